This is an optimization exercise on Yosys and OpenROAD, whose aim is small area, not a production implementation.
RTL that was checked went through simulation tests only; none was proved equivalent to the original.
Order is by start time. A run may have started before the one above it ended, and the first run may already hold edits.
The series may have gaps, and a smaller design here may also do less where the tests do not look.
Function not checked in runs 3 to 7: the RTL went through the layout flow alone.
Power is estimated from default activity; no workload was simulated.

===== flow/design.v =====
module jic_scale (
    input  wire [15:0] raw,
    input  wire [15:0] offset,
    output wire [15:0] scaled
);
    localparam SCALE_NUM = 100;
    localparam DZ_THRESH = 7;
    wire [16:0] d     = {1'b0, raw} - {1'b0, offset};
    wire        neg   = d[16];
    wire [16:0] mag_d = neg ? (17'd0 - d) : d;
    wire [23:0] prod  = mag_d * SCALE_NUM;
    wire [12:0] mag_s = prod[23:11];
    wire [12:0] mag_dz = (mag_s < DZ_THRESH) ? 13'd0 : mag_s;
    assign scaled = neg ? (16'd0 - {3'b000, mag_dz}) : {3'b000, mag_dz};
endmodule
module jic_dec (
    input  wire [15:0] v,
    output wire [39:0] bytes,
    output wire [2:0]  len
);
    wire        neg = v[15];
    wire [15:0] m16 = neg ? (16'd0 - v) : v;
    wire [11:0] m   = m16[11:0];    
    reg [15:0] bcd;
    integer k;
    always @* begin
        bcd = 16'd0;
        for (k = 11; k >= 0; k = k - 1) begin
            if (bcd[3:0]   >= 4'd5) bcd[3:0]   = bcd[3:0]   + 4'd3;
            if (bcd[7:4]   >= 4'd5) bcd[7:4]   = bcd[7:4]   + 4'd3;
            if (bcd[11:8]  >= 4'd5) bcd[11:8]  = bcd[11:8]  + 4'd3;
            if (bcd[15:12] >= 4'd5) bcd[15:12] = bcd[15:12] + 4'd3;
            bcd = {bcd[14:0], m[k]};
        end
    end
    wire [3:0] d3 = bcd[15:12];
    wire [3:0] d2 = bcd[11:8];
    wire [3:0] d1 = bcd[7:4];
    wire [3:0] d0 = bcd[3:0];
    wire [2:0] nd = (d3 != 4'd0) ? 3'd4 :
                    (d2 != 4'd0) ? 3'd3 :
                    (d1 != 4'd0) ? 3'd2 : 3'd1;
    wire [31:0] digits = {4'h3, d3, 4'h3, d2, 4'h3, d1, 4'h3, d0};
    reg [39:0] text;
    always @* begin
        case (nd)
            3'd4:    text = {8'h00, digits};
            3'd3:    text = {16'h0000, digits[23:0]};
            3'd2:    text = {24'h000000, digits[15:0]};
            default: text = {32'h00000000, digits[7:0]};
        endcase
        if (neg)
            text = text | ({32'h0, 8'h2D} << (8 * nd));
    end
    assign bytes = text;
    assign len   = nd + {2'b00, neg};
endmodule
module jic_render (
    input  wire [7:0]   btn,
    input  wire [15:0]  ax0,
    input  wire [15:0]  ax1,
    input  wire [15:0]  ax2,
    input  wire [15:0]  ax3,
    output reg  [295:0] pkt,
    output wire [5:0]   len
);
    wire [39:0] f0, f1, f2, f3;
    wire [2:0]  l0, l1, l2, l3;
    jic_dec u_dec0 (.v(ax0), .bytes(f0), .len(l0));
    jic_dec u_dec1 (.v(ax1), .bytes(f1), .len(l1));
    jic_dec u_dec2 (.v(ax2), .bytes(f2), .len(l2));
    jic_dec u_dec3 (.v(ax3), .bytes(f3), .len(l3));
    wire [5:0] tail_len = {3'b000, l0} + {3'b000, l1} + {3'b000, l2} + {3'b000, l3} + 6'd4;
    reg [191:0] tail;       
    reg [191:0] tail_left;  
    integer i, j;
    always @* begin
        tail = {152'd0, f0};
        tail = (tail << 8) | 192'h2C;
        tail = (tail << (8 * l1)) | {152'd0, f1};
        tail = (tail << 8) | 192'h2C;
        tail = (tail << (8 * l2)) | {152'd0, f2};
        tail = (tail << 8) | 192'h2C;
        tail = (tail << (8 * l3)) | {152'd0, f3};
        tail = (tail << 8) | 192'h0A;
        tail_left = tail << (8 * (6'd24 - tail_len));
        pkt = 296'd0;
        pkt[7:0]   = 8'h42;    
        pkt[15:8]  = 8'h3A;    
        for (i = 0; i < 8; i = i + 1)
            pkt[8*(2+i) +: 8] = btn[i] ? 8'h31 : 8'h30;
        pkt[87:80]   = 8'h2C;  
        pkt[95:88]   = 8'h41;  
        pkt[103:96]  = 8'h3A;  
        for (j = 0; j < 24; j = j + 1)
            pkt[8*(13+j) +: 8] = tail_left[191-8*j -: 8];
    end
    assign len = 6'd13 + tail_len;
endmodule
module jic (
    input  wire        clk,
    input  wire        rst,
    input  wire [7:0]  btn_edge,
    input  wire        tick,
    input  wire [7:0]  pin,
    input  wire        conv_done,
    input  wire [15:0] raw0,
    input  wire [15:0] raw1,
    input  wire [15:0] raw2,
    input  wire [15:0] raw3,
    input  wire        tx_done,
    input  wire        plat_fault,
    input  wire [5:0]  tx_raddr,
    output reg         conv_start,
    output reg         tx_start,
    output wire [5:0]  tx_len,
    output wire [7:0]  tx_rdata,
    output wire        tx_busy,
    output wire [7:0]  frame_btn,
    output wire [15:0] frame_ax0,
    output wire [15:0] frame_ax1,
    output wire [15:0] frame_ax2,
    output wire [15:0] frame_ax3,
    output wire        frame_valid,
    output wire        halted
);
    localparam DEB_TICKS     = 15;
    localparam SNAP_PERIOD   = 20;
    localparam REPOLL_PERIOD = 100;
    localparam CAL_SAMPLES   = 20;
    localparam TXBUF_BYTES   = 37;
    reg         mode_q;             
    reg         halted_q;
    reg  [7:0]  edge_pending_q;
    reg  [3:0]  deb_q [0:7];
    reg  [7:0]  stable_q;
    reg  [4:0]  snap_cnt_q;
    reg  [6:0]  repoll_cnt_q;
    reg  [7:0]  btn_snap_q;
    reg         conv_busy_q;
    reg  [4:0]  cal_count_q;
    reg  [20:0] cal_sum_q [0:3];    
    reg  [15:0] zero_off_q [0:3];
    reg         frame_valid_q;
    reg  [7:0]  frame_btn_q;
    reg  [15:0] frame_ax_q [0:3];
    reg  [295:0] txbuf_q;
    reg  [5:0]  tx_len_q;
    reg         tx_busy_q;
    wire [15:0] raw [0:3];
    assign raw[0] = raw0;
    assign raw[1] = raw1;
    assign raw[2] = raw2;
    assign raw[3] = raw3;
    wire [15:0] ch_scaled [0:3];
    genvar g;
    generate
        for (g = 0; g < 4; g = g + 1) begin : g_scale
            jic_scale u_scale (
                .raw    (raw[g]),
                .offset (zero_off_q[g]),
                .scaled (ch_scaled[g])
            );
        end
    endgenerate
    wire [15:0] ax0 = 16'd0 - ch_scaled[1];
    wire [15:0] ax1 = ch_scaled[0];
    wire [15:0] ax2 = ch_scaled[3];
    wire [15:0] ax3 = 16'd0 - ch_scaled[2];
    wire [295:0] pkt;
    wire [5:0]   pkt_len;
    jic_render u_render (
        .btn (btn_snap_q),
        .ax0 (ax0),
        .ax1 (ax1),
        .ax2 (ax2),
        .ax3 (ax3),
        .pkt (pkt),
        .len (pkt_len)
    );
    reg         n_mode;
    reg         n_halted;
    reg  [7:0]  n_edge_pending;
    reg  [3:0]  n_deb [0:7];
    reg  [7:0]  n_stable;
    reg  [4:0]  n_snap_cnt;
    reg  [6:0]  n_repoll_cnt;
    reg  [7:0]  n_btn_snap;
    reg         n_conv_busy;
    reg  [4:0]  n_cal_count;
    reg  [20:0] n_cal_sum [0:3];
    reg  [15:0] n_zero_off [0:3];
    reg         n_frame_valid;
    reg  [7:0]  n_frame_btn;
    reg  [15:0] n_frame_ax [0:3];
    reg  [295:0] n_txbuf;
    reg  [5:0]  n_tx_len;
    reg         n_tx_busy;
    reg         n_conv_start;
    reg         n_tx_start;
    integer i, c;
    always @* begin
        n_mode         = mode_q;
        n_halted       = halted_q;
        n_edge_pending = edge_pending_q;
        for (i = 0; i < 8; i = i + 1)
            n_deb[i] = deb_q[i];
        n_stable       = stable_q;
        n_snap_cnt     = snap_cnt_q;
        n_repoll_cnt   = repoll_cnt_q;
        n_btn_snap     = btn_snap_q;
        n_conv_busy    = conv_busy_q;
        n_cal_count    = cal_count_q;
        for (c = 0; c < 4; c = c + 1) begin
            n_cal_sum[c]  = cal_sum_q[c];
            n_zero_off[c] = zero_off_q[c];
            n_frame_ax[c] = frame_ax_q[c];
        end
        n_frame_valid  = frame_valid_q;
        n_frame_btn    = frame_btn_q;
        n_txbuf        = txbuf_q;
        n_tx_len       = tx_len_q;
        n_tx_busy      = tx_busy_q;
        n_conv_start   = 1'b0;
        n_tx_start     = 1'b0;
        if (!halted_q) begin
            if (plat_fault) begin
                n_halted = 1'b1;
            end else begin
                if (tx_done)
                    n_tx_busy = 1'b0;
                if (conv_done) begin
                    if (!mode_q) begin
                        for (c = 0; c < 4; c = c + 1)
                            n_cal_sum[c] = cal_sum_q[c] + {5'd0, raw[c]};
                        n_cal_count = cal_count_q + 5'd1;
                        if (n_cal_count == CAL_SAMPLES) begin
                            for (c = 0; c < 4; c = c + 1)
                                n_zero_off[c] = n_cal_sum[c] / CAL_SAMPLES;
                            n_mode       = 1'b1;
                            n_snap_cnt   = 5'd0;
                            n_repoll_cnt = 7'd0;
                        end
                    end else if (conv_busy_q) begin
                        n_conv_busy   = 1'b0;
                        n_frame_btn   = btn_snap_q;
                        n_frame_ax[0] = ax0;
                        n_frame_ax[1] = ax1;
                        n_frame_ax[2] = ax2;
                        n_frame_ax[3] = ax3;
                        n_frame_valid = 1'b1;
                        if (!n_tx_busy) begin
                            n_txbuf    = pkt;
                            n_tx_len   = pkt_len;
                            n_tx_busy  = 1'b1;
                            n_tx_start = 1'b1;
                        end
                    end
                end
                if (tick && n_mode) begin
                    for (i = 0; i < 8; i = i + 1) begin
                        if (n_edge_pending[i]) begin
                            n_edge_pending[i] = 1'b0;
                            n_deb[i] = DEB_TICKS;
                        end
                        if (n_deb[i] != 4'd0) begin
                            n_deb[i] = n_deb[i] - 4'd1;
                            if (n_deb[i] == 4'd0)
                                n_stable[i] = ~pin[i];
                        end
                    end
                    n_snap_cnt   = (n_snap_cnt == SNAP_PERIOD - 1) ? 5'd0 : n_snap_cnt + 5'd1;
                    n_repoll_cnt = (n_repoll_cnt == REPOLL_PERIOD - 1) ? 7'd0 : n_repoll_cnt + 7'd1;
                    if (n_repoll_cnt == 7'd0) begin
                        for (i = 0; i < 8; i = i + 1)
                            if (n_deb[i] == 4'd0)
                                n_stable[i] = ~pin[i];
                    end
                    if (n_snap_cnt == 5'd0) begin
                        n_btn_snap   = n_stable;
                        n_conv_busy  = 1'b1;
                        n_conv_start = 1'b1;
                    end
                end
                n_edge_pending = n_edge_pending | btn_edge;
            end
        end
    end
    always @(posedge clk) begin
        if (rst) begin
            mode_q         <= 1'b0;
            halted_q       <= 1'b0;
            edge_pending_q <= 8'd0;
            for (i = 0; i < 8; i = i + 1)
                deb_q[i] <= 4'd0;
            stable_q       <= 8'd0;
            snap_cnt_q     <= 5'd0;
            repoll_cnt_q   <= 7'd0;
            btn_snap_q     <= 8'd0;
            conv_busy_q    <= 1'b0;
            cal_count_q    <= 5'd0;
            for (c = 0; c < 4; c = c + 1)
                cal_sum_q[c] <= 21'd0;
            frame_valid_q  <= 1'b0;
            tx_len_q       <= 6'd0;
            tx_busy_q      <= 1'b0;
            conv_start     <= 1'b0;
            tx_start       <= 1'b0;
        end else begin
            mode_q         <= n_mode;
            halted_q       <= n_halted;
            edge_pending_q <= n_edge_pending;
            for (i = 0; i < 8; i = i + 1)
                deb_q[i] <= n_deb[i];
            stable_q       <= n_stable;
            snap_cnt_q     <= n_snap_cnt;
            repoll_cnt_q   <= n_repoll_cnt;
            btn_snap_q     <= n_btn_snap;
            conv_busy_q    <= n_conv_busy;
            cal_count_q    <= n_cal_count;
            for (c = 0; c < 4; c = c + 1)
                cal_sum_q[c] <= n_cal_sum[c];
            frame_valid_q  <= n_frame_valid;
            tx_len_q       <= n_tx_len;
            tx_busy_q      <= n_tx_busy;
            conv_start     <= n_conv_start;
            tx_start       <= n_tx_start;
        end
    end
    always @(posedge clk) begin
        if (!rst) begin
            for (c = 0; c < 4; c = c + 1) begin
                zero_off_q[c] <= n_zero_off[c];
                frame_ax_q[c] <= n_frame_ax[c];
            end
            frame_btn_q <= n_frame_btn;
            txbuf_q     <= n_txbuf;
        end
    end
    assign tx_len      = tx_len_q;
    assign tx_busy     = tx_busy_q;
    assign tx_rdata    = (tx_raddr < TXBUF_BYTES) ? txbuf_q[8*tx_raddr +: 8] : 8'h00;
    assign frame_btn   = frame_btn_q;
    assign frame_ax0   = frame_ax_q[0];
    assign frame_ax1   = frame_ax_q[1];
    assign frame_ax2   = frame_ax_q[2];
    assign frame_ax3   = frame_ax_q[3];
    assign frame_valid = frame_valid_q;
    assign halted      = halted_q;
endmodule

===== flow/run.sh =====
#!/bin/bash
# synth_recipe.tcl (not shown) runs the flow's synth.tcl, then flattens the netlist and writes it again
# the make line also repeats each setting of config.mk as NAME=value (left out here)
make -C /OpenROAD-flow-scripts/flow DESIGN_CONFIG=/design/flow/config.mk WORK_HOME=/design/flow/orfs CLKGATE_MAP_FILE= SYNTH_SCRIPT=/design/flow/synth_recipe.tcl finish

===== flow/config.mk =====
export PLATFORM = sky130hd
export DESIGN_NAME = jic
export DESIGN_NICKNAME = jic
export VERILOG_FILES = /design/flow/design.v
export SDC_FILE = /design/flow/constraint.sdc
export NUM_CORES = 4
export LEC_CHECK = 0
export CAP_MARGIN = 20
export CORE_MARGIN = 2
export CORE_UTILIZATION = 40
export SLEW_MARGIN = 20

===== flow/constraint.sdc =====
create_clock -name core_clock -period 32.0 [get_ports {clk}]
set_input_delay 6.4000 -clock core_clock [delete_from_list [all_inputs] [get_ports {clk}]]
set_output_delay 6.4000 -clock core_clock [all_outputs]
set_load 0.01 [all_outputs]

==> key figures, run 1 <==
Yosys
  – Warnings from Yosys: 19
  – Mapped cell area: 0.0730 sq mm
  – Simple-gate area share of the yosys netlist: 21.7%
  – Combinational family with the most area after synthesis: compound AO/OA/AOI/OAI gates
  – Mux cell area share after synthesis: 7.20%
  – Yosys cell types: 134
  – Post-synthesis adder-cell area fraction: 11.1%
  – Compound-Gate Fraction of Synth Area: 31.8%
  – Sequential area share after synthesis: 16.1%
  – Synth area leader: edfxtp_1
  – Avg Cell Area, Syn: 7.40 sq um
  – Ys async rst share: 0%
  – Top cell type's share of synthesized area: 11.5%
  – Synth Flop Type: edfxtp_1
  – Area contributors post-synth: edfxtp_1, ha_1, nor2_1, nand2_1, a21oi_1
  – Syn_nets: 10,566
  – Mapped Cells: 9,870
  – Register bit count reported by yosys: 449
  – Xor and xnor area share after synthesis: 5.91%
  – Post-synth EDFFs: 279

Finish
  – Commonest cells after routing, fill and taps aside: buf_4, nor2_1, nand2_1, a21oi_1, inv_1
  – Layout Area Growth over Synthesis: 19.1%
  – Ratio of cells with drive above 1 in the final layout: 16.1%
  – Filler cells: 18,144
  – Fin area: 0.0870 sq mm
  – Fin nets: 11,304
  – Most common cell after layout, fill and taps aside: buf_4

Setup path
  – Critical Path Source: raw1[2]
  – Required time of the critical path: 32.57 ns
  – FF-to-FF setup slack: 6.90 ns
  – Cell family with most CP delay: simple AND/OR/NAND/NOR gates
  – CP peak stage delay: 0.57 ns
  – CP Buf/Inv Count: 19
  – Reg-to-Reg Start: zero_off_q[1][2]
  – CP Launch Type: primary input
  – Crit-path max FO: 6
  – Crit path kind: primary input to register
  – Critical path endpoint category: register
  – Slowest cell on the critical path: or4_4
  – Arrival time at the worst endpoint: 31.44 ns
  – CP most frequent cell: ha_1

GRT
  – All-layer global routing usage: 33.3%
  – Largest net degree at the start of global routing: 124
  – Initial antenna violation count: 21
  – GRT overflow: 0
  – First-pass GRT wire length: 484 mm
  – Vias in the first global route: 77,950
  – M1 GR Usage: 43.9%
  – M3 GR Usage: 5.77%
  – GR Layer Usage met2: 54.5%
  – Most crowded layer after global routing: met2

Timing
  – Tightest hold margin: 0.449 ns
  – RSZ-0062 raised after global routing: true
  – Final TNS setup: 0 ns
  – Max transition margin: 22.3%
  – Final Cycle Share: 96.5%
  – Setup ws final: 1.13 ns
  – Final setup vio count: 0
  – Slew Limit Fails: 0
  – Clock Skew: 0.0390 ns
  – Fin crit period: 30.87 ns
  – Final Hold Vio Count: 0
  – FMAX: 32.4 MHz
  – Worst-Margin Slew: 1.15 ns

Floorplanning
  – Total core area: 0.181 sq mm
  – DIE HEIGHT: 431 um
  – Die area: 0.186 sq mm
  – Die Wd: 431 um
  – Row Count: 156
  – I/O Pins: 183
  – Starting Density: 40.3%

Flow run
  – Max-cap viol count: 0

CTS
  – Clk root buf: clkbuf_16
  – Clock buffer depth: 3
  – Clk sinks: 449
  – CTS Buf Count: 59
  – H-tree depth: 2
  – CTS tree: done
  – Reg clk slew, reported paths: 0.07 ns
  – Cts hold-fix bufs: 0
  – Skew-Pair Late Insertion Delay: 0.75 ns

Worst hold path
  – Hold WC Path Type: register to register
  – Min-delay src: frame_valid_q

Routing
  – Number of vias per cell: 6.33
  – Drt pass-1 iters: 10
  – Drt total wl: 324 mm
  – Iter 0 DRT Violations: 8,112
  – Via count: 82,489
  – DRC violations left: 0
  – Average wire per cell in the routed design: 24.9 um
  – Detail Route Antenna Nets: 0

Placed design
  – Number of port buffers: 181
  – Placer Congestion: 1.04
  – DP Area: 0.0836 sq mm
  – DP HPWL: 256 mm
  – Pre-CTS WS: -0.436 ns

Status
  – Outcome: timing/DRC/antenna clean
==> flip-flops by register name (all words and copies together), names as in the netlist <==
signal          cells
mode_q              1
edge_pending_q      8
tx_len_q            6
cal_count_q         5
btn_snap_q          8
halted_q            1
deb_q              32
txbuf_q           145
stable_q            8
snap_cnt_q          5
cal_sum_q          84
tx_start            1
conv_start          1
frame_btn_q         8
frame_valid_q       1
frame_ax_q         62
tx_busy_q           1
conv_busy_q         1
repoll_cnt_q        7
zero_off_q         64
==> cells by family after synthesis <==
logic type	Yosys count
buf+inv	1176
flops	449
compound gates	3355
simple gates	3349
other cells	1
xor+xnor	487
fa+ha+maj	619
mux	434
==> metal layers <==
| layer | wire length [um] | up-vias | part of all wire (%) |
|---|---|---|---|
| met3 | 25300 | 671 | 7.8 |
| met5 | 87 | - | 0.027 |
| met4 | 13300 | 14 | 4.1 |
| met2 | 148000 | 3359 | 46 |
| met1 | 138000 | 39840 | 42 |
| li1 | - | 38605 | - |
==> worst reg2reg max path, delay by kind of cell (launching register included) <==
kind / cells / cell delay (ns)
and+or+nand+nor: 37 / 6.69
adders and majority gates: 22 / 6.50
AOI/OAI and AO/OA: 29 / 5.68
buffers and inverters: 19 / 2.24
xor gates and xnor gates: 10 / 1.76
muxes: 6 / 1.73
DFF: 1 / 0.37
==> area by class of cell <==
class | count | area [sq um] | share of cell area, %
clock buffers | 76 | 1600 | 1.84
inverters | 672 | 2530 | 2.91
clock inverters | 36 | 393 | 0.452
repair buffers | 1181 | 9510 | 10.9
multi-input cells | 8245 | 58200 | 66.9
well taps | 2370 | 2970 | 3.41
flip-flops and latches | 449 | 11800 | 13.5
diodes | 5 | 12.5 | 0.0144
==> Yosys cell counts (122+ instances only) <==
library cell	count
o21ai_0	531
nor2_1	991
ha_1	547
a31oi_1	159
nand2_1	948
edfxtp_1	279
mux2i_1	253
nand3_1	259
o22ai_1	134
xor2_1	132
xnor2_1	350
and2_1	122
inv_1	657
dfxtp_1	170
clkbuf_1	423
a21o_1	141
a21oi_1	693
nor3_1	296
o211ai_1	159
a211oi_1	169
==> final timing paths <==
check,endpoint,depth (start not counted)
min,frame_valid_q,2
min reg2reg,frame_valid_q,2
max,txbuf_q[121],123
max reg2reg,txbuf_q[121],123
==> stage by stage <==
stage	utilization (%)	instances
5_1_grt	48.0	13031
3_3_place_gp	46.1	12883
2_1_floorplan	-	9870
3_5_place_dp	46.1	12884
6_report	48.0	13034
4_1_cts	47.2	12996
==> timing repair <==
action / 4_1_cts / 5_1_grt
resized for setup: 0 / 230
setup endpoints to repair: 0 / 137
setup buffers: 0 / 33
Power of run 1 is left out: the tool's default activity adds up to more than one toggle a clock period on the data nets, which glitch-free logic cannot reach.
==> run 2, diff against run 1 <==
==> flow/design.v (replaced) <==
module jic_add #(parameter W = 8) (
    input  wire [W-1:0] a,
    input  wire [W-1:0] b,
    input  wire         ci,
    output wire [W-1:0] s,
    output wire         co
);
    wire [W:0] c;
    assign c[0] = ci;
    genvar i;
    generate
        for (i = 0; i < W; i = i + 1) begin : g_bit
            assign s[i]   = a[i] ^ b[i] ^ c[i];
            assign c[i+1] = (a[i] & b[i]) | ((a[i] ^ b[i]) & c[i]);
        end
    endgenerate
    assign co = c[W];
endmodule
module jic_scale (
    input  wire [16:0] d,
    output wire [12:0] scaled
);
    wire [18:0] d3;
    wire        co3;
    jic_add #(18) u_a3 (.a({d[16], d}), .b({d, 1'b0}), .ci(1'b0), .s(d3[17:0]), .co(co3));
    assign d3[18] = d[16];     
    wire [18:0] hi;
    wire        co25;
    jic_add #(19) u_a25 (.a(d3), .b({{5{d[16]}}, d[16:3]}), .ci(1'b0), .s(hi), .co(co25));
    wire [12:0] fl = hi[18:6];
    wire        inc = d[16] & (|d[8:0]);
    wire [12:0] tr;
    wire        cot;
    jic_add #(13) u_inc (.a(fl), .b(13'd0), .ci(inc), .s(tr), .co(cot));
    wire dz = (tr[12:3] == 10'd0 && tr[2:0] != 3'd7) ||
              (tr[12:3] == 10'h3FF && (tr[2] | tr[1]));
    assign scaled = dz ? 13'd0 : tr;
endmodule
module jic_dec (
    input  wire [11:0] m,
    input  wire [1:0]  j,
    output reg  [3:0]  digit
);
    function [3:0] a3;
        input [3:0] x;
        case (x)
            4'd5: a3 = 4'd8;
            4'd6: a3 = 4'd9;
            4'd7: a3 = 4'd10;
            4'd8: a3 = 4'd11;
            4'd9: a3 = 4'd12;
            default: a3 = x;
        endcase
    endfunction
    reg [15:0] bcd;
    integer k;
    always @* begin
        bcd = 16'd0;
        for (k = 11; k >= 0; k = k - 1) begin
            bcd[3:0]   = a3(bcd[3:0]);
            bcd[7:4]   = a3(bcd[7:4]);
            bcd[11:8]  = a3(bcd[11:8]);
            bcd = {bcd[14:0], m[k]};
        end
        case (j)
            2'd0: digit = bcd[3:0];
            2'd1: digit = bcd[7:4];
            2'd2: digit = bcd[11:8];
            default: digit = bcd[15:12];
        endcase
    end
endmodule
module jic_render (
    input  wire [7:0]  btn,
    input  wire [12:0] v0,
    input  wire [12:0] v1,
    input  wire [12:0] v2,
    input  wire [12:0] v3,
    input  wire [5:0]  a,
    output reg  [7:0]  q,
    output wire [5:0]  len
);
    function ge12;
        input [11:0] x;
        input [11:0] k;
        integer i;
        reg g;
        begin
            g = 1'b1;
            for (i = 0; i < 12; i = i + 1)
                g = k[i] ? (x[i] & g) : (x[i] | g);
            ge12 = g;
        end
    endfunction
    function [2:0] flen;
        input [12:0] v;
        reg [11:0] m1;    
        reg n, ge10, ge100, ge1000;
        reg [1:0] nd;     
        begin
            n      = v[12];
            m1     = v[11:0] ^ {12{n}};
            ge10   = n ? ge12(m1, 12'd9)   : ge12(m1, 12'd10);
            ge100  = n ? ge12(m1, 12'd99)  : ge12(m1, 12'd100);
            ge1000 = n ? ge12(m1, 12'd999) : ge12(m1, 12'd1000);
            nd     = {ge100, (ge10 & ~ge100) | ge1000};
            flen   = {nd[1] & (nd[0] | n), nd[1] ^ (nd[0] | n), ~(nd[0] ^ n)};
        end
    endfunction
    wire [2:0] l0 = flen(v0), l1 = flen(v1), l2 = flen(v2), l3 = flen(v3);
    wire [5:0] e0, e1, e2, e3;
    wire [4:0] co;
    jic_add #(6) u_e0 (.a(6'd12), .b({3'd0, l0}), .ci(1'b1), .s(e0), .co(co[0]));
    jic_add #(6) u_e1 (.a(e0), .b({3'd0, l1}), .ci(1'b1), .s(e1), .co(co[1]));
    jic_add #(6) u_e2 (.a(e1), .b({3'd0, l2}), .ci(1'b1), .s(e2), .co(co[2]));
    jic_add #(6) u_e3 (.a(e2), .b({3'd0, l3}), .ci(1'b1), .s(e3), .co(co[3]));
    jic_add #(6) u_len (.a(e3), .b(6'd0), .ci(1'b1), .s(len), .co(co[4]));
    wire [5:0] k0, k1, k2, k3;
    wire [3:0] ok;    
    jic_add #(6) u_k0 (.a(e0), .b(~a), .ci(1'b1), .s(k0), .co(ok[0]));
    jic_add #(6) u_k1 (.a(e1), .b(~a), .ci(1'b1), .s(k1), .co(ok[1]));
    jic_add #(6) u_k2 (.a(e2), .b(~a), .ci(1'b1), .s(k2), .co(ok[2]));
    jic_add #(6) u_k3 (.a(e3), .b(~a), .ci(1'b1), .s(k3), .co(ok[3]));
    reg  [12:0] vs;
    reg  [2:0]  ls;
    reg  [2:0]  k;
    reg         last;
    always @* begin
        if (ok[0])      begin vs = v0; ls = l0; k = k0[2:0]; last = 1'b0; end
        else if (ok[1]) begin vs = v1; ls = l1; k = k1[2:0]; last = 1'b0; end
        else if (ok[2]) begin vs = v2; ls = l2; k = k2[2:0]; last = 1'b0; end
        else            begin vs = v3; ls = l3; k = k3[2:0]; last = 1'b1; end
    end
    wire [11:0] m;
    wire        com;
    jic_add #(12) u_abs (.a(vs[11:0] ^ {12{vs[12]}}), .b(12'd0), .ci(vs[12]), .s(m), .co(com));
    wire [1:0]  j = {k[1] ^ ~k[0], ~k[0]};    
    wire [3:0]  dg;
    jic_dec u_dec (.m(m), .j(j), .digit(dg));
    wire hdr = ~a[5] & ~a[4] & ~(a[3] & a[2] & (a[1] | a[0]));    
    always @* begin
        if (hdr) begin
            case (a[3:0])
                4'd0:  q = 8'h42;
                4'd1:  q = 8'h3A;
                4'd10: q = 8'h2C;
                4'd11: q = 8'h41;
                4'd12: q = 8'h3A;
                4'd2:  q = {7'h18, btn[0]};
                4'd3:  q = {7'h18, btn[1]};
                4'd4:  q = {7'h18, btn[2]};
                4'd5:  q = {7'h18, btn[3]};
                4'd6:  q = {7'h18, btn[4]};
                4'd7:  q = {7'h18, btn[5]};
                4'd8:  q = {7'h18, btn[6]};
                default: q = {7'h18, btn[7]};
            endcase
        end else if (k == 3'd0) begin
            q = last ? 8'h0A : 8'h2C;
        end else if (vs[12] && k == ls) begin
            q = 8'h2D;
        end else begin
            q = {4'h3, dg};
        end
    end
endmodule
module jic (
    input  wire        clk,
    input  wire        rst,
    input  wire [7:0]  btn_edge,
    input  wire        tick,
    input  wire [7:0]  pin,
    input  wire        conv_done,
    input  wire [15:0] raw0,
    input  wire [15:0] raw1,
    input  wire [15:0] raw2,
    input  wire [15:0] raw3,
    input  wire        tx_done,
    input  wire        plat_fault,
    input  wire [5:0]  tx_raddr,
    output reg         conv_start,
    output reg         tx_start,
    output wire [5:0]  tx_len,
    output wire [7:0]  tx_rdata,
    output wire        tx_busy,
    output wire [7:0]  frame_btn,
    output wire [15:0] frame_ax0,
    output wire [15:0] frame_ax1,
    output wire [15:0] frame_ax2,
    output wire [15:0] frame_ax3,
    output wire        frame_valid,
    output wire        halted
);
    reg         mode_q;             
    reg         div_q;              
    reg         halted_q;
    reg  [7:0]  edge_pending_q;
    reg  [3:0]  deb_q [0:7];
    reg  [7:0]  stable_q;
    reg  [4:0]  cnt_q;              
    reg  [3:0]  rp_q;               
    reg  [7:0]  btn_snap_q;
    reg         conv_busy_q;
    reg  [20:0] acc_q [0:3];        
    reg         frame_valid_q;
    reg  [7:0]  frame_btn_q;
    reg  [12:0] frame_ax_q [0:3];
    reg  [7:0]  pkt_btn_q;
    reg  [12:0] pkt_ax_q [0:3];
    reg         tx_busy_q;
    wire [15:0] raw [0:3];
    assign raw[0] = raw0;
    assign raw[1] = raw1;
    assign raw[2] = raw2;
    assign raw[3] = raw3;
    wire active = !halted_q && !plat_fault;
    wire [12:0] ch_scaled [0:3];
    wire [20:0] acc_sum   [0:3];
    wire [20:0] acc_div   [0:3];
    genvar g;
    generate
        for (g = 0; g < 4; g = g + 1) begin : g_ch
            localparam NEG = (g == 1 || g == 2);
            wire        cin = NEG ? 1'b0 : mode_q;
            wire        c16, c21;
            wire [15:0] lo;
            wire [4:0]  hi;
            jic_add #(16) u_add (.a(raw[g]), .b(acc_q[g][15:0]), .ci(cin), .s(lo), .co(c16));
            jic_add #(5)  u_inc (.a(acc_q[g][20:16]), .b(5'd0), .ci(c16), .s(hi), .co(c21));
            assign acc_sum[g] = {hi, lo};
            wire [16:0] d   = NEG ? {c16, ~lo} : {~c16, lo};
            jic_scale u_scale (.d(d), .scaled(ch_scaled[g]));
            wire [5:0] r  = {acc_q[g][20:16], acc_q[g][15]};
            wire       qb = r[5] | (r[4] & (r[3] | r[2]));    
            wire [5:0] rs;
            wire       cs;
            jic_add #(6) u_sub (.a(r), .b(6'd44), .ci(1'b0), .s(rs), .co(cs));   
            wire [5:0] rn = qb ? rs : r;
            assign acc_div[g] = {rn[4:0], acc_q[g][14:0], ~qb};
        end
    endgenerate
    wire cal_conv  = active && conv_done && !mode_q;
    wire switch_en = cal_conv && (cnt_q == 5'd19);
    wire run       = mode_q || switch_en;
    wire commit    = active && conv_done && mode_q && conv_busy_q;
    wire busy_mid  = tx_busy_q && !tx_done;
    wire render    = commit && !busy_mid;
    wire run_tick  = active && tick && run;
    wire [4:0] cnt_inc;
    wire       cnt_co;
    jic_add #(5) u_cnt (.a(cnt_q), .b(5'd0), .ci(1'b1), .s(cnt_inc), .co(cnt_co));
    wire       cnt19   = (cnt_q == 5'd19);
    wire       wrap    = run_tick && !switch_en && cnt19;
    wire [4:0] cnt_n   = switch_en ? {4'd0, run_tick} :
                         (wrap ? 5'd0 : ((cal_conv || run_tick) ? cnt_inc : cnt_q));
    wire       rp_wrap = (rp_q == 4'd4);
    wire [3:0] rp_inc;
    wire       rp_co;
    jic_add #(4) u_rp (.a(rp_q), .b(4'd0), .ci(1'b1), .s(rp_inc), .co(rp_co));
    wire       repoll  = wrap && rp_wrap;
    wire       div_step = mode_q && div_q;
    wire [3:0] deb_dec [0:7];
    wire [7:0] deb_co;
    generate
        for (g = 0; g < 8; g = g + 1) begin : g_deb
            jic_add #(4) u_dec (.a(deb_q[g]), .b(4'hF), .ci(1'b0), .s(deb_dec[g]), .co(deb_co[g]));
        end
    endgenerate
    reg  [3:0] deb_n [0:7];
    reg  [7:0] stable_n;
    integer i;
    always @* begin
        for (i = 0; i < 8; i = i + 1) begin
            deb_n[i]    = deb_q[i];
            stable_n[i] = stable_q[i];
            if (run_tick) begin
                if (edge_pending_q[i]) begin
                    deb_n[i] = 4'd14;
                end else if (deb_q[i] != 4'd0) begin
                    deb_n[i] = deb_dec[i];
                    if (deb_q[i] == 4'd1)
                        stable_n[i] = ~pin[i];
                end else if (repoll) begin
                    stable_n[i] = ~pin[i];
                end
            end
        end
    end
    integer c;
    always @(posedge clk) begin
        if (rst) begin
            mode_q         <= 1'b0;
            halted_q       <= 1'b0;
            edge_pending_q <= 8'd0;
            for (i = 0; i < 8; i = i + 1)
                deb_q[i] <= 4'd0;
            stable_q       <= 8'd0;
            cnt_q          <= 5'd0;
            rp_q           <= 4'd0;
            conv_busy_q    <= 1'b0;
            for (c = 0; c < 4; c = c + 1)
                acc_q[c] <= 21'd0;
            frame_valid_q  <= 1'b0;
            tx_busy_q      <= 1'b0;
            conv_start     <= 1'b0;
            tx_start       <= 1'b0;
        end else begin
            if (plat_fault)
                halted_q <= 1'b1;
            if (switch_en) begin
                mode_q <= 1'b1;
                div_q  <= 1'b1;
            end
            if (active) begin
                edge_pending_q <= run_tick ? btn_edge : (edge_pending_q | btn_edge);
                for (i = 0; i < 8; i = i + 1)
                    deb_q[i] <= deb_n[i];
                stable_q <= stable_n;
                cnt_q    <= cnt_n;
                if (tx_done)
                    tx_busy_q <= 1'b0;
                if (commit)
                    frame_valid_q <= 1'b1;
                if (render)
                    tx_busy_q <= 1'b1;
                if (wrap)
                    conv_busy_q <= 1'b1;
                else if (commit)
                    conv_busy_q <= 1'b0;
            end
            if (div_step) begin
                rp_q <= rp_inc;
                if (rp_q == 4'd15)
                    div_q <= 1'b0;
            end else if (active && wrap) begin
                rp_q <= rp_wrap ? 4'd0 : rp_inc;
            end
            for (c = 0; c < 4; c = c + 1) begin
                if (cal_conv)
                    acc_q[c] <= acc_sum[c];
                else if (div_step)
                    acc_q[c] <= acc_div[c];
            end
            conv_start <= active && wrap;
            tx_start   <= render;
        end
    end
    always @(posedge clk) begin
        if (!rst) begin
            if (active && wrap)
                btn_snap_q <= stable_n;
            if (commit) begin
                frame_btn_q   <= btn_snap_q;
                frame_ax_q[0] <= ch_scaled[1];
                frame_ax_q[1] <= ch_scaled[0];
                frame_ax_q[2] <= ch_scaled[3];
                frame_ax_q[3] <= ch_scaled[2];
            end
            if (render) begin
                pkt_btn_q   <= btn_snap_q;
                pkt_ax_q[0] <= ch_scaled[1];
                pkt_ax_q[1] <= ch_scaled[0];
                pkt_ax_q[2] <= ch_scaled[3];
                pkt_ax_q[3] <= ch_scaled[2];
            end
        end
    end
    jic_render u_render (
        .btn (pkt_btn_q),
        .v0  (pkt_ax_q[0]),
        .v1  (pkt_ax_q[1]),
        .v2  (pkt_ax_q[2]),
        .v3  (pkt_ax_q[3]),
        .a   (tx_raddr),
        .q   (tx_rdata),
        .len (tx_len)
    );
    assign tx_busy     = tx_busy_q;
    assign frame_btn   = frame_btn_q;
    assign frame_ax0   = {{3{frame_ax_q[0][12]}}, frame_ax_q[0]};
    assign frame_ax1   = {{3{frame_ax_q[1][12]}}, frame_ax_q[1]};
    assign frame_ax2   = {{3{frame_ax_q[2][12]}}, frame_ax_q[2]};
    assign frame_ax3   = {{3{frame_ax_q[3][12]}}, frame_ax_q[3]};
    assign frame_valid = frame_valid_q;
    assign halted      = halted_q;
endmodule
--- a/flow/config.mk
+++ b/flow/config.mk
@@ -5,6 +5,7 @@
 export SDC_FILE = /design/flow/constraint.sdc
 export NUM_CORES = 4
 export LEC_CHECK = 0
+export ABC_AREA = 1
 export CAP_MARGIN = 20
 export CORE_MARGIN = 2
 export CORE_UTILIZATION = 40
==> run 2 against run 1 <==
Net effect: still clean on timing, DRC and antenna; die area shrank 70%; final cell count decreased by 74%; via count shrank 80%; critical path depth shrank 70; critical endpoint is now tx_rdata[3]; highest routed layer is now met4.
==> key figures, run 2 <==
GRT
  – Vias in the first global route: 17,140 (-78%)
  – All-layer global routing usage: 19.8% (-13 points)
  – First-pass GRT wire length: 89.3 mm (-82%)
  – Initial antenna violation count: 0 (-100%)
  – GRT overflow: 0 (unchanged)
  – Largest net degree at the start of global routing: 75 (-40%)

Timing
  – Max transition margin: 30.7% (+8.4 points)
  – Slew Limit Fails: 0 (unchanged)
  – Final Hold Vio Count: 0 (unchanged)
  – RSZ-0062 raised after global routing: false
  – FMAX: 46.6 MHz (+44%)
  – Tightest hold margin: 0.451 ns (+0.00242 ns)
  – Clock Skew: 0.0339 ns (-0.00512 ns)
  – Final TNS setup: 0 ns (unchanged)
  – Final setup vio count: 0 (unchanged)
  – Fin crit period: 21.47 ns (-9.40 ns)
  – Final Cycle Share: 67.1% (-29 points)
  – Worst-Margin Slew: 1.03 ns (-0.125 ns)

Setup path
  – CP most frequent cell: nand2_1
  – Reg-to-Reg Start: mode_q
  – Crit path kind: primary input to output port
  – Slowest cell on the critical path: clkdlybuf4s50_1
  – Arrival time at the worst endpoint: 15.07 ns (-16.37 ns)
  – Critical path endpoint category: output port
  – Reg2Reg Depth: 31 (-75%)
  – Required time of the critical path: 25.60 ns (-6.97 ns)
  – Critical Path Source: tx_raddr[0]
  – Crit-path max FO: 25 (+19)
  – CP Launch Type: primary input
  – CP peak stage delay: 0.58 ns (about the same)

Yosys
  – Area contributors post-synth: edfxtp_1, fa_1, dfxtp_1, ha_1, inv_1
  – Ys async rst share: 0% (unchanged)
  – Top cell type's share of synthesized area: 18.0% (+6.5 points)
  – Warnings from Yosys: 13 (-6)
  – Avg Cell Area, Syn: 8.67 sq um (+17%)
  – Syn_nets: 2,947 (-72%)
  – Sequential area share after synthesis: 31.7% (+16 points)
  – Mapped Cells: 2,487 (-75%)
  – Synth Flop Type: dfxtp_1
  – Most frequent cell after synthesis: inv_1
  – Synth cell count leaders: inv_1, nor2_1, nand2_1, ha_1, fa_1
  – Synth area leader: edfxtp_1
  – Register bit count reported by yosys: 277 (-38%)
  – Post-synth EDFFs: 129 (-54%)
  – Yosys cell types: 57 (-57%)
  – Mapped cell area: 0.0216 sq mm (-70%)

Floorplanning
  – Die Wd: 236 um (-45%)
  – DIE HEIGHT: 236 um (-45%)
  – I/O Pins: 183 (unchanged)
  – Total core area: 0.0536 sq mm (-70%)
  – Row Count: 85 (-46%)
  – Die area: 0.0558 sq mm (-70%)
  – Starting Density: 40.2% (-0.082 points)

Pwr
  – Pleak: 0.0110 uW
  – Total power: 1880 uW
  – Peak supply drop: 0.0000475 V
  – PD cells: 74.8 mW/mm^2

CTS
  – PostCTS Resize Cnt: 0 (unchanged)
  – Clk root buf: clkbuf_16
  – Cts hold-fix bufs: 0 (unchanged)
  – Clock buffer depth: 3 (unchanged)
  – Setup Fix Bufs, Post-CTS: 0 (unchanged)
  – CTS Buf Count: 34 (-42%)
  – Clk sinks: 277 (-38%)
  – Reg clk slew, reported paths: 0.06 ns (about the same)
  – CTS tree: done
  – H-tree depth: 2 (unchanged)
  – Skew-Pair Late Insertion Delay: 0.55 ns (-0.20 ns)

Routing
  – Average wire per cell in the routed design: 16.2 um (-35%)
  – Drt total wl: 54.3 mm (-83%)
  – DRC violations left: 0 (unchanged)
  – Iter 0 DRT Violations: 1,001 (-88%)
  – Number of vias per cell: 4.99 (-21%)
  – Detail Route Antenna Nets: 0 (unchanged)
  – Via count: 16,743 (-80%)
  – Drt pass-1 iters: 7 (-3)

Finish
  – Max reg flops: 84 (-42%)
  – Fin area: 0.0251 sq mm (-71%)
  – Ant. Diodes: 0 (-5)
  – Ratio of cells with drive above 1 in the final layout: 5.22% (-11 points)
  – Fin nets: 3,095 (-73%)
  – Layout Area Growth over Synthesis: 16.4%
  – Commonest cells after routing, fill and taps aside: inv_1, nor2_1, nand2_1, ha_1
  – Most common cell after layout, fill and taps aside: inv_1
  – Largest registers: acc_q x84, frame_ax_q x52, pkt_ax_q x52
  – Largest reg by FF count: acc_q

Flow run
  – Max-cap viol count: 0 (unchanged)

Placed design
  – DP HPWL: 42.3 mm (-84%)
  – DP Area: 0.0240 sq mm (-71%)
  – Placer Congestion: 0.911 (-13%)
  – Number of port buffers: 181 (unchanged)

Worst hold path
  – Min-delay src: btn_snap_q[7]
  – Hold WC Path Type: register to register
  – Hold depth: 0 (-2)

Status
  – Outcome: timing/DRC/antenna clean
[run 2: cell count changes after synthesis, moves of 253 or more]
cell      previous run  this run
nand2_1            948       252
nor3_1             296        16
clkbuf_1           423        57
a21oi_1            693       156
nor2_1             991       270
mux2i_1            253         0
o21ai_0            531        80
xnor2_1            350        36
ha_1               547       188
[run 2: metrics by stage]
step	worst slack, ns	util, %	instances
6_report	10.53	46.8	3357
5_1_grt	9.64	46.8	3357
4_1_cts	10.51	46.8	3357
3_5_place_dp	10.51	44.8	3295
3_3_place_gp	10.63	44.8	3295
2_1_floorplan	12.55	-	2487
[run 2: critical path: cells and delay by family]
kind	cells	cell delay [ns]
fa+ha+maj	13	2.89
compound gates	8	1.61
buf+inv	9	1.79
simple gates	22	2.11
xor+xnor	1	0.21
[run 2: area by class of cell]
type	instances	area, sq um
Sequential cell	277	6840
Timing Repair Buffer	189	1870
Inverter	545	2050
Clock buffer	44	950
Clock inverter	18	143
Fill cell	5136	28500
Multi-Input combinational cell	1588	12400
Tap cell	696	871
[run 2: per-layer routing]
layer | track usage [%] | vias to the layer above | wire length (um)
li1 | - | 8347 | -
met5 | 0 | - | 0
met1 | 25.6 | 8013 | 24100
met3 | 2.26 | 77 | 1850
met4 | 5.73 | 0 | 1370
met2 | 34.9 | 306 | 27000
[run 2: report_power, final]
part / internal, uW / total (uW) / switching, uW
Clock: 219 / 380 / 161
Combinational: 375 / 1040 / 665
Sequential: 453 / 458 / 4.35
[run 2: kinds of logic (layout without fill, tap and decap cells)]
family / count (synthesis) / in the layout / share of synthesized area (%)
buf+inv: 622 / 796 / 11.1
fa+ha+maj: 368 / 368 / 27.6
flops: 277 / 277 / 31.7
compound gates: 437 / 437 / 12.5
simple gates: 707 / 707 / 14.0
xor+xnor: 75 / 75 / 3.05
other cells: 1 / 1 / 0.0174
[run 2: final timing paths]
path                        to  slack [ns]
max                tx_rdata[3]       10.53
min               pkt_btn_q[7]        0.45
max reg2reg  frame_ax_q[2][10]       20.68
min reg2reg       pkt_btn_q[7]        0.45
==> run 3, diff against run 2 <==
--- a/flow/design.v
+++ b/flow/design.v
@@ -259,29 +259,25 @@
     jic_add #(4) u_rp (.a(rp_q), .b(4'd0), .ci(1'b1), .s(rp_inc), .co(rp_co));
     wire       repoll  = wrap && rp_wrap;
     wire       div_step = mode_q && div_q;
-    wire [3:0] deb_dec [0:7];
-    wire [7:0] deb_co;
-    generate
-        for (g = 0; g < 8; g = g + 1) begin : g_deb
-            jic_add #(4) u_dec (.a(deb_q[g]), .b(4'hF), .ci(1'b0), .s(deb_dec[g]), .co(deb_co[g]));
-        end
-    endgenerate
+    localparam [3:0] DEB_LOAD = 4'b0001;
+    localparam [3:0] DEB_LAST = 4'b1100;    
     reg  [3:0] deb_n [0:7];
     reg  [7:0] stable_n;
+    reg        last, idle;
     integer i;
     always @* begin
         for (i = 0; i < 8; i = i + 1) begin
             deb_n[i]    = deb_q[i];
             stable_n[i] = stable_q[i];
+            last = (deb_q[i] == DEB_LAST);
+            idle = (deb_q[i] == 4'd0);
             if (run_tick) begin
                 if (edge_pending_q[i]) begin
-                    deb_n[i] = 4'd14;
-                end else if (deb_q[i] != 4'd0) begin
-                    deb_n[i] = deb_dec[i];
-                    if (deb_q[i] == 4'd1)
+                    deb_n[i] = DEB_LOAD;
+                end else begin
+                    deb_n[i] = {deb_q[i][2] & ~last, deb_q[i][1:0], deb_q[i][3] ^ deb_q[i][2]};
+                    if (last || (idle && repoll))
                         stable_n[i] = ~pin[i];
-                end else if (repoll) begin
-                    stable_n[i] = ~pin[i];
                 end
             end
         end
==> flow/flow/run.sh (new file) <==
#!/bin/bash
# Standard layout, with the smallest buffer cell on the ports.
export BUFFER_PORTS_ARGS="-buffer_cell sky130_fd_sc_hd__buf_1"
bash standard.sh > standard.log 2>&1
status=$?
tail -20 standard.log
exit $status
==> flow/standard.sh (new file) <==
#!/bin/bash
# synth_recipe.tcl (not shown) runs the flow's synth.tcl, then flattens the netlist and writes it again
# the make line also repeats each setting of config.mk as NAME=value (left out here)
make -C /OpenROAD-flow-scripts/flow DESIGN_CONFIG=/design/flow/config.mk WORK_HOME=/design/flow/orfs CLKGATE_MAP_FILE= SYNTH_SCRIPT=/design/flow/synth_recipe.tcl "${@:-finish}"
removed: flow/run.sh
==> run 3 against run 2 <==
Net effect: still clean; count of clock-buffer cells in the layout shrank 13; global-route usage shrank 0.79 points; sequential share of layout area grew 1.7 points; worst setup slack better by 0.45 ns; die area fell by 1.4%; final cell count decreased by 2.4%; utilization fell by 1.8 points; sequential power is essentially flat; largest power group unchanged; highest routed layer unchanged.
==> key figures, run 3 <==
Status
  – Outcome: timing/DRC/antenna clean

CTS
  – CTS Buf Count: 31 (-8.8%)
  – Clk root buf: clkbuf_16
  – Skew-Pair Late Insertion Delay: 0.59 ns (+0.04 ns)
  – CTS tree: done
  – Setup Fix Bufs, Post-CTS: 0 (unchanged)
  – Clock buffer depth: 3 (unchanged)
  – PostCTS Resize Cnt: 0 (unchanged)
  – H-tree depth: 1 (-1)
  – Clk sinks: 277 (unchanged)
  – Reg clk slew, reported paths: 0.06 ns (about the same)
  – Cts hold-fix bufs: 0 (unchanged)

Floorplanning
  – Starting Density: 40.4% (+0.20 points)
  – Die area: 0.0550 sq mm (-1.4%)
  – Die Wd: 234 um (-0.73%)
  – Total core area: 0.0526 sq mm (-2.0%)
  – I/O Pins: 183 (unchanged)
  – DIE HEIGHT: 234 um (-0.73%)
  – Row Count: 84 (-1.2%)

Yosys
  – Register bit count reported by yosys: 277 (unchanged)
  – Ys async rst share: 0% (unchanged)
  – Synth area leader: edfxtp_1
  – Yosys cell types: 61 (+7.0%)
  – Warnings from Yosys: 13 (unchanged)
  – Synth Flop Type: dfxtp_1
  – Avg Cell Area, Syn: 8.77 sq um (+1.1%)
  – Synth cell count leaders: inv_1, nor2_1, nand2_1, fa_1, ha_1
  – Top cell type's share of synthesized area: 18.2% (+0.27 points)
  – Mapped cell area: 0.0212 sq mm (-1.5%)
  – Post-synth EDFFs: 129 (unchanged)
  – Syn_nets: 2,875 (-2.4%)
  – Sequential area share after synthesis: 32.2% (+0.47 points)
  – Most frequent cell after synthesis: inv_1
  – Area contributors post-synth: edfxtp_1, fa_1, dfxtp_1, ha_1, inv_1
  – Mapped Cells: 2,423 (-2.6%)

Finish
  – Fin nets: 3,016 (-2.6%)
  – Largest registers: acc_q x84, frame_ax_q x52, pkt_ax_q x52
  – Ant. Diodes: 0 (unchanged)
  – Largest reg by FF count: acc_q
  – Commonest cells after routing, fill and taps aside: inv_1, nor2_1, nand2_1
  – Ratio of cells with drive above 1 in the final layout: 5.68% (+0.46 points)
  – Most common cell after layout, fill and taps aside: inv_1
  – Fin area: 0.0237 sq mm (-5.7%)
  – Max reg flops: 84 (unchanged)
  – Layout Area Growth over Synthesis: 11.3%

Setup path
  – Arrival time at the worst endpoint: 14.62 ns (-0.45 ns)
  – Required time of the critical path: 25.60 ns (about the same)
  – CP Launch Type: primary input
  – CP most frequent cell: nand2_1
  – Crit-path max FO: 29 (+16%)
  – Critical path endpoint category: output port
  – FF-to-FF setup slack: 20.74 ns (+0.06 ns)
  – Slowest cell on the critical path: nand2_1
  – Crit path kind: primary input to output port
  – CP peak stage delay: 0.67 ns (+0.09 ns)

Timing
  – Max transition margin: 33.7% (+3.0 points)
  – Final Hold Vio Count: 0 (unchanged)
  – FMAX: 47.6 MHz (+2.2%)
  – Final Cycle Share: 65.7% (-1.4 points)
  – Final setup vio count: 0 (unchanged)
  – Final TNS setup: 0 ns (unchanged)
  – Fin crit period: 21.02 ns (-0.454 ns)
  – Slew Limit Fails: 0 (unchanged)
  – RSZ-0062 raised after global routing: false
  – Clock Skew: 0.0260 ns (-0.00793 ns)
  – Worst-Margin Slew: 0.988 ns (-0.0392 ns)

Flow run
  – Max-cap viol count: 0 (unchanged)

Routing
  – Iter 0 DRT Violations: 1,025 (+2.4%)
  – Detail Route Antenna Nets: 0 (unchanged)
  – Via count: 16,461 (-1.7%)
  – Average wire per cell in the routed design: 16.0 um (-0.97%)
  – Number of vias per cell: 5.02 (+0.75%)
  – Drt total wl: 52.4 mm (-3.4%)
  – DRC violations left: 0 (unchanged)
  – Drt pass-1 iters: 5 (-2)

Pwr
  – PD cells: 78.6 mW/mm^2 (+5.0%)
  – Peak supply drop: 0.0000569 V (+20%)
  – Pleak: 0.0106 uW (-3.7%)

Worst hold path
  – Hold WC Path Type: register to register

GRT
  – All-layer global routing usage: 19.0% (-0.79 points)
  – Initial antenna violation count: 0 (unchanged)
  – Largest net degree at the start of global routing: 76 (+1.3%)
  – First-pass GRT wire length: 83.8 mm (-6.1%)
  – Vias in the first global route: 16,171 (-5.7%)
  – GRT overflow: 0 (unchanged)

Placed design
  – DP Area: 0.0225 sq mm (-6.1%)
  – Placer Congestion: 0.946 (+3.9%)
  – Number of port buffers: 181 (unchanged)
  – DP HPWL: 40.4 mm (-4.3%)
-- run 3: changes by cell type in the layout (fill, tap and decap cells not counted), sizes merged, moves of 12 or more --
cell / before / now
a221oi: 31 / 19
clkdlybuf4s50: 180 / 0
nand2: 274 / 257
a22oi: 13 / 27
buf: 9 / 191
inv: 543 / 508
nand3: 92 / 71
nor2: 273 / 318
a21oi: 162 / 122
clkbuf: 44 / 32
-- run 3: layer usage --
metal	GRT usage, %	routed length (um)
met1	26.6	24200
met2	31.3	24500
met3	1.65	2280
met4	5.84	1430
met5	0	0
-- run 3: power by group --
group | total [uW] | internal, uW | switching [uW] | leakage, uW
registers | 458 | 454 | 4.31 | 0.00238
clock network | 389 | 229 | 160 | 0.000527
logic | 1010 | 365 | 645 | 0.00770
total | 1860 | 1050 | 810 | 0.0106
-- run 3: per-stage QoR --
stage	hold WS (ns)	setup slack, ns	cells	utilization, %	total power, uW
2_1_floorplan	0.421	12.48	2423	-	1210
3_3_place_gp	0.455	11.39	3219	42.9	1440
3_5_place_dp	0.458	11.01	3219	42.9	1460
4_1_cts	0.469	11.02	3276	45.0	1870
5_1_grt	0.484	10.26	3276	45.0	2050
6_report	0.467	10.98	3276	45.0	1860
-- run 3: cell families after synthesis --
family,count (synthesis),share of synthesized area (%)
xor gates and xnor gates,73,3.01
muxes,5,0.236
adders and majority gates,360,27.6
buffers and inverters,588,10.7
DFF,277,32.2
AOI/OAI and AO/OA,400,11.9
other,1,0.0177
and+or+nand+nor,719,14.4
-- run 3: final timing paths --
| check | startpoint | depth (start not counted) | end |
|---|---|---|---|
| worst max register to register | mode_q | 32 | pkt_ax_q[2][2] |
| worst max-delay path | tx_raddr[0] | 51 | tx_rdata[0] |
| worst min-delay path | conv_busy_q | 2 | conv_busy_q |
| worst min register to register | conv_busy_q | 2 | conv_busy_q |
-- run 3: critical path, delay by kind of cell --
family                     cells  cell delay [ns]
and+or+nand+nor               27             3.40
adders and majority gates     13             3.09
buffers and inverters          5             0.78
AOI/OAI and AO/OA              5             0.71
xor gates and xnor gates       1             0.21
-- run 3: cell type report --
class | count | area (sq um)
Clock inverter | 26 | 339
Sequential cell | 277 | 6840
Multi-Input combinational cell | 1558 | 12200
Inverter | 504 | 1890
Clock buffer | 31 | 776
Fill cell | 5065 | 28900
Timing Repair Buffer | 192 | 766
Tap cell | 688 | 861
==> run 4, diff against run 3 <==
--- a/flow/design.v
+++ b/flow/design.v
@@ -94,33 +94,35 @@
     endfunction
     function [2:0] flen;
         input [12:0] v;
-        reg [11:0] m1;    
         reg n, ge10, ge100, ge1000;
         reg [1:0] nd;     
         begin
             n      = v[12];
-            m1     = v[11:0] ^ {12{n}};
-            ge10   = n ? ge12(m1, 12'd9)   : ge12(m1, 12'd10);
-            ge100  = n ? ge12(m1, 12'd99)  : ge12(m1, 12'd100);
-            ge1000 = n ? ge12(m1, 12'd999) : ge12(m1, 12'd1000);
+            ge10   = n ? ~ge12(v[11:0], 12'd4087) : ge12(v[11:0], 12'd10);
+            ge100  = n ? ~ge12(v[11:0], 12'd3997) : ge12(v[11:0], 12'd100);
+            ge1000 = n ? ~ge12(v[11:0], 12'd3097) : ge12(v[11:0], 12'd1000);
             nd     = {ge100, (ge10 & ~ge100) | ge1000};
             flen   = {nd[1] & (nd[0] | n), nd[1] ^ (nd[0] | n), ~(nd[0] ^ n)};
         end
     endfunction
     wire [2:0] l0 = flen(v0), l1 = flen(v1), l2 = flen(v2), l3 = flen(v3);
-    wire [5:0] e0, e1, e2, e3;
-    wire [4:0] co;
-    jic_add #(6) u_e0 (.a(6'd12), .b({3'd0, l0}), .ci(1'b1), .s(e0), .co(co[0]));
-    jic_add #(6) u_e1 (.a(e0), .b({3'd0, l1}), .ci(1'b1), .s(e1), .co(co[1]));
-    jic_add #(6) u_e2 (.a(e1), .b({3'd0, l2}), .ci(1'b1), .s(e2), .co(co[2]));
-    jic_add #(6) u_e3 (.a(e2), .b({3'd0, l3}), .ci(1'b1), .s(e3), .co(co[3]));
-    jic_add #(6) u_len (.a(e3), .b(6'd0), .ci(1'b1), .s(len), .co(co[4]));
-    wire [5:0] k0, k1, k2, k3;
-    wire [3:0] ok;    
-    jic_add #(6) u_k0 (.a(e0), .b(~a), .ci(1'b1), .s(k0), .co(ok[0]));
-    jic_add #(6) u_k1 (.a(e1), .b(~a), .ci(1'b1), .s(k1), .co(ok[1]));
-    jic_add #(6) u_k2 (.a(e2), .b(~a), .ci(1'b1), .s(k2), .co(ok[2]));
-    jic_add #(6) u_k3 (.a(e3), .b(~a), .ci(1'b1), .s(k3), .co(ok[3]));
+    wire [3:0] s01, s23;
+    wire [4:0] sl;
+    wire [5:0] len1;
+    wire [3:0] co;
+    jic_add #(3) u_s01 (.a(l0), .b(l1), .ci(1'b0), .s(s01[2:0]), .co(s01[3]));
+    jic_add #(3) u_s23 (.a(l2), .b(l3), .ci(1'b0), .s(s23[2:0]), .co(s23[3]));
+    jic_add #(4) u_sl  (.a(s01), .b(s23), .ci(1'b0), .s(sl[3:0]), .co(sl[4]));
+    jic_add #(6) u_len (.a({1'b0, sl}), .b(6'd17), .ci(1'b0), .s(len), .co(co[0]));
+    wire [5:0] b0, x0, x1, x2, x3;
+    wire [4:0] cx;
+    jic_add #(6) u_b0 (.a(6'd14), .b({3'd0, l0}), .ci(1'b0), .s(b0), .co(cx[4]));
+    jic_add #(6) u_x0 (.a(~a), .b(b0), .ci(1'b0), .s(x0), .co(cx[0]));
+    jic_add #(6) u_x1 (.a(x0), .b({3'd0, l1}), .ci(1'b1), .s(x1), .co(cx[1]));
+    jic_add #(6) u_x2 (.a(x1), .b({3'd0, l2}), .ci(1'b1), .s(x2), .co(cx[2]));
+    jic_add #(6) u_x3 (.a(x2), .b({3'd0, l3}), .ci(1'b1), .s(x3), .co(cx[3]));
+    wire [3:0] ok = {~x3[5], ~x2[5], ~x1[5], ~x0[5]};
+    wire [5:0] k0 = x0, k1 = x1, k2 = x2, k3 = x3;
     reg  [12:0] vs;
     reg  [2:0]  ls;
     reg  [2:0]  k;
==> flow/flow/run.sh (replaced) <==
#!/bin/bash
# Standard layout, with the smallest buffer cell on the ports and a
# clock tree without dummy loads.
export BUFFER_PORTS_ARGS="-buffer_cell sky130_fd_sc_hd__buf_1"
export CTS_ARGS="-sink_clustering_enable -repair_clock_nets -dont_use_dummy_load -buf_list sky130_fd_sc_hd__clkbuf_8"
bash standard.sh > standard.log 2>&1
status=$?
tail -20 standard.log
exit $status
==> run 4 against run 3 <==
Net effect: clock skew rose by 0.045 ns; final cell count grew 0.27%; global-route usage up 0.16 points; critical endpoint is now tx_rdata[3]; non-clock buffer count fell by 2; wire length decreased by 1.5%; clock power shrank 31%; combinational power rose by 19%; flip-flop and latch count unchanged.
==> key figures, run 4 <==
Placed design
  – DP Area: 0.0224 sq mm (-0.63%)
  – DP HPWL: 39.8 mm (-1.6%)
  – Placer Congestion: 0.901 (-4.8%)
  – Number of port buffers: 181 (unchanged)

Yosys
  – Most frequent cell after synthesis: inv_1
  – Post-synth EDFFs: 129 (unchanged)
  – Yosys cell types: 59 (-3.3%)
  – Synth cell count leaders: inv_1, nor2_1, nand2_1, fa_1, ha_1
  – Synth Flop Type: dfxtp_1
  – Area contributors post-synth: edfxtp_1, fa_1, dfxtp_1, ha_1, inv_1
  – Sequential area share after synthesis: 32.4% (+0.26 points)
  – Avg Cell Area, Syn: 8.66 sq um (-1.2%)
  – Ys async rst share: 0% (unchanged)
  – Syn_nets: 2,878 (+0.10%)
  – Warnings from Yosys: 13 (unchanged)
  – Register bit count reported by yosys: 277 (unchanged)
  – Synth area leader: edfxtp_1
  – Mapped Cells: 2,433 (+0.41%)
  – Mapped cell area: 0.0211 sq mm (-0.80%)
  – Top cell type's share of synthesized area: 18.4% (+0.15 points)

Finish
  – Largest registers: acc_q x84, frame_ax_q x52, pkt_ax_q x52
  – Most common cell after layout, fill and taps aside: inv_1
  – Ratio of cells with drive above 1 in the final layout: 5.31% (-0.37 points)
  – Max reg flops: 84 (unchanged)
  – Fin nets: 3,044 (+0.93%)
  – Ant. Diodes: 0 (unchanged)
  – Fin area: 0.0231 sq mm (-2.4%)
  – Layout Area Growth over Synthesis: 9.54%
  – Largest reg by FF count: acc_q
  – Filler cells: 5,097 (+0.63%)
  – Commonest cells after routing, fill and taps aside: inv_1, nor2_1, nand2_1, fa_1, buf_1

CTS
  – Skew-Pair Late Insertion Delay: 0.62 ns (+0.03 ns)
  – PostCTS Resize Cnt: 0 (unchanged)
  – Cts hold-fix bufs: 0 (unchanged)
  – Clock buffer depth: 3 (unchanged)
  – CTS Buf Count: 50 (+61%)
  – Reg clk slew, reported paths: 0.06 ns (about the same)
  – Clk root buf: clkbuf_8
  – CTS tree: done
  – Setup Fix Bufs, Post-CTS: 0 (unchanged)
  – Clk sinks: 277 (unchanged)
  – H-tree depth: 2 (+1)

Setup path
  – Slowest cell on the critical path: ha_1
  – CP most frequent cell: nand2_1
  – Crit path kind: primary input to output port
  – Critical path endpoint category: output port
  – Arrival time at the worst endpoint: 16.61 ns (+1.99 ns)
  – CP peak stage delay: 0.88 ns (+0.21 ns)
  – CP Launch Type: primary input
  – Required time of the critical path: 25.60 ns (about the same)
  – Crit-path max FO: 35 (+21%)

Floorplanning
  – Die Wd: 234 um (-0.39%)
  – Total core area: 0.0523 sq mm (-0.40%)
  – Starting Density: 40.3% (-0.16 points)
  – I/O Pins: 183 (unchanged)
  – Row Count: 84 (unchanged)
  – DIE HEIGHT: 234 um (-0.39%)
  – Die area: 0.0545 sq mm (-0.78%)

Timing
  – Final setup vio count: 0 (unchanged)
  – Fin crit period: 23.01 ns (+2.00 ns)
  – Slew Limit Fails: 0 (unchanged)
  – RSZ-0062 raised after global routing: false
  – Max transition margin: 30.8% (-2.9 points)
  – Final Hold Vio Count: 0 (unchanged)
  – Final TNS setup: 0 ns (unchanged)
  – Clock Skew: 0.0709 ns (+0.0449 ns)
  – Final Cycle Share: 71.9% (+6.2 points)
  – Worst-Margin Slew: 1.02 ns (+0.0329 ns)
  – FMAX: 43.5 MHz (-8.7%)

Routing
  – DRC violations left: 0 (unchanged)
  – Iter 0 DRT Violations: 1,027 (+0.20%)
  – Detail Route Antenna Nets: 0 (unchanged)
  – Drt pass-1 iters: 5 (unchanged)
  – Average wire per cell in the routed design: 15.7 um (-1.8%)
  – Number of vias per cell: 5.00 (-0.52%)
  – Via count: 16,421 (-0.24%)
  – Drt total wl: 51.7 mm (-1.5%)

GRT
  – Vias in the first global route: 16,267 (+0.59%)
  – First-pass GRT wire length: 83.5 mm (-0.35%)
  – All-layer global routing usage: 19.2% (+0.16 points)
  – Largest net degree at the start of global routing: 81 (+6.6%)
  – GRT overflow: 0 (unchanged)
  – Initial antenna violation count: 0 (unchanged)

Pwr
  – PD cells: 83.5 mW/mm^2 (+6.3%)
  – Sequential Power Share: 23.8% (-0.9 points)
  – Internal: 1010 uW (-3.4%)
  – Pleak: 0.0105 uW (-1.0%)
  – Peak supply drop: 0.0000643 V (+13%)
  – Clock power share: 14.0% (-7.0 points)
  – Sw power: 914 uW (+13%)
  – Logic pwr share: 62.2% (+7.8 points)
  – Sw Ratio: 47.4% (+3.9 points)

Status
  – Outcome: timing/DRC/antenna clean

Flow run
  – Max-cap viol count: 0 (unchanged)

Worst hold path
  – Hold WC Path Type: register to register
## run 4: worst paths after layout
path | startpoint | endpoint | slack, ns | cells after the start
worst max-delay path | tx_raddr[0] | tx_rdata[3] | 8.99 | 64
worst min-delay path | btn_snap_q[4] | pkt_btn_q[4] | 0.45 | 0
worst max register to register | mode_q | frame_ax_q[2][9] | 20.58 | 30
worst min register to register | btn_snap_q[4] | pkt_btn_q[4] | 0.45 | 0
## run 4: kinds of logic after synthesis
| kind of cell | Yosys count | share of synthesized area [%] |
|---|---|---|
| xor gates and xnor gates | 31 | 1.29 |
| muxes | 7 | 0.332 |
| other | 1 | 0.0178 |
| AOI/OAI and AO/OA | 400 | 11.7 |
| and+or+nand+nor | 743 | 15.4 |
| buffers and inverters | 621 | 11.3 |
| adders and majority gates | 353 | 27.4 |
| DFF | 277 | 32.4 |
## run 4: critical path, delay by kind of cell
kind	cells	cell delay (ns)
fa+ha+maj	18	5.14
compound gates	2	0.24
simple gates	31	3.12
buf+inv	12	1.51
xor+xnor	1	0.18
## run 4: cell type report
| class | count | area (sq um) | area share, % |
|---|---|---|---|
| multi-input combinational | 1535 | 11900 | 51.6 |
| inverter | 545 | 2050 | 8.87 |
| timing repair buffer | 190 | 751 | 3.25 |
| clock buffer | 50 | 688 | 2.98 |
| tap | 688 | 861 | 3.73 |
| sequential | 277 | 6840 | 29.6 |
## run 4: per-stage QoR
stage	power [uW]	util (%)	hold WS (ns)	std cells	setup WS, ns
2_1_floorplan	1360	-	0.421	2433	10.72
3_3_place_gp	1630	42.8	0.434	3235	9.45
3_5_place_dp	1650	42.8	0.438	3235	9.09
4_1_cts	1940	44.1	0.448	3285	9.04
5_1_grt	2140	44.1	0.478	3285	8.03
6_report	1930	44.1	0.446	3285	8.99
## run 4: routing by layer
layer / up-vias / part of all wire [%] / track usage (%)
met4: 0 / 1.9 / 5.04
met3: 65 / 4.0 / 2.75
met2: 334 / 47 / 32.2
met1: 7851 / 47 / 25.9
li1: 8171 / - / -
met5: - / 0 / 0
## run 4: power groups by stage
stage,Combinational [uW],Sequential (uW),Clock [uW]
6_report,1200,458,270
5_1_grt,1380,458,297
4_1_cts,1200,458,283
3_5_place_dp,1180,465,0
3_3_place_gp,1160,464,0
2_1_floorplan,893,463,0
==> run 5, diff against run 4 <==
==> flow/flow/run.sh (replaced) <==
#!/bin/bash
# Standard layout, with the smallest buffer cell on the ports and a
# clock tree without dummy loads.
export BUFFER_PORTS_ARGS="-buffer_cell sky130_fd_sc_hd__buf_1"
export CTS_ARGS="-sink_clustering_enable -repair_clock_nets -dont_use_dummy_load -buf_list sky130_fd_sc_hd__clkbuf_4 -sink_clustering_size 20"
bash standard.sh > standard.log 2>&1
status=$?
tail -20 standard.log
exit $status
==> run 5 against run 4 <==
Net effect: worst hold slack gained 0.010 ns; final area shrank 0.43%; critical path depth unchanged; combinational power hardly changed; register-to-register slack hardly changed; highest routed layer unchanged; total power is 1.5% lower; global-route usage up 0.064 points; die area did not move; still clean; wire length decreased by 0.22%; worst setup slack improved by 0.030 ns.
==> key figures, run 5 <==
Placed design
  – Placer Congestion: 0.901 (unchanged)
  – Cell total after placement: 3,235 (unchanged)
  – Number of port buffers: 181 (unchanged)
  – DP HPWL: 39.8 mm (unchanged)

Yosys
  – Avg Cell Area, Syn: 8.66 sq um (unchanged)
  – Mapped cell area: 0.0211 sq mm (unchanged)
  – Mapped Cells: 2,433 (unchanged)
  – Ys async rst share: 0% (unchanged)
  – Top cell type's share of synthesized area: 18.4% (unchanged)
  – Synth Flop Type: dfxtp_1
  – Register bit count reported by yosys: 277 (unchanged)
  – Area contributors post-synth: edfxtp_1, fa_1, dfxtp_1, ha_1, inv_1
  – Synth area leader: edfxtp_1
  – Syn_nets: 2,878 (unchanged)
  – Yosys cell types: 59 (unchanged)
  – Synth cell count leaders: inv_1, nor2_1, nand2_1, fa_1, ha_1
  – Post-synth EDFFs: 129 (unchanged)
  – Most frequent cell after synthesis: inv_1
  – Warnings from Yosys: 13 (unchanged)
  – Sequential area share after synthesis: 32.4% (unchanged)

Setup path
  – Arrival time at the worst endpoint: 16.58 ns (-0.03 ns)
  – CP Buf/Inv Count: 12 (unchanged)
  – Slowest cell on the critical path: ha_1
  – Critical path endpoint category: output port
  – Crit-path max FO: 35 (unchanged)
  – Required time of the critical path: 25.60 ns (about the same)
  – CP peak stage delay: 0.89 ns (about the same)
  – Cell family with most CP delay: adder cells
  – CP most frequent cell: nand2_1
  – CP Depth: 64 (unchanged)
  – Crit path kind: primary input to output port
  – Reg2Reg Depth: 30 (unchanged)
  – CP Launch Type: primary input

Finish
  – Ratio of cells with drive above 1 in the final layout: 6.32% (+1.0 points)
  – Commonest cells after routing, fill and taps aside: inv_1, nor2_1, nand2_1, fa_1, buf_1
  – Largest reg by FF count: acc_q
  – Fin nets: 3,072 (+0.92%)
  – Layout Area Growth over Synthesis: 9.06%
  – Largest registers: acc_q x84, frame_ax_q x52, pkt_ax_q x52
  – Non-filler cells, final: 3,314 (+0.88%)
  – Most common cell after layout, fill and taps aside: inv_1
  – Max reg flops: 84 (unchanged)

Timing
  – FMAX: 43.5 MHz (+0.13%)
  – Final TNS setup: 0 ns (unchanged)
  – Tightest hold margin: 0.456 ns (+0.0101 ns)
  – RSZ-0062 raised after global routing: false
  – Final Hold Vio Count: 0 (unchanged)
  – Slew Limit Fails: 0 (unchanged)
  – Final Cycle Share: 71.8% (-0.093 points)
  – Max transition margin: 30.8% (about the same)
  – Clock Skew: 0.0880 ns (+0.0171 ns)
  – Fin crit period: 22.98 ns (-0.0298 ns)
  – Final setup vio count: 0 (unchanged)
  – Worst-Margin Slew: 1.02 ns (+0.000447 ns)

Floorplanning
  – DIE HEIGHT: 234 um (unchanged)
  – Die area: 0.0545 sq mm (unchanged)
  – I/O Pins: 183 (unchanged)
  – Starting Density: 40.3% (unchanged)
  – Die Wd: 234 um (unchanged)
  – Row Count: 84 (unchanged)
  – Total core area: 0.0523 sq mm (unchanged)

CTS
  – H-tree depth: 3 (+1)
  – Reg clk slew, reported paths: 0.06 ns (about the same)
  – Skew-Pair Late Insertion Delay: 0.78 ns (+0.16 ns)
  – Clock buffer depth: 3 (unchanged)
  – CTS tree: done
  – Setup Fix Bufs, Post-CTS: 0 (unchanged)
  – Clk root buf: clkbuf_4
  – Clk sinks: 277 (unchanged)
  – PostCTS Resize Cnt: 0 (unchanged)
  – Cts hold-fix bufs: 0 (unchanged)
  – CTS Buf Count: 78 (+56%)

Routing
  – Average wire per cell in the routed design: 15.6 um (-1.1%)
  – Drt total wl: 51.5 mm (-0.22%)
  – Drt pass-1 iters: 7 (+2)
  – DR WL met2: 24.4 mm (-0.40%)
  – Wl on met1: 23.9 mm (-0.79%)
  – Top Layer Used: met4
  – Detail Route Antenna Nets: 0 (unchanged)
  – DRC violations left: 0 (unchanged)
  – WL met3: 2.18 mm (+5.2%)
  – Iter 0 DRT Violations: 1,133 (+10%)
  – Via count: 16,558 (+0.83%)
  – Number of vias per cell: 5.00 (about the same)

Worst hold path
  – Hold depth: 0 (unchanged)
  – Hold WC Path Type: register to register

Pwr
  – Sequential Power Share: 24.1% (+0.3 points)
  – Sw power: 911 uW (-0.28%)
  – Pleak: 0.0105 uW (about the same)
  – Peak supply drop: 0.0000642 V (-0.17%)
  – Logic pwr share: 63.1% (+0.9 points)
  – Total power: 1900 uW (-1.5%)
  – PD cells: 82.6 mW/mm^2 (-1.1%)
  – Internal: 986 uW (-2.6%)
  – Sw Ratio: 48.0% (+0.60 points)
  – Clock power share: 12.8% (-1.2 points)

GRT
  – Largest net degree at the start of global routing: 81 (unchanged)
  – Initial antenna violation count: 1 (+1)
  – All-layer global routing usage: 19.2% (+0.064 points)
  – First-pass GRT wire length: 83.2 mm (-0.43%)
  – Vias in the first global route: 16,322 (+0.34%)
  – GRT overflow: 0 (unchanged)

Flow run
  – Max-cap viol count: 0 (unchanged)

Status
  – Outcome: timing/DRC/antenna clean
run 5: cell count changes in the layout (fill, tap and decap cells not counted), sizes merged:
cell | previous run | this run
diode | 0 | 1
clkbuf | 51 | 79
run 5: final timing paths:
check        slack [ns]             end           from
max                9.02     tx_rdata[3]    tx_raddr[0]
min                0.46    pkt_btn_q[3]  btn_snap_q[3]
max reg2reg       20.57  pkt_ax_q[2][9]         mode_q
min reg2reg        0.46    pkt_btn_q[3]  btn_snap_q[3]
run 5: power groups by stage:
stage	Clock, uW	Combinational (uW)	Sequential (uW)
finish	242	1200	457
global route	271	1380	458
detailed placement	0	1180	465
floorplan	0	893	463
global placement	0	1160	464
CTS	255	1200	457
run 5: cell families (layout without fill, tap and decap cells):
kind of cell / after synthesis / after routing / synth area share (%)
compound gates: 400 / 400 / 11.7
other cells: 1 / 2 / 0.0178
flops: 277 / 277 / 32.4
xor+xnor: 31 / 31 / 1.29
fa+ha+maj: 353 / 353 / 27.4
mux: 7 / 7 / 0.332
buf+inv: 621 / 813 / 11.3
simple gates: 743 / 743 / 15.4
run 5: cell type report:
cell class / instances / area, sq um
diodes: 1 / 2.50
clock buffers: 78 / 586
fillers: 5121 / 29400
inverters: 545 / 2050
multi-input cells: 1535 / 11900
flip-flops and latches: 277 / 6840
well taps: 688 / 861
repair buffers: 190 / 751
run 5: worst register-to-register path: cells and delay by family (launching register included):
kind	cells	cell delay [ns]
simple gates	2	0.32
fa+ha+maj	22	8.72
flops	1	0.63
xor+xnor	2	0.35
compound gates	1	0.92
buf+inv	3	0.16
run 5: through the flow:
stage | setup slack [ns] | instance area [sq um] | utilization [%]
floorplan | 10.72 | 21100 | -
detailed placement | 9.09 | 22400 | 42.8
CTS | 9.07 | 23000 | 43.9
global route | 8.07 | 23000 | 43.9
global placement | 9.45 | 22400 | 42.8
finish | 9.02 | 23000 | 43.9
run 5: metal layers:
metal / GRT usage [%] / up-vias
met1: 25.8 / 7837
met3: 2.77 / 69
met4: 6.72 / 0
met5: 0 / -
li1: - / 8263
met2: 31.7 / 389
==> run 6, diff against run 5 <==
--- a/flow/design.v
+++ b/flow/design.v
@@ -16,25 +16,39 @@
     endgenerate
     assign co = c[W];
 endmodule
-module jic_scale (
-    input  wire [16:0] d,
+module jic_scale #(parameter NEG = 0) (
+    input  wire [16:0] d,       
     output wire [12:0] scaled
 );
-    wire [18:0] d3;
+    wire [18:0] x3;
     wire        co3;
-    jic_add #(18) u_a3 (.a({d[16], d}), .b({d, 1'b0}), .ci(1'b0), .s(d3[17:0]), .co(co3));
-    assign d3[18] = d[16];     
+    jic_add #(18) u_a3 (.a({d[16], d}), .b({d, NEG ? 1'b1 : 1'b0}), .ci(NEG ? 1'b1 : 1'b0),
+                        .s(x3[17:0]), .co(co3));
+    assign x3[18] = d[16];     
     wire [18:0] hi;
     wire        co25;
-    jic_add #(19) u_a25 (.a(d3), .b({{5{d[16]}}, d[16:3]}), .ci(1'b0), .s(hi), .co(co25));
-    wire [12:0] fl = hi[18:6];
-    wire        inc = d[16] & (|d[8:0]);
+    jic_add #(19) u_a25 (.a(x3), .b({{5{d[16]}}, d[16:3]}), .ci(NEG ? 1'b1 : 1'b0),
+                         .s(hi), .co(co25));
+    wire [12:0] h = hi[18:6];
     wire [12:0] tr;
     wire        cot;
-    jic_add #(13) u_inc (.a(fl), .b(13'd0), .ci(inc), .s(tr), .co(cot));
-    wire dz = (tr[12:3] == 10'd0 && tr[2:0] != 3'd7) ||
-              (tr[12:3] == 10'h3FF && (tr[2] | tr[1]));
-    assign scaled = dz ? 13'd0 : tr;
+    wire        dz;
+    generate
+        if (NEG) begin : g_neg
+            wire c = ~d[16] & ~(&d[8:0]);
+            wire [12:0] g;      
+            jic_add #(13) u_dec (.a(h), .b({13{c}}), .ci(1'b0), .s(g), .co(cot));
+            assign dz = (g[12:3] == 10'd0 && !(g[2] & g[1])) ||
+                        (g[12:3] == 10'h3FF && (g[2] | g[1] | g[0]));
+            assign scaled = ~(g | {13{dz}});
+        end else begin : g_pos
+            wire c = d[16] & (|d[8:0]);
+            jic_add #(13) u_inc (.a(h), .b(13'd0), .ci(c), .s(tr), .co(cot));
+            assign dz = (tr[12:3] == 10'd0 && tr[2:0] != 3'd7) ||
+                        (tr[12:3] == 10'h3FF && (tr[2] | tr[1]));
+            assign scaled = dz ? 13'd0 : tr;
+        end
+    endgenerate
 endmodule
 module jic_dec (
     input  wire [11:0] m,
@@ -230,8 +244,8 @@
             jic_add #(16) u_add (.a(raw[g]), .b(acc_q[g][15:0]), .ci(cin), .s(lo), .co(c16));
             jic_add #(5)  u_inc (.a(acc_q[g][20:16]), .b(5'd0), .ci(c16), .s(hi), .co(c21));
             assign acc_sum[g] = {hi, lo};
-            wire [16:0] d   = NEG ? {c16, ~lo} : {~c16, lo};
-            jic_scale u_scale (.d(d), .scaled(ch_scaled[g]));
+            wire [16:0] d   = {~c16, lo};
+            jic_scale #(.NEG(NEG)) u_scale (.d(d), .scaled(ch_scaled[g]));
             wire [5:0] r  = {acc_q[g][20:16], acc_q[g][15]};
             wire       qb = r[5] | (r[4] & (r[3] | r[2]));    
             wire [5:0] rs;
==> flow/flow/run.sh (replaced) <==
#!/bin/bash
# Layout flow: the standard synthesis, its combinational logic re-mapped for
# area (registers untouched), then the standard layout steps with the
# smallest buffer cell on the ports and a clock tree without dummy loads.
set -uo pipefail
HERE=$(cd "$(dirname "$0")" && pwd)
export BUFFER_PORTS_ARGS="-buffer_cell sky130_fd_sc_hd__buf_1"
export CTS_ARGS="-sink_clustering_enable -repair_clock_nets -dont_use_dummy_load -buf_list sky130_fd_sc_hd__clkbuf_4 -sink_clustering_size 8 -sink_clustering_max_diameter 300"

bash standard.sh synth > standard_synth.log 2>&1 || { tail -20 standard_synth.log; exit 1; }

RES=$PWD/orfs/results/$FLOW_PLATFORM/jic/base
LOGS=$PWD/orfs/logs/$FLOW_PLATFORM/jic/base
LIB=$FLOW_HOME/platforms/$FLOW_PLATFORM/lib/sky130_fd_sc_hd__tt_025C_1v80.lib
DU=$(grep -o -- "-dont_use [^ ]*" $LOGS/1_2_yosys.log | sort -u | tr '\n' ' ')
cp $RES/1_2_yosys.v standard_1_2_yosys.v
if bash $HERE/resyn.sh standard_1_2_yosys.v resyn_1_2_yosys.v "$LIB" "$DU" > resyn.log 2>&1; then
  # keep the result only if it has the same registers
  regs() { grep -oE "sky130_fd_sc_hd__e?dfxtp_[0-9] +[^ (]+" "$1" | sort; }
  if [[ -s resyn_1_2_yosys.v ]] && diff <(regs standard_1_2_yosys.v) <(regs resyn_1_2_yosys.v) > resyn_regs.diff; then
    cp resyn_1_2_yosys.v $RES/1_2_yosys.v
    rm -f $RES/1_synth.odb $RES/1_synth.sdc
    echo "re-mapped netlist in use" >> resyn.log
  else
    echo "register mismatch: standard netlist kept" >> resyn.log
  fi
else
  echo "re-map failed: standard netlist kept" >> resyn.log
fi

bash standard.sh > standard.log 2>&1
status=$?
tail -20 standard.log
exit $status
==> flow/flow/lib2v.py (new file) <==
# Generate Verilog models of the combinational cells of a liberty file
# (used to re-optimize a mapped netlist), and blackbox stubs of the rest.
import re, sys
lib = open(sys.argv[1]).read()
comb = open(sys.argv[2], 'w'); bb = open(sys.argv[3], 'w')
def conv(f):
    f = f.strip().strip('"')
    f = re.sub(r'\s*\+\s*', ' | ', f)
    f = re.sub(r'\s*\*\s*', ' & ', f)
    f = f.replace('!', '~')
    # implicit AND: identifiers or ) separated by spaces
    f = re.sub(r'([A-Za-z0-9_\)])\s+(?=[A-Za-z0-9_~\(])', r'\1 & ', f)
    return f
# split cells
for m in re.finditer(r'\n\s*cell\s*\(\s*"?(\w+)"?\s*\)\s*\{', lib):
    name = m.group(1)
    start = m.end(); depth = 1; i = start
    while depth:
        c = lib[i]
        if c == '{': depth += 1
        elif c == '}': depth -= 1
        i += 1
    body = lib[start:i]
    pins = []
    for pm in re.finditer(r'\n\s*pin\s*\(\s*"?(\w+)"?\s*\)\s*\{', body):
        ps = pm.end(); d = 1; j = ps
        while d:
            c = body[j]
            if c == '{': d += 1
            elif c == '}': d -= 1
            j += 1
        pb = body[ps:j]
        dirm = re.search(r'direction\s*:\s*"?(\w+)"?', pb)
        fm = re.search(r'\bfunction\s*:\s*"([^"]*)"', pb)
        pins.append((pm.group(1), dirm.group(1) if dirm else None, fm.group(1) if fm else None))
    seq = re.search(r'\b(ff|latch|statetable)\s*\(', body) is not None
    ins = [p for p, d, f in pins if d == 'input']
    outs = [(p, f) for p, d, f in pins if d == 'output']
    ports = ', '.join([f'input {p}' for p in ins] + [f'output {p}' for p, f in outs])
    if seq or not outs or any(f is None for p, f in outs):
        bb.write(f'(* blackbox *) module {name}({ports}); endmodule\n')
    else:
        comb.write(f'module {name}({ports});\n')
        for p, f in outs:
            comb.write(f'  assign {p} = {conv(f)};\n')
        comb.write('endmodule\n')
==> flow/flow/resyn.abc (new file) <==
strash
ifraig
dc2
dch -f
amap
strash
dch -f
amap
topo
==> flow/flow/resyn.sh (new file) <==
#!/bin/bash
# Re-map the combinational logic of the standard synthesis netlist with a
# stronger area-oriented ABC script. Registers (instances, names, cell types)
# are kept as they are: they are read as black boxes.
#   resyn.sh IN.v OUT.v LIBERTY DONT_USE_LIST
set -euo pipefail
IN=$1; OUT=$2; LIB=$3; DU=$4
HERE=$(cd "$(dirname "$0")" && pwd)
python3 "$HERE/lib2v.py" "$LIB" resyn_comb.v resyn_bb.v
yosys -l resyn_yosys.log -p "
  read_verilog -lib resyn_bb.v
  read_verilog resyn_comb.v
  read_verilog $IN
  hierarchy -top $FLOW_TOP
  flatten
  techmap
  opt -fast
  opt_clean -purge
  abc -liberty $LIB $DU -script $HERE/resyn.abc
  opt_clean -purge
  hilomap -singleton -hicell sky130_fd_sc_hd__conb_1 HI -locell sky130_fd_sc_hd__conb_1 LO
  splitnets
  opt_clean -purge
  insbuf -buf sky130_fd_sc_hd__buf_4 A X
  tee -o resyn_stat.txt stat -liberty $LIB
  write_verilog -noattr -noexpr -nohex -nodec $OUT
" > /dev/null
--- a/flow/config.mk
+++ b/flow/config.mk
@@ -8,5 +8,5 @@
 export ABC_AREA = 1
 export CAP_MARGIN = 20
 export CORE_MARGIN = 2
-export CORE_UTILIZATION = 40
+export CORE_UTILIZATION = 60
 export SLEW_MARGIN = 20
==> run 6 against run 5 <==
Net effect: via count grew 21%; combinational power shrank 57%; sequential share of layout area grew 3.6 points; worst hold slack gained 0.0036 ns; still clean; clock power shrank 28%; first-iteration DRC count grew 23%; clock skew shrank 0.018 ns; global-route usage grew 9.9 points; final area shrank 11%.
==> key figures, run 6 <==
Status
  – Outcome: timing/DRC/antenna clean

Routing
  – DRC violations left: 0 (unchanged)
  – WL met3: 3.42 mm (+57%)
  – Wl on met1: 22.0 mm (-8.0%)
  – DR WL met2: 22.7 mm (-6.7%)
  – Iter 0 DRT Violations: 1,393 (+23%)
  – Number of vias per cell: 5.78 (+16%)
  – Via count: 20,067 (+21%)
  – Average wire per cell in the routed design: 14.2 um (-8.9%)
  – Drt pass-1 iters: 6 (-1)
  – Top Layer Used: met4
  – Drt total wl: 49.2 mm (-4.5%)
  – Detail Route Antenna Nets: 0 (unchanged)

Flow run
  – Max-cap viol count: 0 (unchanged)

Floorplanning
  – DIE HEIGHT: 182 um (-22%)
  – Total core area: 0.0314 sq mm (-40%)
  – Row Count: 65 (-23%)
  – Starting Density: 60.6% (+20 points)
  – I/O Pins: 183 (unchanged)
  – Die area: 0.0332 sq mm (-39%)
  – Die Wd: 182 um (-22%)

Timing
  – Final Hold Vio Count: 0 (unchanged)
  – Final setup vio count: 0 (unchanged)
  – Clock Skew: 0.0702 ns (-0.0179 ns)
  – Final TNS setup: 0 ns (unchanged)
  – Worst-Margin Slew: 1.06 ns (+0.0395 ns)
  – RSZ-0062 raised after global routing: false
  – Max transition margin: 29.2% (-1.6 points)
  – Slew Limit Fails: 0 (unchanged)
  – Final Cycle Share: 78.1% (+6.3 points)
  – Fin crit period: 25.00 ns (+2.02 ns)
  – FMAX: 40.0 MHz (-8.1%)

Yosys
  – Warnings from Yosys: 13 (unchanged)
  – Syn_nets: 2,946 (+2.4%)
  – Mapped cell area: 0.0190 sq mm (-9.7%)
  – Avg Cell Area, Syn: 6.67 sq um (-23%)
  – Mapped Cells: 2,854 (+17%)

Placed design
  – Cell total after placement: 3,433 (+6.1%)
  – Number of port buffers: 181 (unchanged)
  – Placer Congestion: 0.927 (+2.9%)
  – DP Area: 0.0202 sq mm (-9.7%)
  – DP HPWL: 36.6 mm (-8.0%)

Setup path
  – Arrival time at the worst endpoint: 18.60 ns (+2.02 ns)
  – Critical Path Source: tx_raddr[0]
  – Critical path endpoint category: output port
  – CP most frequent cell: clkinv_1
  – CP Launch Type: primary input
  – CP peak stage delay: 0.64 ns (-0.25 ns)
  – Reg-to-Reg Start: mode_q
  – Slowest cell on the critical path: o22ai_1
  – Crit-path max FO: 25 (-29%)
  – FF-to-FF setup slack: 23.35 ns (+2.78 ns)
  – Required time of the critical path: 25.60 ns (about the same)
  – Crit path kind: primary input to output port

CTS
  – H-tree depth: 2 (-1)
  – Reg clk slew, reported paths: 0.09 ns (+0.03 ns)
  – Clock buffer depth: 3 (unchanged)
  – Cts hold-fix bufs: 0 (unchanged)
  – Setup Fix Bufs, Post-CTS: 0 (unchanged)
  – CTS tree: done
  – Clk sinks: 277 (unchanged)
  – Clk root buf: clkbuf_4
  – Skew-Pair Late Insertion Delay: 0.69 ns (-0.09 ns)
  – CTS Buf Count: 40 (-49%)
  – PostCTS Resize Cnt: 0 (unchanged)

GRT
  – All-layer global routing usage: 29.1% (+9.9 points)
  – First-pass GRT wire length: 81.0 mm (-2.7%)
  – GRT overflow: 0 (unchanged)
  – Vias in the first global route: 17,669 (+8.3%)
  – Largest net degree at the start of global routing: 89 (+9.9%)
  – Initial antenna violation count: 2 (+1)

Finish
  – Non-filler cells, final: 3,474 (+4.8%)
  – Max reg flops: 84 (unchanged)
  – Fin nets: 3,165 (+3.0%)
  – Largest reg by FF count: acc_q
  – Fin area: 0.0205 sq mm (-11%)
  – Ratio of cells with drive above 1 in the final layout: 1.89% (-4.4 points)
  – Commonest cells after routing, fill and taps aside: nor2_1, nand2_1, clkinv_1, a21oi_1, o21ai_0
  – Layout Area Growth over Synthesis: 7.80%
  – Most common cell after layout, fill and taps aside: nor2_1
  – Largest registers: acc_q x84, frame_ax_q x52, pkt_ax_q x52
  – Filler cells: 2,811 (-45%)

Worst hold path
  – Hold WC Path Type: register to register
  – Min-delay src: btn_snap_q[0]

Pwr
  – Pleak: 0.00713 uW (-32%)
  – Peak supply drop: 0.0000515 V (-20%)
  – PD cells: 53.2 mW/mm^2 (-36%)
[run 6: stage by stage]
step,setup slack [ns],utilization [%],total power [uW],hold slack (ns)
after floorplan,7.98,-,806,0.421
after global placement,8.09,64.4,895,0.422
after detailed placement,7.37,64.4,915,0.436
after CTS,7.29,65.4,1090,0.460
after global routing,5.23,65.4,1180,0.478
final,7.00,65.4,1090,0.459
[run 6: worst paths after layout]
kind | endpoint | cells after the start
worst max-delay path | tx_rdata[1] | 66
worst min-delay path | frame_btn_q[0] | 0
worst max register to register | pkt_ax_q[1][4] | 52
worst min register to register | frame_btn_q[0] | 0
[run 6: layout make-up]
| type | count | area [sq um] | share of cell area, % |
|---|---|---|---|
| sequential | 277 | 6840 | 33.3 |
| timing repair buffer | 193 | 773 | 3.77 |
| inverter | 257 | 965 | 4.70 |
| multi-input combinational | 2304 | 11100 | 54.3 |
| clock buffer | 40 | 300 | 1.46 |
| antenna | 1 | 2.50 | 0.0122 |
| tap | 402 | 503 | 2.45 |
[run 6: layer usage]
layer  GRT usage, %  vias to the layer above
met3           4.35                       82
li1               -                    10481
met2           49.9                      608
met1           38.4                     8896
met4           8.10                        0
met5              0                        -
[run 6: report_power, final]
part           switching [uW]  total, uW  leakage, uW  internal, uW
clock network             117        175     0.000184          57.5
logic                     347        517      0.00457           170
registers                5.69        401      0.00238           395
total                     470       1090      0.00713           622
[run 6: critical path: cells and delay by family]
kind                   cells  cell delay (ns)
and+or+nand+nor           22             3.10
buffers and inverters     23             3.82
AOI/OAI and AO/OA         21             5.28
==> run 7, diff against run 6 <==
--- a/flow/flow/run.sh
+++ b/flow/flow/run.sh
@@ -5,7 +5,7 @@
 set -uo pipefail
 HERE=$(cd "$(dirname "$0")" && pwd)
 export BUFFER_PORTS_ARGS="-buffer_cell sky130_fd_sc_hd__buf_1"
-export CTS_ARGS="-sink_clustering_enable -repair_clock_nets -dont_use_dummy_load -buf_list sky130_fd_sc_hd__clkbuf_4 -sink_clustering_size 8 -sink_clustering_max_diameter 300"
+export CTS_ARGS="-sink_clustering_enable -repair_clock_nets -dont_use_dummy_load -buf_list {sky130_fd_sc_hd__clkbuf_4 sky130_fd_sc_hd__clkbuf_8} -sink_clustering_size 12 -sink_clustering_max_diameter 300"
 
 bash standard.sh synth > standard_synth.log 2>&1 || { tail -20 standard_synth.log; exit 1; }
 
==> run 7 against run 6 <==
Net effect: still clean on timing, DRC and antenna; final area up 0.34%; clock power increased by 9.7%; sequential share of layout area shrank 0.11 points; critical path type unchanged; largest cell class unchanged.
==> key figures, run 7 <==
Setup path
  – Required time of the critical path: 25.60 ns (about the same)
  – Critical path endpoint category: output port
  – Reg2reg end: frame_ax_q[1][12]
  – Crit-path max FO: 25 (unchanged)
  – CP Launch Type: primary input
  – Crit path kind: primary input to output port
  – CP most frequent cell: clkinv_1
  – Reg-to-Reg Start: mode_q
  – Slowest cell on the critical path: o22ai_1
  – Arrival time at the worst endpoint: 18.52 ns (-0.08 ns)
  – FF-to-FF setup slack: 23.43 ns (+0.08 ns)
  – CP peak stage delay: 0.65 ns (about the same)
  – Reg2Reg Depth: 52 (unchanged)

Timing
  – Final TNS setup: 0 ns (unchanged)
  – FMAX: 40.1 MHz (+0.31%)
  – Clock Skew: 0.0662 ns (-0.00398 ns)
  – Fin crit period: 24.92 ns (-0.0778 ns)
  – Max transition margin: 30.1% (+0.85 points)
  – Setup ws final: 7.08 ns (+0.0778 ns)
  – Slew Limit Fails: 0 (unchanged)
  – Worst-Margin Slew: 1.05 ns (-0.0128 ns)
  – Final setup vio count: 0 (unchanged)
  – Final Hold Vio Count: 0 (unchanged)
  – Final Cycle Share: 77.9% (-0.24 points)
  – RSZ-0062 raised after global routing: false

Yosys
  – Mapped cell area: 0.0190 sq mm (unchanged)
  – Mapped Cells: 2,854 (unchanged)
  – Avg Cell Area, Syn: 6.67 sq um (unchanged)
  – Warnings from Yosys: 13 (unchanged)
  – Syn_nets: 2,946 (unchanged)

Placed design
  – DP HPWL: 36.6 mm (unchanged)
  – Cell total after placement: 3,433 (unchanged)
  – Placer Congestion: 0.927 (unchanged)
  – Pre-CTS WS: 7.37 ns (unchanged)
  – Number of port buffers: 181 (unchanged)

CTS
  – PostCTS Resize Cnt: 0 (unchanged)
  – H-tree depth: 1 (-1)
  – Reg clk slew, reported paths: 0.08 ns (about the same)
  – Skew-Pair Late Insertion Delay: 0.61 ns (-0.08 ns)
  – Cts hold-fix bufs: 0 (unchanged)
  – Setup Fix Bufs, Post-CTS: 0 (unchanged)
  – CTS Buf Count: 27 (-33%)
  – Clock buffer depth: 3 (unchanged)
  – Clk root buf: clkbuf_8
  – CTS tree: done
  – Clk sinks: 277 (unchanged)

Pwr
  – Sw power: 470 uW (-0.10%)
  – Clock power share: 17.3% (+1.3 points)
  – Sw Ratio: 42.3% (-0.70 points)
  – Sequential Power Share: 36.1% (-0.6 points)
  – PD cells: 53.9 mW/mm^2 (+1.2%)
  – Internal: 640 uW (+2.8%)
  – Peak supply drop: 0.0000513 V (-0.27%)
  – Logic pwr share: 46.6% (-0.7 points)
  – Pleak: 0.00714 uW (+0.14%)

Floorplanning
  – Die Wd: 182 um (unchanged)
  – DIE HEIGHT: 182 um (unchanged)
  – I/O Pins: 183 (unchanged)
  – Starting Density: 60.6% (unchanged)
  – Row Count: 65 (unchanged)
  – Total core area: 0.0314 sq mm (unchanged)
  – Die area: 0.0332 sq mm (unchanged)

Finish
  – Largest reg by FF count: acc_q
  – Ratio of cells with drive above 1 in the final layout: 1.47% (-0.42 points)
  – Ant. Diodes: 0 (-1)
  – Final core occ: 65.6% (+0.22 points)
  – Fin nets: 3,152 (-0.41%)
  – Layout Area Growth over Synthesis: 8.16%
  – Commonest cells after routing, fill and taps aside: nor2_1, nand2_1, clkinv_1, a21oi_1, o21ai_0
  – Most common cell after layout, fill and taps aside: nor2_1
  – Largest registers: acc_q x84, frame_ax_q x52, pkt_ax_q x52
  – Max reg flops: 84 (unchanged)
  – Non-filler cells, final: 3,460 (-0.40%)

Routing
  – Detail Route Antenna Nets: 0 (unchanged)
  – Number of vias per cell: 5.78 (about the same)
  – Drt total wl: 49.1 mm (-0.20%)
  – Average wire per cell in the routed design: 14.2 um (+0.20%)
  – Iter 0 DRT Violations: 1,401 (+0.57%)
  – Via count: 20,000 (-0.33%)
  – DRC violations left: 0 (unchanged)
  – Drt pass-1 iters: 6 (unchanged)

GRT
  – GRT overflow: 0 (unchanged)
  – First-pass GRT wire length: 80.6 mm (-0.49%)
  – All-layer global routing usage: 28.8% (-0.31 points)
  – Largest net degree at the start of global routing: 89 (unchanged)
  – Initial antenna violation count: 0 (-2)
  – Vias in the first global route: 17,632 (-0.21%)

Flow run
  – Max-cap viol count: 0 (unchanged)

Worst hold path
  – Min-delay src: btn_snap_q[0]
  – Hold depth: 0 (unchanged)
  – Hold EP: frame_btn_q[0]
  – Hold WC Path Type: register to register

Status
  – Outcome: timing/DRC/antenna clean
[run 7: worst max-delay path, delay by kind of cell]
kind	cells	cell delay [ns]
simple gates	22	3.08
buf+inv	23	3.79
compound gates	21	5.24
[run 7: area by class of cell]
type	count	area [sq um]
flip-flops and latches	277	6840
multi-input cells	2304	11100
inverters	257	965
clock buffers	27	372
repair buffers	193	773
fillers	2803	10800
well taps	402	503
[run 7: metal layers]
metal | routed length [um] | vias up | part of all wire (%) | global-route usage, %
li1 | - | 10442 | - | -
met1 | 22200 | 8874 | 45 | 38.3
met2 | 22700 | 598 | 46 | 49.8
met3 | 3200 | 86 | 6.5 | 3.51
met4 | 1110 | 0 | 2.2 | 7.45
met5 | 0 | - | 0 | 0
[run 7: power groups by stage]
stage	sequential (uW)	combinational (uW)	clock (uW)
2_1_floorplan	407	399	0
3_3_place_gp	408	486	0
3_5_place_dp	409	506	0
4_1_cts	401	509	196
5_1_grt	402	588	206
6_report	401	517	192
[run 7: worst max-delay path by stage]
| stage | end | from | cells past startpoint |
|---|---|---|---|
| after floorplan | tx_rdata[1] | tx_raddr[0] | 63 |
| after global placement | tx_rdata[1] | tx_raddr[1] | 64 |
| after detailed placement | tx_rdata[1] | tx_raddr[0] | 66 |
| after CTS | tx_rdata[1] | tx_raddr[0] | 66 |
| after global routing | tx_rdata[1] | tx_raddr[0] | 66 |
| final | tx_rdata[1] | tx_raddr[0] | 66 |
[run 7: per-stage QoR]
step                      hold WS, ns  cell area, sq um  power [uW]
after floorplan                 0.421             19000         806
after global placement          0.422             20200         895
after detailed placement        0.436             20200         915
after CTS                       0.453             20600        1110
after global routing            0.470             20600        1200
final                           0.453             20600        1110
==> run 8, diff against run 7 <==
--- a/flow/design.v
+++ b/flow/design.v
@@ -120,33 +120,39 @@
         end
     endfunction
     wire [2:0] l0 = flen(v0), l1 = flen(v1), l2 = flen(v2), l3 = flen(v3);
-    wire [3:0] s01, s23;
-    wire [4:0] sl;
-    wire [5:0] len1;
-    wire [3:0] co;
-    jic_add #(3) u_s01 (.a(l0), .b(l1), .ci(1'b0), .s(s01[2:0]), .co(s01[3]));
-    jic_add #(3) u_s23 (.a(l2), .b(l3), .ci(1'b0), .s(s23[2:0]), .co(s23[3]));
-    jic_add #(4) u_sl  (.a(s01), .b(s23), .ci(1'b0), .s(sl[3:0]), .co(sl[4]));
-    jic_add #(6) u_len (.a({1'b0, sl}), .b(6'd17), .ci(1'b0), .s(len), .co(co[0]));
-    wire [5:0] b0, x0, x1, x2, x3;
-    wire [4:0] cx;
-    jic_add #(6) u_b0 (.a(6'd14), .b({3'd0, l0}), .ci(1'b0), .s(b0), .co(cx[4]));
-    jic_add #(6) u_x0 (.a(~a), .b(b0), .ci(1'b0), .s(x0), .co(cx[0]));
-    jic_add #(6) u_x1 (.a(x0), .b({3'd0, l1}), .ci(1'b1), .s(x1), .co(cx[1]));
-    jic_add #(6) u_x2 (.a(x1), .b({3'd0, l2}), .ci(1'b1), .s(x2), .co(cx[2]));
-    jic_add #(6) u_x3 (.a(x2), .b({3'd0, l3}), .ci(1'b1), .s(x3), .co(cx[3]));
-    wire [3:0] ok = {~x3[5], ~x2[5], ~x1[5], ~x0[5]};
-    wire [5:0] k0 = x0, k1 = x1, k2 = x2, k3 = x3;
+    wire [5:0] e0, e1, e2, e3;
+    wire [4:0] co;
+    jic_add #(6) u_e0 (.a(6'd12), .b({3'd0, l0}), .ci(1'b1), .s(e0), .co(co[0]));
+    jic_add #(6) u_e1 (.a(e0), .b({3'd0, l1}), .ci(1'b1), .s(e1), .co(co[1]));
+    jic_add #(6) u_e2 (.a(e1), .b({3'd0, l2}), .ci(1'b1), .s(e2), .co(co[2]));
+    jic_add #(6) u_e3 (.a(e2), .b({3'd0, l3}), .ci(1'b1), .s(e3), .co(co[3]));
+    jic_add #(6) u_len (.a(e3), .b(6'd0), .ci(1'b1), .s(len), .co(co[4]));
+    function le6;
+        input [5:0] x;
+        input [5:0] y;
+        integer i;
+        reg g;
+        begin
+            g = 1'b1;
+            for (i = 0; i < 6; i = i + 1)
+                g = (~x[i] & y[i]) | (~(x[i] ^ y[i]) & g);
+            le6 = g;
+        end
+    endfunction
+    wire in0 = le6(a, e0), in1 = le6(a, e1), in2 = le6(a, e2);
     reg  [12:0] vs;
     reg  [2:0]  ls;
-    reg  [2:0]  k;
+    reg  [2:0]  es;
     reg         last;
     always @* begin
-        if (ok[0])      begin vs = v0; ls = l0; k = k0[2:0]; last = 1'b0; end
-        else if (ok[1]) begin vs = v1; ls = l1; k = k1[2:0]; last = 1'b0; end
-        else if (ok[2]) begin vs = v2; ls = l2; k = k2[2:0]; last = 1'b0; end
-        else            begin vs = v3; ls = l3; k = k3[2:0]; last = 1'b1; end
+        if (in0)      begin vs = v0; ls = l0; es = e0[2:0]; last = 1'b0; end
+        else if (in1) begin vs = v1; ls = l1; es = e1[2:0]; last = 1'b0; end
+        else if (in2) begin vs = v2; ls = l2; es = e2[2:0]; last = 1'b0; end
+        else          begin vs = v3; ls = l3; es = e3[2:0]; last = 1'b1; end
     end
+    wire [2:0] k;
+    wire       cok;
+    jic_add #(3) u_k (.a(es), .b(~a[2:0]), .ci(1'b1), .s(k), .co(cok));
     wire [11:0] m;
     wire        com;
     jic_add #(12) u_abs (.a(vs[11:0] ^ {12{vs[12]}}), .b(12'd0), .ci(vs[12]), .s(m), .co(com));
==> flow/flow/resyn.abc (replaced) <==
strash
ifraig
dc2
dch -f
map -a
strash
dch -f
amap
strash
dch -f
amap
topo
==> run 8 against run 7 <==
Net effect: total power shrank 5.0%; combinational power shrank 11%; register-to-register slack lost 0.33 ns; critical path depth shrank 10; worst hold slack is essentially flat; global-route usage grew 0.39 points; flip-flop and latch count is the same; via count shrank 0.71%; area after synthesis shrank 1.3%; sequential power is essentially flat; final area shrank 1.2%; die area shrank 1.3%.
==> key figures, run 8 <==
Routing
  – Via count: 19,858 (-0.71%)
  – Drt pass-1 iters: 7 (+1)
  – DRC violations left: 0 (unchanged)
  – Number of vias per cell: 5.89 (+2.0%)
  – Average wire per cell in the routed design: 14.6 um (+2.9%)
  – Drt total wl: 49.2 mm (+0.15%)
  – Detail Route Antenna Nets: 0 (unchanged)
  – Iter 0 DRT Violations: 1,543 (+10%)

Placed design
  – Number of port buffers: 181 (unchanged)
  – DP HPWL: 37.0 mm (+1.1%)
  – Placer Congestion: 0.916 (-1.1%)
  – Pre-CTS WS: 8.70 ns (+1.33 ns)

Finish
  – Filler cells: 2,752 (-1.8%)
  – Largest reg by FF count: acc_q
  – Fin nets: 3,067 (-2.7%)
  – Ant. Diodes: 0 (unchanged)
  – Largest registers: acc_q x84, frame_ax_q x52, pkt_ax_q x52
  – Most common cell after layout, fill and taps aside: nor2_1
  – Ratio of cells with drive above 1 in the final layout: 1.58% (+0.11 points)
  – Layout Area Growth over Synthesis: 8.36%
  – Max reg flops: 84 (unchanged)
  – Commonest cells after routing, fill and taps aside: nor2_1, a21oi_1, nand2_1, clkinv_1, o21ai_0

CTS
  – H-tree depth: 1 (unchanged)
  – CTS tree: done
  – Reg clk slew, reported paths: 0.08 ns (about the same)
  – Cts hold-fix bufs: 0 (unchanged)
  – Clk sinks: 277 (unchanged)
  – Skew-Pair Late Insertion Delay: 0.61 ns (about the same)
  – Clock buffer depth: 3 (unchanged)
  – CTS Buf Count: 27 (unchanged)
  – Setup Fix Bufs, Post-CTS: 0 (unchanged)
  – PostCTS Resize Cnt: 0 (unchanged)
  – Clk root buf: clkbuf_8

Worst hold path
  – Min-delay src: btn_snap_q[0]
  – Hold WC Path Type: register to register
  – Hold depth: 0 (unchanged)
  – Hold EP: frame_btn_q[0]

Timing
  – Slew Limit Fails: 0 (unchanged)
  – Worst-Margin Slew: 0.944 ns (-0.105 ns)
  – Final TNS setup: 0 ns (unchanged)
  – Final setup vio count: 0 (unchanged)
  – Final Hold Vio Count: 0 (unchanged)
  – Max transition margin: 36.9% (+6.8 points)
  – Final Cycle Share: 73.6% (-4.3 points)
  – Setup ws final: 8.45 ns (+1.37 ns)
  – Fin crit period: 23.55 ns (-1.37 ns)
  – Clock Skew: 0.0675 ns (+0.00133 ns)
  – FMAX: 42.5 MHz (+5.8%)
  – Tightest hold margin: 0.453 ns (-0.000435 ns)
  – RSZ-0062 raised after global routing: false

Yosys
  – Syn_nets: 2,860 (-2.9%)
  – Warnings from Yosys: 13 (unchanged)
  – Mapped cell area: 0.0188 sq mm (-1.3%)
  – Mapped Cells: 2,768 (-3.0%)
  – Avg Cell Area, Syn: 6.78 sq um (+1.7%)

Setup path
  – CP Buf/Inv Count: 13 (-43%)
  – Crit path kind: primary input to output port
  – Reg-to-Reg Start: mode_q
  – Cell family with most CP delay: compound AO/OA/AOI/OAI gates
  – FF-to-FF setup slack: 23.10 ns (-0.33 ns)
  – Critical path endpoint category: output port
  – Crit-path max FO: 21 (-16%)
  – CP peak stage delay: 0.63 ns (-0.02 ns)
  – Slowest cell on the critical path: clkinv_1
  – CP Launch Type: primary input
  – Arrival time at the worst endpoint: 17.15 ns (-1.37 ns)
  – Reg2reg end: pkt_ax_q[1][6]
  – Reg2Reg Depth: 47 (-9.6%)
  – Required time of the critical path: 25.60 ns (about the same)

Floorplanning
  – Die Wd: 181 um (-0.66%)
  – DIE HEIGHT: 181 um (-0.66%)
  – I/O Pins: 183 (unchanged)
  – Starting Density: 61.2% (+0.59 points)
  – Total core area: 0.0307 sq mm (-2.3%)
  – Die area: 0.0327 sq mm (-1.3%)
  – Row Count: 64 (-1.5%)

Pwr
  – Pleak: 0.00709 uW (-0.79%)
  – PD cells: 51.8 mW/mm^2 (-3.9%)
  – Peak supply drop: 0.0000361 V (-30%)

Status
  – Outcome: timing/DRC/antenna clean

GRT
  – First-pass GRT wire length: 81.5 mm (+1.1%)
  – Largest net degree at the start of global routing: 82 (-7.9%)
  – GRT overflow: 0 (unchanged)
  – All-layer global routing usage: 29.2% (+0.39 points)
  – Initial antenna violation count: 0 (unchanged)
  – Vias in the first global route: 17,925 (+1.7%)

Flow run
  – Max-cap viol count: 0 (unchanged)
-- run 8: area by class of cell --
cell class | count | area, sq um | share of cell area, %
multi-input combinational | 2212 | 10900 | 53.5
tap | 396 | 495 | 2.43
timing repair buffer | 194 | 781 | 3.84
sequential | 277 | 6840 | 33.6
clock buffer | 27 | 372 | 1.83
inverter | 263 | 987 | 4.85
-- run 8: how the worst max path moves through the flow --
stage | startpoint | to | cells after the start | slack [ns]
6_report | tx_raddr[1] | tx_rdata[1] | 56 | 8.45
3_5_place_dp | tx_raddr[1] | tx_rdata[1] | 56 | 8.70
2_1_floorplan | tx_raddr[3] | tx_rdata[1] | 49 | 9.47
5_1_grt | tx_raddr[1] | tx_rdata[1] | 56 | 7.08
3_3_place_gp | tx_raddr[1] | tx_rdata[1] | 56 | 9.23
4_1_cts | tx_raddr[1] | tx_rdata[1] | 56 | 8.67
-- run 8: power breakdown --
group | switching, uW | leakage, uW | internal (uW) | total, uW
logic | 311 | 0.00451 | 150 | 461
registers | 6.01 | 0.00238 | 395 | 401
clock network | 117 | 0.000194 | 74.8 | 192
-- run 8: metrics by stage --
stage / power, uW / std cells / area [sq um] / utilization [%]
global route: 1140 / 3369 / 20400 / 66.4
finish: 1050 / 3369 / 20400 / 66.4
global placement: 845 / 3342 / 20000 / 65.1
floorplan: 760 / 2768 / 18800 / -
CTS: 1050 / 3369 / 20400 / 66.4
detailed placement: 860 / 3342 / 20000 / 65.1
-- run 8: routing by layer --
metal	part of all wire (%)	global-route usage (%)
met5	0	0
met4	2.9	8.71
met3	5.9	3.29
met1	44	37.4
met2	48	51.7
==> run 9, diff against run 8 <==
--- a/flow/design.v
+++ b/flow/design.v
@@ -357,7 +357,9 @@
                 if (cal_conv)
                     acc_q[c] <= acc_sum[c];
                 else if (div_step)
-                    acc_q[c] <= acc_div[c];
+                    acc_q[c][15:0] <= acc_div[c][15:0];
+                if (mode_q)
+                    acc_q[c][20:16] <= acc_div[c][20:16];
             end
             conv_start <= active && wrap;
             tx_start   <= render;
--- a/flow/flow/run.sh
+++ b/flow/flow/run.sh
@@ -5,7 +5,7 @@
 set -uo pipefail
 HERE=$(cd "$(dirname "$0")" && pwd)
 export BUFFER_PORTS_ARGS="-buffer_cell sky130_fd_sc_hd__buf_1"
-export CTS_ARGS="-sink_clustering_enable -repair_clock_nets -dont_use_dummy_load -buf_list {sky130_fd_sc_hd__clkbuf_4 sky130_fd_sc_hd__clkbuf_8} -sink_clustering_size 12 -sink_clustering_max_diameter 300"
+export CTS_ARGS="-sink_clustering_enable -repair_clock_nets -dont_use_dummy_load -buf_list sky130_fd_sc_hd__clkbuf_8 -sink_clustering_size 14 -sink_clustering_max_diameter 60"
 
 bash standard.sh synth > standard_synth.log 2>&1 || { tail -20 standard_synth.log; exit 1; }
 
--- a/flow/flow/resyn.sh
+++ b/flow/flow/resyn.sh
@@ -21,7 +21,7 @@
   hilomap -singleton -hicell sky130_fd_sc_hd__conb_1 HI -locell sky130_fd_sc_hd__conb_1 LO
   splitnets
   opt_clean -purge
-  insbuf -buf sky130_fd_sc_hd__buf_4 A X
+  insbuf -buf sky130_fd_sc_hd__buf_1 A X
   tee -o resyn_stat.txt stat -liberty $LIB
   write_verilog -noattr -noexpr -nohex -nodec $OUT
 " > /dev/null
==> run 9 against run 8 <==
Net effect: still clean; first-iteration DRC count rose by 6.0%; critical path depth fell by 12; utilization rose by 0.19 points; total power fell by 2.1%; maximum frequency rose by 3.0%; worst setup slack improved by 0.68 ns; flip-flop and latch count did not move; die area fell by 0.50%.
==> key figures, run 9 <==
Status
  – Outcome: timing/DRC/antenna clean

Finish
  – Most common cell after layout, fill and taps aside: nor2_1
  – Ant. Diodes: 0 (unchanged)
  – Layout Area Growth over Synthesis: 8.95%
  – Commonest cells after routing, fill and taps aside: nor2_1, a21oi_1, nand2_1, clkinv_1, o21ai_0
  – Ratio of cells with drive above 1 in the final layout: 1.75% (+0.16 points)
  – Fin nets: 3,073 (+0.20%)
  – Final core occ: 66.5% (+0.19 points)
  – Max reg flops: 84 (unchanged)
  – Non-filler cells, final: 3,375 (+0.18%)
  – Largest reg by FF count: acc_q
  – Largest registers: acc_q x84, frame_ax_q x52, pkt_ax_q x52

Floorplanning
  – Row Count: 64 (unchanged)
  – DIE HEIGHT: 180 um (-0.25%)
  – I/O Pins: 183 (unchanged)
  – Starting Density: 61.1% (-0.15 points)
  – Die Wd: 180 um (-0.25%)
  – Total core area: 0.0306 sq mm (-0.26%)
  – Die area: 0.0326 sq mm (-0.50%)

Timing
  – Final setup vio count: 0 (unchanged)
  – FMAX: 43.7 MHz (+3.0%)
  – Final TNS setup: 0 ns (unchanged)
  – Setup ws final: 9.13 ns (+0.679 ns)
  – Worst-Margin Slew: 1.03 ns (+0.0815 ns)
  – Clock Skew: 0.0893 ns (+0.0218 ns)
  – Fin crit period: 22.87 ns (-0.679 ns)
  – Final Hold Vio Count: 0 (unchanged)
  – RSZ-0062 raised after global routing: false
  – Max transition margin: 30.9% (-6.0 points)
  – Slew Limit Fails: 0 (unchanged)
  – Final Cycle Share: 71.5% (-2.1 points)

Placed design
  – DP HPWL: 37.7 mm (+1.7%)
  – Pre-CTS WS: 9.26 ns (+0.562 ns)
  – Placer Congestion: 0.918 (+0.19%)
  – Number of port buffers: 181 (unchanged)
  – Cell total after placement: 3,346 (+0.12%)

Setup path
  – Required time of the critical path: 25.60 ns (about the same)
  – Arrival time at the worst endpoint: 16.47 ns (-0.68 ns)
  – Cell family with most CP delay: compound AO/OA/AOI/OAI gates
  – CP Buf/Inv Count: 13 (unchanged)
  – Slowest cell on the critical path: o221ai_1
  – CP peak stage delay: 0.71 ns (+0.08 ns)
  – Crit-path max FO: 15 (-29%)
  – CP most frequent cell: clkinv_1
  – Crit path kind: primary input to output port
  – CP Launch Type: primary input
  – Critical path endpoint category: output port

CTS
  – CTS tree: done
  – Cts hold-fix bufs: 0 (unchanged)
  – Reg clk slew, reported paths: 0.07 ns (about the same)
  – PostCTS Resize Cnt: 0 (unchanged)
  – Setup Fix Bufs, Post-CTS: 0 (unchanged)
  – H-tree depth: 1 (unchanged)
  – Clk sinks: 277 (unchanged)
  – Clk root buf: clkbuf_8
  – Clock buffer depth: 3 (unchanged)
  – Skew-Pair Late Insertion Delay: 0.61 ns (about the same)
  – CTS Buf Count: 29 (+7.4%)

Worst hold path
  – Hold WC Path Type: register to register

Routing
  – Via count: 19,920 (+0.31%)
  – Number of vias per cell: 5.90 (+0.13%)
  – Iter 0 DRT Violations: 1,635 (+6.0%)
  – Average wire per cell in the routed design: 14.8 um (+1.1%)
  – DRC violations left: 0 (unchanged)
  – Drt pass-1 iters: 7 (unchanged)
  – Detail Route Antenna Nets: 0 (unchanged)
  – Drt total wl: 49.8 mm (+1.2%)

Yosys
  – Warnings from Yosys: 13 (unchanged)
  – Mapped Cells: 2,768 (unchanged)
  – Mapped cell area: 0.0187 sq mm (-0.51%)
  – Avg Cell Area, Syn: 6.75 sq um (-0.51%)
  – Syn_nets: 2,860 (unchanged)

GRT
  – Vias in the first global route: 18,120 (+1.1%)
  – Initial antenna violation count: 0 (unchanged)
  – All-layer global routing usage: 30.1% (+0.90 points)
  – GRT overflow: 0 (unchanged)
  – Largest net degree at the start of global routing: 72 (-12%)
  – First-pass GRT wire length: 83.6 mm (+2.6%)

Pwr
  – PD cells: 50.7 mW/mm^2 (-2.2%)
  – Peak supply drop: 0.0000366 V (+1.6%)
  – Pleak: 0.00710 uW (+0.26%)

Flow run
  – Max-cap viol count: 0 (unchanged)
-- run 9: metal layers --
| metal | wire, um | global-route usage [%] |
|---|---|---|
| met1 | 21700 | 39.3 |
| met2 | 23600 | 52.8 |
| met3 | 3370 | 3.48 |
| met4 | 1130 | 8.10 |
| met5 | 0 | 0 |
-- run 9: final cells by class --
type / instances / area (sq um)
Clock buffer: 29 / 399
Fill cell: 2762 / 10200
Inverter: 252 / 946
Multi-Input combinational cell: 2223 / 10900
Sequential cell: 277 / 6840
Tap cell: 396 / 495
Timing Repair Buffer: 198 / 811
-- run 9: worst reg2reg max path: cells and delay by family (launching register included) --
kind | cells | cell delay (ns)
compound gates | 22 | 5.34
simple gates | 22 | 2.34
buf+inv | 5 | 0.92
flops | 1 | 0.33
-- run 9: worst paths after layout --
path	slack [ns]	endpoint	cells after the start	startpoint
setup / recovery	9.13	tx_rdata[1]	44	tx_raddr[0]
hold / removal	0.46	cnt_q[4]	1	cnt_q[4]
setup reg to reg	22.74	pkt_ax_q[0][9]	49	acc_q[1][0]
hold reg to reg	0.46	cnt_q[4]	1	cnt_q[4]
-- run 9: stage by stage --
stage          area (sq um)  total power (uW)  hold WS (ns)
2_1_floorplan         18700               740         0.421
3_5_place_dp          20000               835         0.437
4_1_cts               20400              1030         0.460
6_report              20400              1030         0.456
5_1_grt               20400              1110         0.484
3_3_place_gp          20000               822         0.430
-- run 9: power by group --
group          internal, uW  total, uW  switching (uW)
Clock                  80.0        195             115
Sequential              395        400            5.51
Combinational           142        436             294
Total                   616       1030             415
==> run 10, diff against run 9 <==
--- a/flow/flow/run.sh
+++ b/flow/flow/run.sh
@@ -5,7 +5,7 @@
 set -uo pipefail
 HERE=$(cd "$(dirname "$0")" && pwd)
 export BUFFER_PORTS_ARGS="-buffer_cell sky130_fd_sc_hd__buf_1"
-export CTS_ARGS="-sink_clustering_enable -repair_clock_nets -dont_use_dummy_load -buf_list sky130_fd_sc_hd__clkbuf_8 -sink_clustering_size 14 -sink_clustering_max_diameter 60"
+export CTS_ARGS="-sink_clustering_enable -repair_clock_nets -dont_use_dummy_load -buf_list sky130_fd_sc_hd__clkbuf_4 -sink_clustering_size 8 -sink_clustering_max_diameter 60"
 
 bash standard.sh synth > standard_synth.log 2>&1 || { tail -20 standard_synth.log; exit 1; }
 
==> run 10 against run 9 <==
Net effect: global-route usage is 0.40 points higher; flip-flop and latch count stayed put; critical path type unchanged; worst setup slack worse by 0.032 ns; largest power group unchanged; maximum frequency is 0.14% lower; utilization is 0.27 points lower; synthesized cell count stayed put; non-clock buffer count stayed put; final area is 0.40% lower; count of clock-buffer cells in the layout is 13 higher; first-iteration DRC count is 11% higher.
==> key figures, run 10 <==
Timing
  – Slew Limit Fails: 0 (unchanged)
  – FMAX: 43.7 MHz (-0.14%)
  – RSZ-0062 raised after global routing: false
  – Final Cycle Share: 71.6% (+0.099 points)
  – Setup ws final: 9.10 ns (-0.0318 ns)
  – Final setup vio count: 0 (unchanged)
  – Max transition margin: 31.8% (+0.89 points)
  – Clock Skew: 0.136 ns (+0.0463 ns)
  – Final TNS setup: 0 ns (unchanged)
  – Final Hold Vio Count: 0 (unchanged)
  – Fin crit period: 22.90 ns (+0.0318 ns)
  – Worst-Margin Slew: 1.01 ns (-0.0132 ns)

GRT
  – GRT overflow: 0 (unchanged)
  – Initial antenna violation count: 1 (+1)
  – First-pass GRT wire length: 84.2 mm (+0.73%)
  – Largest net degree at the start of global routing: 72 (unchanged)
  – Vias in the first global route: 18,199 (+0.44%)
  – All-layer global routing usage: 30.5% (+0.40 points)

Floorplanning
  – Starting Density: 61.1% (unchanged)
  – I/O Pins: 183 (unchanged)
  – Die Wd: 180 um (unchanged)
  – Die area: 0.0326 sq mm (unchanged)
  – DIE HEIGHT: 180 um (unchanged)
  – Row Count: 64 (unchanged)
  – Total core area: 0.0306 sq mm (unchanged)

Placed design
  – Number of port buffers: 181 (unchanged)
  – Placer Congestion: 0.918 (unchanged)
  – DP Area: 0.0200 sq mm (unchanged)
  – DP HPWL: 37.7 mm (unchanged)
  – Pre-CTS WS: 9.26 ns (unchanged)

Setup path
  – CP Launch Type: primary input
  – Arrival time at the worst endpoint: 16.50 ns (+0.03 ns)
  – Slowest cell on the critical path: o221ai_1
  – CP most frequent cell: clkinv_1
  – CP peak stage delay: 0.72 ns (about the same)
  – Crit-path max FO: 15 (unchanged)
  – Required time of the critical path: 25.60 ns (about the same)
  – Critical path endpoint category: output port
  – Crit path kind: primary input to output port

Yosys
  – Mapped cell area: 0.0187 sq mm (unchanged)
  – Warnings from Yosys: 13 (unchanged)
  – Mapped Cells: 2,768 (unchanged)
  – Avg Cell Area, Syn: 6.75 sq um (unchanged)
  – Syn_nets: 2,860 (unchanged)

CTS
  – Skew-Pair Late Insertion Delay: 0.71 ns (+0.10 ns)
  – Clk root buf: clkbuf_4
  – Clock buffer depth: 3 (unchanged)
  – CTS Buf Count: 42 (+45%)
  – CTS tree: done
  – Clk sinks: 277 (unchanged)
  – Setup Fix Bufs, Post-CTS: 0 (unchanged)
  – PostCTS Resize Cnt: 0 (unchanged)
  – Reg clk slew, reported paths: 0.09 ns (+0.02 ns)
  – Cts hold-fix bufs: 0 (unchanged)
  – H-tree depth: 2 (+1)

Routing
  – Number of vias per cell: 5.89 (-0.27%)
  – Average wire per cell in the routed design: 14.8 um (+0.37%)
  – Detail Route Antenna Nets: 0 (unchanged)
  – Drt total wl: 50.2 mm (+0.79%)
  – Via count: 19,948 (+0.14%)
  – Iter 0 DRT Violations: 1,817 (+11%)
  – Drt pass-1 iters: 7 (unchanged)
  – DRC violations left: 0 (unchanged)

Pwr
  – PD cells: 50.1 mW/mm^2 (-1.0%)
  – Pleak: 0.00709 uW (-0.21%)
  – Peak supply drop: 0.0000293 V (-20%)

Finish
  – Commonest cells after routing, fill and taps aside: nor2_1, a21oi_1, nand2_1, clkinv_1, o21ai_0
  – Largest registers: acc_q x84, frame_ax_q x52, pkt_ax_q x52
  – Layout Area Growth over Synthesis: 8.51%
  – Filler cells: 2,777 (+0.54%)
  – Largest reg by FF count: acc_q
  – Most common cell after layout, fill and taps aside: nor2_1
  – Fin nets: 3,086 (+0.42%)
  – Max reg flops: 84 (unchanged)
  – Final core occ: 66.3% (-0.27 points)
  – Fin area: 0.0203 sq mm (-0.40%)
  – Ratio of cells with drive above 1 in the final layout: 2.17% (+0.43 points)

Status
  – Outcome: timing/DRC/antenna clean

Flow run
  – Max-cap viol count: 0 (unchanged)

Worst hold path
  – Hold WC Path Type: register to register
run 10: per-layer routing:
layer  GRT usage [%]  routed length (um)
met5               0                   0
met4            8.68                1230
met3            3.92                3660
met2            53.5               23700
met1            39.4               21600
run 10: path summary, 6_finish.rpt:
path	cells past startpoint	slack, ns	startpoint	endpoint
worst max-delay path	44	9.10	tx_raddr[0]	tx_rdata[1]
worst max register to register	49	22.72	acc_q[1][0]	pkt_ax_q[0][9]
worst min register to register	1	0.46	cnt_q[4]	cnt_q[4]
worst min-delay path	1	0.46	cnt_q[4]	cnt_q[4]
run 10: through the flow:
step | std cells | power (uW) | hold slack, ns
2_1_floorplan | 2768 | 740 | 0.421
3_3_place_gp | 3346 | 822 | 0.430
3_5_place_dp | 3346 | 835 | 0.437
4_1_cts | 3388 | 1010 | 0.463
5_1_grt | 3389 | 1100 | 0.487
6_report | 3389 | 1020 | 0.465
run 10: cell type report:
class	count	area (sq um)	area share, %
antenna	1	2.50	0.0123
clock buffer	42	315	1.56
inverter	252	946	4.67
multi-input combinational	2223	10900	53.6
sequential	277	6840	33.7
tap	396	495	2.44
timing repair buffer	198	811	4.00
run 10: power by group:
part | switching [uW] | total [uW] | internal [uW] | leakage [uW]
Combinational | 294 | 436 | 142 | 0.00454
Sequential | 5.51 | 400 | 394 | 0.00235
Clock | 121 | 181 | 60.2 | 0.000193
Total | 420 | 1020 | 596 | 0.00709
run 10: critical path, delay by kind of cell:
family	cells	cell delay, ns
simple gates	12	1.96
buf+inv	13	2.74
compound gates	19	5.39
==> run 11, diff against run 10 <==
--- a/flow/config.mk
+++ b/flow/config.mk
@@ -6,7 +6,7 @@
 export NUM_CORES = 4
 export LEC_CHECK = 0
 export ABC_AREA = 1
-export CAP_MARGIN = 20
+export CAP_MARGIN = 0
 export CORE_MARGIN = 2
 export CORE_UTILIZATION = 60
-export SLEW_MARGIN = 20
+export SLEW_MARGIN = 0
==> run 11 against run 10 <==
Net effect: maximum frequency is the same; largest cell class unchanged; utilization is the same; highest routed layer unchanged; register-to-register slack is essentially flat.
==> key figures, run 11 <==
GRT
  – Largest net degree at the start of global routing: 72 (unchanged)
  – M3 GR Usage: 3.92% (unchanged)
  – GRT overflow: 0 (unchanged)
  – First-pass GRT wire length: 84.2 mm (unchanged)
  – Initial antenna violation count: 1 (unchanged)
  – Most crowded layer after global routing: met2
  – Vias in the first global route: 18,199 (unchanged)
  – GR Layer Usage met2: 53.5% (unchanged)
  – All-layer global routing usage: 30.5% (unchanged)
  – M1 GR Usage: 39.4% (unchanged)

Pwr
  – Total power: 1020 uW (unchanged)
  – Sw power: 420 uW (unchanged)
  – PD cells: 50.1 mW/mm^2 (unchanged)
  – Sequential Power Share: 39.4% (about the same)
  – Sw Ratio: 41.3% (unchanged)
  – Clock power share: 17.8% (about the same)
  – Logic pwr share: 42.9% (about the same)
  – Internal: 596 uW (unchanged)
  – Pleak: 0.00709 uW (unchanged)
  – Peak supply drop: 0.0000293 V (unchanged)

Setup path
  – Reg2Reg Depth: 49 (unchanged)
  – Crit path kind: primary input to output port
  – Reg2reg end: pkt_ax_q[0][9]
  – Reg-to-Reg Start: acc_q[1][0]
  – Critical Path Source: tx_raddr[0]
  – FF-to-FF setup slack: 22.72 ns (about the same)
  – CP peak stage delay: 0.72 ns (about the same)
  – Critical path endpoint category: output port
  – Slowest cell on the critical path: o221ai_1
  – Required time of the critical path: 25.60 ns (about the same)
  – Arrival time at the worst endpoint: 16.50 ns (about the same)
  – CP Launch Type: primary input
  – CP most frequent cell: clkinv_1
  – Worst Setup EP: tx_rdata[1]
  – Crit-path max FO: 15 (unchanged)

Floorplanning
  – DIE HEIGHT: 180 um (unchanged)
  – Row Count: 64 (unchanged)
  – Die area: 0.0326 sq mm (unchanged)
  – Total core area: 0.0306 sq mm (unchanged)
  – Starting Density: 61.1% (unchanged)
  – Die Wd: 180 um (unchanged)
  – I/O Pins: 183 (unchanged)

Placed design
  – DP HPWL: 37.7 mm (unchanged)
  – Pre-CTS WS: 9.26 ns (unchanged)
  – Number of port buffers: 181 (unchanged)
  – Placer Congestion: 0.918 (unchanged)
  – Cell total after placement: 3,346 (unchanged)

CTS
  – CTS Buf Count: 42 (unchanged)
  – Clk root buf: clkbuf_4
  – Clock buffer depth: 3 (unchanged)
  – PostCTS Resize Cnt: 0 (unchanged)
  – Skew-Pair Late Insertion Delay: 0.71 ns (about the same)
  – Cts hold-fix bufs: 0 (unchanged)
  – Setup Fix Bufs, Post-CTS: 0 (unchanged)
  – Clk sinks: 277 (unchanged)
  – CTS tree: done
  – Reg clk slew, reported paths: 0.09 ns (about the same)
  – H-tree depth: 2 (unchanged)

Routing
  – Number of vias per cell: 5.89 (unchanged)
  – Drt total wl: 50.2 mm (unchanged)
  – Drt pass-1 iters: 7 (unchanged)
  – Via count: 19,948 (unchanged)
  – Average wire per cell in the routed design: 14.8 um (unchanged)
  – DRC violations left: 0 (unchanged)
  – Detail Route Antenna Nets: 0 (unchanged)
  – Iter 0 DRT Violations: 1,817 (unchanged)

Finish
  – Commonest cells after routing, fill and taps aside: nor2_1, a21oi_1, nand2_1, clkinv_1, o21ai_0
  – Most common cell after layout, fill and taps aside: nor2_1
  – Non-filler cells, final: 3,389 (unchanged)
  – Ratio of cells with drive above 1 in the final layout: 2.17% (unchanged)
  – Largest reg by FF count: acc_q
  – Max reg flops: 84 (unchanged)
  – Fin nets: 3,086 (unchanged)
  – Layout Area Growth over Synthesis: 8.51% (unchanged)
  – Largest registers: acc_q x84, frame_ax_q x52, pkt_ax_q x52

Timing
  – Slew Limit Fails: 0 (unchanged)
  – Fin crit period: 22.90 ns (unchanged)
  – Final Cycle Share: 71.6% (unchanged)
  – Final Hold Vio Count: 0 (unchanged)
  – FMAX: 43.7 MHz (unchanged)
  – Setup ws final: 9.10 ns (unchanged)
  – Worst-Margin Slew: 1.01 ns (unchanged)
  – RSZ-0062 raised after global routing: false
  – Max transition margin: 31.8% (unchanged)
  – Final setup vio count: 0 (unchanged)
  – Clock Skew: 0.136 ns (unchanged)
  – Final TNS setup: 0 ns (unchanged)

Status
  – Outcome: timing/DRC/antenna clean

Yosys
  – Mapped Cells: 2,768 (unchanged)
  – Avg Cell Area, Syn: 6.75 sq um (unchanged)
  – Warnings from Yosys: 13 (unchanged)
  – Mapped cell area: 0.0187 sq mm (unchanged)
  – Syn_nets: 2,860 (unchanged)

Worst hold path
  – Hold WC Path Type: register to register

Flow run
  – Max-cap viol count: 0 (unchanged)
run 11: through the flow:
stage	cell area, sq um	utilization, %	hold slack, ns
CTS	20300	66.3	0.463
floorplan	18700	-	0.421
detailed placement	20000	65.2	0.437
global placement	20000	65.2	0.430
finish	20300	66.3	0.465
global route	20300	66.3	0.487
run 11: routing by layer:
layer / vias to the layer above / part of all wire (%) / routed length (um)
met5: - / 0 / 0
met4: 0 / 2.5 / 1230
met3: 95 / 7.3 / 3660
met2: 668 / 47 / 23700
met1: 8925 / 43 / 21600
li1: 10260 / - / -
run 11: worst min-delay path by stage:
| stage | from | endpoint | slack (ns) | cells after the start |
|---|---|---|---|---|
| final | cnt_q[4] | cnt_q[4] | 0.46 | 1 |
| after CTS | cnt_q[4] | cnt_q[4] | 0.46 | 1 |
| after global routing | btn_snap_q[3] | pkt_btn_q[3] | 0.49 | 0 |
| after detailed placement | btn_snap_q[5] | frame_btn_q[5] | 0.44 | 0 |
| after floorplan | btn_snap_q[0] | frame_btn_q[0] | 0.42 | 0 |
| after global placement | btn_snap_q[2] | frame_btn_q[2] | 0.43 | 0 |
run 11: layout make-up:
cell class | instances | area (sq um)
Sequential cell | 277 | 6840
Inverter | 252 | 946
Fill cell | 2777 | 10300
Tap cell | 396 | 495
Multi-Input combinational cell | 2223 | 10900
Timing Repair Buffer | 198 | 811
Antenna cell | 1 | 2.50
Clock buffer | 42 | 315
run 11: power by group through the flow:
stage / combinational (uW) / sequential (uW) / clock (uW)
4_1_cts: 430 / 400 / 185
5_1_grt: 501 / 401 / 196
2_1_floorplan: 334 / 406 / 0
3_5_place_dp: 427 / 408 / 0
3_3_place_gp: 414 / 408 / 0
6_report: 436 / 400 / 181
run 11: worst max-delay path: cells and delay by family:
| kind | cells | cell delay (ns) |
|---|---|---|
| AO/OA/AOI/OAI | 19 | 5.39 |
| buffers and inverters | 13 | 2.74 |
| AND/OR/NAND/NOR | 12 | 1.96 |
==> run 12, diff against run 11 <==
--- a/flow/flow/run.sh
+++ b/flow/flow/run.sh
@@ -5,7 +5,7 @@
 set -uo pipefail
 HERE=$(cd "$(dirname "$0")" && pwd)
 export BUFFER_PORTS_ARGS="-buffer_cell sky130_fd_sc_hd__buf_1"
-export CTS_ARGS="-sink_clustering_enable -repair_clock_nets -dont_use_dummy_load -buf_list sky130_fd_sc_hd__clkbuf_4 -sink_clustering_size 8 -sink_clustering_max_diameter 60"
+export CTS_ARGS="-sink_clustering_enable -repair_clock_nets -dont_use_dummy_load -buf_list sky130_fd_sc_hd__clkbuf_16 -sink_clustering_size 28 -sink_clustering_max_diameter 100"
 
 bash standard.sh synth > standard_synth.log 2>&1 || { tail -20 standard_synth.log; exit 1; }
 
--- a/flow/config.mk
+++ b/flow/config.mk
@@ -6,7 +6,7 @@
 export NUM_CORES = 4
 export LEC_CHECK = 0
 export ABC_AREA = 1
-export CAP_MARGIN = 0
+export CAP_MARGIN = 20
 export CORE_MARGIN = 2
 export CORE_UTILIZATION = 60
-export SLEW_MARGIN = 0
+export SLEW_MARGIN = 20
==> run 12 against run 11 <==
Net effect: register-to-register slack improved by 0.06 ns; maximum frequency barely moved; critical path type unchanged; largest power group unchanged; still clean on timing, DRC and antenna; global-route usage fell by 0.46 points; worst setup slack got worse by 0.0050 ns.
==> key figures, run 12 <==
Pwr
  – Sw power: 406 uW (-3.2%)
  – Peak supply drop: 0.0000361 V (+23%)
  – Sequential Power Share: 39.1% (-0.3 points)
  – Sw Ratio: 39.8% (-1.5 points)
  – Internal: 615 uW (+3.2%)
  – PD cells: 50.3 mW/mm^2 (+0.36%)
  – Pleak: 0.00707 uW (-0.29%)
  – Logic pwr share: 42.6% (-0.3 points)
  – Clock power share: 18.2% (+0.4 points)

Finish
  – Fin nets: 3,058 (-0.91%)
  – Largest registers: acc_q x84, frame_ax_q x52, pkt_ax_q x52
  – Ant. Diodes: 0 (-1)
  – Largest reg by FF count: acc_q
  – Commonest cells after routing, fill and taps aside: nor2_1, a21oi_1, nand2_1, clkinv_1, o21ai_0
  – Fin area: 0.0203 sq mm (+0.16%)
  – Ratio of cells with drive above 1 in the final layout: 1.25% (-0.92 points)
  – Most common cell after layout, fill and taps aside: nor2_1
  – Max reg flops: 84 (unchanged)
  – Layout Area Growth over Synthesis: 8.69%

Routing
  – Detail Route Antenna Nets: 0 (unchanged)
  – Average wire per cell in the routed design: 14.7 um (-0.77%)
  – Via count: 19,769 (-0.90%)
  – Drt total wl: 49.4 mm (-1.6%)
  – Iter 0 DRT Violations: 1,833 (+0.88%)
  – Number of vias per cell: 5.88 (about the same)
  – Drt pass-1 iters: 9 (+2)
  – DRC violations left: 0 (unchanged)

Yosys
  – Mapped Cells: 2,768 (unchanged)
  – Avg Cell Area, Syn: 6.75 sq um (unchanged)
  – Warnings from Yosys: 13 (unchanged)
  – Mapped cell area: 0.0187 sq mm (unchanged)
  – Syn_nets: 2,860 (unchanged)

Placed design
  – Placer Congestion: 0.918 (unchanged)
  – Number of port buffers: 181 (unchanged)
  – Pre-CTS WS: 9.26 ns (unchanged)
  – DP HPWL: 37.7 mm (unchanged)
  – DP Area: 0.0200 sq mm (unchanged)

GRT
  – Vias in the first global route: 17,992 (-1.1%)
  – Initial antenna violation count: 0 (-1)
  – GRT overflow: 0 (unchanged)
  – All-layer global routing usage: 30.0% (-0.46 points)
  – Largest net degree at the start of global routing: 72 (unchanged)
  – First-pass GRT wire length: 83.4 mm (-1.0%)

Timing
  – Final TNS setup: 0 ns (unchanged)
  – Worst-Margin Slew: 0.994 ns (-0.0182 ns)
  – Final Hold Vio Count: 0 (unchanged)
  – Final setup vio count: 0 (unchanged)
  – Fin crit period: 22.91 ns (+0.00501 ns)
  – Clock Skew: 0.0585 ns (-0.0771 ns)
  – Setup ws final: 9.09 ns (-0.00501 ns)
  – Slew Limit Fails: 0 (unchanged)
  – RSZ-0062 raised after global routing: false
  – Final Cycle Share: 71.6% (about the same)
  – FMAX: 43.7 MHz (about the same)
  – Max transition margin: 33.0% (+1.2 points)

Flow run
  – Max-cap viol count: 0 (unchanged)

CTS
  – Clk root buf: clkbuf_16
  – CTS tree: done
  – Clock buffer depth: 3 (unchanged)
  – Setup Fix Bufs, Post-CTS: 0 (unchanged)
  – Cts hold-fix bufs: 0 (unchanged)
  – Clk sinks: 277 (unchanged)
  – PostCTS Resize Cnt: 0 (unchanged)
  – CTS Buf Count: 14 (-67%)
  – Reg clk slew, reported paths: 0.11 ns (+0.02 ns)
  – H-tree depth: 1 (-1)
  – Skew-Pair Late Insertion Delay: 0.51 ns (-0.20 ns)

Setup path
  – CP most frequent cell: clkinv_1
  – Required time of the critical path: 25.60 ns (about the same)
  – Cell family with most CP delay: compound AO/OA/AOI/OAI gates
  – CP Depth: 44 (unchanged)
  – Arrival time at the worst endpoint: 16.51 ns (about the same)
  – FF-to-FF setup slack: 22.78 ns (+0.06 ns)
  – CP peak stage delay: 0.71 ns (about the same)
  – Reg-to-Reg Start: acc_q[1][0]
  – Slowest cell on the critical path: o221ai_1
  – Reg2Reg Depth: 49 (unchanged)
  – Crit path kind: primary input to output port
  – Crit-path max FO: 15 (unchanged)
  – Critical path endpoint category: output port
  – Reg2reg end: frame_ax_q[0][8]
  – CP Launch Type: primary input
  – CP Buf/Inv Count: 13 (unchanged)

Worst hold path
  – Hold EP: cnt_q[4]
  – Min-delay src: cnt_q[4]
  – Hold WC Path Type: register to register
  – Hold depth: 1 (unchanged)

Floorplanning
  – Row Count: 64 (unchanged)
  – I/O Pins: 183 (unchanged)
  – Total core area: 0.0306 sq mm (unchanged)
  – DIE HEIGHT: 180 um (unchanged)
  – Starting Density: 61.1% (unchanged)
  – Die area: 0.0326 sq mm (unchanged)
  – Die Wd: 180 um (unchanged)

Status
  – Outcome: timing/DRC/antenna clean
## run 12: power by group through the flow
stage                     clock (uW)  sequential [uW]  combinational [uW]
after global placement             0              408                 414
after detailed placement           0              408                 427
final                            186              400                 436
after CTS                        191              400                 430
after global routing             202              401                 502
after floorplan                    0              406                 334
## run 12: per-stage QoR
stage / utilization [%] / hold slack [ns] / instances / total power [uW]
2_1_floorplan: - / 0.421 / 2768 / 740
3_3_place_gp: 65.2 / 0.430 / 3346 / 822
3_5_place_dp: 65.2 / 0.437 / 3346 / 835
4_1_cts: 66.4 / 0.461 / 3360 / 1020
5_1_grt: 66.4 / 0.482 / 3360 / 1100
6_report: 66.4 / 0.465 / 3360 / 1020
## run 12: worst max-delay path by stage
stage	from	end	slack, ns
6_report	tx_raddr[0]	tx_rdata[1]	9.09
5_1_grt	tx_raddr[0]	tx_rdata[1]	7.45
4_1_cts	tx_raddr[0]	tx_rdata[1]	9.22
3_5_place_dp	tx_raddr[0]	tx_rdata[1]	9.26
3_3_place_gp	tx_raddr[0]	tx_rdata[1]	9.79
2_1_floorplan	tx_raddr[0]	tx_rdata[1]	10.77
## run 12: layout make-up
class	count	area (sq um)
flip-flops and latches	277	6840
inverters	252	946
well taps	396	495
fillers	2759	10300
repair buffers	198	811
multi-input cells	2223	10900
clock buffers	14	350
## run 12: routing by layer
layer / vias up / global-route usage, % / wire [um] / part of all wire (%)
li1: 10194 / - / - / -
met1: 8887 / 39.5 / 21600 / 44
met2: 604 / 53.0 / 23500 / 48
met3: 84 / 2.85 / 3020 / 6.1
met4: 0 / 7.90 / 1210 / 2.4
met5: - / 0 / 0 / 0
==> run 13, diff against run 12 <==
--- a/flow/flow/run.sh
+++ b/flow/flow/run.sh
@@ -5,7 +5,7 @@
 set -uo pipefail
 HERE=$(cd "$(dirname "$0")" && pwd)
 export BUFFER_PORTS_ARGS="-buffer_cell sky130_fd_sc_hd__buf_1"
-export CTS_ARGS="-sink_clustering_enable -repair_clock_nets -dont_use_dummy_load -buf_list sky130_fd_sc_hd__clkbuf_16 -sink_clustering_size 28 -sink_clustering_max_diameter 100"
+export CTS_ARGS="-sink_clustering_enable -repair_clock_nets -dont_use_dummy_load -buf_list sky130_fd_sc_hd__clkbuf_4 -sink_clustering_size 8 -sink_clustering_max_diameter 60"
 
 bash standard.sh synth > standard_synth.log 2>&1 || { tail -20 standard_synth.log; exit 1; }
 
--- a/flow/config.mk
+++ b/flow/config.mk
@@ -9,4 +9,5 @@
 export CAP_MARGIN = 20
 export CORE_MARGIN = 2
 export CORE_UTILIZATION = 60
+export GPL_TIMING_DRIVEN = 0
 export SLEW_MARGIN = 20
==> run 13 against run 12 <==
Net effect: still clean on timing, DRC and antenna; maximum frequency decreased by 2.8%; critical path depth increased by 3; wire length decreased by 0.78%; final cell count increased by 1.3%; register-to-register slack got worse by 0.29 ns.
==> key figures, run 13 <==
Timing
  – RSZ-0062 raised after global routing: false
  – Final setup vio count: 0 (unchanged)
  – Slew Limit Fails: 0 (unchanged)
  – Max transition margin: 27.3% (-5.7 points)
  – Final TNS setup: 0 ns (unchanged)
  – Final Cycle Share: 73.7% (+2.1 points)
  – FMAX: 42.4 MHz (-2.8%)
  – Tightest hold margin: 0.456 ns (-0.00854 ns)
  – Final Hold Vio Count: 0 (unchanged)
  – Fin crit period: 23.58 ns (+0.669 ns)
  – Setup ws final: 8.42 ns (-0.669 ns)
  – Worst-Margin Slew: 1.08 ns (+0.0845 ns)
  – Clock Skew: 0.0707 ns (+0.0123 ns)

Pwr
  – Sw power: 417 uW (+2.5%)
  – Sequential Power Share: 39.4% (+0.3 points)
  – Peak supply drop: 0.0000338 V (-6.4%)
  – PD cells: 49.3 mW/mm^2 (-1.9%)
  – Sw Ratio: 41.0% (+1.3 points)
  – Pleak: 0.00719 uW (+1.7%)
  – Internal: 598 uW (-2.8%)
  – Clock power share: 17.4% (-0.8 points)
  – Total power: 1010 uW (-0.66%)
  – Logic pwr share: 43.2% (+0.6 points)

Finish
  – Fin area: 0.0206 sq mm (+1.3%)
  – Area of the multi-input gates: 0.0109 sq mm (+0.18%)
  – Max reg flops: 84 (unchanged)
  – Most common cell after layout, fill and taps aside: nor2_1
  – Sequential Area: 0.00684 sq mm (about the same)
  – Commonest cells after routing, fill and taps aside: nor2_1, a21oi_1, nand2_1, clkinv_1, o21ai_0
  – Fin nets: 3,102 (+1.4%)
  – Layout Area Growth over Synthesis: 10.1%
  – Ratio of cells with drive above 1 in the final layout: 2.33% (+1.1 points)
  – Filler cells: 2,749 (-0.36%)
  – Largest reg by FF count: acc_q
  – Largest registers: acc_q x84, frame_ax_q x52, pkt_ax_q x52

Worst hold path
  – Hold WC Path Type: register to register
  – Hold depth: 0 (-1)
  – Hold EP: frame_btn_q[6]
  – Min-delay src: btn_snap_q[6]

Setup path
  – Required time of the critical path: 25.60 ns (about the same)
  – Cell family with most CP delay: compound AO/OA/AOI/OAI gates
  – Reg2Reg Depth: 50 (+2.0%)
  – CP most frequent cell: clkinv_1
  – Critical path endpoint category: output port
  – Reg2reg end: pkt_ax_q[1][1]
  – CP Buf/Inv Count: 12 (-1)
  – CP peak stage delay: 0.76 ns (+0.05 ns)
  – Reg-to-Reg Start: mode_q
  – Arrival time at the worst endpoint: 17.18 ns (+0.67 ns)
  – FF-to-FF setup slack: 22.49 ns (-0.29 ns)
  – Slowest cell on the critical path: o221ai_1
  – Crit-path max FO: 15 (unchanged)
  – CP Launch Type: primary input
  – Crit path kind: primary input to output port

Routing
  – DRC violations left: 0 (unchanged)
  – Drt total wl: 49.0 mm (-0.78%)
  – Average wire per cell in the routed design: 14.4 um (-2.1%)
  – Drt pass-1 iters: 7 (-2)
  – Number of vias per cell: 5.88 (-0.12%)
  – Iter 0 DRT Violations: 1,536 (-16%)
  – Via count: 20,009 (+1.2%)
  – Detail Route Antenna Nets: 0 (unchanged)

CTS
  – Clk sinks: 277 (unchanged)
  – H-tree depth: 2 (+1)
  – Skew-Pair Late Insertion Delay: 0.67 ns (+0.16 ns)
  – Clk root buf: clkbuf_4
  – CTS tree: done
  – Cts hold-fix bufs: 0 (unchanged)
  – Setup Fix Bufs, Post-CTS: 0 (unchanged)
  – Clock buffer depth: 3 (unchanged)
  – Reg clk slew, reported paths: 0.08 ns (-0.03 ns)
  – PostCTS Resize Cnt: 0 (unchanged)
  – CTS Buf Count: 42 (+28)

GRT
  – All-layer global routing usage: 29.5% (-0.50 points)
  – Largest net degree at the start of global routing: 41 (-43%)
  – Initial antenna violation count: 1 (+1)
  – First-pass GRT wire length: 82.3 mm (-1.3%)
  – Vias in the first global route: 18,051 (+0.33%)
  – GRT overflow: 0 (unchanged)

Placed design
  – Placer Congestion: 0.945 (+3.0%)
  – DP HPWL: 37.4 mm (-0.72%)
  – Pre-CTS WS: 8.64 ns (-0.622 ns)
  – DP Area: 0.0202 sq mm (+1.3%)
  – Number of port buffers: 181 (unchanged)

Status
  – Outcome: timing/DRC/antenna clean

Floorplanning
  – Row Count: 64 (unchanged)
  – DIE HEIGHT: 180 um (unchanged)
  – Total core area: 0.0306 sq mm (unchanged)
  – I/O Pins: 183 (unchanged)
  – Starting Density: 61.1% (unchanged)
  – Die area: 0.0326 sq mm (unchanged)
  – Die Wd: 180 um (unchanged)

Flow run
  – Max-cap viol count: 0 (unchanged)

Yosys
  – Mapped cell area: 0.0187 sq mm (unchanged)
  – Avg Cell Area, Syn: 6.75 sq um (unchanged)
  – Warnings from Yosys: 13 (unchanged)
  – Mapped Cells: 2,768 (unchanged)
  – Syn_nets: 2,860 (unchanged)
[run 13: worst reg2reg max path: cells and delay by family, from the launching register on]
family | cells | cell delay (ns)
AOI/OAI and AO/OA | 12 | 2.61
buffers and inverters | 6 | 1.53
DFF | 1 | 0.79
and+or+nand+nor | 32 | 4.30
[run 13: final cells by class]
type,count,area share [%]
antenna,1,0.0122
buffer,16,0.292
clock buffer,42,1.53
inverter,252,4.61
multi-input combinational,2223,52.9
sequential,277,33.2
tap,396,2.41
timing repair buffer,198,4.97
[run 13: stage by stage]
step	util, %	cells
floorplan	-	2768
global placement	64.9	3345
detailed placement	66.1	3361
CTS	67.1	3403
global route	67.2	3405
finish	67.2	3405
[run 13: worst max-delay path by stage]
stage,cells past startpoint,slack (ns),endpoint,from
floorplan,45,10.77,tx_rdata[1],tx_raddr[0]
global placement,47,8.48,tx_rdata[1],tx_raddr[0]
detailed placement,47,8.64,tx_rdata[1],tx_raddr[0]
CTS,47,8.61,tx_rdata[1],tx_raddr[0]
global route,45,7.07,tx_rdata[1],tx_raddr[0]
finish,47,8.42,tx_rdata[1],tx_raddr[0]
[run 13: power by group through the flow]
stage / registers, uW / clock network (uW) / logic [uW]
after global routing: 401 / 195 / 504
after global placement: 408 / 0 / 413
after CTS: 400 / 182 / 433
final: 400 / 176 / 438
after detailed placement: 408 / 0 / 429
after floorplan: 406 / 0 / 334
[run 13: per-layer routing]
layer | vias up | global-route usage (%) | share of wire, %
li1 | 10338 | - | -
met3 | 107 | 3.64 | 6.1
met5 | - | 0 | 0
met2 | 650 | 50.7 | 47
met4 | 0 | 10.5 | 3.3
met1 | 8914 | 38.3 | 44
==> run 14, diff against run 13 <==
--- a/flow/design.v
+++ b/flow/design.v
@@ -216,8 +216,7 @@
     reg         mode_q;             
     reg         div_q;              
     reg         halted_q;
-    reg  [7:0]  edge_pending_q;
-    reg  [3:0]  deb_q [0:7];
+    reg  [3:0]  deb_q [0:7];        
     reg  [7:0]  stable_q;
     reg  [4:0]  cnt_q;              
     reg  [3:0]  rp_q;               
@@ -282,7 +281,8 @@
     wire       repoll  = wrap && rp_wrap;
     wire       div_step = mode_q && div_q;
     localparam [3:0] DEB_LOAD = 4'b0001;
-    localparam [3:0] DEB_LAST = 4'b1100;    
+    localparam [3:0] DEB_LAST = 4'b1100;
+    localparam [3:0] DEB_PEND = 4'b1000;
     reg  [3:0] deb_n [0:7];
     reg  [7:0] stable_n;
     reg        last, idle;
@@ -294,14 +294,12 @@
             last = (deb_q[i] == DEB_LAST);
             idle = (deb_q[i] == 4'd0);
             if (run_tick) begin
-                if (edge_pending_q[i]) begin
-                    deb_n[i] = DEB_LOAD;
-                end else begin
-                    deb_n[i] = {deb_q[i][2] & ~last, deb_q[i][1:0], deb_q[i][3] ^ deb_q[i][2]};
-                    if (last || (idle && repoll))
-                        stable_n[i] = ~pin[i];
-                end
+                deb_n[i] = {deb_q[i][2] & ~last, deb_q[i][1:0], deb_q[i][3] ^ deb_q[i][2]};
+                if (last || (idle && repoll))
+                    stable_n[i] = ~pin[i];
             end
+            if (btn_edge[i])
+                deb_n[i] = DEB_PEND;
         end
     end
     integer c;
@@ -309,7 +307,6 @@
         if (rst) begin
             mode_q         <= 1'b0;
             halted_q       <= 1'b0;
-            edge_pending_q <= 8'd0;
             for (i = 0; i < 8; i = i + 1)
                 deb_q[i] <= 4'd0;
             stable_q       <= 8'd0;
@@ -330,7 +327,6 @@
                 div_q  <= 1'b1;
             end
             if (active) begin
-                edge_pending_q <= run_tick ? btn_edge : (edge_pending_q | btn_edge);
                 for (i = 0; i < 8; i = i + 1)
                     deb_q[i] <= deb_n[i];
                 stable_q <= stable_n;
--- a/flow/config.mk
+++ b/flow/config.mk
@@ -9,5 +9,4 @@
 export CAP_MARGIN = 20
 export CORE_MARGIN = 2
 export CORE_UTILIZATION = 60
-export GPL_TIMING_DRIVEN = 0
 export SLEW_MARGIN = 20
==> run 14 against run 13 <==
Net effect: critical path depth down 3; flip-flop and latch count is 8 lower; clock skew up 0.044 ns; final area shrank 1.7%; non-clock buffer count is 17 lower; sequential share of layout area shrank 0.24 points; worst setup slack improved by 0.28 ns; still clean on timing, DRC and antenna; count of clock-buffer cells in the layout shrank 1; critical endpoint is now tx_rdata[3]; total power up 2.1%; largest power group unchanged; maximum frequency grew 1.2%; sequential power decreased by 3%; synthesized cell count grew 1.0%.
==> key figures, run 14 <==
Finish
  – Max reg flops: 84 (unchanged)
  – Most common cell after layout, fill and taps aside: nor2_1
  – Largest reg by FF count: acc_q
  – Fin nets: 3,112 (+0.32%)
  – Largest registers: acc_q x84, frame_ax_q x52, pkt_ax_q x52
  – Layout Area Growth over Synthesis: 8.56%
  – Ratio of cells with drive above 1 in the final layout: 2.12% (-0.21 points)
  – Commonest cells after routing, fill and taps aside: nor2_1, nand2_1, a21oi_1, clkinv_1, o21ai_0

CTS
  – PostCTS Resize Cnt: 0 (unchanged)
  – CTS Buf Count: 41 (-2.4%)
  – Cts hold-fix bufs: 0 (unchanged)
  – Clk sinks: 269 (-2.9%)
  – Clk root buf: clkbuf_4
  – Reg clk slew, reported paths: 0.09 ns (about the same)
  – Clock buffer depth: 3 (unchanged)
  – Skew-Pair Late Insertion Delay: 0.71 ns (+0.04 ns)
  – CTS tree: done
  – H-tree depth: 2 (unchanged)
  – Setup Fix Bufs, Post-CTS: 0 (unchanged)

GRT
  – GRT overflow: 0 (unchanged)
  – All-layer global routing usage: 30.2% (+0.68 points)
  – First-pass GRT wire length: 83.6 mm (+1.6%)
  – Largest net degree at the start of global routing: 89 (+120%)
  – Initial antenna violation count: 2 (+1)
  – Vias in the first global route: 18,183 (+0.73%)

Placed design
  – DP HPWL: 37.8 mm (+1.1%)
  – Placer Congestion: 0.913 (-3.4%)
  – Number of port buffers: 181 (unchanged)

Setup path
  – Slowest cell on the critical path: a2111oi_0
  – Required time of the critical path: 25.60 ns (about the same)
  – Crit path kind: primary input to output port
  – Critical path endpoint category: output port
  – Arrival time at the worst endpoint: 16.90 ns (-0.28 ns)
  – CP Launch Type: primary input
  – CP most frequent cell: clkinv_1
  – Crit-path max FO: 21 (+6)
  – CP peak stage delay: 0.63 ns (-0.13 ns)

Yosys
  – Syn_nets: 2,888 (+0.98%)
  – Warnings from Yosys: 13 (unchanged)
  – Mapped Cells: 2,796 (+1.0%)
  – Mapped cell area: 0.0186 sq mm (-0.27%)
  – Avg Cell Area, Syn: 6.66 sq um (-1.3%)

Floorplanning
  – Die area: 0.0325 sq mm (-0.26%)
  – Die Wd: 180 um (-0.13%)
  – Row Count: 64 (unchanged)
  – I/O Pins: 183 (unchanged)
  – Starting Density: 60.9% (-0.16 points)
  – Total core area: 0.0306 sq mm (unchanged)
  – DIE HEIGHT: 180 um (-0.13%)

Pwr
  – PD cells: 51.2 mW/mm^2 (+3.9%)
  – Peak supply drop: 0.0000323 V (-4.3%)
  – Pleak: 0.00715 uW (-0.51%)

Timing
  – RSZ-0062 raised after global routing: false
  – Slew Limit Fails: 0 (unchanged)
  – Final TNS setup: 0 ns (unchanged)
  – Worst-Margin Slew: 1.05 ns (-0.0282 ns)
  – Final Hold Vio Count: 0 (unchanged)
  – Fin crit period: 23.30 ns (-0.280 ns)
  – Final Cycle Share: 72.8% (-0.88 points)
  – Clock Skew: 0.115 ns (+0.0439 ns)
  – Final setup vio count: 0 (unchanged)
  – Tightest hold margin: 0.456 ns (+0.000260 ns)
  – Max transition margin: 30.0% (+2.6 points)
  – FMAX: 42.9 MHz (+1.2%)

Routing
  – Average wire per cell in the routed design: 14.7 um (+2.2%)
  – Via count: 20,138 (+0.64%)
  – Number of vias per cell: 5.90 (+0.35%)
  – DRC violations left: 0 (unchanged)
  – Drt pass-1 iters: 9 (+2)
  – Drt total wl: 50.2 mm (+2.5%)
  – Iter 0 DRT Violations: 1,839 (+20%)
  – Detail Route Antenna Nets: 0 (unchanged)

Flow run
  – Max-cap viol count: 0 (unchanged)

Worst hold path
  – Hold WC Path Type: register to register

Status
  – Outcome: timing/DRC/antenna clean
[run 14: power breakdown]
group          leakage [uW]  switching [uW]  internal (uW)  total, uW
Combinational       0.00465             319            154        472
Clock              0.000189             116           58.7        175
Sequential          0.00232            5.60            384        389
Total               0.00715             441            596       1040
[run 14: path summary, 6_finish.rpt]
kind,slack (ns),start,endpoint,cells past startpoint
hold reg to reg,0.46,btn_snap_q[4],frame_btn_q[4],0
setup / recovery,8.70,tx_raddr[1],tx_rdata[3],44
setup reg to reg,23.82,mode_q,pkt_ax_q[2][10],47
hold / removal,0.46,btn_snap_q[4],frame_btn_q[4],0
[run 14: layout make-up]
type / instances / area, sq um
Timing Repair Buffer: 197 / 803
Clock buffer: 41 / 308
Inverter: 250 / 938
Tap cell: 396 / 495
Sequential cell: 269 / 6680
Fill cell: 2764 / 10400
Antenna cell: 1 / 2.50
Multi-Input combinational cell: 2261 / 11000
[run 14: per-stage QoR]
step           setup slack (ns)  std cells  util (%)  area (sq um)  power, uW
2_1_floorplan             11.32       2796         -         18600        758
3_3_place_gp               9.66       3373      65.1         19900        846
3_5_place_dp               8.99       3373      65.1         19900        860
4_1_cts                    8.98       3414      66.1         20200       1030
5_1_grt                    7.36       3415      66.1         20200       1120
6_report                   8.70       3415      66.1         20200       1040
[run 14: routing by layer]
layer  global-route usage, %  vias up  wire length [um]
li1                        -    10358                 -
met1                    39.0     9022             21900
met2                    53.4      673             23700
met3                    4.14       85              3590
met4                    7.61        0              1040
met5                       0        -                 0
[run 14: worst max-delay path: cells and delay by family]
kind | cells | cell delay [ns]
buffers and inverters | 12 | 2.72
AOI/OAI and AO/OA | 17 | 5.28
and+or+nand+nor | 15 | 2.46
==> run 15, diff against run 14 <==
==> flow/flow/resyn.abc (replaced) <==
strash
ifraig
dc2
dch -f
map -a
mfs2 -a
strash
dch -f
map -a
mfs2 -a
strash
dch -f
amap
strash
dch -f
amap
topo
==> run 15 against run 14 <==
Net effect: register-to-register slack got worse by 1.3 ns; first-iteration DRC count fell by 12%; final cell count fell by 1.3%; clock power about the same; maximum frequency shrank 2.2%; wire length decreased by 2.4%; area after synthesis down 0.79%; count of clock-buffer cells in the layout did not move; sequential power hardly changed; worst hold slack better by 0.0037 ns; critical endpoint is now tx_rdata[1].
==> key figures, run 15 <==
Placed design
  – Number of port buffers: 181 (unchanged)
  – Placer Congestion: 0.929 (+1.7%)
  – DP HPWL: 37.1 mm (-1.8%)

Pwr
  – Pleak: 0.00704 uW (-1.6%)
  – Peak supply drop: 0.0000354 V (+9.4%)
  – PD cells: 52.8 mW/mm^2 (+3.1%)
  – Total power: 1060 uW (+2.2%)

Timing
  – Max transition margin: 24.8% (-5.1 points)
  – Slew Limit Fails: 0 (unchanged)
  – Clock Skew: 0.0731 ns (-0.0416 ns)
  – Final TNS setup: 0 ns (unchanged)
  – Fin crit period: 23.81 ns (+0.515 ns)
  – Final setup vio count: 0 (unchanged)
  – Worst-Margin Slew: 1.12 ns (+0.0742 ns)
  – Final Hold Vio Count: 0 (unchanged)
  – RSZ-0062 raised after global routing: false
  – Final Cycle Share: 74.4% (+1.6 points)
  – FMAX: 42.0 MHz (-2.2%)
  – Tightest hold margin: 0.460 ns (+0.00374 ns)

Finish
  – Ratio of cells with drive above 1 in the final layout: 2.02% (-0.10 points)
  – Largest reg by FF count: acc_q
  – Layout Area Growth over Synthesis: 8.50% (about the same)
  – Fin nets: 3,065 (-1.5%)
  – Final core occ: 65.9% (-0.22 points)
  – Most common cell after layout, fill and taps aside: nor2_1
  – Max reg flops: 84 (unchanged)
  – Largest registers: acc_q x84, frame_ax_q x52, pkt_ax_q x52
  – Commonest cells after routing, fill and taps aside: nor2_1, nand2_1, clkinv_1, a21oi_1, o21ai_0

Setup path
  – Critical path endpoint category: output port
  – CP peak stage delay: 0.76 ns (+0.13 ns)
  – Required time of the critical path: 25.60 ns (about the same)
  – Crit-path max FO: 16 (-24%)
  – CP Launch Type: primary input
  – Slowest cell on the critical path: a21oi_1
  – CP most frequent cell: clkinv_1
  – Crit path kind: primary input to output port
  – Arrival time at the worst endpoint: 17.41 ns (+0.51 ns)

Yosys
  – Syn_nets: 2,844 (-1.5%)
  – Mapped Cells: 2,752 (-1.6%)
  – Avg Cell Area, Syn: 6.72 sq um (+0.79%)
  – Warnings from Yosys: 13 (unchanged)
  – Mapped cell area: 0.0185 sq mm (-0.79%)

CTS
  – CTS Buf Count: 41 (unchanged)
  – Clk root buf: clkbuf_4
  – Clock buffer depth: 3 (unchanged)
  – H-tree depth: 2 (unchanged)
  – Setup Fix Bufs, Post-CTS: 0 (unchanged)
  – Reg clk slew, reported paths: 0.08 ns (about the same)
  – Skew-Pair Late Insertion Delay: 0.68 ns (-0.03 ns)
  – Cts hold-fix bufs: 0 (unchanged)
  – PostCTS Resize Cnt: 0 (unchanged)
  – CTS tree: done
  – Clk sinks: 269 (unchanged)

Routing
  – Drt pass-1 iters: 9 (unchanged)
  – DRC violations left: 0 (unchanged)
  – Average wire per cell in the routed design: 14.5 um (-1.1%)
  – Detail Route Antenna Nets: 0 (unchanged)
  – Number of vias per cell: 5.84 (-0.94%)
  – Drt total wl: 49.0 mm (-2.4%)
  – Iter 0 DRT Violations: 1,613 (-12%)
  – Via count: 19,686 (-2.2%)

Status
  – Outcome: timing/DRC/antenna clean

GRT
  – First-pass GRT wire length: 81.3 mm (-2.8%)
  – All-layer global routing usage: 29.5% (-0.67 points)
  – GRT overflow: 0 (unchanged)
  – Initial antenna violation count: 3 (+1)
  – Largest net degree at the start of global routing: 78 (-12%)
  – Vias in the first global route: 17,802 (-2.1%)

Worst hold path
  – Hold WC Path Type: register to register

Flow run
  – Max-cap viol count: 0 (unchanged)

Floorplanning
  – I/O Pins: 183 (unchanged)
  – DIE HEIGHT: 180 um (-0.39%)
  – Total core area: 0.0304 sq mm (-0.52%)
  – Die Wd: 180 um (-0.39%)
  – Die area: 0.0322 sq mm (-0.78%)
  – Row Count: 64 (unchanged)
  – Starting Density: 60.8% (-0.16 points)
## run 15: report_power, final
part	switching [uW]	leakage, uW	total, uW	internal (uW)
logic	330	0.00453	493	163
clock network	115	0.000189	174	58.9
registers	6.00	0.00231	392	386
## run 15: path summary, 6_finish.rpt
kind / slack, ns / cells past startpoint / startpoint / endpoint
setup / recovery: 8.19 / 51 / tx_raddr[1] / tx_rdata[1]
hold / removal: 0.46 / 2 / frame_valid_q / frame_valid_q
setup reg to reg: 22.49 / 47 / mode_q / pkt_ax_q[2][10]
hold reg to reg: 0.46 / 2 / frame_valid_q / frame_valid_q
## run 15: critical path, delay by kind of cell
| kind | cells | cell delay [ns] |
|---|---|---|
| and+or+nand+nor | 16 | 2.49 |
| AOI/OAI and AO/OA | 20 | 5.67 |
| buffers and inverters | 15 | 2.85 |
## run 15: metal layers
metal / vias to the layer above / GRT usage [%] / routed length, um / part of all wire [%]
met2: 618 / 51.2 / 22900 / 47
met4: 2 / 9.07 / 1230 / 2.5
met1: 8744 / 38.1 / 21600 / 44
met3: 101 / 4.38 / 3340 / 6.8
li1: 10221 / - / - / -
met5: - / 0 / 13 / 0.027
## run 15: layout make-up
class | count | area [sq um]
multi-input combinational | 2205 | 10800
fill | 2754 | 10400
sequential | 269 | 6680
inverter | 262 | 983
timing repair buffer | 194 | 781
tap | 396 | 495
clock buffer | 41 | 308
antenna | 3 | 7.51
## run 15: per-stage QoR
stage               setup WS, ns  cells  instance area, sq um
floorplan                  10.25   2752                 18500
finish                      8.19   3370                 20100
CTS                         8.02   3367                 20000
detailed placement          8.05   3326                 19700
global route                6.62   3368                 20100
global placement            8.84   3326                 19700
==> run 16, diff against run 15 <==
--- a/flow/design.v
+++ b/flow/design.v
@@ -222,7 +222,7 @@
     reg  [3:0]  rp_q;               
     reg  [7:0]  btn_snap_q;
     reg         conv_busy_q;
-    reg  [20:0] acc_q [0:3];        
+    reg  [15:0] acc_q [0:3];        
     reg         frame_valid_q;
     reg  [7:0]  frame_btn_q;
     reg  [12:0] frame_ax_q [0:3];
@@ -238,6 +238,11 @@
     wire [12:0] ch_scaled [0:3];
     wire [20:0] acc_sum   [0:3];
     wire [20:0] acc_div   [0:3];
+    wire [4:0]  acc_hi    [0:3];
+    assign acc_hi[0] = frame_ax_q[1][4:0];
+    assign acc_hi[1] = frame_ax_q[0][4:0];
+    assign acc_hi[2] = frame_ax_q[3][4:0];
+    assign acc_hi[3] = frame_ax_q[2][4:0];
     genvar g;
     generate
         for (g = 0; g < 4; g = g + 1) begin : g_ch
@@ -247,11 +252,11 @@
             wire [15:0] lo;
             wire [4:0]  hi;
             jic_add #(16) u_add (.a(raw[g]), .b(acc_q[g][15:0]), .ci(cin), .s(lo), .co(c16));
-            jic_add #(5)  u_inc (.a(acc_q[g][20:16]), .b(5'd0), .ci(c16), .s(hi), .co(c21));
+            jic_add #(5)  u_inc (.a(acc_hi[g]), .b(5'd0), .ci(c16), .s(hi), .co(c21));
             assign acc_sum[g] = {hi, lo};
             wire [16:0] d   = {~c16, lo};
             jic_scale #(.NEG(NEG)) u_scale (.d(d), .scaled(ch_scaled[g]));
-            wire [5:0] r  = {acc_q[g][20:16], acc_q[g][15]};
+            wire [5:0] r  = {acc_hi[g], acc_q[g][15]};
             wire       qb = r[5] | (r[4] & (r[3] | r[2]));    
             wire [5:0] rs;
             wire       cs;
@@ -314,7 +319,7 @@
             rp_q           <= 4'd0;
             conv_busy_q    <= 1'b0;
             for (c = 0; c < 4; c = c + 1)
-                acc_q[c] <= 21'd0;
+                acc_q[c] <= 16'd0;
             frame_valid_q  <= 1'b0;
             tx_busy_q      <= 1'b0;
             conv_start     <= 1'b0;
@@ -351,27 +356,41 @@
             end
             for (c = 0; c < 4; c = c + 1) begin
                 if (cal_conv)
-                    acc_q[c] <= acc_sum[c];
+                    acc_q[c] <= acc_sum[c][15:0];
                 else if (div_step)
-                    acc_q[c][15:0] <= acc_div[c][15:0];
-                if (mode_q)
-                    acc_q[c][20:16] <= acc_div[c][20:16];
+                    acc_q[c] <= acc_div[c][15:0];
             end
             conv_start <= active && wrap;
             tx_start   <= render;
         end
     end
     always @(posedge clk) begin
+        if (rst) begin
+            for (c = 0; c < 4; c = c + 1)
+                frame_ax_q[c][4:0] <= 5'd0;
+        end else if (commit) begin
+            frame_ax_q[0] <= ch_scaled[1];
+            frame_ax_q[1] <= ch_scaled[0];
+            frame_ax_q[2] <= ch_scaled[3];
+            frame_ax_q[3] <= ch_scaled[2];
+        end else if (cal_conv) begin
+            frame_ax_q[1][4:0] <= acc_sum[0][20:16];
+            frame_ax_q[0][4:0] <= acc_sum[1][20:16];
+            frame_ax_q[3][4:0] <= acc_sum[2][20:16];
+            frame_ax_q[2][4:0] <= acc_sum[3][20:16];
+        end else if (div_step) begin
+            frame_ax_q[1][4:0] <= acc_div[0][20:16];
+            frame_ax_q[0][4:0] <= acc_div[1][20:16];
+            frame_ax_q[3][4:0] <= acc_div[2][20:16];
+            frame_ax_q[2][4:0] <= acc_div[3][20:16];
+        end
+    end
+    always @(posedge clk) begin
         if (!rst) begin
             if (active && wrap)
                 btn_snap_q <= stable_n;
-            if (commit) begin
+            if (commit)
                 frame_btn_q   <= btn_snap_q;
-                frame_ax_q[0] <= ch_scaled[1];
-                frame_ax_q[1] <= ch_scaled[0];
-                frame_ax_q[2] <= ch_scaled[3];
-                frame_ax_q[3] <= ch_scaled[2];
-            end
             if (render) begin
                 pkt_btn_q   <= btn_snap_q;
                 pkt_ax_q[0] <= ch_scaled[1];
==> run 16 against run 15 <==
Net effect: still clean on timing, DRC and antenna; global-route usage is 1.7 points higher; non-clock buffer count is 1 higher; area after synthesis is 2.0% lower; combinational power is 5.1% lower; synthesized cell count is 0.80% higher; final area is 2.4% lower; clock skew is 0.025 ns higher; register-to-register slack better by 0.17 ns; critical endpoint is now tx_rdata[3].
==> key figures, run 16 <==
Routing
  – Via count: 19,771 (+0.43%)
  – Average wire per cell in the routed design: 14.9 um (+2.4%)
  – Drt total wl: 50.1 mm (+2.2%)
  – DRC violations left: 0 (unchanged)
  – Iter 0 DRT Violations: 1,784 (+11%)
  – Number of vias per cell: 5.88 (+0.58%)
  – Drt pass-1 iters: 7 (-2)
  – Detail Route Antenna Nets: 0 (unchanged)

Timing
  – Fin crit period: 24.19 ns (+0.382 ns)
  – Final TNS setup: 0 ns (unchanged)
  – Final setup vio count: 0 (unchanged)
  – Final Hold Vio Count: 0 (unchanged)
  – Worst-Margin Slew: 0.984 ns (-0.141 ns)
  – Final Cycle Share: 75.6% (+1.2 points)
  – RSZ-0062 raised after global routing: false
  – FMAX: 41.3 MHz (-1.6%)
  – Clock Skew: 0.0979 ns (+0.0248 ns)
  – Max transition margin: 33.7% (+8.9 points)
  – Slew Limit Fails: 0 (unchanged)

Finish
  – Fin area: 0.0196 sq mm (-2.4%)
  – Commonest cells after routing, fill and taps aside: nor2_1, nand2_1, clkinv_1, o21ai_0, a21oi_1
  – Max reg flops: 64 (-24%)
  – Largest reg by FF count: acc_q
  – Most common cell after layout, fill and taps aside: nor2_1
  – Ratio of cells with drive above 1 in the final layout: 1.99% (-0.034 points)
  – Largest registers: acc_q x64, frame_ax_q x52, pkt_ax_q x52
  – Layout Area Growth over Synthesis: 8.08%
  – Fin nets: 3,066 (+0.033%)
  – Non-filler cells, final: 3,365 (-0.15%)

CTS
  – Setup Fix Bufs, Post-CTS: 0 (unchanged)
  – CTS Buf Count: 39 (-4.9%)
  – Reg clk slew, reported paths: 0.08 ns (about the same)
  – H-tree depth: 2 (unchanged)
  – CTS tree: done
  – Clk root buf: clkbuf_4
  – PostCTS Resize Cnt: 0 (unchanged)
  – Skew-Pair Late Insertion Delay: 0.69 ns (about the same)
  – Clock buffer depth: 3 (unchanged)
  – Clk sinks: 249 (-7.4%)
  – Cts hold-fix bufs: 0 (unchanged)

Yosys
  – Warnings from Yosys: 13 (unchanged)
  – Mapped Cells: 2,774 (+0.80%)
  – Mapped cell area: 0.0181 sq mm (-2.0%)
  – Syn_nets: 2,866 (+0.77%)
  – Avg Cell Area, Syn: 6.53 sq um (-2.8%)

GRT
  – Vias in the first global route: 17,879 (+0.43%)
  – Initial antenna violation count: 2 (-1)
  – First-pass GRT wire length: 81.8 mm (+0.61%)
  – All-layer global routing usage: 31.2% (+1.7 points)
  – Largest net degree at the start of global routing: 81 (+3.8%)
  – GRT overflow: 0 (unchanged)

Placed design
  – DP Area: 0.0193 sq mm (-2.4%)
  – DP HPWL: 38.0 mm (+2.3%)
  – Cell total after placement: 3,323 (-0.090%)
  – Number of port buffers: 181 (unchanged)
  – Placer Congestion: 0.936 (+0.76%)

Setup path
  – CP Launch Type: primary input
  – Critical path endpoint category: output port
  – Slowest cell on the critical path: a21oi_1
  – Crit-path max FO: 20 (+4)
  – CP peak stage delay: 0.78 ns (+0.02 ns)
  – CP most frequent cell: clkinv_1
  – Arrival time at the worst endpoint: 17.79 ns (+0.38 ns)
  – Required time of the critical path: 25.60 ns (about the same)
  – Crit path kind: primary input to output port

Floorplanning
  – I/O Pins: 183 (unchanged)
  – Die area: 0.0316 sq mm (-2.0%)
  – Starting Density: 60.9% (+0.19 points)
  – Die Wd: 178 um (-1.0%)
  – DIE HEIGHT: 178 um (-1.0%)
  – Total core area: 0.0297 sq mm (-2.3%)
  – Row Count: 63 (-1.6%)

Pwr
  – Pleak: 0.00681 uW (-3.2%)
  – PD cells: 50.5 mW/mm^2 (-4.4%)
  – Peak supply drop: 0.0000362 V (+2.4%)

Worst hold path
  – Hold WC Path Type: register to register

Flow run
  – Max-cap viol count: 0 (unchanged)

Status
  – Outcome: timing/DRC/antenna clean
## run 16: routing by layer
metal  part of all wire (%)  global-route usage [%]  up-vias
li1                       -                       -    10209
met1                     43                    39.1     8825
met2                     47                    54.8      621
met3                    6.7                    4.56      116
met4                    3.0                    10.7        0
met5                      0                       0        -
## run 16: worst max-delay path, delay by kind of cell
kind / cells / cell delay, ns
simple gates: 21 / 3.66
compound gates: 19 / 4.90
buf+inv: 14 / 2.80
## run 16: worst paths after layout
path	from	to	slack, ns	cells past startpoint
setup / recovery	tx_raddr[0]	tx_rdata[3]	7.81	54
hold / removal	btn_snap_q[4]	pkt_btn_q[4]	0.46	0
setup reg to reg	mode_q	frame_ax_q[2][4]	22.66	51
hold reg to reg	btn_snap_q[4]	pkt_btn_q[4]	0.46	0
## run 16: report_power, final
group | internal (uW) | switching (uW) | total [uW]
clock network | 56.0 | 108 | 164
logic | 154 | 314 | 468
registers | 350 | 6.31 | 357
## run 16: metrics by stage
step                      hold slack (ns)  utilization, %  power, uW  worst slack (ns)
final                               0.459            65.9        988              7.81
after global routing                0.468            65.8       1070              6.44
after CTS                           0.463            65.8        985              8.06
after detailed placement            0.435            64.9        821              8.13
after global placement              0.425            64.9        805              8.69
after floorplan                     0.421               -        722              9.79
## run 16: cell type report
type | instances | area [sq um]
inverters | 254 | 953
flip-flops and latches | 249 | 6080
diodes | 3 | 7.51
multi-input cells | 2235 | 11000
fillers | 2733 | 10100
clock buffers | 39 | 293
repair buffers | 195 | 788
well taps | 390 | 488
==> run 17, diff against run 16 <==
--- a/flow/config.mk
+++ b/flow/config.mk
@@ -8,5 +8,5 @@
 export ABC_AREA = 1
 export CAP_MARGIN = 20
 export CORE_MARGIN = 2
-export CORE_UTILIZATION = 60
+export CORE_UTILIZATION = 65
 export SLEW_MARGIN = 20
==> run 17 against run 16 <==
Net effect: clock skew decreased by 0.031 ns; area after synthesis unchanged; die area decreased by 7.5%; clock power about the same; wire length decreased by 0.18%; critical path depth unchanged; critical path type unchanged; largest cell class unchanged; highest routed layer is now met5.
==> key figures, run 17 <==
Status
  – Outcome: timing/DRC/antenna clean

Timing
  – Final setup vio count: 0 (unchanged)
  – Slew Limit Fails: 0 (unchanged)
  – Final Cycle Share: 76.2% (+0.62 points)
  – Tightest hold margin: 0.474 ns (+0.0151 ns)
  – Max transition margin: 35.3% (+1.5 points)
  – Setup ws final: 7.61 ns (-0.200 ns)
  – Clock Skew: 0.0672 ns (-0.0307 ns)
  – RSZ-0062 raised after global routing: false
  – Fin crit period: 24.39 ns (+0.200 ns)
  – Final TNS setup: 0 ns (unchanged)
  – FMAX: 41.0 MHz (-0.82%)
  – Worst-Margin Slew: 0.971 ns (-0.0128 ns)
  – Final Hold Vio Count: 0 (unchanged)

Finish
  – Commonest cells after routing, fill and taps aside: nor2_1, nand2_1, clkinv_1, o21ai_0, a21oi_1
  – Fin nets: 3,062 (-0.13%)
  – Layout Area Growth over Synthesis: 7.81%
  – Most common cell after layout, fill and taps aside: nor2_1
  – Largest reg by FF count: acc_q
  – Ratio of cells with drive above 1 in the final layout: 1.89% (-0.098 points)
  – Area of the multi-input gates: 0.0110 sq mm (about the same)
  – Sequential Area: 0.00608 sq mm (unchanged)
  – Filler cells: 2,436 (-11%)
  – Largest registers: acc_q x64, frame_ax_q x52, pkt_ax_q x52
  – Max reg flops: 64 (unchanged)

Routing
  – Detail Route Antenna Nets: 0 (unchanged)
  – Average wire per cell in the routed design: 14.9 um (+0.36%)
  – Iter 0 DRT Violations: 1,882 (+5.5%)
  – Number of vias per cell: 5.96 (+1.4%)
  – DRC violations left: 0 (unchanged)
  – Drt pass-1 iters: 8 (+1)
  – Drt total wl: 50.0 mm (-0.18%)
  – Via count: 19,948 (+0.90%)

Yosys
  – Warnings from Yosys: 13 (unchanged)
  – Mapped Cells: 2,774 (unchanged)
  – Avg Cell Area, Syn: 6.53 sq um (unchanged)
  – Mapped cell area: 0.0181 sq mm (unchanged)
  – Syn_nets: 2,866 (unchanged)

Setup path
  – CP peak stage delay: 0.80 ns (+0.02 ns)
  – CP most frequent cell: clkinv_1
  – CP Launch Type: primary input
  – Arrival time at the worst endpoint: 17.99 ns (+0.20 ns)
  – Critical path endpoint category: output port
  – Crit path kind: primary input to output port
  – Required time of the critical path: 25.60 ns (about the same)
  – Crit-path max FO: 20 (unchanged)
  – Slowest cell on the critical path: a21oi_1

Placed design
  – Pre-CTS WS: 7.93 ns (-0.195 ns)
  – Placer Congestion: 0.919 (-1.8%)
  – Number of port buffers: 181 (unchanged)
  – DP HPWL: 37.2 mm (-2.0%)

Worst hold path
  – Hold WC Path Type: register to register

Floorplanning
  – DIE HEIGHT: 171 um (-3.8%)
  – Total core area: 0.0276 sq mm (-7.0%)
  – Starting Density: 65.6% (+4.6 points)
  – Row Count: 61 (-3.2%)
  – I/O Pins: 183 (unchanged)
  – Die Wd: 171 um (-3.8%)
  – Die area: 0.0292 sq mm (-7.5%)

CTS
  – Skew-Pair Late Insertion Delay: 0.69 ns (about the same)
  – Setup Fix Bufs, Post-CTS: 0 (unchanged)
  – PostCTS Resize Cnt: 0 (unchanged)
  – Clk sinks: 249 (unchanged)
  – Clock buffer depth: 3 (unchanged)
  – CTS tree: done
  – CTS Buf Count: 37 (-5.1%)
  – Cts hold-fix bufs: 0 (unchanged)
  – Clk root buf: clkbuf_4
  – H-tree depth: 2 (unchanged)
  – Reg clk slew, reported paths: 0.10 ns (+0.02 ns)

GRT
  – Largest net degree at the start of global routing: 81 (unchanged)
  – All-layer global routing usage: 33.3% (+2.1 points)
  – First-pass GRT wire length: 80.4 mm (-1.7%)
  – GRT overflow: 0 (unchanged)
  – Initial antenna violation count: 3 (+1)
  – Vias in the first global route: 17,610 (-1.5%)

Flow run
  – Max-cap viol count: 0 (unchanged)

Pwr
  – PD cells: 50.6 mW/mm^2 (+0.21%)
  – Peak supply drop: 0.0000303 V (-16%)
  – Pleak: 0.00679 uW (-0.28%)
## run 17: critical path: cells and delay by family
kind | cells | cell delay (ns)
buffers and inverters | 14 | 2.94
AO/OA/AOI/OAI | 19 | 4.98
AND/OR/NAND/NOR | 21 | 3.70
## run 17: worst paths after layout
path	slack (ns)	cells past startpoint	endpoint	startpoint
setup / recovery	7.61	54	tx_rdata[3]	tx_raddr[0]
setup reg to reg	22.69	51	frame_ax_q[2][4]	mode_q
hold reg to reg	0.47	2	cnt_q[1]	cnt_q[1]
hold / removal	0.47	2	cnt_q[1]	cnt_q[1]
## run 17: final cells by class
cell class | instances | area share, %
clock buffers | 37 | 1.42
well taps | 378 | 2.42
flip-flops and latches | 249 | 31.1
diodes | 1 | 0.0128
repair buffers | 193 | 3.96
multi-input cells | 2235 | 56.2
inverters | 254 | 4.88
## run 17: per-layer routing
metal / global-route usage (%) / up-vias / share of wire, %
li1: - / 10213 / -
met2: 57.6 / 757 / 46
met1: 42.2 / 8846 / 42
met4: 11.2 / 2 / 3.0
met5: 0 / - / 0.024
met3: 5.81 / 130 / 8.3
## run 17: through the flow
step | area (sq um) | util [%] | cells | power, uW
floorplan | 18100 | - | 2774 | 722
global placement | 19200 | 69.6 | 3309 | 802
detailed placement | 19200 | 69.6 | 3309 | 818
CTS | 19500 | 70.7 | 3346 | 979
global route | 19500 | 70.7 | 3347 | 1060
finish | 19500 | 70.7 | 3347 | 988
## run 17: power breakdown
group          switching, uW  internal, uW  total, uW
registers               6.29           350        357
clock network            110          53.3        163
logic                    314           154        468
total                    430           557        988
==> run 18, diff against run 17 <==
--- a/flow/flow/run.sh
+++ b/flow/flow/run.sh
@@ -5,7 +5,7 @@
 set -uo pipefail
 HERE=$(cd "$(dirname "$0")" && pwd)
 export BUFFER_PORTS_ARGS="-buffer_cell sky130_fd_sc_hd__buf_1"
-export CTS_ARGS="-sink_clustering_enable -repair_clock_nets -dont_use_dummy_load -buf_list sky130_fd_sc_hd__clkbuf_4 -sink_clustering_size 8 -sink_clustering_max_diameter 60"
+export CTS_ARGS="-sink_clustering_enable -repair_clock_nets -dont_use_dummy_load -buf_list sky130_fd_sc_hd__clkbuf_4 -sink_clustering_size 7 -sink_clustering_max_diameter 50"
 
 bash standard.sh synth > standard_synth.log 2>&1 || { tail -20 standard_synth.log; exit 1; }
 
--- a/flow/config.mk
+++ b/flow/config.mk
@@ -8,5 +8,5 @@
 export ABC_AREA = 1
 export CAP_MARGIN = 20
 export CORE_MARGIN = 2
-export CORE_UTILIZATION = 65
+export CORE_UTILIZATION = 60
 export SLEW_MARGIN = 20
==> run 18 against run 17 <==
Net effect: total power increased by 0.81%; synthesized cell count unchanged; critical path type unchanged; die area increased by 8.1%; worst hold slack got worse by 0.014 ns; count of clock-buffer cells in the layout increased by 7; sequential share of layout area decreased by 0.13 points; sequential power about the same; highest routed layer is now met4; critical endpoint unchanged; wire length increased by 0.52%.
==> key figures, run 18 <==
Status
  – Outcome: timing/DRC/antenna clean

Timing
  – Fin crit period: 24.19 ns (-0.206 ns)
  – Worst-Margin Slew: 0.974 ns (+0.00303 ns)
  – Max transition margin: 34.4% (-0.89 points)
  – Slew Limit Fails: 0 (unchanged)
  – FMAX: 41.3 MHz (+0.85%)
  – Final Cycle Share: 75.6% (-0.64 points)
  – Final setup vio count: 0 (unchanged)
  – Clock Skew: 0.121 ns (+0.0534 ns)
  – Final TNS setup: 0 ns (unchanged)
  – Final Hold Vio Count: 0 (unchanged)
  – RSZ-0062 raised after global routing: false

CTS
  – Clock buffer depth: 3 (unchanged)
  – Reg clk slew, reported paths: 0.07 ns (-0.03 ns)
  – CTS Buf Count: 44 (+19%)
  – Clk sinks: 249 (unchanged)
  – H-tree depth: 2 (unchanged)
  – Cts hold-fix bufs: 0 (unchanged)
  – PostCTS Resize Cnt: 0 (unchanged)
  – Setup Fix Bufs, Post-CTS: 0 (unchanged)
  – CTS tree: done
  – Skew-Pair Late Insertion Delay: 0.70 ns (about the same)
  – Clk root buf: clkbuf_4

Worst hold path
  – Hold depth: 0 (-2)
  – Hold EP: frame_btn_q[6]
  – Hold WC Path Type: register to register
  – Min-delay src: btn_snap_q[6]

Setup path
  – CP most frequent cell: clkinv_1
  – Reg-to-Reg Start: mode_q
  – Reg2reg end: frame_ax_q[2][4]
  – Slowest cell on the critical path: a21oi_1
  – Reg2Reg Depth: 51 (unchanged)
  – Required time of the critical path: 25.60 ns (about the same)
  – Crit-path max FO: 20 (unchanged)
  – Arrival time at the worst endpoint: 17.79 ns (-0.20 ns)
  – Critical path endpoint category: output port
  – CP peak stage delay: 0.79 ns (about the same)
  – CP Launch Type: primary input
  – FF-to-FF setup slack: 22.65 ns (-0.04 ns)
  – Crit path kind: primary input to output port

Finish
  – Most common cell after layout, fill and taps aside: nor2_1
  – Ratio of cells with drive above 1 in the final layout: 2.15% (+0.26 points)
  – Layout Area Growth over Synthesis: 8.26%
  – Fin area: 0.0196 sq mm (+0.41%)
  – Fin nets: 3,071 (+0.29%)
  – Commonest cells after routing, fill and taps aside: nor2_1, nand2_1, clkinv_1, o21ai_0, a21oi_1
  – Largest registers: acc_q x64, frame_ax_q x52, pkt_ax_q x52
  – Max reg flops: 64 (unchanged)
  – Largest reg by FF count: acc_q

Floorplanning
  – Row Count: 63 (+3.3%)
  – I/O Pins: 183 (unchanged)
  – Die Wd: 178 um (+4.0%)
  – Die area: 0.0316 sq mm (+8.1%)
  – Total core area: 0.0297 sq mm (+7.6%)
  – DIE HEIGHT: 178 um (+4.0%)
  – Starting Density: 60.9% (-4.6 points)

Pwr
  – Sw power: 429 uW (-0.37%)
  – Internal: 567 uW (+1.7%)
  – Logic pwr share: 46.9% (-0.5 points)
  – PD cells: 50.8 mW/mm^2 (+0.40%)
  – Clock power share: 17.2% (+0.7 points)
  – Pleak: 0.00684 uW (+0.62%)
  – Sequential Power Share: 35.8% (-0.3 points)
  – Sw Ratio: 43.0% (-0.51 points)
  – Peak supply drop: 0.0000361 V (+19%)

Routing
  – Drt pass-1 iters: 6 (-2)
  – Detail Route Antenna Nets: 0 (unchanged)
  – DRC violations left: 0 (unchanged)
  – Iter 0 DRT Violations: 1,754 (-6.8%)
  – Number of vias per cell: 5.87 (-1.5%)
  – Drt total wl: 50.3 mm (+0.52%)
  – Average wire per cell in the routed design: 14.9 um (-0.11%)
  – Via count: 19,769 (-0.90%)

GRT
  – Largest net degree at the start of global routing: 81 (unchanged)
  – First-pass GRT wire length: 81.9 mm (+1.8%)
  – Vias in the first global route: 17,938 (+1.9%)
  – Initial antenna violation count: 1 (-2)
  – All-layer global routing usage: 31.3% (-2.0 points)
  – GRT overflow: 0 (unchanged)

Flow run
  – Max-cap viol count: 0 (unchanged)

Yosys
  – Warnings from Yosys: 13 (unchanged)
  – Mapped cell area: 0.0181 sq mm (unchanged)
  – Avg Cell Area, Syn: 6.53 sq um (unchanged)
  – Syn_nets: 2,866 (unchanged)
  – Mapped Cells: 2,774 (unchanged)

Placed design
  – DP Area: 0.0193 sq mm (+0.16%)
  – DP HPWL: 38.0 mm (+2.1%)
  – Placer Congestion: 0.936 (+1.8%)
  – Number of port buffers: 181 (unchanged)
==> run 18: cell count changes in the layout (fill, tap and decap cells not counted) <==
cell,change
nor2_2,-1
clkbuf_4,+7
nor2_1,+1
buf_4,+2
==> run 18: cell type report <==
class | count | area (sq um)
fill | 2745 | 10100
tap | 390 | 488
antenna | 1 | 2.50
multi-input combinational | 2235 | 11000
sequential | 249 | 6080
inverter | 254 | 953
timing repair buffer | 195 | 788
clock buffer | 44 | 330
==> run 18: how the worst max path moves through the flow <==
stage / start / end / slack (ns)
floorplan: tx_raddr[1] / tx_rdata[3] / 9.79
global placement: tx_raddr[0] / tx_rdata[3] / 8.69
detailed placement: tx_raddr[1] / tx_rdata[3] / 8.13
CTS: tx_raddr[0] / tx_rdata[3] / 8.06
global route: tx_raddr[1] / tx_rdata[3] / 6.44
finish: tx_raddr[0] / tx_rdata[3] / 7.81
==> run 18: power by group through the flow <==
stage	Combinational [uW]	Clock [uW]	Sequential, uW
6_report	467	172	357
5_1_grt	531	188	358
4_1_cts	460	177	357
3_5_place_dp	457	0	364
3_3_place_gp	441	0	364
2_1_floorplan	360	0	362
==> run 18: per-stage QoR <==
step | total power (uW) | hold WS [ns] | utilization [%] | cells | setup slack (ns)
3_3_place_gp | 805 | 0.425 | 64.9 | 3323 | 8.69
3_5_place_dp | 821 | 0.435 | 64.9 | 3323 | 8.13
5_1_grt | 1080 | 0.468 | 66.0 | 3368 | 6.44
6_report | 996 | 0.460 | 66.0 | 3368 | 7.81
2_1_floorplan | 722 | 0.421 | - | 2774 | 9.79
4_1_cts | 993 | 0.459 | 66.0 | 3367 | 8.06
==> run 18: worst max-delay path, delay by kind of cell <==
family          cells  cell delay [ns]
compound gates     19             4.89
buf+inv            14             2.79
simple gates       21             3.66
==> run 18: per-layer routing <==
metal | global-route usage, % | routed length [um]
met5 | 0 | 0
met4 | 11.0 | 1430
met3 | 4.43 | 3460
met2 | 55.2 | 23800
met1 | 38.9 | 21600

-- re-timing with driven ports --
No port has a modelled driver above. Below, the same layouts with a new extraction and two added sets of constraints. Step 1: set_driving_cell puts a clkbuf_16 on clk and a buf_2 on each other input, an assumption about the parent block. Step 2 times the ports against the registers' clock, not the clock port: input delays grow and output delays shrink by t, the midpoint of the rising clock arrivals with the driver on. a / b / c = ideal / step 1 / step 2; a / b = the first two.
run | t, ns | slack for setup (ns) | worst register clock-pin slew, ns
run 1 | 0.809 | 1.126 / 1.179 / 0.369 | 0.07 / 0.07
run 2 | 0.582 | 10.529 / 10.502 / 10.502 | 0.07 / 0.07
run 3 | 0.629 | 10.983 / 10.947 / 10.947 | 0.07 / 0.07
run 4 | 0.633 | 8.987 / 8.960 / 8.960 | 0.06 / 0.06
run 5 | 0.790 | 9.017 / 8.989 / 8.989 | 0.07 / 0.07
run 6 | 0.711 | 7.001 / 6.975 / 6.975 | 0.12 / 0.12
run 7 | 0.616 | 7.079 / 7.052 / 7.052 | 0.10 / 0.10
run 8 | 0.625 | 8.451 / 8.422 / 8.422 | 0.12 / 0.12
run 9 | 0.619 | 9.129 / 9.106 / 9.106 | 0.10 / 0.10
run 10 | 0.689 | 9.098 / 9.074 / 9.074 | 0.11 / 0.11
run 11 | 0.689 | 9.098 / 9.074 / 9.074 | 0.11 / 0.11
run 12 | 0.536 | 9.093 / 9.070 / 9.070 | 0.11 / 0.11
run 13 | 0.680 | 8.424 / 8.401 / 8.401 | 0.10 / 0.10
run 14 | 0.698 | 8.704 / 8.681 / 8.681 | 0.11 / 0.11
run 15 | 0.694 | 8.189 / 8.170 / 8.170 | 0.10 / 0.10
run 16 | 0.690 | 7.807 / 7.785 / 7.785 | 0.11 / 0.11
run 17 | 0.702 | 7.607 / 7.587 / 7.586 | 0.11 / 0.11
run 18 | 0.687 | 7.813 / 7.791 / 7.791 | 0.10 / 0.10
After both steps setup and hold are still met in every run listed. For run 1, which loses most, drivers alone change the setup slack by +0.053 ns; drivers and shift together by -0.757 ns.
